What follows belongs to an exercise in optimizing a design on an open flow for small area, a short achievable clock period and few clock cycles; a production flow would make more cautious choices. RTL that was checked went through simulation tests only; none was proved equivalent to the original. Order is by start time. A run may have started before the one above it ended, and the first run may already hold edits. Not every run is shown, and edits may drop behaviour that the tests do not exercise. No functional check of the RTL was part of runs 2 to 7 and 12. No activity file was given, so power comes from the tool's default toggle rates.

==> design.v <==
module lwc_spe (
    input  wire       clk,
    input  wire       rst,             
    input  wire       req_valid,
    output wire       req_ready,
    input  wire [1:0] req_op,          
    input  wire [7:0] req_in_len,
    input  wire [7:0] req_key_len,
    input  wire [7:0] req_ad_len,
    input  wire [7:0] req_nonce_len,   
    output reg  [1:0] buf_sel,         
    output reg  [7:0] buf_addr,
    input  wire [7:0] buf_data,
    output wire       res_valid,
    input  wire       res_ready,
    output wire [7:0] res_data,
    output wire       rsp_valid,
    input  wire       rsp_ready,
    output reg        rsp_ok,
    output reg  [3:0] rsp_err_class,
    output reg  [3:0] rsp_err_stage,
    output reg  [7:0] rsp_err_code,
    output wire       rsp_err_known,
    output reg        rsp_trace_valid,
    output reg        rsp_flags_valid,
    output reg        rsp_key_is_done,
    output reg        rsp_input_min_len,
    output wire       tx_valid,
    input  wire       tx_ready,
    output reg  [7:0] tx_data,
    output wire       tx_last,
    output wire       link_flush,
    input  wire       rx_valid,
    output wire       rx_ready,
    input  wire [7:0] rx_data,
    input  wire       rx_last,
    input  wire       rx_empty,        
    output wire       inst_arm,
    output wire       cap_req,
    input  wire       cap_done,
    input  wire       cap_timeout,
    output wire       inst_trace,
    output wire       ent_req,
    input  wire [7:0] ent_data
);
    localparam [7:0] MAX_INPUT_LEN  = 8'd200;
    localparam [7:0] KEY_LEN        = 8'd32;
    localparam [7:0] MAX_AD_LEN     = 8'd160;
    localparam [4:0] NONCE_LEN      = 5'd16;
    localparam [7:0] CHUNK_SIZE     = 8'd100;
    localparam [8:0] MAX_RESULT_LEN = 9'd128;
    localparam [1:0] OP_ENC = 2'd0, OP_DEC = 2'd1, OP_HASH = 2'd2, OP_STATUS = 2'd3;
    localparam [7:0] T_I = 8'h69, T_K = 8'h6B, T_A = 8'h61, T_P = 8'h70, T_H = 8'h68,
                     T_S = 8'h73, T_R = 8'h72, T_E = 8'h65, T_T = 8'h74;
    localparam [3:0] C_PROTOCOL = 4'd1, C_CONFIG_LENGTH = 4'd2, C_LOCAL_TIMEOUT = 4'd3,
                     C_UNEXPECTED_TAG = 4'd4, C_RESULT_LENGTH = 4'd5,
                     C_INSTRUMENT_TIMEOUT = 4'd6, C_MALFORMED_FRAME = 4'd7,
                     C_RESULT_OVERFLOW = 4'd9, C_ERROR_FRAME_ZERO = 4'd10;
    localparam [3:0] G_SET_INPUT = 4'd1, G_SET_KEY = 4'd2, G_SET_AD = 4'd3,
                     G_PERFORM = 4'd4, G_FETCH_RESULT = 4'd5, G_FINAL_ACK = 4'd6,
                     G_STATUS_QUERY = 4'd7, G_STATUS_ACK = 4'd8, G_CAPTURE = 4'd9;
    localparam [3:0] M_FLUSH = 4'd0, M_UP_IN = 4'd1, M_UP_KEY = 4'd2, M_UP_AD = 4'd3,
                     M_NONCE = 4'd4, M_ARM = 4'd5, M_PERFORM = 4'd6, M_DRAIN = 4'd7,
                     M_FINAL_ACK = 4'd8, M_CAPTURE = 4'd9, M_TRACE = 4'd10,
                     M_COMPLETE = 4'd11, M_SEND_STATUS = 4'd12, M_READ_STATUS = 4'd13,
                     M_STATUS_ACK = 4'd14;
    localparam [3:0] S_IDLE = 4'd0, S_DISPATCH = 4'd1, S_FLUSH = 4'd2, S_CHECK = 4'd3,
                     S_TX = 4'd4, S_RX = 4'd5, S_EVAL = 4'd6, S_NONCE = 4'd7,
                     S_ARM = 4'd8, S_CAPTURE = 4'd9, S_TRACE = 4'd10,
                     S_RESULT = 4'd11, S_RSP = 4'd12;
    localparam PH_CLEAR = 1'b0, PH_APPEND = 1'b1;
    localparam [1:0] RK_ACK = 2'd0, RK_DRAIN = 2'd1, RK_STATUS = 2'd2;
    localparam [1:0] SRC_NONE = 2'd0, SRC_BUF = 2'd1, SRC_NONCE_REG = 2'd2;
    function [3:0] program_step;
        input [1:0] op;
        input [3:0] pc;
        begin
            program_step = M_COMPLETE;
            case (op)
                OP_ENC: case (pc)
                    4'd0: program_step = M_FLUSH;
                    4'd1: program_step = M_UP_IN;
                    4'd2: program_step = M_UP_KEY;
                    4'd3: program_step = M_UP_AD;
                    4'd4: program_step = M_NONCE;
                    4'd5: program_step = M_ARM;
                    4'd6: program_step = M_PERFORM;
                    4'd7: program_step = M_DRAIN;
                    4'd8: program_step = M_FINAL_ACK;
                    4'd9: program_step = M_CAPTURE;
                    4'd10: program_step = M_TRACE;
                    default: program_step = M_COMPLETE;
                endcase
                OP_DEC: case (pc)
                    4'd0: program_step = M_FLUSH;
                    4'd1: program_step = M_UP_IN;
                    4'd2: program_step = M_UP_KEY;
                    4'd3: program_step = M_UP_AD;
                    4'd4: program_step = M_NONCE;
                    4'd5: program_step = M_PERFORM;
                    4'd6: program_step = M_DRAIN;
                    4'd7: program_step = M_FINAL_ACK;
                    default: program_step = M_COMPLETE;
                endcase
                OP_HASH: case (pc)
                    4'd0: program_step = M_FLUSH;
                    4'd1: program_step = M_UP_IN;
                    4'd2: program_step = M_ARM;
                    4'd3: program_step = M_PERFORM;
                    4'd4: program_step = M_DRAIN;
                    4'd5: program_step = M_FINAL_ACK;
                    4'd6: program_step = M_CAPTURE;
                    4'd7: program_step = M_TRACE;
                    default: program_step = M_COMPLETE;
                endcase
                default: case (pc)
                    4'd0: program_step = M_FLUSH;
                    4'd1: program_step = M_SEND_STATUS;
                    4'd2: program_step = M_READ_STATUS;
                    4'd3: program_step = M_STATUS_ACK;
                    default: program_step = M_COMPLETE;
                endcase
            endcase
        end
    endfunction
    reg  [3:0] st;
    reg  [1:0] op;
    reg  [3:0] pc;
    reg  [3:0] macro;         
    reg  [7:0] in_len, key_len, ad_len, nonce_len;
    reg  [7:0] nonce_reg [0:15];
    reg  [4:0] ent_cnt;
    reg  [1:0] role;          
    reg        seg_phase;
    reg  [7:0] seg_off;
    reg  [7:0] tx_cmd, tx_scmd, tx_len, tx_base;
    reg  [1:0] tx_src;
    reg  [8:0] tx_idx;
    reg  [1:0] rk;
    reg  [7:0] raw_cnt;       
    reg  [7:0] rx_cmd, rx_b3, rx_b4;
    reg  [7:0] d1, d2;        
    reg        rx_filled;
    reg  [7:0] rx_len;        
    reg  [7:0] pay_cnt;       
    reg        ovf;
    reg  [7:0] res_mem [0:127];
    reg  [8:0] res_len;
    reg  [7:0] nchunk;
    reg  [8:0] res_idx;
    reg [7:0] role_len, role_max, role_tag;
    reg [3:0] role_stage;
    always @(*) begin
        case (role)
            2'd0: begin role_len = in_len;  role_max = MAX_INPUT_LEN; role_tag = T_I; role_stage = G_SET_INPUT; end
            2'd1: begin role_len = key_len; role_max = KEY_LEN;       role_tag = T_K; role_stage = G_SET_KEY;   end
            default: begin role_len = ad_len; role_max = MAX_AD_LEN;  role_tag = T_A; role_stage = G_SET_AD;    end
        endcase
    end
    wire [7:0] remaining = role_len - seg_off;
    wire [7:0] chunk     = (remaining > CHUNK_SIZE) ? CHUNK_SIZE : remaining;
    reg [3:0] cur_stage;
    always @(*) begin
        case (macro)
            M_UP_IN:       cur_stage = G_SET_INPUT;
            M_UP_KEY:      cur_stage = G_SET_KEY;
            M_UP_AD:       cur_stage = G_SET_AD;
            M_PERFORM:     cur_stage = G_PERFORM;
            M_DRAIN:       cur_stage = G_FETCH_RESULT;
            M_FINAL_ACK:   cur_stage = G_FINAL_ACK;
            M_SEND_STATUS: cur_stage = G_STATUS_QUERY;
            M_READ_STATUS: cur_stage = G_STATUS_QUERY;
            M_STATUS_ACK:  cur_stage = G_STATUS_ACK;
            M_CAPTURE:     cur_stage = G_CAPTURE;
            default:       cur_stage = 4'd0;
        endcase
    end
    assign req_ready  = (st == S_IDLE);
    assign link_flush = (st == S_FLUSH);
    assign inst_arm   = (st == S_ARM);
    assign inst_trace = (st == S_TRACE);
    assign cap_req    = (st == S_CAPTURE);
    assign ent_req    = (st == S_NONCE) && (nonce_len == 8'd0) && (ent_cnt != NONCE_LEN);
    assign rx_ready   = (st == S_RX);
    assign tx_valid   = (st == S_TX);
    assign tx_last    = (tx_idx == {1'b0, tx_len} + 9'd2);
    assign res_valid  = (st == S_RESULT) && (res_idx != res_len);
    assign res_data   = res_mem[res_idx[6:0]];
    assign rsp_valid  = (st == S_RSP);
    assign rsp_err_known = (rsp_err_class == C_PROTOCOL) &&
                           (rsp_err_code >= 8'h01) && (rsp_err_code <= 8'h05);
    wire [8:0] pay_idx = tx_idx - 9'd3;
    always @(*) begin
        buf_sel  = (tx_src == SRC_BUF && macro == M_PERFORM) ? 2'd3 : role;
        buf_addr = tx_base + pay_idx[7:0];
        case (tx_idx)
            9'd0:    tx_data = tx_cmd;
            9'd1:    tx_data = tx_scmd;
            9'd2:    tx_data = tx_len;
            default: tx_data = (tx_src == SRC_NONCE_REG) ? nonce_reg[pay_idx[3:0]] : buf_data;
        endcase
    end
    wire       rx_beat  = rx_valid && rx_ready;
    wire       rx_end   = rx_beat && (rx_empty || rx_last);
    wire [8:0] wr_pos   = res_len + {1'b0, pay_cnt};
    integer i;
    task fail;
        input [3:0] cls;
        input [3:0] stg;
        input [7:0] code;
        begin
            rsp_ok        <= 1'b0;
            rsp_err_class <= cls;
            rsp_err_stage <= stg;
            rsp_err_code  <= code;
            rsp_trace_valid   <= 1'b0;
            rsp_flags_valid   <= 1'b0;
            rsp_key_is_done   <= 1'b0;
            rsp_input_min_len <= 1'b0;
            st <= S_RSP;
        end
    endtask
    task advance;
        begin
            pc <= pc + 4'd1;
            st <= S_DISPATCH;
        end
    endtask
    task start_read;
        input [1:0] kind;
        begin
            rk        <= kind;
            raw_cnt   <= 8'd0;
            rx_cmd    <= 8'd0;
            rx_b3     <= 8'd0;
            rx_b4     <= 8'd0;
            pay_cnt   <= 8'd0;
            ovf       <= 1'b0;
            st        <= S_RX;
        end
    endtask
    task start_send;
        input [7:0] cmd;
        input [7:0] scmd;
        input [7:0] len;
        input [1:0] src;
        input [7:0] base;
        begin
            tx_cmd  <= cmd;
            tx_scmd <= scmd;
            tx_len  <= len;
            tx_src  <= src;
            tx_base <= base;
            tx_idx  <= 9'd0;
            st      <= S_TX;
        end
    endtask
    always @(posedge clk) begin
        if (rst) begin
            st <= S_IDLE;
            op <= 2'd0;
            pc <= 4'd0;
            macro <= M_FLUSH;
            role <= 2'd0;
            seg_phase <= PH_CLEAR;
            seg_off <= 8'd0;
            tx_idx <= 9'd0;
            tx_len <= 8'd0;
            tx_base <= 8'd0;
            tx_src <= SRC_NONE;
            res_len <= 9'd0;
            res_idx <= 9'd0;
            nchunk <= 8'd0;
            ent_cnt <= 5'd0;
            rsp_ok <= 1'b0;
            rsp_err_class <= 4'd0;
            rsp_err_stage <= 4'd0;
            rsp_err_code <= 8'd0;
            rsp_trace_valid <= 1'b0;
            rsp_flags_valid <= 1'b0;
            rsp_key_is_done <= 1'b0;
            rsp_input_min_len <= 1'b0;
        end else begin
            case (st)
            S_IDLE: if (req_valid) begin
                op        <= req_op;
                in_len    <= req_in_len;
                key_len   <= req_key_len;
                ad_len    <= req_ad_len;
                nonce_len <= req_nonce_len;
                pc        <= 4'd0;
                res_len   <= 9'd0;
                nchunk    <= 8'd0;
                rsp_ok        <= 1'b0;
                rsp_err_class <= 4'd0;
                rsp_err_stage <= 4'd0;
                rsp_err_code  <= 8'd0;
                rsp_trace_valid   <= 1'b0;
                rsp_flags_valid   <= 1'b0;
                rsp_key_is_done   <= 1'b0;
                rsp_input_min_len <= 1'b0;
                st <= S_DISPATCH;
            end
            S_DISPATCH: begin
                macro <= program_step(op, pc);
                case (program_step(op, pc))
                    M_FLUSH:  st <= S_FLUSH;
                    M_UP_IN:  begin role <= 2'd0; seg_off <= 8'd0; st <= S_CHECK; end
                    M_UP_KEY: begin role <= 2'd1; seg_off <= 8'd0; st <= S_CHECK; end
                    M_UP_AD:  begin role <= 2'd2; seg_off <= 8'd0; st <= S_CHECK; end
                    M_NONCE:  begin ent_cnt <= 5'd0; st <= S_NONCE; end
                    M_ARM:    st <= S_ARM;
                    M_PERFORM: begin
                        if (op == OP_HASH)
                            start_send(T_H, 8'h00, 8'd0, SRC_NONE, 8'd0);
                        else if (nonce_len == 8'd0)
                            start_send(T_P, (op == OP_ENC) ? 8'h01 : 8'h00,
                                       {3'd0, NONCE_LEN}, SRC_NONCE_REG, 8'd0);
                        else
                            start_send(T_P, (op == OP_ENC) ? 8'h01 : 8'h00,
                                       nonce_len, SRC_BUF, 8'd0);
                    end
                    M_DRAIN: begin
                        res_len <= 9'd0;
                        nchunk  <= 8'd0;
                        start_read(RK_DRAIN);
                    end
                    M_FINAL_ACK:   start_read(RK_ACK);
                    M_CAPTURE:     st <= S_CAPTURE;
                    M_TRACE:       st <= S_TRACE;
                    M_SEND_STATUS: start_send(T_S, 8'h00, 8'd0, SRC_NONE, 8'd0);
                    M_READ_STATUS: start_read(RK_STATUS);
                    M_STATUS_ACK:  start_read(RK_ACK);
                    default: begin
                        rsp_ok <= 1'b1;
                        rsp_trace_valid <= (op == OP_ENC) || (op == OP_HASH);
                        rsp_flags_valid <= (op == OP_STATUS);
                        res_idx <= 9'd0;
                        if (op == OP_STATUS) begin
                            res_len <= 9'd0;
                            st <= S_RSP;
                        end else begin
                            st <= S_RESULT;
                        end
                    end
                endcase
            end
            S_FLUSH: advance();
            S_ARM: advance();
            S_TRACE: advance();
            S_CHECK: begin
                if (role_len > role_max) begin
                    fail(C_CONFIG_LENGTH, role_stage, 8'h00);
                end else begin
                    seg_phase <= PH_CLEAR;
                    start_send(role_tag, 8'h01, 8'd0, SRC_NONE, 8'd0);
                end
            end
            S_NONCE: begin
                if (nonce_len != 8'd0 || ent_cnt == NONCE_LEN) begin
                    advance();
                end else begin
                    nonce_reg[ent_cnt[3:0]] <= ent_data;
                    ent_cnt <= ent_cnt + 5'd1;
                end
            end
            S_TX: if (tx_ready) begin
                tx_idx <= tx_idx + 9'd1;
                if (tx_last) begin
                    case (macro)
                        M_PERFORM:     advance();
                        M_SEND_STATUS: advance();
                        default: begin
                            if (seg_phase == PH_APPEND)
                                seg_off <= seg_off + tx_len;
                            start_read(RK_ACK);
                        end
                    endcase
                end
            end
            S_RX: if (rx_beat) begin
                if (rx_empty) begin
                    rx_filled <= 1'b0;
                    rx_len    <= 8'd0;
                    st        <= S_EVAL;
                end else begin
                    if (raw_cnt != 8'hFF)
                        raw_cnt <= raw_cnt + 8'd1;
                    if (raw_cnt == 8'd1) rx_cmd <= rx_data;
                    if (raw_cnt == 8'd3) rx_b3  <= rx_data;
                    if (raw_cnt == 8'd4) rx_b4  <= rx_data;
                    d1 <= rx_data;
                    d2 <= d1;
                    if (rk == RK_DRAIN && rx_cmd == T_R && raw_cnt >= 8'd5) begin
                        if (wr_pos < MAX_RESULT_LEN) begin
                            res_mem[wr_pos[6:0]] <= d2;
                            pay_cnt <= pay_cnt + 8'd1;
                        end else begin
                            ovf <= 1'b1;
                        end
                    end
                    if (rx_last) begin
                        rx_filled <= (raw_cnt >= 8'd3);
                        rx_len    <= (raw_cnt == 8'hFF) ? 8'hFF : raw_cnt + 8'd1;
                        st        <= S_EVAL;
                    end
                end
            end
            S_EVAL: begin
                if (!rx_filled) begin
                    fail(C_LOCAL_TIMEOUT, cur_stage, 8'h00);
                end else begin
                    case (rk)
                    RK_ACK: begin
                        if (rx_cmd != T_E)
                            fail(C_UNEXPECTED_TAG, cur_stage, rx_cmd);
                        else if (rx_len < 8'd6)
                            fail(C_MALFORMED_FRAME, cur_stage, rx_cmd);
                        else if (rx_b3 != 8'h00)
                            fail(C_PROTOCOL, cur_stage, rx_b3);
                        else if (macro == M_UP_IN || macro == M_UP_KEY || macro == M_UP_AD) begin
                            if (seg_off == role_len) begin
                                advance();
                            end else begin
                                seg_phase <= PH_APPEND;
                                start_send(role_tag, 8'h00, chunk, SRC_BUF, seg_off);
                            end
                        end else begin
                            advance();
                        end
                    end
                    RK_DRAIN: begin
                        case (rx_cmd)
                        T_R: begin
                            if (ovf) begin
                                fail(C_RESULT_OVERFLOW, G_FETCH_RESULT, T_R);
                            end else begin
                                res_len <= res_len + {1'b0, pay_cnt};
                                nchunk  <= nchunk + 8'd1;
                                start_read(RK_DRAIN);
                            end
                        end
                        T_T: begin
                            if (rx_len < 8'd6)
                                fail(C_MALFORMED_FRAME, G_FETCH_RESULT, T_T);
                            else if (rx_b3 != nchunk)
                                fail(C_RESULT_LENGTH, G_FETCH_RESULT, rx_b3);
                            else
                                advance();
                        end
                        T_E: begin
                            if (rx_len < 8'd6)
                                fail(C_MALFORMED_FRAME, G_FETCH_RESULT, T_E);
                            else if (rx_b3 != 8'h00)
                                fail(C_PROTOCOL, G_FETCH_RESULT, rx_b3);
                            else
                                fail(C_ERROR_FRAME_ZERO, G_FETCH_RESULT, 8'h00);
                        end
                        default: fail(C_UNEXPECTED_TAG, G_FETCH_RESULT, rx_cmd);
                        endcase
                    end
                    default: begin
                        case (rx_cmd)
                        T_R: begin
                            if (rx_len < 8'd7) begin
                                fail(C_MALFORMED_FRAME, G_STATUS_QUERY, T_R);
                            end else begin
                                rsp_key_is_done   <= (rx_b3 != 8'h00);
                                rsp_input_min_len <= (rx_b4 != 8'h00);
                                advance();
                            end
                        end
                        T_E: begin
                            if (rx_len < 8'd6)
                                fail(C_MALFORMED_FRAME, G_STATUS_QUERY, T_E);
                            else if (rx_b3 != 8'h00)
                                fail(C_PROTOCOL, G_STATUS_QUERY, rx_b3);
                            else
                                fail(C_ERROR_FRAME_ZERO, G_STATUS_QUERY, 8'h00);
                        end
                        default: fail(C_UNEXPECTED_TAG, G_STATUS_QUERY, rx_cmd);
                        endcase
                    end
                    endcase
                end
            end
            S_CAPTURE: if (cap_done) begin
                if (cap_timeout)
                    fail(C_INSTRUMENT_TIMEOUT, G_CAPTURE, 8'h00);
                else
                    advance();
            end
            S_RESULT: begin
                if (res_idx == res_len)
                    st <= S_RSP;
                else if (res_ready)
                    res_idx <= res_idx + 9'd1;
            end
            S_RSP: if (rsp_ready) st <= S_IDLE;
            default: st <= S_IDLE;
            endcase
        end
    end
endmodule
==> run.sh <==
#!/bin/bash
# synth_recipe.tcl (not shown) runs the flow's synth.tcl, then flattens the netlist and writes it again
# the make line also repeats each setting of config.mk as NAME=value (left out here)
make -C /OpenROAD-flow-scripts/flow DESIGN_CONFIG=/design/flow/config.mk WORK_HOME=/design/flow/orfs CLKGATE_MAP_FILE= SYNTH_SCRIPT=/design/flow/synth_recipe.tcl finish
==> config.mk <==
export PLATFORM = sky130hd
export DESIGN_NAME = lwc_spe
export DESIGN_NICKNAME = lwc_spe
export VERILOG_FILES = /design/flow/design.v
export SDC_FILE = /design/flow/constraint.sdc
export NUM_CORES = 4
export LEC_CHECK = 0
export CAP_MARGIN = 20
export CORE_MARGIN = 2
export CORE_UTILIZATION = 40
export SLEW_MARGIN = 20
==> constraint.sdc <==
create_clock -name core_clock -period 7.0 [get_ports {clk}]
set_input_delay 1.4000 -clock core_clock [delete_from_list [all_inputs] [get_ports {clk}]]
set_output_delay 1.4000 -clock core_clock [all_outputs]
set_load 0.01 [all_outputs]
==> results.tsv, run 1 <==
stage	metric	value	unit
clock_tree	clk root buf	clkbuf_16	
logic_synthesis	Mapped Area	57500	sq um
detailed_routing	vias per std cell	5.67	
timing	fin crit share	86.9	%
clock_tree	CTS tree	done	
logic_synthesis	Main synth FF type	edfxtp_1	
grt	Global Route Usage Sum	19.4	%
timing	Slew Viols, Final	0	
grt	largest net degree at the start of global routing	105	
setup_path	critical path capture point type	output pin	
logic_synthesis	dominant combinational cell family by area after synthesis	multiplexers	
layout	Fill cells	12000	
detailed_routing	via count	31100	
logic_synthesis	top cell type's share of synthesized area	65.6	%
detailed_routing	router iterations before antenna repair	5	
floorplanning	die width	383	um
timing	Setup-failing EPs final	0	
logic_synthesis	post-synthesis compound-gate area fraction	3.84	%
floorplanning	initial core utilization	40.2	%
layout	nets	3593	
logic_synthesis	syn nets	3357	
clock_tree	CTS sink cnt	1384	
logic_synthesis	Mapped Cells	3228	
grt	vias in the first global route	31200	
timing	setup repair after global routing missed its margin	no	
grt	first-pass GRT wire length	211000	um
floorplanning	die span in y	383	um
setup_path	WP depth	6	
logic_synthesis	simple-gate portion of the synthesized area	6.21	%
timing	fmax	164	MHz
setup_path	Slowest-stage cell, CP	dfxtp_4	
layout	synthesis-to-layout area growth	15.7	%
placed_design	RePlAce Congestion	0.837	
clock_tree	cts hold-fix bufs	0	
setup_path	Most common cell on crit path	mux4_2	
grt	initial antenna violation count	6	
timing	WHS	0.421	ns
timing	Slew @ Worst Pin	1.18	ns
layout	share of cells above drive strength 1	22.9	%
timing	Slew headroom	21.1	%
logic_synthesis	largest cells by area after synthesis	edfxtp_1, mux4_2, dfxtp_1	
detailed_routing	DRC	0	
power_and_ir_drop	Power Dens Cells	299	nW/um^2
setup_path	CP max stage delay	0.83	ns
job	Max Cap Viol	0	
logic_synthesis	xor and xnor fraction of the mapped netlist area	1.42	%
logic_synthesis	async set-or-reset flop fraction in the synthesized netlist	0	%
setup_path	CP cell instances	buf_12, mux4_2, mux4_2, mux4_2, mux2_2, clkdlybuf4s50_1	
detailed_routing	antenna-violating nets left	0	
placed_design	Port Buffers	127	
clock_tree	CTS Buffer Depth	3	
worst_hold_path	Min-Delay Path Class	reg -> reg	
setup_path	crit path DAT	4.68	ns
setup_path	Crit Path Max Fanout	58	
clock_tree	worst skew pair latency	0.78	ns
timing	Final TNS setup	0	ns
logic_synthesis	multiplexer share of the synthesized area	15.5	%
setup_path	crit-path leading delay family	multiplexers	
clock_tree	post-CTS sizing	0	
timing	Fin. Hold Viols	0	
detailed_routing	Routed WL	142000	um
detailed_routing	Post-Route M1 WL	59900	um
logic_synthesis	Avg Cell Area, Syn	17.8	sq um
clock_tree	number of setup buffers added after CTS	0	
detailed_routing	top sig layer	met5	
logic_synthesis	synth warn	1	
setup_path	Setup CP Type	reg -> out	
logic_synthesis	register area share after synthesis	70.0	%
detailed_routing	routed wl met2	69000	um
timing	Period minus WS final	6.08	ns
clock_tree	H-tree depth	4	
logic_synthesis	post-synthesis adder-cell area fraction	1.36	%
detailed_routing	wire per inst	25.9	um
power_and_ir_drop	P_leak	20.6	nW
setup_path	Reg2Reg Depth	11	
detailed_routing	routed wl met3	9480	um
logic_synthesis	largest area contributor in the netlist	edfxtp_1	
layout	max reg flops	1024	
detailed_routing	Initial DRC Count	3221	
logic_synthesis	EDFF count, synth	1257	
setup_path	R2R setup slack	1.83	ns
setup_path	Critical Path Source Type	register	
floorplanning	I/O pin count	128	
setup_path	WP buf/inv	2	
timing	clock skew	0.0440	ns
setup_path	Worst Path Required	5.60	ns
floorplanning	Core Rows	139	
worst_hold_path	hold depth	0	
floorplanning	Die ar.	147000	sq um
logic_synthesis	FF+latch count, synth	1384	
run_status	status	timing/DRC/antenna clean	
floorplanning	core area	143000	sq um
power_and_ir_drop	Max VDD drop	235	uV
clock_tree	CTS buffer count	146	
placed_design	hpwl dp	90600	um
grt	Overflow after GRT	0	
logic_synthesis	Unique masters post-synth	95	
clock_tree	clock transition at the registers of the reported paths	0.06	ns
layout	final design utilization	46.5	%
layout by cell type, fill, tap and decap left out, types with 9 or more instances in the layout:
cell and instances:
a22oi_1 19, nand2_1 115, edfxtp_1 1257, o21a_1 11, nor4_1 18, nand3b_1 9, inv_1 43, a21o_1 13
nand4_1 22, and3_1 11, nor3_2 40, o31ai_1 11, clkbuf_1 39, o22ai_1 13, xor2_1 47, a21oi_1 98
a31oi_1 9, nor2b_1 17, clkdlybuf4s50_1 126, bufinv_16 12, a211oi_1 15, clkinv_1 16, buf_4 136, nor2_1 186
clkinv_2 19, mux2i_1 32, dfxtp_1 122, and2_1 16, mux4_2 376, nand3_1 59, nand2b_1 24, o21ai_0 67
clkinvlp_4 11, ha_1 56, nor3_1 131, xnor2_1 46, or3_1 12, clkbuf_16 146
worst reg2reg max path: cells and delay by family (launching register included):
kind,cells,cell delay (ns)
DFF,1,0.48
buffers and inverters,1,0.60
AOI/OAI and AO/OA,4,0.83
and+or+nand+nor,3,1.96
adders and majority gates,2,0.72
xor gates and xnor gates,1,0.15
report_power, final:
part	internal, mW	total [mW]	leakage (nW)	switching (mW)
logic	1.08	2.77	5.91	1.68
registers	9.20	9.44	12.4	0.247
clock network	4.38	7.70	2.28	3.32
per-stage QoR:
stage / setup WS (ns) / instances / instance area [sq um] / total power, mW
2_1_floorplan: 2.32 / 3228 / 57500 / 11.5
3_3_place_gp: 1.64 / 5218 / 61700 / 12.3
3_5_place_dp: 1.62 / 5218 / 61700 / 12.4
4_1_cts: 0.776 / 5481 / 66500 / 20.1
5_1_grt: 0.685 / 5483 / 66600 / 20.7
6_report: 0.915 / 5484 / 66600 / 19.9
cells in the mapped netlist (5+ instances only):
cell,instances
a211oi_1,15
a21o_1,13
a21oi_1,98
a22oi_1,19
a311oi_1,6
a31oi_1,9
and2_1,16
and3_1,11
buf_1,30
buf_2,64
buf_4,8
clkbuf_1,79
dfxtp_1,127
edfxtp_1,1257
ha_1,56
inv_1,43
mux2_2,8
mux2i_1,32
mux4_2,376
nand2_1,115
nand2b_1,24
nand3_1,59
nand3b_1,9
nand4_1,22
nor2_1,187
nor2b_1,17
nor3_1,171
nor3b_1,6
nor4_1,18
o2111ai_1,7
o211ai_1,5
o21a_1,11
o21ai_0,67
o21bai_1,7
o22ai_1,13
o31ai_1,11
or2_2,5
or3_1,12
or4_1,9
xnor2_1,46
xor2_1,47
worst paths after layout:
kind,start,end
worst max-delay path,register,res_data[4]
worst min-delay path,d1[3],d2[3]
worst max register to register,pay_cnt[0],res_mem[58][7]
worst min register to register,d1[3],d2[3]
routing by layer:
layer	GRT usage, %	up-vias
li1	-	13600
met1	26.8	16200
met2	31.4	1109
met3	3.46	225
met4	5.80	2
met5	0	-
area by class of cell:
cell class                      count  area [sq um]  share of cell area, %
Sequential cell                  1384         40300                   60.6
Multi-Input combinational cell   1616         16500                   24.8
Clock buffer                      186          3810                   5.73
Timing Repair Buffer              270          2430                   3.65
Tap cell                         1903          2380                   3.58
Clock inverter                     77           968                   1.45
Inverter                           46           175                  0.263
Antenna cell                        2          5.00                0.00752
cell families (layout without fill, tap and decap cells):
kind of cell / count (synthesis) / count (layout)
and+or+nand+nor: 711 / 711
other: 0 / 2
buffers and inverters: 228 / 579
muxes: 417 / 417
AOI/OAI and AO/OA: 335 / 335
DFF: 1384 / 1384
xor gates and xnor gates: 93 / 93
adders and majority gates: 60 / 60
Testbench counts, summed over its fixed seeds: cycles 82,561.
==> run 2: changes to the inputs <==
==> design.v (replaced) <==
module lwc_spe (
    input  wire       clk,
    input  wire       rst,             
    input  wire       req_valid,
    output wire       req_ready,
    input  wire [1:0] req_op,          
    input  wire [7:0] req_in_len,
    input  wire [7:0] req_key_len,
    input  wire [7:0] req_ad_len,
    input  wire [7:0] req_nonce_len,   
    output reg  [1:0] buf_sel,         
    output reg  [7:0] buf_addr,
    input  wire [7:0] buf_data,
    output wire       res_valid,
    input  wire       res_ready,
    output wire [7:0] res_data,
    output wire       rsp_valid,
    input  wire       rsp_ready,
    output reg        rsp_ok,
    output reg  [3:0] rsp_err_class,
    output reg  [3:0] rsp_err_stage,
    output reg  [7:0] rsp_err_code,
    output wire       rsp_err_known,
    output reg        rsp_trace_valid,
    output reg        rsp_flags_valid,
    output reg        rsp_key_is_done,
    output reg        rsp_input_min_len,
    output wire       tx_valid,
    input  wire       tx_ready,
    output reg  [7:0] tx_data,
    output wire       tx_last,
    output wire       link_flush,
    input  wire       rx_valid,
    output wire       rx_ready,
    input  wire [7:0] rx_data,
    input  wire       rx_last,
    input  wire       rx_empty,        
    output wire       inst_arm,
    output wire       cap_req,
    input  wire       cap_done,
    input  wire       cap_timeout,
    output wire       inst_trace,
    output wire       ent_req,
    input  wire [7:0] ent_data
);
    localparam [7:0] MAX_INPUT_LEN  = 8'd200;
    localparam [7:0] KEY_LEN        = 8'd32;
    localparam [7:0] MAX_AD_LEN     = 8'd160;
    localparam [4:0] NONCE_LEN      = 5'd16;
    localparam [7:0] CHUNK_SIZE     = 8'd100;
    localparam [1:0] OP_ENC = 2'd0, OP_DEC = 2'd1, OP_HASH = 2'd2, OP_STATUS = 2'd3;
    localparam [7:0] T_I = 8'h69, T_K = 8'h6B, T_A = 8'h61, T_P = 8'h70, T_H = 8'h68,
                     T_S = 8'h73, T_R = 8'h72, T_E = 8'h65, T_T = 8'h74;
    localparam [3:0] C_PROTOCOL = 4'd1, C_CONFIG_LENGTH = 4'd2, C_LOCAL_TIMEOUT = 4'd3,
                     C_UNEXPECTED_TAG = 4'd4, C_RESULT_LENGTH = 4'd5,
                     C_INSTRUMENT_TIMEOUT = 4'd6, C_MALFORMED_FRAME = 4'd7,
                     C_RESULT_OVERFLOW = 4'd9, C_ERROR_FRAME_ZERO = 4'd10;
    localparam [3:0] G_SET_INPUT = 4'd1, G_SET_KEY = 4'd2, G_SET_AD = 4'd3,
                     G_FETCH_RESULT = 4'd5, G_FINAL_ACK = 4'd6,
                     G_STATUS_QUERY = 4'd7, G_STATUS_ACK = 4'd8, G_CAPTURE = 4'd9;
    localparam [3:0] ST_IDLE = 4'd0, ST_FFAIL = 4'd1, ST_IN = 4'd2, ST_KEY = 4'd3,
                     ST_AD = 4'd4, ST_PERF = 4'd5, ST_FACK = 4'd6, ST_CAP = 4'd7,
                     ST_TRACE = 4'd8, ST_RES = 4'd9, ST_RSP = 4'd10, ST_STAT = 4'd11,
                     ST_SACK = 4'd12;
    reg  [3:0] step;
    reg  [1:0] op;
    reg  [7:0] key_len, ad_len, nonce_len;
    reg  [7:0] rem;           
    reg        req_ready_r, rsp_valid_r, link_flush_r, inst_arm_r, inst_trace_r;
    reg        cap_req_r, ent_req_r, rx_ready_r, res_valid_r, tx_valid_r, tx_last_r;
    reg        rsp_err_known_r;
    reg  [7:0] res_data_r;
    reg        tx_act;        
    reg  [1:0] hdr;           
    reg        scmd1;
    reg  [7:0] plen;          
    reg        src_fifo;      
    reg        arm_done;
    reg  [4:0] draws;         
    reg  [7:0] f0, f1;
    reg  [1:0] fcnt;
    reg  [2:0] cnt;           
    reg  [7:0] tag, b3;
    reg        tag_r, tag_e, tag_t;
    reg        b3_zero, b3_eq, b3_known, b4_nz;
    reg  [7:0] d1, d2;
    reg  [7:0] nchunk;
    reg  [7:0] wr_ptr;        
    reg        ovf;
    reg        wr_en_q;
    reg  [6:0] wr_addr_q;
    reg  [7:0] wr_data_q;
    reg  [7:0] res_mem [0:127];
    reg  [7:0] rd_ptr;
    assign req_ready     = req_ready_r;
    assign rsp_valid     = rsp_valid_r;
    assign link_flush    = link_flush_r;
    assign inst_arm      = inst_arm_r;
    assign inst_trace    = inst_trace_r;
    assign cap_req       = cap_req_r;
    assign ent_req       = ent_req_r;
    assign rx_ready      = rx_ready_r;
    assign res_valid     = res_valid_r;
    assign res_data      = res_data_r;
    assign tx_valid      = tx_valid_r;
    assign tx_last       = tx_last_r;
    assign rsp_err_known = rsp_err_known_r;
    wire       tx_take  = tx_valid_r & tx_ready;
    wire       tx_done  = tx_take & tx_last_r;
    wire       tx_load  = tx_act & ~tx_done & (tx_take | ~tx_valid_r);
    wire       arm_ok   = (op != OP_ENC) | arm_done | inst_arm_r;
    wire       pay_ok   = ~src_fifo | ((fcnt != 2'd0) & ((plen != 8'd1) | arm_ok));
    wire       pay_load = tx_load & hdr[1] & pay_ok;
    wire       pop      = pay_load & src_fifo;
    wire [7:0] chunk    = (rem > CHUNK_SIZE) ? CHUNK_SIZE : rem;
    wire       rx_beat  = rx_valid & rx_ready_r;
    wire       rx_byte  = rx_beat & ~rx_empty;
    wire       rx_end   = rx_beat & (rx_empty | rx_last);
    wire       filled   = ~rx_empty & (cnt >= 3'd3);
    wire       ge6      = cnt >= 3'd5;
    wire       ge7      = cnt == 3'd6;
    wire       wr_now   = rx_byte & (step == ST_PERF) & tag_r & (cnt >= 3'd5);
    wire       ovf_fin  = ovf | (wr_now & wr_ptr[7]);
    reg  [3:0] ack_stage;
    always @(*) begin
        case (step)
            ST_IN:   ack_stage = G_SET_INPUT;
            ST_KEY:  ack_stage = G_SET_KEY;
            ST_AD:   ack_stage = G_SET_AD;
            ST_FACK: ack_stage = G_FINAL_ACK;
            default: ack_stage = G_STATUS_ACK;
        endcase
    end
    reg  [7:0] role_tag;
    always @(*) begin
        case (step)
            ST_IN:   role_tag = T_I;
            ST_KEY:  role_tag = T_K;
            default: role_tag = T_A;
        endcase
    end
    wire [1:0] fcnt_pop = fcnt - {1'b0, pop};
    wire [1:0] fcnt_nx  = fcnt_pop + {1'b0, ent_req_r};
    wire [4:0] draws_nx = draws - {4'd0, ent_req_r};
    task fail;
        input [3:0] cls;
        input [3:0] stg;
        input [7:0] code;
        input       known;
        begin
            rsp_ok            <= 1'b0;
            rsp_err_class     <= cls;
            rsp_err_stage     <= stg;
            rsp_err_code      <= code;
            rsp_err_known_r   <= known;
            rsp_trace_valid   <= 1'b0;
            rsp_flags_valid   <= 1'b0;
            rsp_key_is_done   <= 1'b0;
            rsp_input_min_len <= 1'b0;
            rsp_valid_r       <= 1'b1;
            step              <= ST_RSP;
        end
    endtask
    task frame;
        input [7:0] cmd;
        input       scmd;
        input [7:0] len;
        input       fifo;
        input [1:0] sel;
        input       clr;
        begin
            tx_act     <= 1'b1;
            tx_valid_r <= 1'b1;
            tx_data    <= cmd;
            tx_last_r  <= 1'b0;
            hdr        <= 2'd0;
            scmd1      <= scmd;
            plen       <= len;
            src_fifo   <= fifo;
            buf_sel    <= sel;
            if (clr) buf_addr <= 8'd0;
        end
    endtask
    task results;
        begin
            if (wr_ptr == 8'd0) begin
                rsp_valid_r <= 1'b1;
                step        <= ST_RSP;
            end else begin
                res_valid_r <= 1'b1;
                res_data_r  <= res_mem[7'd0];
                rd_ptr      <= 8'd1;
                step        <= ST_RES;
            end
        end
    endtask
    always @(posedge clk) begin
        if (wr_en_q) res_mem[wr_addr_q] <= wr_data_q;
    end
    always @(posedge clk) begin
        if (rst) begin
            step         <= ST_IDLE;
            req_ready_r  <= 1'b1;
            rsp_valid_r  <= 1'b0;
            link_flush_r <= 1'b0;
            inst_arm_r   <= 1'b0;
            inst_trace_r <= 1'b0;
            cap_req_r    <= 1'b0;
            ent_req_r    <= 1'b0;
            rx_ready_r   <= 1'b0;
            res_valid_r  <= 1'b0;
            tx_valid_r   <= 1'b0;
            tx_last_r    <= 1'b0;
            tx_act       <= 1'b0;
            wr_en_q      <= 1'b0;
            draws        <= 5'd0;
            fcnt         <= 2'd0;
            cnt          <= 3'd0;
        end else begin
            link_flush_r <= 1'b0;
            inst_arm_r   <= 1'b0;
            inst_trace_r <= 1'b0;
            wr_en_q      <= 1'b0;
            if (inst_arm_r) arm_done <= 1'b1;
            if (pop && fcnt == 2'd2) f0 <= f1;
            if (ent_req_r) begin
                if (fcnt_pop == 2'd0) f0 <= ent_data;
                else                  f1 <= ent_data;
            end
            fcnt      <= fcnt_nx;
            draws     <= draws_nx;
            ent_req_r <= (draws_nx != 5'd0) && (fcnt_nx <= 2'd1);
            if (ent_req_r && draws == 5'd1 && op == OP_ENC) inst_arm_r <= 1'b1;
            if (tx_done) begin
                tx_valid_r <= 1'b0;
                tx_act     <= 1'b0;
                rx_ready_r <= 1'b1;
                cnt        <= 3'd0;
            end else if (tx_load) begin
                if (hdr == 2'd0) begin
                    tx_data    <= {7'd0, scmd1};
                    tx_last_r  <= 1'b0;
                    hdr        <= 2'd1;
                    tx_valid_r <= 1'b1;
                end else if (hdr == 2'd1) begin
                    tx_data    <= plen;
                    tx_last_r  <= (plen == 8'd0);
                    hdr        <= 2'd2;
                    tx_valid_r <= 1'b1;
                end else if (pay_ok) begin
                    tx_data    <= src_fifo ? f0 : buf_data;
                    tx_last_r  <= (plen == 8'd1);
                    plen       <= plen - 8'd1;
                    buf_addr   <= buf_addr + 8'd1;
                    tx_valid_r <= 1'b1;
                end else begin
                    tx_valid_r <= 1'b0;
                end
            end
            if (rx_byte) begin
                if (cnt != 3'd6) cnt <= cnt + 3'd1;
                if (cnt == 3'd1) begin
                    tag   <= rx_data;
                    tag_r <= (rx_data == T_R);
                    tag_e <= (rx_data == T_E);
                    tag_t <= (rx_data == T_T);
                end
                if (cnt == 3'd3) begin
                    b3       <= rx_data;
                    b3_zero  <= (rx_data == 8'd0);
                    b3_eq    <= (rx_data == nchunk);
                    b3_known <= (rx_data >= 8'h01) && (rx_data <= 8'h05);
                end
                if (cnt == 3'd4) b4_nz <= (rx_data != 8'd0);
                d1 <= rx_data;
                d2 <= d1;
                if (wr_now) begin
                    if (!wr_ptr[7]) begin
                        wr_en_q   <= 1'b1;
                        wr_addr_q <= wr_ptr[6:0];
                        wr_data_q <= d2;
                        wr_ptr    <= wr_ptr + 8'd1;
                    end else begin
                        ovf <= 1'b1;
                    end
                end
            end
            if (rx_end) begin
                cnt        <= 3'd0;
                rx_ready_r <= 1'b0;
                case (step)
                ST_PERF: begin
                    if (!filled)
                        fail(C_LOCAL_TIMEOUT, G_FETCH_RESULT, 8'h00, 1'b0);
                    else if (tag_r) begin
                        if (ovf_fin)
                            fail(C_RESULT_OVERFLOW, G_FETCH_RESULT, T_R, 1'b0);
                        else begin
                            nchunk     <= nchunk + 8'd1;
                            rx_ready_r <= 1'b1;
                        end
                    end else if (tag_t) begin
                        if (!ge6)
                            fail(C_MALFORMED_FRAME, G_FETCH_RESULT, T_T, 1'b0);
                        else if (!b3_eq)
                            fail(C_RESULT_LENGTH, G_FETCH_RESULT, b3, 1'b0);
                        else begin
                            step       <= ST_FACK;
                            rx_ready_r <= 1'b1;
                        end
                    end else if (tag_e) begin
                        if (!ge6)
                            fail(C_MALFORMED_FRAME, G_FETCH_RESULT, T_E, 1'b0);
                        else if (!b3_zero)
                            fail(C_PROTOCOL, G_FETCH_RESULT, b3, b3_known);
                        else
                            fail(C_ERROR_FRAME_ZERO, G_FETCH_RESULT, 8'h00, 1'b0);
                    end else
                        fail(C_UNEXPECTED_TAG, G_FETCH_RESULT, tag, 1'b0);
                end
                ST_STAT: begin
                    if (!filled)
                        fail(C_LOCAL_TIMEOUT, G_STATUS_QUERY, 8'h00, 1'b0);
                    else if (tag_r) begin
                        if (!ge7)
                            fail(C_MALFORMED_FRAME, G_STATUS_QUERY, T_R, 1'b0);
                        else begin
                            rsp_key_is_done   <= ~b3_zero;
                            rsp_input_min_len <= b4_nz;
                            step              <= ST_SACK;
                            rx_ready_r        <= 1'b1;
                        end
                    end else if (tag_e) begin
                        if (!ge6)
                            fail(C_MALFORMED_FRAME, G_STATUS_QUERY, T_E, 1'b0);
                        else if (!b3_zero)
                            fail(C_PROTOCOL, G_STATUS_QUERY, b3, b3_known);
                        else
                            fail(C_ERROR_FRAME_ZERO, G_STATUS_QUERY, 8'h00, 1'b0);
                    end else
                        fail(C_UNEXPECTED_TAG, G_STATUS_QUERY, tag, 1'b0);
                end
                default: begin
                    if (!filled)
                        fail(C_LOCAL_TIMEOUT, ack_stage, 8'h00, 1'b0);
                    else if (!tag_e)
                        fail(C_UNEXPECTED_TAG, ack_stage, tag, 1'b0);
                    else if (!ge6)
                        fail(C_MALFORMED_FRAME, ack_stage, tag, 1'b0);
                    else if (!b3_zero)
                        fail(C_PROTOCOL, ack_stage, b3, b3_known);
                    else if (step == ST_FACK) begin
                        if (op == OP_DEC)
                            results();
                        else begin
                            cap_req_r <= 1'b1;
                            step      <= ST_CAP;
                        end
                    end else if (step == ST_SACK) begin
                        rsp_valid_r <= 1'b1;
                        step        <= ST_RSP;
                    end else if (rem != 8'd0) begin
                        frame(role_tag, 1'b0, chunk, 1'b0, step[1:0] - 2'd2, 1'b0);
                        rem <= rem - chunk;
                    end else if (step == ST_IN && op == OP_HASH) begin
                        frame(T_H, 1'b0, 8'd0, 1'b0, 2'd0, 1'b0);
                        inst_arm_r <= 1'b1;
                        arm_done   <= 1'b0;
                        step       <= ST_PERF;
                    end else if (step == ST_IN) begin
                        if (key_len > KEY_LEN)
                            fail(C_CONFIG_LENGTH, G_SET_KEY, 8'h00, 1'b0);
                        else begin
                            frame(T_K, 1'b1, 8'd0, 1'b0, 2'd1, 1'b1);
                            rem  <= key_len;
                            step <= ST_KEY;
                        end
                    end else if (step == ST_KEY) begin
                        if (ad_len > MAX_AD_LEN)
                            fail(C_CONFIG_LENGTH, G_SET_AD, 8'h00, 1'b0);
                        else begin
                            frame(T_A, 1'b1, 8'd0, 1'b0, 2'd2, 1'b1);
                            rem  <= ad_len;
                            step <= ST_AD;
                        end
                    end else begin
                        step     <= ST_PERF;
                        arm_done <= 1'b0;
                        if (nonce_len == 8'd0) begin
                            frame(T_P, op == OP_ENC, {3'd0, NONCE_LEN}, 1'b1, 2'd3, 1'b1);
                            draws     <= NONCE_LEN;
                            ent_req_r <= 1'b1;
                        end else begin
                            frame(T_P, op == OP_ENC, nonce_len, 1'b0, 2'd3, 1'b1);
                            inst_arm_r <= (op == OP_ENC);
                        end
                    end
                end
                endcase
            end
            case (step)
            ST_IDLE: if (req_valid) begin
                req_ready_r     <= 1'b0;
                op              <= req_op;
                key_len         <= req_key_len;
                ad_len          <= req_ad_len;
                nonce_len       <= req_nonce_len;
                rem             <= req_in_len;
                nchunk          <= 8'd0;
                wr_ptr          <= 8'd0;
                ovf             <= 1'b0;
                rsp_ok          <= 1'b1;
                rsp_err_class   <= 4'd0;
                rsp_err_stage   <= 4'd0;
                rsp_err_code    <= 8'd0;
                rsp_err_known_r <= 1'b0;
                rsp_trace_valid <= (req_op == OP_ENC) || (req_op == OP_HASH);
                rsp_flags_valid <= (req_op == OP_STATUS);
                rsp_key_is_done   <= 1'b0;
                rsp_input_min_len <= 1'b0;
                link_flush_r    <= 1'b1;
                if (req_op == OP_STATUS) begin
                    frame(T_S, 1'b0, 8'd0, 1'b0, 2'd0, 1'b1);
                    step <= ST_STAT;
                end else if (req_in_len > MAX_INPUT_LEN) begin
                    step <= ST_FFAIL;
                end else begin
                    frame(T_I, 1'b1, 8'd0, 1'b0, 2'd0, 1'b1);
                    step <= ST_IN;
                end
            end
            ST_FFAIL: fail(C_CONFIG_LENGTH, G_SET_INPUT, 8'h00, 1'b0);
            ST_CAP: if (cap_done) begin
                cap_req_r <= 1'b0;
                if (cap_timeout)
                    fail(C_INSTRUMENT_TIMEOUT, G_CAPTURE, 8'h00, 1'b0);
                else begin
                    inst_trace_r <= 1'b1;
                    step         <= ST_TRACE;
                end
            end
            ST_TRACE: results();
            ST_RES: if (res_ready) begin
                if (rd_ptr == wr_ptr) begin
                    res_valid_r <= 1'b0;
                    rsp_valid_r <= 1'b1;
                    step        <= ST_RSP;
                end else begin
                    res_data_r <= res_mem[rd_ptr[6:0]];
                    rd_ptr     <= rd_ptr + 8'd1;
                end
            end
            ST_RSP: if (rsp_ready) begin
                rsp_valid_r <= 1'b0;
                req_ready_r <= 1'b1;
                step        <= ST_IDLE;
            end
            default: ;
            endcase
        end
    end
endmodule
==> results.tsv, run 2 <==
stage	metric	value	unit	change
run_status	status	timing/DRC/antenna clean		
logic_synthesis	async set-or-reset flop fraction in the synthesized netlist	0	%	unchanged
layout	nets	3481		-3.1%
power_and_ir_drop	total power	19.6	mW	-1.8%
grt	vias in the first global route	30100		-3.4%
detailed_routing	DRC	0		unchanged
logic_synthesis	FF+latch count, synth	1248		-9.8%
placed_design	DP Worst Slack	2.37	ns	+0.745 ns
power_and_ir_drop	Power Dens Cells	326	nW/um^2	+9.1%
logic_synthesis	largest cells by area after synthesis	edfxtp_1, mux4_2, mux2i_1		
logic_synthesis	syn nets	3341		-0.48%
floorplanning	core area	131000	sq um	-8.3%
logic_synthesis	Mapped Area	52800	sq um	-8.2%
floorplanning	Die ar.	135000	sq um	-8.1%
setup_path	Crit Path Max Fanout	17		-71%
worst_hold_path	hold depth	0		unchanged
layout	final std cells w/o fill	5241		-4.4%
timing	Slew Viols, Final	0		unchanged
timing	fmax	250	MHz	+52%
logic_synthesis	Mapped Cells	3251		+0.71%
setup_path	Worst Path Required	7.59	ns	+1.99 ns
logic_synthesis	Unique masters post-synth	111		+17%
logic_synthesis	synth warn	1		unchanged
floorplanning	I/O pin count	128		unchanged
timing	Period minus WS final	4.00	ns	-2.09 ns
detailed_routing	Initial DRC Count	2976		-7.6%
setup_path	Critical Path Source Type	input pin		
placed_design	Area after DPL	55800	sq um	-9.6%
power_and_ir_drop	Max VDD drop	252	uV	+7.0%
placed_design	hpwl dp	82600	um	-8.9%
worst_hold_path	Min-Delay Endpoint	wr_data_q[3]		
setup_path	Slowest-stage cell, CP	nor4_4		
logic_synthesis	EDFF count, synth	1214		-3.4%
detailed_routing	vias per std cell	5.79		+2.0%
setup_path	CP cell instances	clkdlybuf4s50_1, o211ai_4, or3_1, nor4_4, nand2_1, nor4_1, a21oi_1, a21oi_1		
timing	Slew headroom	25.3	%	+4.2 points
detailed_routing	via count	30300		-2.5%
clock_tree	H-tree depth	4		unchanged
floorplanning	die span in y	367	um	-4.1%
timing	Fin. Hold Viols	0		unchanged
placed_design	Port Buffers	127		unchanged
grt	largest net degree at the start of global routing	113		+7.6%
grt	Global Route Usage Sum	19.5	%	+0.086 points
clock_tree	number of setup buffers added after CTS	0		unchanged
layout	final design utilization	45.6	%	-0.86 points
logic_synthesis	top cell type's share of synthesized area	69.0	%	+3.4 points
setup_path	reg2reg end	res_data_r[7]		
power_and_ir_drop	P_leak	19.2	nW	-6.4%
grt	Overflow after GRT	0		unchanged
layout	most frequent cells in the layout	edfxtp_1, nor2_1, mux4_2		
layout	Final Cell Area	59900	sq um	-10%
setup_path	R2R setup slack	3.24	ns	+1.41 ns
detailed_routing	antenna-violating nets left	0		unchanged
timing	setup ws final	3.00	ns	+2.09 ns
worst_hold_path	hold_sp	d2[3]		
layout	Fill cells	11300		-6.2%
grt	first-pass GRT wire length	198000	um	-5.7%
layout	max reg flops	1024		unchanged
detailed_routing	router iterations before antenna repair	6		+1
detailed_routing	Routed WL	133000	um	-6.4%
logic_synthesis	Avg Cell Area, Syn	16.2	sq um	-8.8%
setup_path	critical path capture point type	register		
layout	share of cells above drive strength 1	14.4	%	-8.5 points
clock_tree	CTS buffer count	130		-11%
timing	Final TNS setup	0	ns	unchanged
timing	WHS	0.415	ns	-0.00593 ns
clock_tree	CTS sink cnt	1248		-9.8%
setup_path	Most common cell on crit path	a21oi_1		
timing	fin crit share	57.1	%	-30 points
logic_synthesis	top-count cell post-synth	edfxtp_1		
layout	diodes inserted	0		-2
clock_tree	worst skew pair latency	0.76	ns	-0.02 ns
logic_synthesis	synth cell count leaders	edfxtp_1, nor2_1, mux4_2		
placed_design	RePlAce Congestion	0.890		+6.4%
setup_path	Reg2Reg Depth	7		-4
setup_path	crit path DAT	4.59	ns	-0.09 ns
floorplanning	initial core utilization	40.2	%	about the same
job	Max Cap Viol	0		unchanged
timing	setup repair after global routing missed its margin	no		
grt	initial antenna violation count	0		-6
logic_synthesis	largest area contributor in the netlist	edfxtp_1		
clock_tree	CTS Buffer Depth	3		unchanged
clock_tree	post-CTS sizing	0		unchanged
worst_hold_path	Min-Delay Path Class	reg -> reg		
setup_path	CP max stage delay	0.77	ns	-0.06 ns
floorplanning	die width	367	um	-4.1%
timing	Setup-failing EPs final	0		unchanged
clock_tree	cts hold-fix bufs	0		unchanged
logic_synthesis	register area share after synthesis	70.3	%	+0.27 points
detailed_routing	wire per inst	25.4	um	-2.1%
placed_design	Placed Cells incl. Taps	5009		-4.0%
layout	synthesis-to-layout area growth	13.4	%	
clock_tree	CTS tree	done		
timing	clock skew	0.0336	ns	-0.0104 ns
layout	commonest non-fill, non-tap cell in the layout	edfxtp_1		
clock_tree	clock transition at the registers of the reported paths	0.06	ns	about the same
floorplanning	Core Rows	133		-4.3%
timing	Slew @ Worst Pin	1.12	ns	-0.0610 ns
clock_tree	clk root buf	clkbuf_16		
setup_path	Setup CP Type	in -> reg		
logic_synthesis	Main synth FF type	edfxtp_1		
==> run 2: report_power, final <==
part	internal (mW)	switching, mW
combinational	1.69	2.39
clock	3.72	2.93
sequential	8.44	0.389
total	13.9	5.71
==> run 2: cells by family after synthesis <==
logic type	share of synthesized area [%]
DFF	70.3
and+or+nand+nor	7.21
AOI/OAI and AO/OA	7.61
muxes	11.6
buffers and inverters	2.00
xor gates and xnor gates	0.796
adders and majority gates	0.497
other	0.00710
==> run 2: how the worst max path moves through the flow <==
stage | cells after the start | start | end
after floorplan | 3 | rst | f1[0]
after global placement | 8 | rx_empty | rem[7]
after detailed placement | 8 | rx_empty | rem[7]
after CTS | 8 | rx_empty | rem[7]
after global routing | 8 | rx_empty | rem[7]
final | 8 | rx_empty | rem[7]
==> run 2: area by class of cell <==
type	count	area, sq um	share of cell area, %
Multi-Input combinational cell	1798	14700	24.5
Tap cell	1755	2200	3.66
Timing Repair Buffer	182	1760	2.94
Sequential cell	1248	37100	62.0
Clock buffer	164	3420	5.71
Clock inverter	63	612	1.02
Inverter	31	119	0.198
==> run 2: critical path, delay by kind of cell <==
family	cells	cell delay, ns
buffers and inverters	1	0.70
AO/OA/AOI/OAI	3	0.52
AND/OR/NAND/NOR	4	1.95
==> run 2: layer usage <==
| metal | track usage, % | routed length [um] | vias up |
|---|---|---|---|
| met5 | 0 | 0 | - |
| met4 | 5.79 | 3280 | 0 |
| met3 | 3.26 | 9060 | 206 |
| met2 | 31.6 | 64200 | 1206 |
| met1 | 27.0 | 56500 | 15600 |
| li1 | - | - | 13400 |
==> run 3: changes to the inputs <==
--- a/design.v
+++ b/design.v
@@ -80,18 +80,20 @@
     reg  [7:0] f0, f1;
     reg  [1:0] fcnt;
     reg  [2:0] cnt;           
-    reg  [7:0] tag, b3;
     reg        tag_r, tag_e, tag_t;
     reg        b3_zero, b3_eq, b3_known, b4_nz;
-    reg  [7:0] d1, d2;
+    reg  [7:0] d1, d2, d3;
     reg  [7:0] nchunk;
     reg  [7:0] wr_ptr;        
     reg        ovf;
-    reg        wr_en_q;
-    reg  [6:0] wr_addr_q;
-    reg  [7:0] wr_data_q;
     reg  [7:0] res_mem [0:127];
-    reg  [7:0] rd_ptr;
+    reg        msh;           
+    reg        fetch;         
+    reg  [1:0] mph;           
+    reg  [2:0] pad;           
+    reg  [3:0] tap;
+    reg  [7:0] sp;            
+    reg  [1:0] occ;           
     assign req_ready     = req_ready_r;
     assign rsp_valid     = rsp_valid_r;
     assign link_flush    = link_flush_r;
@@ -119,8 +121,16 @@
     wire       filled   = ~rx_empty & (cnt >= 3'd3);
     wire       ge6      = cnt >= 3'd5;
     wire       ge7      = cnt == 3'd6;
-    wire       wr_now   = rx_byte & (step == ST_PERF) & tag_r & (cnt >= 3'd5);
+    wire       drain    = (step == ST_PERF);
+    wire       wr_now   = rx_byte & drain & tag_r & (cnt >= 3'd5);
     wire       ovf_fin  = ovf | (wr_now & wr_ptr[7]);
+    wire       stored   = (drain & rx_ready_r & ~tag_r & (cnt >= 3'd2)) |
+                          (step == ST_FACK) | (step == ST_CAP) | (step == ST_TRACE);
+    wire [2:0] mis      = wr_ptr[2:0] + pad;
+    wire [7:0] wr_m1    = wr_ptr - 8'd1;
+    wire       res_take = res_valid_r & res_ready;
+    wire [1:0] occ_nx   = occ + {1'b0, fetch} - {1'b0, res_take};
+    wire       fetch_nx = (mph == 2'd2) & (wr_ptr != 8'd0) & (occ_nx <= 2'd1);
     reg  [3:0] ack_stage;
     always @(*) begin
         case (step)
@@ -142,6 +152,15 @@
     wire [1:0] fcnt_pop = fcnt - {1'b0, pop};
     wire [1:0] fcnt_nx  = fcnt_pop + {1'b0, ent_req_r};
     wire [4:0] draws_nx = draws - {4'd0, ent_req_r};
+    integer k;
+    always @(posedge clk) begin
+        if (msh) begin
+            res_mem[0] <= d3;
+            for (k = 1; k < 128; k = k + 1)
+                res_mem[k] <= res_mem[k - 1];
+        end
+    end
+    wire [7:0] tap_byte = res_mem[{tap, 3'd7}];
     task fail;
         input [3:0] cls;
         input [3:0] stg;
@@ -183,21 +202,17 @@
     endtask
     task results;
         begin
-            if (wr_ptr == 8'd0) begin
+            rsp_err_code <= 8'h00;
+            if (wr_ptr == 8'd0 && occ_nx == 2'd0) begin
                 rsp_valid_r <= 1'b1;
                 step        <= ST_RSP;
             end else begin
-                res_valid_r <= 1'b1;
-                res_data_r  <= res_mem[7'd0];
-                rd_ptr      <= 8'd1;
+                res_valid_r <= (occ_nx != 2'd0);
                 step        <= ST_RES;
             end
         end
     endtask
     always @(posedge clk) begin
-        if (wr_en_q) res_mem[wr_addr_q] <= wr_data_q;
-    end
-    always @(posedge clk) begin
         if (rst) begin
             step         <= ST_IDLE;
             req_ready_r  <= 1'b1;
@@ -212,15 +227,17 @@
             tx_valid_r   <= 1'b0;
             tx_last_r    <= 1'b0;
             tx_act       <= 1'b0;
-            wr_en_q      <= 1'b0;
             draws        <= 5'd0;
             fcnt         <= 2'd0;
             cnt          <= 3'd0;
+            msh          <= 1'b0;
+            fetch        <= 1'b0;
+            mph          <= 2'd0;
+            occ          <= 2'd0;
         end else begin
             link_flush_r <= 1'b0;
             inst_arm_r   <= 1'b0;
             inst_trace_r <= 1'b0;
-            wr_en_q      <= 1'b0;
             if (inst_arm_r) arm_done <= 1'b1;
             if (pop && fcnt == 2'd2) f0 <= f1;
             if (ent_req_r) begin
@@ -257,16 +274,35 @@
                     tx_valid_r <= 1'b0;
                 end
             end
+            msh   <= 1'b0;
+            fetch <= fetch_nx;
+            occ   <= occ_nx;
+            if (drain) tap <= wr_m1[6:3];
+            if (fetch_nx) begin
+                msh    <= 1'b1;
+                wr_ptr <= wr_ptr - 8'd1;
+            end
+            if (mph == 2'd0 && stored) mph <= (mis == 3'd0) ? 2'd2 : 2'd1;
+            if (mph == 2'd1) begin
+                msh <= 1'b1;
+                pad <= pad + 3'd1;
+                if (mis == 3'd7) mph <= 2'd2;
+            end
+            if (fetch) begin
+                if (occ != 2'd0 && !(occ == 2'd1 && res_take)) sp <= tap_byte;
+                else                                           res_data_r <= tap_byte;
+            end
+            if (res_take && occ == 2'd2) res_data_r <= sp;
             if (rx_byte) begin
                 if (cnt != 3'd6) cnt <= cnt + 3'd1;
                 if (cnt == 3'd1) begin
-                    tag   <= rx_data;
+                    rsp_err_code <= rx_data;
                     tag_r <= (rx_data == T_R);
                     tag_e <= (rx_data == T_E);
                     tag_t <= (rx_data == T_T);
                 end
                 if (cnt == 3'd3) begin
-                    b3       <= rx_data;
+                    if (tag_e || (tag_t && drain)) rsp_err_code <= rx_data;
                     b3_zero  <= (rx_data == 8'd0);
                     b3_eq    <= (rx_data == nchunk);
                     b3_known <= (rx_data >= 8'h01) && (rx_data <= 8'h05);
@@ -274,12 +310,11 @@
                 if (cnt == 3'd4) b4_nz <= (rx_data != 8'd0);
                 d1 <= rx_data;
                 d2 <= d1;
+                d3 <= d2;
                 if (wr_now) begin
                     if (!wr_ptr[7]) begin
-                        wr_en_q   <= 1'b1;
-                        wr_addr_q <= wr_ptr[6:0];
-                        wr_data_q <= d2;
-                        wr_ptr    <= wr_ptr + 8'd1;
+                        msh    <= 1'b1;
+                        wr_ptr <= wr_ptr + 8'd1;
                     end else begin
                         ovf <= 1'b1;
                     end
@@ -303,7 +338,7 @@
                         if (!ge6)
                             fail(C_MALFORMED_FRAME, G_FETCH_RESULT, T_T, 1'b0);
                         else if (!b3_eq)
-                            fail(C_RESULT_LENGTH, G_FETCH_RESULT, b3, 1'b0);
+                            fail(C_RESULT_LENGTH, G_FETCH_RESULT, rsp_err_code, 1'b0);
                         else begin
                             step       <= ST_FACK;
                             rx_ready_r <= 1'b1;
@@ -312,11 +347,11 @@
                         if (!ge6)
                             fail(C_MALFORMED_FRAME, G_FETCH_RESULT, T_E, 1'b0);
                         else if (!b3_zero)
-                            fail(C_PROTOCOL, G_FETCH_RESULT, b3, b3_known);
+                            fail(C_PROTOCOL, G_FETCH_RESULT, rsp_err_code, b3_known);
                         else
                             fail(C_ERROR_FRAME_ZERO, G_FETCH_RESULT, 8'h00, 1'b0);
                     end else
-                        fail(C_UNEXPECTED_TAG, G_FETCH_RESULT, tag, 1'b0);
+                        fail(C_UNEXPECTED_TAG, G_FETCH_RESULT, rsp_err_code, 1'b0);
                 end
                 ST_STAT: begin
                     if (!filled)
@@ -334,21 +369,21 @@
                         if (!ge6)
                             fail(C_MALFORMED_FRAME, G_STATUS_QUERY, T_E, 1'b0);
                         else if (!b3_zero)
-                            fail(C_PROTOCOL, G_STATUS_QUERY, b3, b3_known);
+                            fail(C_PROTOCOL, G_STATUS_QUERY, rsp_err_code, b3_known);
                         else
                             fail(C_ERROR_FRAME_ZERO, G_STATUS_QUERY, 8'h00, 1'b0);
                     end else
-                        fail(C_UNEXPECTED_TAG, G_STATUS_QUERY, tag, 1'b0);
+                        fail(C_UNEXPECTED_TAG, G_STATUS_QUERY, rsp_err_code, 1'b0);
                 end
                 default: begin
                     if (!filled)
                         fail(C_LOCAL_TIMEOUT, ack_stage, 8'h00, 1'b0);
                     else if (!tag_e)
-                        fail(C_UNEXPECTED_TAG, ack_stage, tag, 1'b0);
+                        fail(C_UNEXPECTED_TAG, ack_stage, rsp_err_code, 1'b0);
                     else if (!ge6)
-                        fail(C_MALFORMED_FRAME, ack_stage, tag, 1'b0);
+                        fail(C_MALFORMED_FRAME, ack_stage, T_E, 1'b0);
                     else if (!b3_zero)
-                        fail(C_PROTOCOL, ack_stage, b3, b3_known);
+                        fail(C_PROTOCOL, ack_stage, rsp_err_code, b3_known);
                     else if (step == ST_FACK) begin
                         if (op == OP_DEC)
                             results();
@@ -357,8 +392,9 @@
                             step      <= ST_CAP;
                         end
                     end else if (step == ST_SACK) begin
-                        rsp_valid_r <= 1'b1;
-                        step        <= ST_RSP;
+                        rsp_err_code <= 8'h00;
+                        rsp_valid_r  <= 1'b1;
+                        step         <= ST_RSP;
                     end else if (rem != 8'd0) begin
                         frame(role_tag, 1'b0, chunk, 1'b0, step[1:0] - 2'd2, 1'b0);
                         rem <= rem - chunk;
@@ -409,10 +445,13 @@
                 nchunk          <= 8'd0;
                 wr_ptr          <= 8'd0;
                 ovf             <= 1'b0;
+                mph             <= 2'd0;
+                pad             <= 3'd0;
+                fetch           <= 1'b0;
+                occ             <= 2'd0;
                 rsp_ok          <= 1'b1;
                 rsp_err_class   <= 4'd0;
                 rsp_err_stage   <= 4'd0;
-                rsp_err_code    <= 8'd0;
                 rsp_err_known_r <= 1'b0;
                 rsp_trace_valid <= (req_op == OP_ENC) || (req_op == OP_HASH);
                 rsp_flags_valid <= (req_op == OP_STATUS);
@@ -440,14 +479,12 @@
                 end
             end
             ST_TRACE: results();
-            ST_RES: if (res_ready) begin
-                if (rd_ptr == wr_ptr) begin
+            ST_RES: begin
+                res_valid_r <= (occ_nx != 2'd0);
+                if (res_take && occ_nx == 2'd0 && wr_ptr == 8'd0 && !fetch) begin
                     res_valid_r <= 1'b0;
                     rsp_valid_r <= 1'b1;
                     step        <= ST_RSP;
-                end else begin
-                    res_data_r <= res_mem[rd_ptr[6:0]];
-                    rd_ptr     <= rd_ptr + 8'd1;
                 end
             end
             ST_RSP: if (rsp_ready) begin
--- a/config.mk
+++ b/config.mk
@@ -8,4 +8,5 @@
 export CAP_MARGIN = 20
 export CORE_MARGIN = 2
 export CORE_UTILIZATION = 40
+export SETUP_SLACK_MARGIN = 4.0
 export SLEW_MARGIN = 20
==> results.tsv, run 3 <==
stage	metric	value	unit	change
run_status	status	timing/DRC/antenna clean		
timing	setup ws final	3.89	ns	+0.885 ns
layout	commonest non-fill, non-tap cell in the layout	edfxtp_1		
power_and_ir_drop	Max VDD drop	233	uV	-7.5%
logic_synthesis	Mapped Area	44000	sq um	-17%
floorplanning	Die ar.	113000	sq um	-16%
setup_path	Crit Path Max Fanout	10		-7
clock_tree	CTS buffer count	121		-6.9%
setup_path	CP max stage delay	0.80	ns	+0.03 ns
detailed_routing	Routed WL	91400	um	-31%
clock_tree	H-tree depth	3		-1
logic_synthesis	Main synth FF type	edfxtp_1		
timing	fin crit share	44.4	%	-13 points
logic_synthesis	Mapped Cells	2428		-25%
timing	WHS	0.387	ns	-0.0279 ns
logic_synthesis	top-count cell post-synth	edfxtp_1		
layout	synthesis-to-layout area growth	18.5	%	
grt	largest net degree at the start of global routing	220		+95%
power_and_ir_drop	Power Dens Cells	328	nW/um^2	+0.62%
detailed_routing	DRC	0		unchanged
floorplanning	core area	109000	sq um	-17%
logic_synthesis	Avg Cell Area, Syn	18.1	sq um	+12%
placed_design	RePlAce Congestion	0.857		-3.7%
power_and_ir_drop	Comb pwr share	8.0	%	-13 points
floorplanning	I/O pin count	128		unchanged
logic_synthesis	syn nets	2522		-25%
timing	Slew Viols, Final	0		unchanged
floorplanning	initial core utilization	40.4	%	+0.15 points
layout	Fill cells	9085		-19%
power_and_ir_drop	Flop pwr share	51.9	%	+6.8 points
timing	Fin. Hold Viols	0		unchanged
timing	Slew headroom	27.5	%	+2.2 points
logic_synthesis	largest cells by area after synthesis	edfxtp_1, dfxtp_1, nor2_1		
power_and_ir_drop	Net Sw Frac	22.8	%	-6.3 points
power_and_ir_drop	P_leak	16.9	nW	-12%
clock_tree	worst skew pair latency	0.71	ns	-0.05 ns
setup_path	Worst Path Required	7.42	ns	-0.17 ns
logic_synthesis	largest area contributor in the netlist	edfxtp_1		
power_and_ir_drop	Pint	13.2	mW	-4.5%
timing	fmax	321	MHz	+28%
logic_synthesis	dominant combinational cell family by area after synthesis	compound AO/OA/AOI/OAI gates		
clock_tree	CTS Buffer Depth	3		unchanged
logic_synthesis	xor and xnor fraction of the mapped netlist area	1.09	%	+0.29 points
power_and_ir_drop	Clock Power Share	40.1	%	+6.1 points
clock_tree	clock transition at the registers of the reported paths	0.07	ns	about the same
power_and_ir_drop	Psw	3.91	mW	-31%
logic_synthesis	FF+latch count, synth	1230		-1.4%
placed_design	DP Worst Slack	2.34	ns	-0.0239 ns
placed_design	hpwl dp	54400	um	-34%
logic_synthesis	EDFF count, synth	1198		-1.3%
logic_synthesis	synth cell count leaders	edfxtp_1, nor2_1, nand2_1		
logic_synthesis	post-synthesis compound-gate area fraction	6.66	%	-0.95 points
grt	initial antenna violation count	2		+2
setup_path	crit-path leading delay family	compound AO/OA/AOI/OAI gates		
setup_path	Slowest-stage cell, CP	edfxtp_1		
layout	final design utilization	47.9	%	+2.2 points
setup_path	worst r2r src	b3_zero		
grt	vias in the first global route	22200		-26%
grt	Overflow after GRT	0		unchanged
setup_path	WP buf/inv	0		-1
timing	Period minus WS final	3.11	ns	-0.885 ns
layout	share of cells above drive strength 1	14.5	%	+0.10 points
setup_path	critical path capture point type	register		
clock_tree	CTS tree	done		
setup_path	Critical Path Source Type	register		
detailed_routing	via count	22800		-25%
logic_synthesis	register area share after synthesis	83.2	%	+13 points
grt	first-pass GRT wire length	137000	um	-31%
detailed_routing	Initial DRC Count	2208		-26%
grt	Global Route Usage Sum	15.8	%	-3.7 points
setup_path	Worst Setup SP	b3_zero		
logic_synthesis	top cell type's share of synthesized area	81.7	%	+13 points
layout	nets	2788		-20%
placed_design	Area after DPL	47100	sq um	-16%
setup_path	crit path DAT	3.53	ns	-1.06 ns
floorplanning	Core Rows	121		-9.0%
logic_synthesis	async set-or-reset flop fraction in the synthesized netlist	0	%	unchanged
logic_synthesis	multiplexer share of the synthesized area	1.45	%	-10 points
job	Max Cap Viol	0		unchanged
logic_synthesis	synth warn	2		+1
clock_tree	clk root buf	clkbuf_16		
detailed_routing	wire per inst	21.7	um	-15%
setup_path	Setup CP Type	reg -> reg		
timing	Setup-failing EPs final	0		unchanged
timing	Slew @ Worst Pin	1.08	ns	-0.0346 ns
detailed_routing	antenna-violating nets left	0		unchanged
logic_synthesis	post-synthesis adder-cell area fraction	0.728	%	+0.23 points
worst_hold_path	hold_sp	res_mem[62][1]		
detailed_routing	router iterations before antenna repair	6		unchanged
setup_path	CP cell instances	o2111ai_2, or2_2, a311oi_1, o21ai_1, a31oi_1, nor3_1		
clock_tree	CTS sink cnt	1230		-1.4%
floorplanning	die width	336	um	-8.6%
logic_synthesis	Unique masters post-synth	100		-9.9%
detailed_routing	vias per std cell	5.41		-6.5%
layout	max reg flops	1024		unchanged
clock_tree	cts hold-fix bufs	0		unchanged
logic_synthesis	simple-gate portion of the synthesized area	5.80	%	-1.4 points
placed_design	Port Buffers	127		unchanged
timing	clock skew	0.0386	ns	+0.00503 ns
layout	most frequent cells in the layout	edfxtp_1, nor2_1, nand2_1, clkbuf_16, a21oi_1		
worst_hold_path	Min-Delay Path Class	reg -> reg		
layout	Final Cell Area	52200	sq um	-13%
floorplanning	die span in y	336	um	-8.6%
timing	setup repair after global routing missed its margin	yes		
-- run 3: worst reg2reg max path, cell delays in order, from the launching register on --
cell,delay (ns)
edfxtp_1,0.80
o2111ai_2,0.44
or2_2,0.47
a311oi_1,0.67
o21ai_1,0.14
a31oi_1,0.25
nor3_1,0.09
-- run 3: routing by layer --
layer	vias to the layer above	wire, um	global-route usage [%]
met5	-	0	0
met4	0	2820	5.41
met3	202	5140	3.22
met2	814	41800	24.4
met1	11600	41700	22.4
li1	10200	-	-
-- run 3: power groups by stage --
| stage | combinational [mW] | clock, mW | sequential, mW |
|---|---|---|---|
| floorplan | 0.755 | 0 | 9.13 |
| finish | 1.38 | 6.87 | 8.89 |
| global placement | 1.27 | 0 | 9.03 |
| global route | 1.51 | 7.34 | 8.93 |
| detailed placement | 1.31 | 0 | 9.04 |
| CTS | 1.34 | 7.08 | 8.88 |
-- run 3: cell families (layout without fill, tap and decap cells) --
| kind of cell | Yosys count | count (layout) |
|---|---|---|
| adders and majority gates | 25 | 25 |
| and+or+nand+nor | 511 | 512 |
| AOI/OAI and AO/OA | 433 | 433 |
| xor gates and xnor gates | 53 | 53 |
| DFF | 1230 | 1230 |
| muxes | 56 | 56 |
| other | 1 | 2 |
| buffers and inverters | 119 | 491 |
-- run 3: layout make-up --
type                       instances  area, sq um  area share (%)
antenna                            1         2.50         0.00480
tap                             1414         1770            3.39
sequential                      1230        36600            70.2
clock buffer                     143         3130            6.00
clock inverter                    87         1170            2.24
timing repair buffer             219         2000            3.83
multi-input combinational       1080         7310            14.0
inverter                          41          164           0.314
timing repair inverter             1         5.00         0.00959
-- run 3: repair_timing --
item	4_1_cts	5_1_grt
pin swaps	6	11
setup endpoints to repair	257	102
cloned	1	1
setup buffers	37	24
gates resized for setup	107	36
-- run 3: final timing paths --
check                     end  slack, ns  cells past startpoint
min            res_mem[63][1]       0.39                      0
min reg2reg    res_mem[63][1]       0.39                      0
max          rsp_err_stage[1]       3.89                      6
max reg2reg  rsp_err_stage[1]       3.89                      6
-- run 3: per-stage QoR --
| stage | instances | setup TNS [ns] | power (mW) |
|---|---|---|---|
| after floorplan | 2428 | -752.68 | 9.89 |
| after CTS | 4189 | 0 | 17.3 |
| after global routing | 4215 | 0 | 17.8 |
| after global placement | 3921 | 0 | 10.3 |
| final | 4216 | 0 | 17.1 |
| after detailed placement | 3921 | 0 | 10.4 |
==> run 4: changes to the inputs <==
--- a/config.mk
+++ b/config.mk
@@ -8,5 +8,4 @@
 export CAP_MARGIN = 20
 export CORE_MARGIN = 2
 export CORE_UTILIZATION = 40
-export SETUP_SLACK_MARGIN = 4.0
 export SLEW_MARGIN = 20
==> results.tsv, run 4 <==
stage	metric	value	unit	change
run_status	status	timing/DRC/antenna clean		
detailed_routing	Routed WL	89800	um	-1.8%
layout	Final Cell Area	50800	sq um	-2.6%
logic_synthesis	top-count cell post-synth	edfxtp_1		
power_and_ir_drop	Comb pwr share	8.0	%	about the same
setup_path	R2R setup slack	2.93	ns	-0.96 ns
detailed_routing	Initial DRC Count	2447		+11%
setup_path	Worst Path Required	7.43	ns	about the same
setup_path	Critical Path Source Type	register		
logic_synthesis	Mapped Area	44000	sq um	unchanged
setup_path	worst r2r src	step[2]		
timing	Slew @ Worst Pin	1.06	ns	-0.0247 ns
logic_synthesis	Mapped Cells	2428		unchanged
placed_design	hpwl dp	55300	um	+1.6%
logic_synthesis	Avg Cell Area, Syn	18.1	sq um	unchanged
clock_tree	CTS sink cnt	1230		unchanged
setup_path	CP cell instances	and4b_1, nor4_4, and3_1, o21ai_4, nand2_1, nor2_1, a41o_1		
grt	Overflow after GRT	0		unchanged
clock_tree	number of setup buffers added after CTS	0		-100%
worst_hold_path	Min-Delay Path Class	reg -> reg		
logic_synthesis	async set-or-reset flop fraction in the synthesized netlist	0	%	unchanged
setup_path	Reg2Reg Depth	7		+1
logic_synthesis	largest area contributor in the netlist	edfxtp_1		
clock_tree	post-CTS sizing	0		-100%
detailed_routing	antenna-violating nets left	0		unchanged
floorplanning	die width	336	um	unchanged
clock_tree	clk root buf	clkbuf_16		
setup_path	Crit Path Max Fanout	25		+15
setup_path	critical path capture point type	register		
timing	setup repair after global routing missed its margin	no		
power_and_ir_drop	Power Dens Cells	320	nW/um^2	-2.5%
floorplanning	Core Rows	121		unchanged
placed_design	Area after DPL	47100	sq um	-0.12%
worst_hold_path	hold_sp	res_mem[82][2]		
logic_synthesis	Unique masters post-synth	100		unchanged
floorplanning	initial core utilization	40.4	%	unchanged
layout	synthesis-to-layout area growth	15.4	%	
setup_path	reg2reg end	plen[7]		
timing	fin crit share	58.2	%	+14 points
detailed_routing	via count	22400		-1.7%
timing	Final TNS setup	0	ns	unchanged
timing	Period minus WS final	4.07	ns	+0.963 ns
grt	vias in the first global route	22000		-0.85%
clock_tree	cts hold-fix bufs	0		unchanged
detailed_routing	DRC	0		unchanged
floorplanning	I/O pin count	128		unchanged
setup_path	crit-path leading delay family	simple AND/OR/NAND/NOR gates		
power_and_ir_drop	P_leak	16.1	nW	-4.4%
grt	Global Route Usage Sum	15.7	%	-0.10 points
grt	first-pass GRT wire length	135000	um	-1.3%
logic_synthesis	syn nets	2522		unchanged
detailed_routing	wire per inst	21.6	um	-0.23%
setup_path	Setup CP Type	reg -> reg		
layout	nets	2728		-2.2%
logic_synthesis	largest cells by area after synthesis	edfxtp_1, dfxtp_1, nor2_1		
setup_path	CP max stage delay	0.95	ns	+0.15 ns
logic_synthesis	synth cell count leaders	edfxtp_1, nor2_1, nand2_1		
timing	fmax	245	MHz	-24%
logic_synthesis	FF+latch count, synth	1230		unchanged
power_and_ir_drop	Pint	12.5	mW	-5.8%
setup_path	WP depth	7		+1
timing	clock skew	0.0482	ns	+0.00960 ns
grt	largest net degree at the start of global routing	169		-23%
grt	initial antenna violation count	2		unchanged
layout	commonest non-fill, non-tap cell in the layout	edfxtp_1		
clock_tree	CTS Buffer Depth	3		unchanged
layout	most frequent cells in the layout	edfxtp_1, nor2_1, clkdlybuf4s50_1		
placed_design	Port Buffers	127		unchanged
layout	max reg flops	1024		unchanged
job	Max Cap Viol	0		unchanged
power_and_ir_drop	Clock Power Share	37.2	%	-2.9 points
worst_hold_path	Min-Delay Endpoint	res_mem[83][2]		
timing	Setup-failing EPs final	0		unchanged
timing	Slew headroom	29.6	%	+2.0 points
timing	Slew Viols, Final	0		unchanged
detailed_routing	vias per std cell	5.40		-0.15%
power_and_ir_drop	total power	16.3	mW	-5.1%
floorplanning	core area	109000	sq um	unchanged
clock_tree	H-tree depth	3		unchanged
clock_tree	worst skew pair latency	0.72	ns	about the same
power_and_ir_drop	Psw	3.80	mW	-2.7%
power_and_ir_drop	Net Sw Frac	23.4	%	+0.56 points
logic_synthesis	Main synth FF type	edfxtp_1		
setup_path	Slowest-stage cell, CP	dfxtp_1		
logic_synthesis	register area share after synthesis	83.2	%	unchanged
logic_synthesis	EDFF count, synth	1198		unchanged
clock_tree	CTS tree	done		
floorplanning	die span in y	336	um	unchanged
power_and_ir_drop	Flop pwr share	54.8	%	+2.9 points
setup_path	WP buf/inv	0		unchanged
clock_tree	clock transition at the registers of the reported paths	0.06	ns	about the same
timing	Fin. Hold Viols	0		unchanged
power_and_ir_drop	Max VDD drop	222	uV	-4.5%
placed_design	RePlAce Congestion	0.863		+0.65%
logic_synthesis	synth warn	2		unchanged
clock_tree	CTS buffer count	121		unchanged
detailed_routing	router iterations before antenna repair	6		unchanged
setup_path	crit path DAT	4.50	ns	+0.97 ns
worst_hold_path	hold depth	0		unchanged
logic_synthesis	top cell type's share of synthesized area	81.7	%	unchanged
layout	share of cells above drive strength 1	9.44	%	-5.1 points
floorplanning	Die ar.	113000	sq um	unchanged
## run 4: cell counts after synthesis
No cell type changed its count.
## run 4: worst max-delay path by stage
stage                     startpoint             to  slack (ns)
final                        step[2]        plen[7]        2.93
after global routing         step[2]        plen[7]        2.79
after CTS                    step[2]        plen[7]        2.96
after detailed placement    rx_empty        plen[7]        2.40
after global placement      rx_empty        plen[7]        2.45
after floorplan                  msh  res_mem[0][0]       -0.74
## run 4: through the flow
stage | hold slack, ns | cells | setup slack, ns | util [%]
2_1_floorplan | 0.400 | 2428 | -0.735 | -
3_3_place_gp | 0.401 | 3925 | 2.45 | 43.2
3_5_place_dp | 0.405 | 3925 | 2.40 | 43.2
4_1_cts | 0.371 | 4147 | 2.96 | 46.6
5_1_grt | 0.373 | 4148 | 2.79 | 46.6
6_report | 0.375 | 4149 | 2.93 | 46.6
## run 4: area by class of cell
cell class	count	area, sq um
clock buffers	152	3180
multi-input cells	1079	6940
well taps	1414	1770
diodes	2	5.00
repair buffers	161	1600
inverters	41	155
flip-flops and latches	1230	36600
fillers	9173	58200
clock inverters	70	541
## run 4: kinds of logic after synthesis
family	synth area share, %
AND/OR/NAND/NOR	5.80
XOR/XNOR	1.09
multiplexers	1.45
AO/OA/AOI/OAI	6.66
buffers and inverters	1.10
flip-flops	83.2
adder cells (fa/ha/maj)	0.728
other	0.00852
## run 4: power by group through the flow
stage | sequential (mW) | clock [mW] | combinational (mW)
4_1_cts | 8.91 | 6.24 | 1.30
5_1_grt | 8.95 | 6.53 | 1.42
3_3_place_gp | 9.04 | 0 | 1.25
2_1_floorplan | 9.13 | 0 | 0.735
6_report | 8.91 | 6.05 | 1.30
3_5_place_dp | 9.05 | 0 | 1.29
## run 4: per-layer routing
layer / wire length (um) / up-vias / part of all wire [%] / GRT usage (%)
li1: - / 10100 / - / -
met1: 40800 / 11300 / 45 / 22.4
met2: 40100 / 877 / 45 / 23.7
met3: 5760 / 198 / 6.4 / 3.28
met4: 3130 / 0 / 3.5 / 6.09
met5: 0 / - / 0 / 0
## run 4: worst reg2reg max path: stages, from the launching register on
cell and delay, ns:
dfxtp_1 0.95, and4b_1 0.49, nor4_4 0.57, and3_1 0.89
o21ai_4 0.21, nand2_1 0.39, nor2_1 0.10, a41o_1 0.22
==> run 5: changes to the inputs <==
==> flow/run.sh (new file) <==
#!/bin/bash
# The standard layout, with two changes to how the ports are buffered: each port
# gets a sky130_fd_sc_hd__buf_2 instead of the smallest buffer, and timing repair
# may resize cells across footprints. Every tool's output goes to flow_make.log
# here (and ORFS's own per-step logs under orfs/logs/).
set -euo pipefail
bash standard.sh MATCH_CELL_FOOTPRINT=0 \
    "BUFFER_PORTS_ARGS=-buffer_cell sky130_fd_sc_hd__buf_2" finish > flow_make.log 2>&1
==> standard.sh (new file) <==
#!/bin/bash
# synth_recipe.tcl (not shown) runs the flow's synth.tcl, then flattens the netlist and writes it again
# the make line also repeats each setting of config.mk as NAME=value (left out here)
make -C /OpenROAD-flow-scripts/flow DESIGN_CONFIG=/design/flow/config.mk WORK_HOME=/design/flow/orfs CLKGATE_MAP_FILE= SYNTH_SCRIPT=/design/flow/synth_recipe.tcl "${@:-finish}"
--- a/config.mk
+++ b/config.mk
@@ -8,4 +8,5 @@
 export CAP_MARGIN = 20
 export CORE_MARGIN = 2
 export CORE_UTILIZATION = 40
+export SETUP_SLACK_MARGIN = 4.0
 export SLEW_MARGIN = 20
removed: run.sh
==> results.tsv, run 5 <==
stage	metric	value	unit	change
clock_tree	H-tree depth	3		unchanged
detailed_routing	router iterations before antenna repair	7		+1
logic_synthesis	synth cell count leaders	edfxtp_1, nor2_1, nand2_1		
logic_synthesis	Unique masters post-synth	100		unchanged
timing	Setup-failing EPs final	0		unchanged
timing	Slew @ Worst Pin	0.994	ns	-0.0628 ns
detailed_routing	Routed WL	89400	um	-0.37%
floorplanning	I/O pin count	128		unchanged
floorplanning	Die ar.	113000	sq um	unchanged
logic_synthesis	syn nets	2522		unchanged
power_and_ir_drop	Power Dens Cells	322	nW/um^2	+0.45%
grt	initial antenna violation count	1		-1
layout	max reg flops	1024		unchanged
floorplanning	core area	109000	sq um	unchanged
placed_design	Port Buffers	127		unchanged
layout	commonest non-fill, non-tap cell in the layout	edfxtp_1		
logic_synthesis	top-count cell post-synth	edfxtp_1		
floorplanning	Core Rows	121		unchanged
setup_path	crit path DAT	3.41	ns	-1.09 ns
floorplanning	initial core utilization	40.4	%	unchanged
clock_tree	clk root buf	clkbuf_16		
timing	Slew Viols, Final	0		unchanged
logic_synthesis	Mapped Area	44000	sq um	unchanged
layout	synthesis-to-layout area growth	15.2	%	
clock_tree	worst skew pair latency	0.71	ns	about the same
detailed_routing	DRC	0		unchanged
logic_synthesis	Main synth FF type	edfxtp_1		
run_status	status	timing/DRC/antenna clean		
logic_synthesis	largest cells by area after synthesis	edfxtp_1, dfxtp_1, nor2_1		
logic_synthesis	synth warn	2		unchanged
placed_design	Placed Cells incl. Taps	3919		-0.15%
timing	Period minus WS final	2.97	ns	-1.11 ns
power_and_ir_drop	Max VDD drop	203	uV	-8.9%
logic_synthesis	top cell type's share of synthesized area	81.7	%	unchanged
detailed_routing	Initial DRC Count	2521		+3.0%
layout	share of cells above drive strength 1	16.4	%	+7.0 points
floorplanning	die span in y	336	um	unchanged
worst_hold_path	hold_sp	res_mem[52][2]		
job	Max Cap Viol	0		unchanged
timing	Slew headroom	33.7	%	+4.2 points
grt	vias in the first global route	22100		+0.38%
layout	most frequent cells in the layout	edfxtp_1, nor2_1, buf_2		
logic_synthesis	FF+latch count, synth	1230		unchanged
clock_tree	CTS Buffer Depth	3		unchanged
setup_path	Critical Path Source Type	input pin		
detailed_routing	vias per std cell	5.39		-0.19%
logic_synthesis	largest area contributor in the netlist	edfxtp_1		
timing	fin crit share	42.4	%	-16 points
placed_design	Area after DPL	46500	sq um	-1.3%
setup_path	worst r2r src	tap[1]		
logic_synthesis	register area share after synthesis	83.2	%	unchanged
layout	nets	2750		+0.81%
clock_tree	CTS buffer count	120		-0.83%
layout	Final Cell Area	50700	sq um	-0.21%
placed_design	RePlAce Congestion	0.865		+0.25%
timing	Fin. Hold Viols	0		unchanged
layout	final std cells w/o fill	4176		+0.65%
setup_path	critical path capture point type	register		
clock_tree	CTS tree	done		
floorplanning	die width	336	um	unchanged
detailed_routing	via count	22500		+0.46%
clock_tree	CTS sink cnt	1230		unchanged
power_and_ir_drop	P_leak	16.3	nW	+1.1%
logic_synthesis	Mapped Cells	2428		unchanged
timing	clock skew	0.0484	ns	+0.000151 ns
grt	first-pass GRT wire length	135000	um	-0.14%
setup_path	Worst Path Required	7.44	ns	about the same
detailed_routing	antenna-violating nets left	0		unchanged
clock_tree	clock transition at the registers of the reported paths	0.07	ns	about the same
setup_path	Worst Setup SP	res_ready		
detailed_routing	wire per inst	21.4	um	-1.0%
worst_hold_path	Min-Delay Path Class	reg -> reg		
logic_synthesis	EDFF count, synth	1198		unchanged
logic_synthesis	Avg Cell Area, Syn	18.1	sq um	unchanged
grt	largest net degree at the start of global routing	216		+28%
placed_design	hpwl dp	54300	um	-1.7%
timing	setup repair after global routing missed its margin	no		
timing	fmax	337	MHz	+37%
setup_path	Crit Path Max Fanout	3		-88%
setup_path	Setup CP Type	in -> reg		
grt	Overflow after GRT	0		unchanged
grt	Global Route Usage Sum	15.6	%	-0.17 points
logic_synthesis	async set-or-reset flop fraction in the synthesized netlist	0	%	unchanged
[run 5: cell counts after synthesis]
No cell type changed its count.
[run 5: kinds of logic (layout without fill, tap and decap cells)]
group,count (synthesis),in the layout,synth area share [%]
other cells,1,2,0.00852
buf+inv,119,452,1.10
xor+xnor,53,53,1.09
compound gates,433,433,6.66
mux,56,56,1.45
fa+ha+maj,25,25,0.728
flops,1230,1230,83.2
simple gates,511,511,5.80
[run 5: critical path, stage by stage]
cell	delay [ns]
buf_6	0.11
nand2_8	0.06
inv_4	0.04
ha_4	0.25
inv_2	0.03
ha_4	0.14
xnor3_1	0.25
nand3b_1	0.11
nand2b_4	0.16
or3b_4	0.41
o31ai_4	0.25
xnor2_1	0.15
nor2_1	0.05
[run 5: repair_timing]
item,4_1_cts,5_1_grt
resized for setup,22,24
endpoints found under the setup margin,167,63
gates cloned,1,1
hold buffers,0,0
setup buffers,7,18
pin swaps,5,7
[run 5: final timing paths]
check                                      end  slack, ns  cells past startpoint
worst max-delay path                 wr_ptr[4]       4.03                     13
worst min-delay path            res_mem[53][2]       0.40                      0
worst max register to register   res_data_r[5]       4.14                      7
worst min register to register  res_mem[53][2]       0.40                      0
[run 5: cell type report]
class	count	area (sq um)
antenna	1	2.50
tap	1414	1770
clock buffer	152	3170
multi-input combinational	1079	7220
clock inverter	75	599
timing repair inverter	2	12.5
sequential	1230	36600
inverter	41	164
timing repair buffer	182	1140
fill	9248	58300
[run 5: per-layer routing]
metal / global-route usage (%) / part of all wire (%) / vias up
met5: 0 / 0 / -
li1: - / - / 10100
met4: 5.73 / 3.1 / 0
met2: 23.2 / 45 / 856
met1: 22.6 / 46 / 11400
met3: 3.10 / 6.3 / 183
[run 5: where the power goes]
| group | internal [mW] | total (mW) | switching, mW |
|---|---|---|---|
| Combinational | 0.443 | 1.27 | 0.831 |
| Clock | 3.43 | 6.12 | 2.69 |
| Sequential | 8.61 | 8.91 | 0.304 |
| Total | 12.5 | 16.3 | 3.83 |
[run 5: through the flow]
step / TNS, ns / setup WS (ns) / hold slack (ns) / util (%) / power (mW)
after floorplan: -752.68 / -0.735 / 0.400 / - / 9.89
after CTS: 0 / 3.93 / 0.385 / 46.2 / 16.4
final: 0 / 4.03 / 0.395 / 46.5 / 16.3
after detailed placement: 0 / 2.79 / 0.405 / 42.6 / 10.3
after global placement: 0 / 2.90 / 0.401 / 42.6 / 10.2
after global routing: 0 / 3.99 / 0.401 / 46.5 / 16.9
==> run 6: changes to the inputs <==
--- a/design.v
+++ b/design.v
@@ -77,7 +77,6 @@
     reg        src_fifo;      
     reg        arm_done;
     reg  [4:0] draws;         
-    reg  [7:0] f0, f1;
     reg  [1:0] fcnt;
     reg  [2:0] cnt;           
     reg        tag_r, tag_e, tag_t;
@@ -149,8 +148,7 @@
             default: role_tag = T_A;
         endcase
     end
-    wire [1:0] fcnt_pop = fcnt - {1'b0, pop};
-    wire [1:0] fcnt_nx  = fcnt_pop + {1'b0, ent_req_r};
+    wire [1:0] fcnt_nx  = fcnt - {1'b0, pop} + {1'b0, ent_req_r};
     wire [4:0] draws_nx = draws - {4'd0, ent_req_r};
     integer k;
     always @(posedge clk) begin
@@ -164,13 +162,13 @@
     task fail;
         input [3:0] cls;
         input [3:0] stg;
-        input [7:0] code;
+        input       keep;       
         input       known;
         begin
             rsp_ok            <= 1'b0;
             rsp_err_class     <= cls;
             rsp_err_stage     <= stg;
-            rsp_err_code      <= code;
+            if (!keep) rsp_err_code <= 8'h00;
             rsp_err_known_r   <= known;
             rsp_trace_valid   <= 1'b0;
             rsp_flags_valid   <= 1'b0;
@@ -239,10 +237,9 @@
             inst_arm_r   <= 1'b0;
             inst_trace_r <= 1'b0;
             if (inst_arm_r) arm_done <= 1'b1;
-            if (pop && fcnt == 2'd2) f0 <= f1;
             if (ent_req_r) begin
-                if (fcnt_pop == 2'd0) f0 <= ent_data;
-                else                  f1 <= ent_data;
+                d1 <= ent_data;
+                d2 <= d1;
             end
             fcnt      <= fcnt_nx;
             draws     <= draws_nx;
@@ -265,7 +262,7 @@
                     hdr        <= 2'd2;
                     tx_valid_r <= 1'b1;
                 end else if (pay_ok) begin
-                    tx_data    <= src_fifo ? f0 : buf_data;
+                    tx_data    <= src_fifo ? ((fcnt == 2'd2) ? d2 : d1) : buf_data;
                     tx_last_r  <= (plen == 8'd1);
                     plen       <= plen - 8'd1;
                     buf_addr   <= buf_addr + 8'd1;
@@ -277,7 +274,7 @@
             msh   <= 1'b0;
             fetch <= fetch_nx;
             occ   <= occ_nx;
-            if (drain) tap <= wr_m1[6:3];
+            if (mph == 2'd0) tap <= wr_m1[6:3];
             if (fetch_nx) begin
                 msh    <= 1'b1;
                 wr_ptr <= wr_ptr - 8'd1;
@@ -301,8 +298,9 @@
                     tag_e <= (rx_data == T_E);
                     tag_t <= (rx_data == T_T);
                 end
+                if (cnt == 3'd5 && (tag_e || (tag_t && drain)))
+                    rsp_err_code <= d2;      
                 if (cnt == 3'd3) begin
-                    if (tag_e || (tag_t && drain)) rsp_err_code <= rx_data;
                     b3_zero  <= (rx_data == 8'd0);
                     b3_eq    <= (rx_data == nchunk);
                     b3_known <= (rx_data >= 8'h01) && (rx_data <= 8'h05);
@@ -326,39 +324,39 @@
                 case (step)
                 ST_PERF: begin
                     if (!filled)
-                        fail(C_LOCAL_TIMEOUT, G_FETCH_RESULT, 8'h00, 1'b0);
+                        fail(C_LOCAL_TIMEOUT, G_FETCH_RESULT, 1'b0, 1'b0);
                     else if (tag_r) begin
                         if (ovf_fin)
-                            fail(C_RESULT_OVERFLOW, G_FETCH_RESULT, T_R, 1'b0);
+                            fail(C_RESULT_OVERFLOW, G_FETCH_RESULT, 1'b1, 1'b0);
                         else begin
                             nchunk     <= nchunk + 8'd1;
                             rx_ready_r <= 1'b1;
                         end
                     end else if (tag_t) begin
                         if (!ge6)
-                            fail(C_MALFORMED_FRAME, G_FETCH_RESULT, T_T, 1'b0);
+                            fail(C_MALFORMED_FRAME, G_FETCH_RESULT, 1'b1, 1'b0);
                         else if (!b3_eq)
-                            fail(C_RESULT_LENGTH, G_FETCH_RESULT, rsp_err_code, 1'b0);
+                            fail(C_RESULT_LENGTH, G_FETCH_RESULT, 1'b1, 1'b0);
                         else begin
                             step       <= ST_FACK;
                             rx_ready_r <= 1'b1;
                         end
                     end else if (tag_e) begin
                         if (!ge6)
-                            fail(C_MALFORMED_FRAME, G_FETCH_RESULT, T_E, 1'b0);
+                            fail(C_MALFORMED_FRAME, G_FETCH_RESULT, 1'b1, 1'b0);
                         else if (!b3_zero)
-                            fail(C_PROTOCOL, G_FETCH_RESULT, rsp_err_code, b3_known);
+                            fail(C_PROTOCOL, G_FETCH_RESULT, 1'b1, b3_known);
                         else
-                            fail(C_ERROR_FRAME_ZERO, G_FETCH_RESULT, 8'h00, 1'b0);
+                            fail(C_ERROR_FRAME_ZERO, G_FETCH_RESULT, 1'b0, 1'b0);
                     end else
-                        fail(C_UNEXPECTED_TAG, G_FETCH_RESULT, rsp_err_code, 1'b0);
+                        fail(C_UNEXPECTED_TAG, G_FETCH_RESULT, 1'b1, 1'b0);
                 end
                 ST_STAT: begin
                     if (!filled)
-                        fail(C_LOCAL_TIMEOUT, G_STATUS_QUERY, 8'h00, 1'b0);
+                        fail(C_LOCAL_TIMEOUT, G_STATUS_QUERY, 1'b0, 1'b0);
                     else if (tag_r) begin
                         if (!ge7)
-                            fail(C_MALFORMED_FRAME, G_STATUS_QUERY, T_R, 1'b0);
+                            fail(C_MALFORMED_FRAME, G_STATUS_QUERY, 1'b1, 1'b0);
                         else begin
                             rsp_key_is_done   <= ~b3_zero;
                             rsp_input_min_len <= b4_nz;
@@ -367,23 +365,23 @@
                         end
                     end else if (tag_e) begin
                         if (!ge6)
-                            fail(C_MALFORMED_FRAME, G_STATUS_QUERY, T_E, 1'b0);
+                            fail(C_MALFORMED_FRAME, G_STATUS_QUERY, 1'b1, 1'b0);
                         else if (!b3_zero)
-                            fail(C_PROTOCOL, G_STATUS_QUERY, rsp_err_code, b3_known);
+                            fail(C_PROTOCOL, G_STATUS_QUERY, 1'b1, b3_known);
                         else
-                            fail(C_ERROR_FRAME_ZERO, G_STATUS_QUERY, 8'h00, 1'b0);
+                            fail(C_ERROR_FRAME_ZERO, G_STATUS_QUERY, 1'b0, 1'b0);
                     end else
-                        fail(C_UNEXPECTED_TAG, G_STATUS_QUERY, rsp_err_code, 1'b0);
+                        fail(C_UNEXPECTED_TAG, G_STATUS_QUERY, 1'b1, 1'b0);
                 end
                 default: begin
                     if (!filled)
-                        fail(C_LOCAL_TIMEOUT, ack_stage, 8'h00, 1'b0);
+                        fail(C_LOCAL_TIMEOUT, ack_stage, 1'b0, 1'b0);
                     else if (!tag_e)
-                        fail(C_UNEXPECTED_TAG, ack_stage, rsp_err_code, 1'b0);
+                        fail(C_UNEXPECTED_TAG, ack_stage, 1'b1, 1'b0);
                     else if (!ge6)
-                        fail(C_MALFORMED_FRAME, ack_stage, T_E, 1'b0);
+                        fail(C_MALFORMED_FRAME, ack_stage, 1'b1, 1'b0);
                     else if (!b3_zero)
-                        fail(C_PROTOCOL, ack_stage, rsp_err_code, b3_known);
+                        fail(C_PROTOCOL, ack_stage, 1'b1, b3_known);
                     else if (step == ST_FACK) begin
                         if (op == OP_DEC)
                             results();
@@ -405,7 +403,7 @@
                         step       <= ST_PERF;
                     end else if (step == ST_IN) begin
                         if (key_len > KEY_LEN)
-                            fail(C_CONFIG_LENGTH, G_SET_KEY, 8'h00, 1'b0);
+                            fail(C_CONFIG_LENGTH, G_SET_KEY, 1'b0, 1'b0);
                         else begin
                             frame(T_K, 1'b1, 8'd0, 1'b0, 2'd1, 1'b1);
                             rem  <= key_len;
@@ -413,7 +411,7 @@
                         end
                     end else if (step == ST_KEY) begin
                         if (ad_len > MAX_AD_LEN)
-                            fail(C_CONFIG_LENGTH, G_SET_AD, 8'h00, 1'b0);
+                            fail(C_CONFIG_LENGTH, G_SET_AD, 1'b0, 1'b0);
                         else begin
                             frame(T_A, 1'b1, 8'd0, 1'b0, 2'd2, 1'b1);
                             rem  <= ad_len;
@@ -435,8 +433,7 @@
                 endcase
             end
             case (step)
-            ST_IDLE: if (req_valid) begin
-                req_ready_r     <= 1'b0;
+            ST_IDLE: begin
                 op              <= req_op;
                 key_len         <= req_key_len;
                 ad_len          <= req_ad_len;
@@ -457,22 +454,35 @@
                 rsp_flags_valid <= (req_op == OP_STATUS);
                 rsp_key_is_done   <= 1'b0;
                 rsp_input_min_len <= 1'b0;
-                link_flush_r    <= 1'b1;
-                if (req_op == OP_STATUS) begin
-                    frame(T_S, 1'b0, 8'd0, 1'b0, 2'd0, 1'b1);
-                    step <= ST_STAT;
-                end else if (req_in_len > MAX_INPUT_LEN) begin
-                    step <= ST_FFAIL;
-                end else begin
-                    frame(T_I, 1'b1, 8'd0, 1'b0, 2'd0, 1'b1);
-                    step <= ST_IN;
+                tx_data         <= (req_op == OP_STATUS) ? T_S : T_I;
+                tx_last_r       <= 1'b0;
+                hdr             <= 2'd0;
+                scmd1           <= (req_op != OP_STATUS);
+                plen            <= 8'd0;
+                src_fifo        <= 1'b0;
+                buf_sel         <= 2'd0;
+                buf_addr        <= 8'd0;
+                if (req_valid) begin
+                    req_ready_r  <= 1'b0;
+                    link_flush_r <= 1'b1;
+                    if (req_op == OP_STATUS) begin
+                        tx_act     <= 1'b1;
+                        tx_valid_r <= 1'b1;
+                        step       <= ST_STAT;
+                    end else if (req_in_len > MAX_INPUT_LEN) begin
+                        step       <= ST_FFAIL;
+                    end else begin
+                        tx_act     <= 1'b1;
+                        tx_valid_r <= 1'b1;
+                        step       <= ST_IN;
+                    end
                 end
             end
-            ST_FFAIL: fail(C_CONFIG_LENGTH, G_SET_INPUT, 8'h00, 1'b0);
+            ST_FFAIL: fail(C_CONFIG_LENGTH, G_SET_INPUT, 1'b0, 1'b0);
             ST_CAP: if (cap_done) begin
                 cap_req_r <= 1'b0;
                 if (cap_timeout)
-                    fail(C_INSTRUMENT_TIMEOUT, G_CAPTURE, 8'h00, 1'b0);
+                    fail(C_INSTRUMENT_TIMEOUT, G_CAPTURE, 1'b0, 1'b0);
                 else begin
                     inst_trace_r <= 1'b1;
                     step         <= ST_TRACE;
--- a/config.mk
+++ b/config.mk
@@ -8,5 +8,5 @@
 export CAP_MARGIN = 20
 export CORE_MARGIN = 2
 export CORE_UTILIZATION = 40
-export SETUP_SLACK_MARGIN = 4.0
+export SETUP_SLACK_MARGIN = 4.5
 export SLEW_MARGIN = 20
==> results.tsv, run 6 <==
stage	metric	value	unit	change
clock_tree	CTS Buffer Depth	3		unchanged
logic_synthesis	Avg Cell Area, Syn	18.4	sq um	+1.5%
floorplanning	Core Rows	120		-0.83%
job	Max Cap Viol	0		unchanged
grt	met2 GRT Util	25.0	%	+1.8 points
grt	GR Util met3	3.42	%	+0.33 points
logic_synthesis	Mapped Area	43200	sq um	-1.9%
detailed_routing	wire per inst	21.7	um	+1.4%
timing	fin crit share	39.9	%	-2.5 points
floorplanning	die width	333	um	-0.93%
detailed_routing	antenna-violating nets left	0		unchanged
grt	met1 Track Usage GR	21.8	%	-0.79 points
clock_tree	clock transition at the registers of the reported paths	0.06	ns	about the same
floorplanning	Die ar.	111000	sq um	-1.8%
timing	Slew Viols, Final	0		unchanged
layout	nets	2772		+0.80%
logic_synthesis	register area share after synthesis	83.6	%	+0.47 points
detailed_routing	vias per std cell	5.27		-2.2%
layout	area of the multi-input gates	7420	sq um	+2.8%
layout	max reg flops	1024		unchanged
clock_tree	CTS buffer count	116		-3.3%
detailed_routing	Initial DRC Count	2132		-15%
power_and_ir_drop	Max VDD drop	227	uV	+12%
logic_synthesis	Unique masters post-synth	97		-3.0%
setup_path	Worst Path Required	7.50	ns	+0.06 ns
timing	Period minus WS final	2.79	ns	-0.176 ns
placed_design	Area after DPL	45700	sq um	-1.7%
clock_tree	clk root buf	clkbuf_16		
grt	Overflow after GRT	0		unchanged
layout	Reg area	36200	sq um	-1.2%
timing	Fin. Hold Viols	0		unchanged
layout	synthesis-to-layout area growth	20.1	%	
layout	Fill cells	8828		-4.5%
grt	largest net degree at the start of global routing	223		+3.2%
floorplanning	core area	107000	sq um	-1.8%
logic_synthesis	Main synth FF type	edfxtp_1		
setup_path	R2R setup slack	4.32	ns	+0.18 ns
logic_synthesis	EDFF count, synth	1182		-1.3%
grt	initial antenna violation count	8		+7
setup_path	Crit Path Max Fanout	7		+4
logic_synthesis	syn nets	2441		-3.2%
timing	Slew headroom	37.4	%	+3.7 points
timing	clock skew	0.0530	ns	+0.00460 ns
setup_path	Setup CP Type	in -> reg		
run_status	status	timing/DRC/antenna clean		
detailed_routing	router iterations before antenna repair	5		-2
grt	grt peak-use layer	met2		
logic_synthesis	largest area contributor in the netlist	edfxtp_1		
clock_tree	worst skew pair latency	0.72	ns	about the same
layout	Final Cell Area	51900	sq um	+2.3%
floorplanning	die span in y	333	um	-0.93%
grt	first-pass GRT wire length	134000	um	-0.39%
placed_design	Port Buffers	127		unchanged
detailed_routing	via count	22100		-2.0%
timing	setup repair after global routing missed its margin	yes		
layout	commonest non-fill, non-tap cell in the layout	edfxtp_1		
logic_synthesis	Mapped Cells	2347		-3.3%
detailed_routing	Routed WL	90900	um	+1.7%
floorplanning	I/O pin count	128		unchanged
clock_tree	CTS sink cnt	1214		-1.3%
logic_synthesis	FF+latch count, synth	1214		-1.3%
timing	Setup-failing EPs final	0		unchanged
timing	fmax	358	MHz	+6.3%
logic_synthesis	synth cell count leaders	edfxtp_1, nand2_1, nor2_1		
worst_hold_path	Min-Delay Path Class	reg -> reg		
floorplanning	initial core utilization	40.4	%	about the same
logic_synthesis	top-count cell post-synth	edfxtp_1		
placed_design	RePlAce Congestion	0.909		+5.1%
power_and_ir_drop	P_leak	17.0	nW	+4.1%
setup_path	crit path DAT	3.29	ns	-0.12 ns
placed_design	hpwl dp	54700	um	+0.72%
grt	Global Route Usage Sum	15.9	%	+0.36 points
timing	WHS	0.379	ns	-0.0164 ns
setup_path	critical path capture point type	register		
setup_path	Critical Path Source Type	input pin		
clock_tree	H-tree depth	3		unchanged
logic_synthesis	largest cells by area after synthesis	edfxtp_1, dfxtp_1, nand2_1		
timing	Slew @ Worst Pin	0.939	ns	-0.0550 ns
logic_synthesis	top cell type's share of synthesized area	82.2	%	+0.44 points
layout	share of cells above drive strength 1	23.6	%	+7.2 points
grt	vias in the first global route	21600		-2.4%
logic_synthesis	async set-or-reset flop fraction in the synthesized netlist	0	%	unchanged
clock_tree	CTS tree	done		
logic_synthesis	synth warn	2		unchanged
detailed_routing	DRC	0		unchanged
layout	most frequent cells in the layout	edfxtp_1, buf_4, nand2_1		
power_and_ir_drop	Power Dens Cells	366	nW/um^2	+14%
==> run 6: final cells by class <==
class / instances / area share, %
timing repair buffer: 294 / 4.74
sequential: 1214 / 69.7
antenna: 2 / 0.00965
timing repair inverter: 1 / 0.00965
clock buffer: 139 / 5.76
multi-input combinational: 1010 / 14.3
inverter: 41 / 0.333
tap: 1403 / 3.38
clock inverter: 81 / 1.72
==> run 6: layer usage <==
metal  up-vias  share of wire, %
met5         -             0.089
met4        12               3.7
met3       213               5.9
met2       729                46
met1     11200                44
li1       9933                 -
==> run 6: report_power, final <==
group / switching [mW] / total (mW) / leakage (nW) / internal [mW]
Sequential: 0.433 / 9.31 / 11.0 / 8.88
Clock: 2.69 / 6.31 / 1.89 / 3.62
Combinational: 2.06 / 3.37 / 4.09 / 1.30
==> run 6: final timing paths <==
kind,end,from,cells after the start
max,wr_ptr[7],res_ready,13
min,res_mem[79][3],res_mem[78][3],0
max reg2reg,wr_ptr[4],wr_ptr[0],9
min reg2reg,res_mem[79][3],res_mem[78][3],0
==> run 6: critical path: stages <==
cell and delay [ns]:
buf_8 0.11, nand2_8 0.06, inv_6 0.03, ha_4 0.26
inv_4 0.03, ha_4 0.14, xnor3_2 0.27, buf_6 0.12
o2111ai_4 0.18, nand2b_4 0.23, o41ai_2 0.22, nor2_1 0.06
a211oi_1 0.18
==> run 6: what timing repair did <==
item / in CTS / in global routing
setup endpoints to repair: 235 / 144
cloned: 4 / 2
gates resized for setup: 202 / 84
hold buffers: 0 / 0
pin swaps: 34 / 40
setup buffers: 88 / 43
==> run 6: cells by family after synthesis <==
kind of cell	synth area share (%)
AND/OR/NAND/NOR	5.86
AO/OA/AOI/OAI	6.09
adder cells (fa/ha/maj)	0.741
buffers and inverters	1.19
other	0.00868
flip-flops	83.6
XOR/XNOR	1.03
multiplexers	1.45
==> run 6: metrics by stage <==
stage / power [mW] / setup slack, ns / std cells / utilization, % / setup TNS [ns]
2_1_floorplan: 11.2 / -0.735 / 2347 / - / -752.68
3_3_place_gp: 12.1 / 2.99 / 3824 / 42.7 / 0
3_5_place_dp: 12.2 / 2.86 / 3824 / 42.7 / 0
4_1_cts: 19.0 / 4.19 / 4136 / 47.7 / 0
5_1_grt: 19.8 / 4.19 / 4183 / 48.5 / 0
6_report: 19.0 / 4.21 / 4185 / 48.5 / 0
==> run 7: changes to the inputs <==
--- a/config.mk
+++ b/config.mk
@@ -7,6 +7,6 @@
 export LEC_CHECK = 0
 export CAP_MARGIN = 20
 export CORE_MARGIN = 2
-export CORE_UTILIZATION = 40
+export CORE_UTILIZATION = 65
 export SETUP_SLACK_MARGIN = 4.5
 export SLEW_MARGIN = 20
==> results.tsv, run 7 <==
stage	metric	value	unit	change
logic_synthesis	register area share after synthesis	83.6	%	unchanged
job	Max Cap Viol	0		unchanged
timing	Fin. Hold Viols	0		unchanged
logic_synthesis	Mapped Area	43200	sq um	unchanged
timing	fmax	362	MHz	+0.88%
floorplanning	core area	65700	sq um	-39%
timing	Slew headroom	25.6	%	-12 points
timing	Slew @ Worst Pin	1.12	ns	+0.177 ns
logic_synthesis	async set-or-reset flop fraction in the synthesized netlist	0	%	unchanged
placed_design	Area after DPL	45000	sq um	-1.6%
timing	Slew Viols, Final	0		unchanged
floorplanning	initial core utilization	65.7	%	+25 points
clock_tree	CTS Buffer Depth	3		unchanged
logic_synthesis	synth cell count leaders	edfxtp_1, nand2_1, nor2_1		
run_status	status	timing/DRC/antenna clean		
placed_design	Port Buffers	127		unchanged
grt	Overflow after GRT	0		unchanged
floorplanning	die span in y	262	um	-21%
timing	clock skew	0.0708	ns	+0.0178 ns
placed_design	Placed Cells incl. Taps	3279		-14%
layout	max reg flops	1024		unchanged
timing	fin crit share	39.5	%	-0.35 points
layout	Final Cell Area	51200	sq um	-1.3%
floorplanning	Core Rows	94		-22%
logic_synthesis	xor and xnor fraction of the mapped netlist area	1.03	%	unchanged
clock_tree	clock transition at the registers of the reported paths	0.06	ns	about the same
logic_synthesis	simple-gate portion of the synthesized area	5.86	%	unchanged
detailed_routing	Routed WL	97600	um	+7.4%
power_and_ir_drop	Power Dens Cells	372	nW/um^2	+1.6%
layout	most frequent cells in the layout	edfxtp_1, buf_4, nand2_1		
worst_hold_path	Min-Delay Path Class	reg -> reg		
grt	largest net degree at the start of global routing	218		-2.2%
setup_path	crit path DAT	3.14	ns	-0.15 ns
clock_tree	H-tree depth	3		unchanged
timing	Setup-failing EPs final	0		unchanged
layout	final design utilization	77.8	%	+29 points
clock_tree	worst skew pair latency	0.71	ns	about the same
clock_tree	CTS tree	done		
floorplanning	Die ar.	68500	sq um	-38%
power_and_ir_drop	total power	19.0	mW	+0.26%
setup_path	critical path capture point type	register		
layout	share of cells above drive strength 1	24.0	%	+0.42 points
logic_synthesis	top-count cell post-synth	edfxtp_1		
grt	initial antenna violation count	2		-6
floorplanning	I/O pin count	128		unchanged
setup_path	Worst Path Required	7.38	ns	-0.12 ns
clock_tree	CTS sink cnt	1214		unchanged
logic_synthesis	Main synth FF type	edfxtp_1		
detailed_routing	wire per inst	26.7	um	+23%
layout	synthesis-to-layout area growth	18.4	%	
detailed_routing	antenna-violating nets left	0		unchanged
logic_synthesis	EDFF count, synth	1182		unchanged
logic_synthesis	post-synthesis adder-cell area fraction	0.741	%	unchanged
layout	commonest non-fill, non-tap cell in the layout	edfxtp_1		
detailed_routing	router iterations before antenna repair	5		unchanged
logic_synthesis	top cell type's share of synthesized area	82.2	%	unchanged
grt	vias in the first global route	22000		+2.1%
logic_synthesis	FF+latch count, synth	1214		unchanged
timing	setup repair after global routing missed its margin	yes		
setup_path	Setup CP Type	in -> reg		
detailed_routing	DRC	0		unchanged
floorplanning	die width	262	um	-21%
logic_synthesis	syn nets	2441		unchanged
grt	Global Route Usage Sum	26.9	%	+11 points
logic_synthesis	Unique masters post-synth	97		unchanged
logic_synthesis	multiplexer share of the synthesized area	1.45	%	unchanged
logic_synthesis	largest area contributor in the netlist	edfxtp_1		
logic_synthesis	largest cells by area after synthesis	edfxtp_1, dfxtp_1, nand2_1		
detailed_routing	via count	23000		+4.0%
placed_design	RePlAce Congestion	0.927		+1.9%
power_and_ir_drop	Max VDD drop	266	uV	+17%
detailed_routing	Initial DRC Count	2715		+27%
logic_synthesis	post-synthesis compound-gate area fraction	6.09	%	unchanged
setup_path	Critical Path Source Type	input pin		
clock_tree	cts hold-fix bufs	0		unchanged
layout	final std cells w/o fill	3652		-13%
layout	nets	2784		+0.43%
logic_synthesis	Mapped Cells	2347		unchanged
grt	first-pass GRT wire length	136000	um	+1.4%
detailed_routing	vias per std cell	6.29		+19%
setup_path	Crit Path Max Fanout	5		-2
logic_synthesis	Avg Cell Area, Syn	18.4	sq um	unchanged
clock_tree	CTS buffer count	112		-3.4%
placed_design	hpwl dp	50000	um	-8.6%
logic_synthesis	dominant combinational cell family by area after synthesis	compound AO/OA/AOI/OAI gates		
clock_tree	clk root buf	clkbuf_16		
power_and_ir_drop	P_leak	17.0	nW	+0.11%
timing	Period minus WS final	2.77	ns	-0.0243 ns
logic_synthesis	synth warn	2		unchanged
[run 7: kinds of logic (layout without fill, tap and decap cells)]
family / Yosys count / in the layout
compound gates: 369 / 370
buf+inv: 125 / 560
fa+ha+maj: 25 / 25
simple gates: 508 / 511
other cells: 1 / 3
flops: 1214 / 1214
mux: 56 / 56
xor+xnor: 49 / 49
[run 7: final timing paths]
kind / slack (ns) / cells past startpoint / endpoint / from
max reg2reg: 4.37 / 8 / step[1] / wr_ptr[0]
min reg2reg: 0.38 / 0 / res_mem[6][7] / res_mem[5][7]
min: 0.38 / 0 / res_mem[6][7] / res_mem[5][7]
max: 4.23 / 12 / wr_ptr[6] / res_ready
[run 7: through the flow]
step | setup TNS (ns) | hold slack (ns) | setup slack [ns]
after global routing | 0 | 0.375 | 4.17
after CTS | 0 | 0.368 | 4.21
after floorplan | -752.68 | 0.400 | -0.735
final | 0 | 0.382 | 4.23
after detailed placement | 0 | 0.405 | 2.98
after global placement | 0 | 0.400 | 3.09
[run 7: layout make-up]
class / count / area, sq um
antenna: 2 / 5.00
clock buffer: 131 / 2890
clock inverter: 79 / 816
fill: 3393 / 14600
inverter: 41 / 170
multi-input combinational: 1012 / 7430
sequential: 1214 / 36200
tap: 864 / 1080
timing repair buffer: 309 / 2590
[run 7: power by group]
part	internal, mW	switching (mW)	leakage [nW]
clock network	3.43	2.77	1.81
logic	1.36	2.14	4.19
registers	8.88	0.460	11.0
total	13.7	5.37	17.0
[run 7: critical path, stage by stage]
cell,delay (ns)
buf_8,0.11
nand2_8,0.06
inv_6,0.03
ha_4,0.25
inv_2,0.04
ha_4,0.14
xnor3_2,0.31
buf_4,0.17
buf_6,0.11
and4_1,0.21
a211oi_2,0.25
a211oi_2,0.06
[run 7: timing repair]
action / 4_1_cts / 5_1_grt
gates cloned: 1 / 10
resized for setup: 149 / 112
pin swaps: 15 / 50
endpoints found under the setup margin: 513 / 379
setup buffers: 77 / 72
[run 7: routing by layer]
layer	vias to the layer above	GRT usage, %	wire length [um]
met3	190	3.99	7940
met2	1232	41.4	46400
li1	9950	-	-
met1	11600	39.9	40100
met4	0	9.83	3200
met5	-	0	0
==> run 8: changes to the inputs <==
--- a/design.v
+++ b/design.v
@@ -89,8 +89,8 @@
     reg        msh;           
     reg        fetch;         
     reg  [1:0] mph;           
-    reg  [2:0] pad;           
-    reg  [3:0] tap;
+    reg  [3:0] pad;           
+    reg  [2:0] tap;
     reg  [7:0] sp;            
     reg  [1:0] occ;           
     assign req_ready     = req_ready_r;
@@ -125,7 +125,7 @@
     wire       ovf_fin  = ovf | (wr_now & wr_ptr[7]);
     wire       stored   = (drain & rx_ready_r & ~tag_r & (cnt >= 3'd2)) |
                           (step == ST_FACK) | (step == ST_CAP) | (step == ST_TRACE);
-    wire [2:0] mis      = wr_ptr[2:0] + pad;
+    wire [3:0] mis      = wr_ptr[3:0] + pad;
     wire [7:0] wr_m1    = wr_ptr - 8'd1;
     wire       res_take = res_valid_r & res_ready;
     wire [1:0] occ_nx   = occ + {1'b0, fetch} - {1'b0, res_take};
@@ -158,7 +158,7 @@
                 res_mem[k] <= res_mem[k - 1];
         end
     end
-    wire [7:0] tap_byte = res_mem[{tap, 3'd7}];
+    wire [7:0] tap_byte = res_mem[{tap, 4'd15}];
     task fail;
         input [3:0] cls;
         input [3:0] stg;
@@ -274,16 +274,16 @@
             msh   <= 1'b0;
             fetch <= fetch_nx;
             occ   <= occ_nx;
-            if (mph == 2'd0) tap <= wr_m1[6:3];
+            if (mph == 2'd0) tap <= wr_m1[6:4];
             if (fetch_nx) begin
                 msh    <= 1'b1;
                 wr_ptr <= wr_ptr - 8'd1;
             end
-            if (mph == 2'd0 && stored) mph <= (mis == 3'd0) ? 2'd2 : 2'd1;
+            if (mph == 2'd0 && stored) mph <= (mis == 4'd0) ? 2'd2 : 2'd1;
             if (mph == 2'd1) begin
                 msh <= 1'b1;
-                pad <= pad + 3'd1;
-                if (mis == 3'd7) mph <= 2'd2;
+                pad <= pad + 4'd1;
+                if (mis == 4'd15) mph <= 2'd2;
             end
             if (fetch) begin
                 if (occ != 2'd0 && !(occ == 2'd1 && res_take)) sp <= tap_byte;
@@ -443,7 +443,7 @@
                 wr_ptr          <= 8'd0;
                 ovf             <= 1'b0;
                 mph             <= 2'd0;
-                pad             <= 3'd0;
+                pad             <= 4'd0;
                 fetch           <= 1'b0;
                 occ             <= 2'd0;
                 rsp_ok          <= 1'b1;
--- a/config.mk
+++ b/config.mk
@@ -7,6 +7,6 @@
 export LEC_CHECK = 0
 export CAP_MARGIN = 20
 export CORE_MARGIN = 2
-export CORE_UTILIZATION = 65
+export CORE_UTILIZATION = 40
 export SETUP_SLACK_MARGIN = 4.5
 export SLEW_MARGIN = 20
==> results.tsv, run 8 <==
stage	metric	value	unit	change
placed_design	Port Buffers	127		unchanged
detailed_routing	router iterations before antenna repair	8		+3
setup_path	worst r2r src	step[0]		
logic_synthesis	syn nets	2319		-5.0%
clock_tree	CTS tree	done		
timing	Final TNS setup	0	ns	unchanged
timing	WHS	0.400	ns	+0.0182 ns
timing	Slew @ Worst Pin	1.04	ns	-0.0731 ns
layout	final std cells w/o fill	4065		+11%
logic_synthesis	Avg Cell Area, Syn	19.1	sq um	+3.5%
timing	Period minus WS final	2.97	ns	+0.205 ns
logic_synthesis	register area share after synthesis	85.3	%	+1.7 points
setup_path	crit path DAT	3.38	ns	+0.24 ns
worst_hold_path	hold depth	0		unchanged
floorplanning	Die ar.	109000	sq um	+58%
power_and_ir_drop	P_leak	16.6	nW	-2.2%
detailed_routing	via count	21200		-7.6%
setup_path	R2R setup slack	4.36	ns	about the same
layout	max reg flops	1024		unchanged
clock_tree	clock transition at the registers of the reported paths	0.07	ns	about the same
power_and_ir_drop	Power Dens Cells	360	nW/um^2	-3.1%
detailed_routing	antenna-violating nets left	0		unchanged
logic_synthesis	synth warn	2		unchanged
logic_synthesis	Main synth FF type	edfxtp_1		
power_and_ir_drop	Max VDD drop	242	uV	-8.9%
timing	fmax	337	MHz	-6.9%
layout	commonest non-fill, non-tap cell in the layout	edfxtp_1		
worst_hold_path	Min-Delay Path Class	reg -> reg		
timing	Slew Viols, Final	0		unchanged
layout	Reg area	36200	sq um	about the same
timing	Setup-failing EPs final	0		unchanged
layout	share of cells above drive strength 1	25.4	%	+1.5 points
logic_synthesis	EDFF count, synth	1182		unchanged
setup_path	Crit Path Max Fanout	4		-1
logic_synthesis	largest area contributor in the netlist	edfxtp_1		
placed_design	hpwl dp	46600	um	-6.9%
setup_path	reg2reg end	buf_sel[1]		
setup_path	Worst Path Required	7.41	ns	+0.03 ns
layout	diodes inserted	0		-2
logic_synthesis	Mapped Cells	2223		-5.3%
timing	Slew headroom	30.4	%	+4.9 points
grt	first-pass GRT wire length	122000	um	-10%
setup_path	critical path capture point type	register		
clock_tree	CTS sink cnt	1214		unchanged
grt	initial antenna violation count	0		-2
setup_path	Setup CP Type	in -> reg		
placed_design	Placed Cells incl. Taps	3695		+13%
grt	largest net degree at the start of global routing	217		-0.46%
layout	most frequent cells in the layout	edfxtp_1, buf_4, clkbuf_16		
clock_tree	CTS buffer count	114		+1.8%
layout	final design utilization	48.8	%	-29 points
floorplanning	die span in y	329	um	+26%
detailed_routing	Routed WL	82200	um	-16%
clock_tree	H-tree depth	3		unchanged
logic_synthesis	synth cell count leaders	edfxtp_1, nor2_1, nand2_1		
layout	area of the multi-input gates	6920	sq um	-6.9%
detailed_routing	wire per inst	20.2	um	-24%
layout	synthesis-to-layout area growth	21.1	%	
logic_synthesis	largest cells by area after synthesis	edfxtp_1, dfxtp_1, nor2_1		
logic_synthesis	top cell type's share of synthesized area	83.8	%	+1.6 points
placed_design	Area after DPL	44900	sq um	-0.18%
clock_tree	CTS Buffer Depth	3		unchanged
layout	nets	2673		-4.0%
floorplanning	initial core utilization	40.3	%	-25 points
floorplanning	die width	329	um	+26%
grt	vias in the first global route	20600		-6.7%
floorplanning	core area	105000	sq um	+60%
detailed_routing	DRC	0		unchanged
floorplanning	Core Rows	119		+27%
timing	Fin. Hold Viols	0		unchanged
grt	Global Route Usage Sum	14.6	%	-12 points
placed_design	RePlAce Congestion	0.861		-7.1%
logic_synthesis	top-count cell post-synth	edfxtp_1		
clock_tree	clk root buf	clkbuf_16		
layout	Final Cell Area	51300	sq um	+0.27%
clock_tree	worst skew pair latency	0.70	ns	about the same
detailed_routing	Initial DRC Count	2179		-20%
clock_tree	cts hold-fix bufs	0		unchanged
run_status	status	timing/DRC/antenna clean		
worst_hold_path	hold_sp	res_mem[88][3]		
logic_synthesis	async set-or-reset flop fraction in the synthesized netlist	0	%	unchanged
grt	Overflow after GRT	0		unchanged
timing	setup repair after global routing missed its margin	yes		
setup_path	Reg2Reg Depth	11		+3
detailed_routing	vias per std cell	5.22		-17%
floorplanning	I/O pin count	128		unchanged
setup_path	Critical Path Source Type	input pin		
logic_synthesis	Unique masters post-synth	91		-6.2%
timing	fin crit share	42.4	%	+2.9 points
worst_hold_path	Min-Delay Endpoint	res_mem[89][3]		
logic_synthesis	FF+latch count, synth	1214		unchanged
logic_synthesis	Mapped Area	42400	sq um	-2.0%
layout	Fill cells	8607		+150%
job	Max Cap Viol	0		unchanged
timing	clock skew	0.0320	ns	-0.0388 ns
[run 8: cell types whose count changed after synthesis, sizes merged, moves of 10 or more]
| cell | previous run | this run |
|---|---|---|
| o21ai | 70 | 49 |
| nand2b | 18 | 8 |
| nor2 | 132 | 143 |
| o211a | 12 | 2 |
| buf | 36 | 16 |
| mux2i | 30 | 18 |
| nand2 | 134 | 111 |
[run 8: kinds of logic (layout without fill, tap and decap cells)]
| logic type | count (synthesis) | after routing | share of synthesized area, % |
|---|---|---|---|
| compound gates | 323 | 323 | 5.28 |
| simple gates | 455 | 458 | 5.35 |
| other cells | 1 | 1 | 0.00885 |
| buf+inv | 112 | 560 | 1.02 |
| xor+xnor | 51 | 51 | 1.09 |
| mux | 40 | 40 | 1.12 |
| fa+ha+maj | 27 | 27 | 0.815 |
| flops | 1214 | 1214 | 85.3 |
[run 8: critical path, cell delays in order]
cell      delay, ns
buf_8          0.11
nand2_8        0.05
inv_4          0.03
ha_4           0.25
inv_2          0.03
ha_4           0.14
xor3_2         0.22
or3_4          0.36
or2_4          0.25
buf_6          0.13
nor4_4         0.17
buf_4          0.17
a211oi_2       0.06
[run 8: worst max-delay path by stage]
| stage | from | endpoint | slack (ns) | cells after the start |
|---|---|---|---|---|
| 6_report | res_ready | wr_ptr[7] | 4.03 | 13 |
| 5_1_grt | res_ready | wr_ptr[7] | 3.92 | 13 |
| 4_1_cts | res_ready | wr_ptr[3] | 4.09 | 12 |
| 3_5_place_dp | rx_empty | wr_ptr[2] | 3.01 | 7 |
| 3_3_place_gp | rx_empty | wr_ptr[4] | 3.09 | 7 |
| 2_1_floorplan | msh | res_mem[0][0] | -0.74 | 0 |
[run 8: final cells by class]
cell class,instances,share of cell area (%)
clock inverter,76,1.77
sequential,1214,70.5
multi-input combinational,900,13.5
clock buffer,137,5.73
timing repair buffer,307,4.79
tap,1391,3.39
inverter,40,0.310
[run 8: per-stage QoR]
stage / power, mW / setup slack, ns
finish: 18.5 / 4.03
global route: 19.3 / 3.92
CTS: 18.4 / 4.09
detailed placement: 11.7 / 3.01
global placement: 11.6 / 3.09
floorplan: 10.9 / -0.735
[run 8: repair_timing]
action | 4_1_cts | 5_1_grt
endpoints found under the setup margin | 356 | 362
gates resized for setup | 185 | 130
setup buffers | 83 | 68
pin swaps | 25 | 66
gates cloned | 3 | 2
[run 8: metal layers]
metal	routed length, um	vias to the layer above	GRT usage, %
met5	0	-	0
met4	2730	0	5.96
met3	5340	178	3.02
met2	37300	796	22.1
met1	36800	10700	20.6
li1	-	9495	-
[run 8: report_power, final]
| part | leakage (nW) | total, mW | switching (mW) | internal, mW |
|---|---|---|---|---|
| Clock | 1.86 | 6.25 | 2.65 | 3.61 |
| Combinational | 3.76 | 2.93 | 1.77 | 1.16 |
| Sequential | 11.0 | 9.31 | 0.447 | 8.86 |
| Total | 16.6 | 18.5 | 4.86 | 13.6 |
Testbench counts for the RTL of run 8, summed over its fixed seeds: cycles 73,899.
==> run 9: changes to the inputs <==
--- a/config.mk
+++ b/config.mk
@@ -7,6 +7,8 @@
 export LEC_CHECK = 0
 export CAP_MARGIN = 20
 export CORE_MARGIN = 2
-export CORE_UTILIZATION = 40
+export CORE_UTILIZATION = 65
+export CTS_CLUSTER_DIAMETER = 50
+export CTS_CLUSTER_SIZE = 25
 export SETUP_SLACK_MARGIN = 4.5
 export SLEW_MARGIN = 20
==> results.tsv, run 9 <==
stage	metric	value	unit	change
setup_path	Critical Path Source Type	input pin		
setup_path	Most common cell on crit path	ha_4		
layout	most frequent cells in the layout	edfxtp_1, buf_4, nor2_1		
logic_synthesis	Unique masters post-synth	91		unchanged
grt	Global Route Usage Sum	26.6	%	+12 points
detailed_routing	vias per std cell	6.35		+22%
clock_tree	CTS sink cnt	1214		unchanged
logic_synthesis	Mapped Cells	2223		unchanged
floorplanning	initial core utilization	65.7	%	+25 points
placed_design	Port Buffers	127		unchanged
detailed_routing	Initial DRC Count	2984		+37%
timing	fmax	316	MHz	-6.2%
timing	Slew Viols, Final	0		unchanged
layout	commonest non-fill, non-tap cell in the layout	edfxtp_1		
setup_path	Setup CP Type	in -> reg		
timing	setup repair after global routing missed its margin	yes		
floorplanning	Die ar.	67200	sq um	-38%
logic_synthesis	async set-or-reset flop fraction in the synthesized netlist	0	%	unchanged
floorplanning	Core Rows	93		-22%
setup_path	crit path DAT	3.58	ns	+0.20 ns
detailed_routing	antenna-violating nets left	0		unchanged
setup_path	worst r2r src	step[3]		
setup_path	reg2reg end	mph[0]		
logic_synthesis	top-count cell post-synth	edfxtp_1		
logic_synthesis	synth cell count leaders	edfxtp_1, nor2_1, nand2_1		
grt	vias in the first global route	21200		+2.9%
timing	Fin. Hold Viols	0		unchanged
setup_path	Reg2Reg Depth	8		-3
floorplanning	core area	64500	sq um	-39%
layout	Final Cell Area	50000	sq um	-2.5%
worst_hold_path	Min-Delay Endpoint	res_mem[109][1]		
power_and_ir_drop	Power Dens Cells	362	nW/um^2	+0.38%
logic_synthesis	FF+latch count, synth	1214		unchanged
setup_path	Worst Path Required	7.41	ns	about the same
timing	Slew headroom	29.7	%	-0.73 points
run_status	status	timing/DRC/antenna clean		
floorplanning	I/O pin count	128		unchanged
power_and_ir_drop	Max VDD drop	307	uV	+27%
logic_synthesis	EDFF count, synth	1182		unchanged
placed_design	hpwl dp	45500	um	-2.3%
placed_design	RePlAce Congestion	0.897		+4.2%
timing	setup ws final	3.83	ns	-0.196 ns
timing	clock skew	0.0491	ns	+0.0171 ns
power_and_ir_drop	total power	18.1	mW	-2.2%
logic_synthesis	largest cells by area after synthesis	edfxtp_1, dfxtp_1, nor2_1		
layout	Fill cells	3338		-61%
detailed_routing	wire per inst	26.6	um	+31%
clock_tree	clock transition at the registers of the reported paths	0.11	ns	+0.04 ns
setup_path	critical path capture point type	register		
timing	Period minus WS final	3.17	ns	+0.196 ns
job	Max Cap Viol	0		unchanged
floorplanning	die span in y	259	um	-21%
logic_synthesis	register area share after synthesis	85.3	%	unchanged
timing	Slew @ Worst Pin	1.05	ns	+0.0109 ns
clock_tree	CTS buffer count	93		-18%
worst_hold_path	hold_sp	res_mem[108][1]		
detailed_routing	Routed WL	92800	um	+13%
logic_synthesis	Main synth FF type	edfxtp_1		
grt	Overflow after GRT	0		unchanged
logic_synthesis	syn nets	2319		unchanged
clock_tree	CTS Buffer Depth	3		unchanged
logic_synthesis	synth warn	2		unchanged
worst_hold_path	hold depth	0		unchanged
clock_tree	H-tree depth	3		unchanged
detailed_routing	DRC	0		unchanged
floorplanning	die width	259	um	-21%
setup_path	Slowest-stage cell, CP	or3_4		
timing	Setup-failing EPs final	0		unchanged
power_and_ir_drop	P_leak	16.4	nW	-1.4%
placed_design	DP Worst Slack	3.13	ns	+0.119 ns
grt	initial antenna violation count	3		+3
placed_design	Area after DPL	44200	sq um	-1.5%
setup_path	CP cell instances	buf_12, nand2_8, inv_6, ha_4, inv_4, ha_4, xor3_2, or3_4, buf_4, nor4b_2, a41oi_1, xor2_1, nor2_1		
clock_tree	worst skew pair latency	0.68	ns	-0.02 ns
layout	nets	2651		-0.82%
layout	synthesis-to-layout area growth	18.1	%	
setup_path	CP max stage delay	0.38	ns	+0.02 ns
logic_synthesis	top cell type's share of synthesized area	83.8	%	unchanged
clock_tree	clk root buf	clkbuf_16		
grt	first-pass GRT wire length	133000	um	+8.8%
grt	largest net degree at the start of global routing	189		-13%
timing	fin crit share	45.2	%	+2.8 points
setup_path	R2R setup slack	4.16	ns	-0.20 ns
detailed_routing	router iterations before antenna repair	6		-2
layout	max reg flops	1024		unchanged
layout	share of cells above drive strength 1	25.2	%	-0.21 points
clock_tree	CTS tree	done		
worst_hold_path	Min-Delay Path Class	reg -> reg		
logic_synthesis	Mapped Area	42400	sq um	unchanged
detailed_routing	via count	22100		+4.4%
logic_synthesis	largest area contributor in the netlist	edfxtp_1		
logic_synthesis	Avg Cell Area, Syn	19.1	sq um	unchanged
setup_path	Crit Path Max Fanout	4		unchanged
-- run 9: cell types whose count changed in the layout (fill, tap and decap cells not counted), moves of 13 or more --
cell,before,now
clkbuf_1,23,6
clkbuf_16,116,98
buf_6,52,28
clkinv_8,2,15
nor2_1,111,124
clkinv_1,24,4
buf_2,96,110
-- run 9: what timing repair did --
action | in CTS | in global routing
hold buffers | 0 | 0
gates resized for setup | 152 | 108
pin swaps | 30 | 37
setup buffers | 81 | 70
setup endpoints to repair | 268 | 260
gates cloned | 7 | 0
-- run 9: how the worst max path moves through the flow --
| stage | end | cells past startpoint | start | slack (ns) |
|---|---|---|---|---|
| after floorplan | res_mem[0][0] | 0 | msh | -0.74 |
| after global placement | wr_ptr[3] | 12 | res_ready | 3.15 |
| after detailed placement | plen[7] | 6 | rx_empty | 3.13 |
| after CTS | wr_ptr[3] | 12 | res_ready | 3.97 |
| after global routing | wr_ptr[3] | 12 | res_ready | 3.85 |
| final | wr_ptr[4] | 13 | res_ready | 3.83 |
-- run 9: logic make-up after synthesis --
logic type	Yosys count	share of synthesized area, %
xor+xnor	51	1.09
flops	1214	85.3
buf+inv	112	1.02
other cells	1	0.00885
mux	40	1.12
compound gates	323	5.28
fa+ha+maj	27	0.815
simple gates	455	5.35
-- run 9: power breakdown --
group | total, mW | internal, mW | switching, mW
Sequential | 9.34 | 8.86 | 0.479
Clock | 5.80 | 2.87 | 2.92
Combinational | 2.96 | 1.13 | 1.83
Total | 18.1 | 12.9 | 5.23
-- run 9: worst max-delay path: cells and delay by family --
family	cells	cell delay [ns]
buffers and inverters	4	0.35
AND/OR/NAND/NOR	4	0.85
XOR/XNOR	2	0.43
adder cells (fa/ha/maj)	2	0.40
AO/OA/AOI/OAI	1	0.13
-- run 9: layout make-up --
type	instances	area, sq um	area share, %
diodes	2	5.00	0.0100
clock buffers	101	2400	4.80
clock inverters	72	946	1.89
inverters	40	164	0.328
multi-input cells	900	6810	13.6
flip-flops and latches	1214	36200	72.4
well taps	855	1070	2.14
repair buffers	305	2410	4.81
repair inverters	1	7.51	0.0150
-- run 9: metal layers --
metal,routed length (um),part of all wire (%),vias up,global-route usage (%)
met5,6,0.0065,-,0
met4,2870,3.1,2,7.92
met3,8080,8.7,213,4.28
met2,44100,48,1315,42.7
met1,37700,41,11200,38.8
li1,-,-,9436,-
-- run 9: per-stage QoR --
step           hold slack, ns  instances  TNS (ns)  utilization, %
5_1_grt                 0.398       3488         0            77.6
3_5_place_dp            0.405       3156         0            68.6
6_report                0.397       3490         0            77.6
2_1_floorplan           0.400       2223   -752.68               -
4_1_cts                 0.400       3417         0            75.9
3_3_place_gp            0.400       3156         0            68.6
==> run 10: changes to the inputs <==
--- a/design.v
+++ b/design.v
@@ -73,7 +73,7 @@
     reg        tx_act;        
     reg  [1:0] hdr;           
     reg        scmd1;
-    reg  [7:0] plen;          
+    reg        nopay;         
     reg        src_fifo;      
     reg        arm_done;
     reg  [4:0] draws;         
@@ -110,7 +110,7 @@
     wire       tx_done  = tx_take & tx_last_r;
     wire       tx_load  = tx_act & ~tx_done & (tx_take | ~tx_valid_r);
     wire       arm_ok   = (op != OP_ENC) | arm_done | inst_arm_r;
-    wire       pay_ok   = ~src_fifo | ((fcnt != 2'd0) & ((plen != 8'd1) | arm_ok));
+    wire       pay_ok   = ~src_fifo | ((fcnt != 2'd0) & ((rem != 8'd1) | arm_ok));
     wire       pay_load = tx_load & hdr[1] & pay_ok;
     wire       pop      = pay_load & src_fifo;
     wire [7:0] chunk    = (rem > CHUNK_SIZE) ? CHUNK_SIZE : rem;
@@ -128,8 +128,11 @@
     wire [3:0] mis      = wr_ptr[3:0] + pad;
     wire [7:0] wr_m1    = wr_ptr - 8'd1;
     wire       res_take = res_valid_r & res_ready;
-    wire [1:0] occ_nx   = occ + {1'b0, fetch} - {1'b0, res_take};
-    wire       fetch_nx = (mph == 2'd2) & (wr_ptr != 8'd0) & (occ_nx <= 2'd1);
+    wire [1:0] occ_in   = occ + {1'b0, fetch};
+    wire [1:0] occ_nx   = occ_in - {1'b0, res_take};
+    wire       occ_nz   = occ_in[1] | (occ_in[0] & ~res_take);
+    wire       fetch_nx = (mph == 2'd2) & (wr_ptr != 8'd0) & (~occ_in[1] | res_take);
+    wire       res_last = res_take & (occ_in == 2'd1) & (wr_ptr == 8'd0);
     reg  [3:0] ack_stage;
     always @(*) begin
         case (step)
@@ -181,7 +184,7 @@
     task frame;
         input [7:0] cmd;
         input       scmd;
-        input [7:0] len;
+        input       none;
         input       fifo;
         input [1:0] sel;
         input       clr;
@@ -192,7 +195,7 @@
             tx_last_r  <= 1'b0;
             hdr        <= 2'd0;
             scmd1      <= scmd;
-            plen       <= len;
+            nopay      <= none;
             src_fifo   <= fifo;
             buf_sel    <= sel;
             if (clr) buf_addr <= 8'd0;
@@ -201,11 +204,11 @@
     task results;
         begin
             rsp_err_code <= 8'h00;
-            if (wr_ptr == 8'd0 && occ_nx == 2'd0) begin
+            if (wr_ptr == 8'd0 && occ_in == 2'd0) begin
                 rsp_valid_r <= 1'b1;
                 step        <= ST_RSP;
             end else begin
-                res_valid_r <= (occ_nx != 2'd0);
+                res_valid_r <= (occ_in != 2'd0);
                 step        <= ST_RES;
             end
         end
@@ -257,14 +260,15 @@
                     hdr        <= 2'd1;
                     tx_valid_r <= 1'b1;
                 end else if (hdr == 2'd1) begin
-                    tx_data    <= plen;
-                    tx_last_r  <= (plen == 8'd0);
+                    tx_data    <= nopay ? 8'd0 : (buf_sel != 2'd3) ? chunk : rem;
+                    tx_last_r  <= nopay;
                     hdr        <= 2'd2;
                     tx_valid_r <= 1'b1;
                 end else if (pay_ok) begin
                     tx_data    <= src_fifo ? ((fcnt == 2'd2) ? d2 : d1) : buf_data;
-                    tx_last_r  <= (plen == 8'd1);
-                    plen       <= plen - 8'd1;
+                    tx_last_r  <= (rem == 8'd1) ||
+                                  (buf_sel != 2'd3 && (buf_addr == 8'd99 || buf_addr == 8'd199));
+                    rem        <= rem - 8'd1;
                     buf_addr   <= buf_addr + 8'd1;
                     tx_valid_r <= 1'b1;
                 end else begin
@@ -394,10 +398,9 @@
                         rsp_valid_r  <= 1'b1;
                         step         <= ST_RSP;
                     end else if (rem != 8'd0) begin
-                        frame(role_tag, 1'b0, chunk, 1'b0, step[1:0] - 2'd2, 1'b0);
-                        rem <= rem - chunk;
+                        frame(role_tag, 1'b0, 1'b0, 1'b0, step[1:0] - 2'd2, 1'b0);
                     end else if (step == ST_IN && op == OP_HASH) begin
-                        frame(T_H, 1'b0, 8'd0, 1'b0, 2'd0, 1'b0);
+                        frame(T_H, 1'b0, 1'b1, 1'b0, 2'd0, 1'b0);
                         inst_arm_r <= 1'b1;
                         arm_done   <= 1'b0;
                         step       <= ST_PERF;
@@ -405,7 +408,7 @@
                         if (key_len > KEY_LEN)
                             fail(C_CONFIG_LENGTH, G_SET_KEY, 1'b0, 1'b0);
                         else begin
-                            frame(T_K, 1'b1, 8'd0, 1'b0, 2'd1, 1'b1);
+                            frame(T_K, 1'b1, 1'b1, 1'b0, 2'd1, 1'b1);
                             rem  <= key_len;
                             step <= ST_KEY;
                         end
@@ -413,7 +416,7 @@
                         if (ad_len > MAX_AD_LEN)
                             fail(C_CONFIG_LENGTH, G_SET_AD, 1'b0, 1'b0);
                         else begin
-                            frame(T_A, 1'b1, 8'd0, 1'b0, 2'd2, 1'b1);
+                            frame(T_A, 1'b1, 1'b1, 1'b0, 2'd2, 1'b1);
                             rem  <= ad_len;
                             step <= ST_AD;
                         end
@@ -421,11 +424,13 @@
                         step     <= ST_PERF;
                         arm_done <= 1'b0;
                         if (nonce_len == 8'd0) begin
-                            frame(T_P, op == OP_ENC, {3'd0, NONCE_LEN}, 1'b1, 2'd3, 1'b1);
+                            frame(T_P, op == OP_ENC, 1'b0, 1'b1, 2'd3, 1'b1);
+                            rem       <= {3'd0, NONCE_LEN};
                             draws     <= NONCE_LEN;
                             ent_req_r <= 1'b1;
                         end else begin
-                            frame(T_P, op == OP_ENC, nonce_len, 1'b0, 2'd3, 1'b1);
+                            frame(T_P, op == OP_ENC, 1'b0, 1'b0, 2'd3, 1'b1);
+                            rem        <= nonce_len;
                             inst_arm_r <= (op == OP_ENC);
                         end
                     end
@@ -458,7 +463,7 @@
                 tx_last_r       <= 1'b0;
                 hdr             <= 2'd0;
                 scmd1           <= (req_op != OP_STATUS);
-                plen            <= 8'd0;
+                nopay           <= 1'b1;
                 src_fifo        <= 1'b0;
                 buf_sel         <= 2'd0;
                 buf_addr        <= 8'd0;
@@ -490,8 +495,8 @@
             end
             ST_TRACE: results();
             ST_RES: begin
-                res_valid_r <= (occ_nx != 2'd0);
-                if (res_take && occ_nx == 2'd0 && wr_ptr == 8'd0 && !fetch) begin
+                res_valid_r <= occ_nz;
+                if (res_last) begin
                     res_valid_r <= 1'b0;
                     rsp_valid_r <= 1'b1;
                     step        <= ST_RSP;
--- a/config.mk
+++ b/config.mk
@@ -10,5 +10,5 @@
 export CORE_UTILIZATION = 65
 export CTS_CLUSTER_DIAMETER = 50
 export CTS_CLUSTER_SIZE = 25
-export SETUP_SLACK_MARGIN = 4.5
+export SETUP_SLACK_MARGIN = 4.8
 export SLEW_MARGIN = 20
==> results.tsv, run 10 <==
stage	metric	value	unit	change
power_and_ir_drop	total power	18.3	mW	+0.88%
timing	fmax	371	MHz	+17%
timing	Slew @ Worst Pin	1.01	ns	-0.0452 ns
setup_path	Worst Setup SP	res_data_r[4]		
job	Max Cap Viol	0		unchanged
floorplanning	die width	258	um	-0.51%
floorplanning	Die ar.	66500	sq um	-1.0%
clock_tree	clk root buf	clkbuf_16		
power_and_ir_drop	Power Dens Cells	364	nW/um^2	+0.49%
clock_tree	clock transition at the registers of the reported paths	0.10	ns	about the same
logic_synthesis	synth warn	2		unchanged
clock_tree	worst skew pair latency	0.69	ns	about the same
setup_path	CP cell instances	buf_6		
layout	commonest non-fill, non-tap cell in the layout	edfxtp_1		
floorplanning	die span in y	258	um	-0.51%
setup_path	reg2reg end	ent_req_r		
clock_tree	CTS sink cnt	1207		-0.58%
layout	max reg flops	1024		unchanged
setup_path	Reg2Reg Depth	12		+4
timing	setup repair after global routing missed its margin	yes		
grt	first-pass GRT wire length	125000	um	-5.9%
logic_synthesis	async set-or-reset flop fraction in the synthesized netlist	0	%	unchanged
power_and_ir_drop	Max VDD drop	270	uV	-12%
logic_synthesis	register area share after synthesis	85.7	%	+0.38 points
logic_synthesis	syn nets	2251		-2.9%
worst_hold_path	Min-Delay Path Class	reg -> reg		
detailed_routing	antenna-violating nets left	0		unchanged
logic_synthesis	Mapped Area	41900	sq um	-1.0%
floorplanning	core area	64100	sq um	-0.54%
detailed_routing	Initial DRC Count	2690		-9.9%
logic_synthesis	FF+latch count, synth	1207		-0.58%
timing	Setup-failing EPs final	0		unchanged
placed_design	RePlAce Congestion	0.904		+0.84%
grt	largest net degree at the start of global routing	230		+22%
setup_path	critical path capture point type	output pin		
detailed_routing	router iterations before antenna repair	9		+3
layout	Final Cell Area	50200	sq um	+0.39%
timing	Slew Viols, Final	0		unchanged
placed_design	Area after DPL	43600	sq um	-1.3%
timing	clock skew	0.0568	ns	+0.00771 ns
clock_tree	H-tree depth	3		unchanged
detailed_routing	vias per std cell	6.18		-2.7%
placed_design	hpwl dp	43100	um	-5.2%
placed_design	Port Buffers	127		unchanged
setup_path	Slowest-stage cell, CP	edfxtp_1		
grt	Global Route Usage Sum	25.2	%	-1.4 points
floorplanning	I/O pin count	128		unchanged
logic_synthesis	top-count cell post-synth	edfxtp_1		
logic_synthesis	Unique masters post-synth	86		-5.5%
setup_path	Setup CP Type	reg -> out		
logic_synthesis	largest area contributor in the netlist	edfxtp_1		
clock_tree	CTS buffer count	89		-4.3%
layout	synthesis-to-layout area growth	19.8	%	
setup_path	R2R setup slack	4.36	ns	+0.20 ns
clock_tree	cts hold-fix bufs	0		unchanged
layout	most frequent cells in the layout	edfxtp_1, buf_4, nor2_1		
logic_synthesis	synth cell count leaders	edfxtp_1, nor2_1, nand2_1		
detailed_routing	DRC	0		unchanged
layout	share of cells above drive strength 1	28.0	%	+2.8 points
floorplanning	Core Rows	93		unchanged
logic_synthesis	Mapped Cells	2155		-3.1%
setup_path	crit-path leading delay family	flip-flops		
detailed_routing	Routed WL	89400	um	-3.6%
detailed_routing	wire per inst	25.9	um	-2.5%
grt	Overflow after GRT	0		unchanged
logic_synthesis	Avg Cell Area, Syn	19.5	sq um	+2.1%
timing	Period minus WS final	2.70	ns	-0.471 ns
logic_synthesis	largest cells by area after synthesis	edfxtp_1, dfxtp_1, nor2_1		
logic_synthesis	Main synth FF type	edfxtp_1		
setup_path	crit path DAT	1.30	ns	-2.28 ns
floorplanning	initial core utilization	65.4	%	-0.32 points
timing	fin crit share	38.5	%	-6.7 points
setup_path	WP buf/inv	1		-3
logic_synthesis	EDFF count, synth	1175		-0.59%
detailed_routing	via count	21300		-3.8%
run_status	status	timing/DRC/antenna clean		
setup_path	CP max stage delay	0.46	ns	+0.08 ns
setup_path	WP depth	1		-12
clock_tree	CTS tree	done		
grt	vias in the first global route	20200		-4.3%
setup_path	Crit Path Max Fanout	1		-3
timing	Slew headroom	32.7	%	+3.0 points
power_and_ir_drop	P_leak	16.6	nW	+1.2%
setup_path	worst r2r src	rem[1]		
grt	initial antenna violation count	3		unchanged
setup_path	Critical Path Sink	res_data[4]		
clock_tree	CTS Buffer Depth	3		unchanged
setup_path	Critical Path Source Type	register		
timing	Fin. Hold Viols	0		unchanged
setup_path	Worst Path Required	5.60	ns	-1.81 ns
layout	nets	2617		-1.3%
logic_synthesis	top cell type's share of synthesized area	84.2	%	+0.37 points
run 10: cell types whose count changed in the layout (fill, tap and decap cells not counted), sizes merged, moves of 8 or more:
cell    delta
buf       +30
clkbuf    -11
and2       +9
nand2     -10
inv        -8
a22oi     -20
nor3       -9
nor2      -17
run 10: logic make-up (layout without fill, tap and decap cells):
family,after synthesis,in the layout,share of synthesized area (%)
XOR/XNOR,47,47,0.982
other,0,1,0
buffers and inverters,98,534,0.958
flip-flops,1207,1207,85.7
AO/OA/AOI/OAI,296,296,4.78
AND/OR/NAND/NOR,433,434,5.29
adder cells (fa/ha/maj),27,27,0.824
multiplexers,47,47,1.47
run 10: power breakdown:
| group | internal, mW | switching, mW | total (mW) |
|---|---|---|---|
| Clock | 2.77 | 2.91 | 5.68 |
| Sequential | 8.88 | 0.481 | 9.36 |
| Combinational | 1.33 | 1.89 | 3.21 |
run 10: layout make-up:
class / instances / area, sq um
inverter: 36 / 146
tap: 855 / 1070
timing repair buffer: 336 / 2900
fill: 3198 / 13900
clock inverter: 73 / 1080
antenna: 1 / 2.50
sequential: 1207 / 36000
multi-input combinational: 851 / 6810
clock buffer: 89 / 2230
run 10: timing repair:
action / 4_1_cts / 5_1_grt
endpoints found under the setup margin: 406 / 388
gates cloned: 2 / 2
pin swaps: 78 / 69
resized for setup: 287 / 115
setup buffers: 117 / 66
run 10: stage by stage:
stage	std cells	setup TNS, ns	setup WS (ns)	utilization, %	hold slack, ns
2_1_floorplan	2155	-752.68	-0.735	-	0.400
6_report	3448	0	4.30	78.3	0.379
5_1_grt	3447	0	4.26	78.3	0.396
4_1_cts	3378	0	4.26	76.5	0.389
3_3_place_gp	3096	0	3.02	68.1	0.400
3_5_place_dp	3097	0	2.96	68.1	0.405
run 10: how the worst min path moves through the flow:
stage | from | cells past startpoint | slack, ns | endpoint
2_1_floorplan | d3[0] | 0 | 0.40 | res_mem[0][0]
3_3_place_gp | res_mem[9][2] | 0 | 0.40 | res_mem[10][2]
3_5_place_dp | d3[2] | 0 | 0.40 | res_mem[0][2]
4_1_cts | res_mem[8][2] | 0 | 0.39 | res_mem[9][2]
5_1_grt | res_mem[8][5] | 0 | 0.40 | res_mem[9][5]
6_report | res_mem[8][2] | 0 | 0.38 | res_mem[9][2]
run 10: routing by layer:
metal	wire, um	vias to the layer above	part of all wire (%)	global-route usage, %
met3	7400	143	8.3	4.81
met1	37000	10800	41	37.3
met4	1740	0	2.0	6.36
met5	0	-	0	0
met2	43300	1078	48	39.8
li1	-	9252	-	-
Testbench counts for the RTL of run 10, summed over its fixed seeds: cycles 73,899.
==> run 11: changes to the inputs <==
--- a/config.mk
+++ b/config.mk
@@ -10,5 +10,5 @@
 export CORE_UTILIZATION = 65
 export CTS_CLUSTER_DIAMETER = 50
 export CTS_CLUSTER_SIZE = 25
-export SETUP_SLACK_MARGIN = 4.8
+export SETUP_SLACK_MARGIN = 4.5
 export SLEW_MARGIN = 20
==> results.tsv, run 11 <==
stage	metric	value	unit	change
layout	share of cells above drive strength 1	22.9	%	-5.1 points
logic_synthesis	Unique masters post-synth	86		unchanged
floorplanning	Die ar.	66500	sq um	unchanged
clock_tree	clk root buf	clkbuf_16		
logic_synthesis	FF+latch count, synth	1207		unchanged
clock_tree	H-tree depth	3		unchanged
floorplanning	core area	64100	sq um	unchanged
placed_design	hpwl dp	42700	um	-0.90%
grt	initial antenna violation count	1		-2
placed_design	DP Worst Slack	3.06	ns	+0.0959 ns
floorplanning	initial core utilization	65.4	%	unchanged
setup_path	CP max stage delay	0.52	ns	+0.06 ns
setup_path	Setup CP Type	reg -> out		
logic_synthesis	top cell type's share of synthesized area	84.2	%	unchanged
timing	WHS	0.404	ns	+0.0242 ns
layout	synthesis-to-layout area growth	16.7	%	
clock_tree	CTS sink cnt	1207		unchanged
grt	Global Route Usage Sum	24.0	%	-1.2 points
run_status	status	timing/DRC/antenna clean		
setup_path	crit-path leading delay family	flip-flops		
timing	Fin. Hold Viols	0		unchanged
setup_path	R2R setup slack	4.47	ns	+0.11 ns
timing	fmax	360	MHz	-3.0%
logic_synthesis	Main synth FF type	edfxtp_1		
logic_synthesis	largest area contributor in the netlist	edfxtp_1		
grt	first-pass GRT wire length	120000	um	-4.0%
setup_path	WP depth	1		unchanged
clock_tree	worst skew pair latency	0.67	ns	-0.02 ns
logic_synthesis	register area share after synthesis	85.7	%	unchanged
placed_design	RePlAce Congestion	0.881		-2.5%
setup_path	critical path capture point type	output pin		
detailed_routing	Initial DRC Count	2295		-15%
grt	Overflow after GRT	0		unchanged
detailed_routing	wire per inst	23.9	um	-7.9%
power_and_ir_drop	P_leak	16.0	nW	-3.4%
setup_path	WP buf/inv	1		unchanged
logic_synthesis	Avg Cell Area, Syn	19.5	sq um	unchanged
placed_design	Placed Cells incl. Taps	3098		+0.032%
timing	Slew headroom	32.1	%	-0.60 points
setup_path	Worst Path Required	5.60	ns	about the same
clock_tree	clock transition at the registers of the reported paths	0.10	ns	about the same
logic_synthesis	top-count cell post-synth	edfxtp_1		
setup_path	Crit Path Max Fanout	1		unchanged
placed_design	Port Buffers	127		unchanged
power_and_ir_drop	Max VDD drop	322	uV	+20%
setup_path	Critical Path Sink	res_data[2]		
setup_path	Worst Setup SP	res_data_r[2]		
placed_design	Area after DPL	43600	sq um	about the same
layout	Fill cells	3410		+6.6%
detailed_routing	DRC	0		unchanged
layout	final std cells w/o fill	3378		-2.0%
layout	diodes inserted	0		-1
floorplanning	Core Rows	93		unchanged
layout	most frequent cells in the layout	edfxtp_1, nor2_1, buf_4		
timing	Setup-failing EPs final	0		unchanged
power_and_ir_drop	Power Dens Cells	364	nW/um^2	about the same
worst_hold_path	Min-Delay Path Class	reg -> reg		
layout	max reg flops	1024		unchanged
logic_synthesis	Mapped Cells	2155		unchanged
logic_synthesis	syn nets	2251		unchanged
logic_synthesis	synth warn	2		unchanged
detailed_routing	via count	20500		-3.5%
clock_tree	CTS buffer count	95		+6.7%
clock_tree	CTS tree	done		
logic_synthesis	EDFF count, synth	1175		unchanged
setup_path	Critical Path Source Type	register		
setup_path	CP cell instances	buf_6		
setup_path	crit path DAT	1.38	ns	+0.08 ns
detailed_routing	router iterations before antenna repair	5		-4
detailed_routing	Routed WL	80600	um	-9.8%
grt	largest net degree at the start of global routing	223		-3.0%
clock_tree	CTS Buffer Depth	3		unchanged
logic_synthesis	largest cells by area after synthesis	edfxtp_1, dfxtp_1, nor2_1		
setup_path	Slowest-stage cell, CP	edfxtp_1		
setup_path	worst r2r src	rem[3]		
setup_path	reg2reg end	buf_addr[6]		
detailed_routing	vias per std cell	6.08		-1.5%
floorplanning	die span in y	258	um	unchanged
floorplanning	die width	258	um	unchanged
layout	nets	2545		-2.8%
job	Max Cap Viol	0		unchanged
layout	Final Cell Area	48900	sq um	-2.6%
floorplanning	I/O pin count	128		unchanged
timing	setup repair after global routing missed its margin	yes		
clock_tree	cts hold-fix bufs	0		unchanged
timing	setup ws final	4.22	ns	-0.0826 ns
logic_synthesis	synth cell count leaders	edfxtp_1, nor2_1, nand2_1		
timing	clock skew	0.0317	ns	-0.0251 ns
logic_synthesis	Mapped Area	41900	sq um	unchanged
timing	fin crit share	39.7	%	+1.2 points
layout	final design utilization	76.3	%	-2.0 points
setup_path	Reg2Reg Depth	8		-4
layout	commonest non-fill, non-tap cell in the layout	edfxtp_1		
grt	vias in the first global route	19800		-2.4%
timing	Slew Viols, Final	0		unchanged
timing	Slew @ Worst Pin	1.02	ns	+0.00895 ns
logic_synthesis	async set-or-reset flop fraction in the synthesized netlist	0	%	unchanged
timing	Period minus WS final	2.78	ns	+0.0826 ns
detailed_routing	antenna-violating nets left	0		unchanged
[run 11: worst min-delay path by stage]
| stage | startpoint | end | cells past startpoint |
|---|---|---|---|
| after CTS | res_mem[64][4] | res_mem[65][4] | 0 |
| after global routing | res_mem[67][0] | res_mem[68][0] | 0 |
| final | res_mem[58][4] | res_mem[59][4] | 0 |
| after floorplan | d3[0] | res_mem[0][0] | 0 |
| after global placement | res_mem[55][2] | res_mem[56][2] | 0 |
| after detailed placement | d3[0] | res_mem[0][0] | 0 |
[run 11: kinds of logic after synthesis]
kind of cell    count (synthesis)  synth area share [%]
compound gates                296                  4.78
xor+xnor                       47                 0.982
fa+ha+maj                      27                 0.824
buf+inv                        98                 0.958
flops                        1207                  85.7
mux                            47                  1.47
simple gates                  433                  5.29
[run 11: timing repair]
item	in CTS	in global routing
gates resized for setup	184	66
setup buffers	55	51
endpoints found under the hold margin	0	0
endpoints found under the setup margin	492	476
pin swaps	33	31
cloned	2	0
[run 11: per-stage QoR]
| stage | power [mW] | TNS, ns |
|---|---|---|
| 3_3_place_gp | 11.5 | 0 |
| 4_1_cts | 17.7 | 0 |
| 2_1_floorplan | 11.0 | -752.68 |
| 5_1_grt | 18.4 | 0 |
| 6_report | 17.8 | 0 |
| 3_5_place_dp | 11.6 | 0 |
[run 11: report_power, final]
part	internal [mW]	switching (mW)
combinational	1.07	1.70
clock	2.79	2.88
sequential	8.88	0.471
[run 11: area by class of cell]
| class | count | area (sq um) | share of cell area, % |
|---|---|---|---|
| Multi-Input combinational cell | 851 | 6280 | 12.8 |
| Sequential cell | 1207 | 36000 | 73.6 |
| Inverter | 36 | 143 | 0.292 |
| Clock buffer | 100 | 2400 | 4.90 |
| Clock inverter | 71 | 946 | 1.93 |
| Timing Repair Buffer | 258 | 2100 | 4.29 |
| Tap cell | 855 | 1070 | 2.19 |
[run 11: metal layers]
metal	share of wire, %	wire length [um]	vias to the layer above	GRT usage (%)
met1	44	35100	10500	36.2
met4	2.8	2260	0	6.87
met3	6.5	5280	163	3.99
li1	-	-	9108	-
met2	47	38000	785	37.3
met5	0	0	-	0
==> run 12: changes to the inputs <==
--- a/design.v
+++ b/design.v
@@ -81,18 +81,14 @@
     reg  [2:0] cnt;           
     reg        tag_r, tag_e, tag_t;
     reg        b3_zero, b3_eq, b3_known, b4_nz;
-    reg  [7:0] d1, d2, d3;
+    reg  [7:0] d1, d2;
     reg  [7:0] nchunk;
     reg  [7:0] wr_ptr;        
     reg        ovf;
     reg  [7:0] res_mem [0:127];
-    reg        msh;           
-    reg        fetch;         
     reg  [1:0] mph;           
     reg  [3:0] pad;           
     reg  [2:0] tap;
-    reg  [7:0] sp;            
-    reg  [1:0] occ;           
     assign req_ready     = req_ready_r;
     assign rsp_valid     = rsp_valid_r;
     assign link_flush    = link_flush_r;
@@ -127,12 +123,14 @@
                           (step == ST_FACK) | (step == ST_CAP) | (step == ST_TRACE);
     wire [3:0] mis      = wr_ptr[3:0] + pad;
     wire [7:0] wr_m1    = wr_ptr - 8'd1;
+    wire       ack_ok   = filled & tag_e & ge6 & b3_zero;
     wire       res_take = res_valid_r & res_ready;
-    wire [1:0] occ_in   = occ + {1'b0, fetch};
-    wire [1:0] occ_nx   = occ_in - {1'b0, res_take};
-    wire       occ_nz   = occ_in[1] | (occ_in[0] & ~res_take);
-    wire       fetch_nx = (mph == 2'd2) & (wr_ptr != 8'd0) & (~occ_in[1] | res_take);
-    wire       res_last = res_take & (occ_in == 2'd1) & (wr_ptr == 8'd0);
+    wire       res_go   = (step == ST_TRACE) |
+                          ((step == ST_FACK) & (op == OP_DEC) & rx_end & ack_ok);
+    wire       ld       = (mph == 2'd2) & (wr_ptr != 8'd0) &
+                          (res_go | ((step == ST_RES) & (~res_valid_r | res_ready)));
+    wire       wr_sh    = wr_now & ~wr_ptr[7];
+    wire       msh      = wr_sh | (mph == 2'd1) | ld;
     reg  [3:0] ack_stage;
     always @(*) begin
         case (step)
@@ -156,7 +154,7 @@
     integer k;
     always @(posedge clk) begin
         if (msh) begin
-            res_mem[0] <= d3;
+            res_mem[0] <= d2;
             for (k = 1; k < 128; k = k + 1)
                 res_mem[k] <= res_mem[k - 1];
         end
@@ -204,11 +202,10 @@
     task results;
         begin
             rsp_err_code <= 8'h00;
-            if (wr_ptr == 8'd0 && occ_in == 2'd0) begin
+            if (wr_ptr == 8'd0) begin
                 rsp_valid_r <= 1'b1;
                 step        <= ST_RSP;
             end else begin
-                res_valid_r <= (occ_in != 2'd0);
                 step        <= ST_RES;
             end
         end
@@ -231,10 +228,7 @@
             draws        <= 5'd0;
             fcnt         <= 2'd0;
             cnt          <= 3'd0;
-            msh          <= 1'b0;
-            fetch        <= 1'b0;
             mph          <= 2'd0;
-            occ          <= 2'd0;
         end else begin
             link_flush_r <= 1'b0;
             inst_arm_r   <= 1'b0;
@@ -275,25 +269,17 @@
                     tx_valid_r <= 1'b0;
                 end
             end
-            msh   <= 1'b0;
-            fetch <= fetch_nx;
-            occ   <= occ_nx;
             if (mph == 2'd0) tap <= wr_m1[6:4];
-            if (fetch_nx) begin
-                msh    <= 1'b1;
-                wr_ptr <= wr_ptr - 8'd1;
+            if (ld) begin
+                res_data_r  <= tap_byte;
+                res_valid_r <= 1'b1;
+                wr_ptr      <= wr_ptr - 8'd1;
             end
             if (mph == 2'd0 && stored) mph <= (mis == 4'd0) ? 2'd2 : 2'd1;
             if (mph == 2'd1) begin
-                msh <= 1'b1;
                 pad <= pad + 4'd1;
                 if (mis == 4'd15) mph <= 2'd2;
             end
-            if (fetch) begin
-                if (occ != 2'd0 && !(occ == 2'd1 && res_take)) sp <= tap_byte;
-                else                                           res_data_r <= tap_byte;
-            end
-            if (res_take && occ == 2'd2) res_data_r <= sp;
             if (rx_byte) begin
                 if (cnt != 3'd6) cnt <= cnt + 3'd1;
                 if (cnt == 3'd1) begin
@@ -312,10 +298,8 @@
                 if (cnt == 3'd4) b4_nz <= (rx_data != 8'd0);
                 d1 <= rx_data;
                 d2 <= d1;
-                d3 <= d2;
                 if (wr_now) begin
                     if (!wr_ptr[7]) begin
-                        msh    <= 1'b1;
                         wr_ptr <= wr_ptr + 8'd1;
                     end else begin
                         ovf <= 1'b1;
@@ -449,8 +433,6 @@
                 ovf             <= 1'b0;
                 mph             <= 2'd0;
                 pad             <= 4'd0;
-                fetch           <= 1'b0;
-                occ             <= 2'd0;
                 rsp_ok          <= 1'b1;
                 rsp_err_class   <= 4'd0;
                 rsp_err_stage   <= 4'd0;
@@ -495,8 +477,7 @@
             end
             ST_TRACE: results();
             ST_RES: begin
-                res_valid_r <= occ_nz;
-                if (res_last) begin
+                if (res_take && !ld) begin
                     res_valid_r <= 1'b0;
                     rsp_valid_r <= 1'b1;
                     step        <= ST_RSP;
--- a/config.mk
+++ b/config.mk
@@ -7,7 +7,7 @@
 export LEC_CHECK = 0
 export CAP_MARGIN = 20
 export CORE_MARGIN = 2
-export CORE_UTILIZATION = 65
+export CORE_UTILIZATION = 55
 export CTS_CLUSTER_DIAMETER = 50
 export CTS_CLUSTER_SIZE = 25
 export SETUP_SLACK_MARGIN = 4.5
==> results.tsv, run 12 <==
stage	metric	value	unit	change
layout	share of cells above drive strength 1	30.4	%	+7.5 points
detailed_routing	wire per inst	24.6	um	+2.9%
clock_tree	worst skew pair latency	0.69	ns	+0.02 ns
worst_hold_path	hold depth	0		unchanged
setup_path	CP cell instances	buf_8, o211ai_1, buf_6, o41ai_4, buf_4, a21oi_4, nand2_8, buf_12, buf_16, buf_4, clkbuf_16		
setup_path	crit path DAT	3.24	ns	+1.86 ns
placed_design	Port Buffers	127		unchanged
timing	Final TNS setup	0	ns	unchanged
timing	Fin. Hold Viols	0		unchanged
detailed_routing	router iterations before antenna repair	6		+1
placed_design	RePlAce Congestion	0.914		+3.7%
layout	nets	2780		+9.2%
power_and_ir_drop	Max VDD drop	234	uV	-27%
grt	largest net degree at the start of global routing	60		-73%
clock_tree	CTS tree	done		
detailed_routing	Routed WL	92000	um	+14%
grt	grt peak-use layer	met2		
setup_path	Worst Path Required	7.44	ns	+1.84 ns
grt	GR Util met3	3.65	%	-0.33 points
setup_path	WP buf/inv	7		+6
setup_path	Reg2Reg Depth	12		+4
grt	vias in the first global route	21300		+7.9%
setup_path	Setup CP Type	in -> reg		
grt	Overflow after GRT	0		unchanged
timing	Period minus WS final	2.80	ns	+0.0250 ns
setup_path	critical path capture point type	register		
clock_tree	CTS sink cnt	1187		-1.7%
logic_synthesis	top cell type's share of synthesized area	84.2	%	about the same
grt	first-pass GRT wire length	134000	um	+11%
logic_synthesis	Main synth FF type	edfxtp_1		
floorplanning	initial core utilization	55.5	%	-9.9 points
detailed_routing	Initial DRC Count	2198		-4.2%
setup_path	Crit Path Max Fanout	12		+11
timing	Slew headroom	14.4	%	-18 points
layout	most frequent cells in the layout	edfxtp_1, clkbuf_16, buf_4		
power_and_ir_drop	P_leak	18.2	nW	+13%
timing	Setup-failing EPs final	0		unchanged
floorplanning	Die ar.	77400	sq um	+16%
logic_synthesis	synth warn	2		unchanged
setup_path	Slowest-stage cell, CP	buf_12		
grt	initial antenna violation count	0		-1
logic_synthesis	Unique masters post-synth	97		+13%
logic_synthesis	register area share after synthesis	85.5	%	-0.15 points
floorplanning	core area	74400	sq um	+16%
run_status	status	timing/DRC/antenna clean		
timing	setup repair after global routing missed its margin	yes		
grt	Global Route Usage Sum	23.2	%	-0.83 points
clock_tree	clock transition at the registers of the reported paths	0.07	ns	-0.03 ns
setup_path	CP max stage delay	0.25	ns	-0.27 ns
timing	clock skew	0.0428	ns	+0.0112 ns
logic_synthesis	Avg Cell Area, Syn	19.3	sq um	-0.65%
logic_synthesis	largest cells by area after synthesis	edfxtp_1, dfxtp_1, nor2_1		
timing	Slew @ Worst Pin	1.28	ns	+0.266 ns
detailed_routing	vias per std cell	5.79		-4.8%
setup_path	WP depth	11		+10
logic_synthesis	synth cell count leaders	edfxtp_1, nor2_1, nand2_1		
clock_tree	H-tree depth	3		unchanged
clock_tree	CTS buffer count	104		+9.5%
timing	Slew Viols, Final	0		unchanged
detailed_routing	via count	21700		+5.6%
detailed_routing	DRC	0		unchanged
job	Max Cap Viol	0		unchanged
timing	fmax	357	MHz	-0.89%
setup_path	crit-path leading delay family	buffers and inverters		
power_and_ir_drop	total power	18.1	mW	+2.0%
floorplanning	die width	278	um	+7.8%
setup_path	Critical Path Source Type	input pin		
detailed_routing	antenna-violating nets left	0		unchanged
logic_synthesis	EDFF count, synth	1159		-1.4%
logic_synthesis	syn nets	2233		-0.80%
timing	fin crit share	40.0	%	+0.36 points
logic_synthesis	Mapped Cells	2139		-0.74%
logic_synthesis	async set-or-reset flop fraction in the synthesized netlist	0	%	unchanged
grt	met2 GRT Util	36.7	%	-0.55 points
floorplanning	Core Rows	100		+7.5%
layout	synthesis-to-layout area growth	29.9	%	
clock_tree	CTS Buffer Depth	3		unchanged
layout	diodes inserted	0		unchanged
layout	commonest non-fill, non-tap cell in the layout	edfxtp_1		
floorplanning	die span in y	278	um	+7.8%
floorplanning	I/O pin count	128		unchanged
grt	met1 Track Usage GR	33.9	%	-2.3 points
power_and_ir_drop	Power Dens Cells	338	nW/um^2	-7.1%
logic_synthesis	FF+latch count, synth	1187		-1.7%
placed_design	hpwl dp	45000	um	+5.4%
clock_tree	clk root buf	clkbuf_16		
logic_synthesis	largest area contributor in the netlist	edfxtp_1		
setup_path	Most common cell on crit path	buf_4		
logic_synthesis	Mapped Area	41300	sq um	-1.4%
layout	max reg flops	1024		unchanged
logic_synthesis	top-count cell post-synth	edfxtp_1		
worst_hold_path	Min-Delay Path Class	reg -> reg		
## run 12: kinds of logic after synthesis
| kind of cell | synth area share [%] |
|---|---|
| fa+ha+maj | 0.775 |
| mux | 1.13 |
| buf+inv | 0.978 |
| simple gates | 5.38 |
| flops | 85.5 |
| compound gates | 5.22 |
| xor+xnor | 0.975 |
## run 12: timing repair
action | in CTS | in global routing
resized for setup | 267 | 119
hold endpoints to repair | 0 | 0
setup buffers | 107 | 60
hold buffers | 0 | 0
setup endpoints to repair | 1263 | 1146
gates cloned | 151 | 24
pin swaps | 24 | 35
## run 12: area by class of cell
class	count	area, sq um
fill	4406	20700
sequential	1187	35400
multi-input combinational	859	6350
timing repair buffer	495	6730
tap	969	1210
clock inverter	90	1200
clock buffer	108	2660
inverter	39	153
## run 12: where the power goes
part           total (mW)  leakage, nW  internal, mW  switching (mW)
combinational        3.00         5.54          1.36            1.64
clock                6.23         1.86          3.28            2.95
sequential           8.91         10.8          8.53           0.378
## run 12: worst paths after layout
kind                            slack (ns)        endpoint            from
worst min-delay path                  0.39  res_mem[87][1]  res_mem[86][1]
worst min register to register        0.39  res_mem[87][1]  res_mem[86][1]
worst max register to register        4.26  res_mem[40][2]          cnt[0]
worst max-delay path                  4.20  res_mem[40][2]         rx_last
## run 12: worst register-to-register path, stage by stage (launching register included)
cell	delay [ns]
dfxtp_4	0.37
ha_2	0.19
ha_1	0.19
a211o_4	0.36
nand3_4	0.09
o41ai_4	0.08
buf_4	0.17
a21oi_4	0.22
nand2_8	0.12
buf_12	0.25
buf_16	0.16
buf_4	0.17
clkbuf_16	0.17
## run 12: stage by stage
step                util [%]  std cells  worst slack [ns]  hold WS, ns  area (sq um)
finish                  72.1       3747              4.20        0.390         53700
global route            72.1       3747              4.18        0.385         53700
CTS                     70.2       3663              4.25        0.400         52300
detailed placement      58.3       3207              2.43        0.405         43400
global placement        58.3       3207              2.52        0.400         43400
floorplan                  -       2139             0.350        0.400         41500
## run 12: routing by layer
metal	vias to the layer above	share of wire, %
met5	-	0
met4	0	2.5
met3	180	5.7
met2	753	47
met1	11100	44
li1	9662	-
==> run 13: changes to the inputs <==
==> design.v: back to that of run 10 <==
--- a/config.mk
+++ b/config.mk
@@ -7,8 +7,8 @@
 export LEC_CHECK = 0
 export CAP_MARGIN = 20
 export CORE_MARGIN = 2
-export CORE_UTILIZATION = 55
+export CORE_UTILIZATION = 65
 export CTS_CLUSTER_DIAMETER = 50
 export CTS_CLUSTER_SIZE = 25
-export SETUP_SLACK_MARGIN = 4.5
+export SETUP_SLACK_MARGIN = 4.3
 export SLEW_MARGIN = 20
==> results.tsv, run 13 <==
stage	metric	value	unit	change
run_status	status	timing/DRC/antenna clean		
layout	diodes inserted	0		unchanged
grt	Global Route Usage Sum	23.8	%	+0.60 points
detailed_routing	vias per std cell	6.04		+4.2%
detailed_routing	wire per inst	23.9	um	-2.6%
timing	setup ws final	4.26	ns	+0.0641 ns
timing	Slew @ Worst Pin	1.10	ns	-0.180 ns
layout	final std cells w/o fill	3340		-11%
layout	most frequent cells in the layout	edfxtp_1, buf_2, nor2_1		
logic_synthesis	top cell type's share of synthesized area	84.2	%	about the same
timing	clock skew	0.0716	ns	+0.0288 ns
setup_path	Critical Path Source Type	input pin		
timing	WHS	0.385	ns	-0.00436 ns
logic_synthesis	synth cell count leaders	edfxtp_1, nor2_1, nand2_1		
logic_synthesis	FF+latch count, synth	1207		+1.7%
logic_synthesis	largest area contributor in the netlist	edfxtp_1		
logic_synthesis	EDFF count, synth	1175		+1.4%
setup_path	Setup CP Type	in -> reg		
detailed_routing	router iterations before antenna repair	7		+1
setup_path	CP cell instances	buf_12, o211ai_1, buf_6, or3_4, nor4_4, nand2_2, o21ai_4, buf_12, nor2_4		
timing	Slew Viols, Final	0		unchanged
power_and_ir_drop	P_leak	15.7	nW	-13%
setup_path	Most common cell on crit path	buf_12		
grt	first-pass GRT wire length	119000	um	-11%
detailed_routing	DRC	0		unchanged
setup_path	Reg2Reg Depth	9		-3
floorplanning	I/O pin count	128		unchanged
timing	fin crit share	39.1	%	-0.92 points
detailed_routing	Routed WL	79900	um	-13%
timing	fmax	365	MHz	+2.3%
setup_path	worst r2r src	cnt[1]		
timing	Setup-failing EPs final	0		unchanged
setup_path	Crit Path Max Fanout	7		-5
logic_synthesis	async set-or-reset flop fraction in the synthesized netlist	0	%	unchanged
layout	share of cells above drive strength 1	20.1	%	-10 points
clock_tree	CTS sink cnt	1207		+1.7%
setup_path	WP buf/inv	3		-4
logic_synthesis	register area share after synthesis	85.7	%	+0.15 points
logic_synthesis	Main synth FF type	edfxtp_1		
placed_design	Port Buffers	127		unchanged
timing	Slew headroom	26.4	%	+12 points
clock_tree	CTS tree	done		
clock_tree	CTS buffer count	97		-6.7%
grt	vias in the first global route	19700		-7.6%
power_and_ir_drop	Power Dens Cells	369	nW/um^2	+9.2%
setup_path	WP depth	9		-2
setup_path	Worst Path Required	7.40	ns	-0.04 ns
layout	area of the multi-input gates	5990	sq um	-5.6%
floorplanning	Core Rows	93		-7.0%
setup_path	critical path capture point type	register		
setup_path	Critical Path Sink	buf_addr[3]		
timing	setup repair after global routing missed its margin	yes		
timing	Period minus WS final	2.74	ns	-0.0641 ns
setup_path	crit-path leading delay family	simple AND/OR/NAND/NOR gates		
grt	largest net degree at the start of global routing	206		+240%
layout	Reg area	36000	sq um	+1.5%
placed_design	RePlAce Congestion	0.882		-3.5%
layout	nets	2498		-10%
layout	synthesis-to-layout area growth	14.8	%	
clock_tree	CTS Buffer Depth	3		unchanged
logic_synthesis	Mapped Area	41900	sq um	+1.4%
layout	Fill cells	3507		-20%
placed_design	hpwl dp	41600	um	-7.6%
floorplanning	die span in y	258	um	-7.3%
clock_tree	worst skew pair latency	0.69	ns	about the same
logic_synthesis	Avg Cell Area, Syn	19.5	sq um	+0.65%
floorplanning	die width	258	um	-7.3%
power_and_ir_drop	Max VDD drop	287	uV	+23%
layout	max reg flops	1024		unchanged
timing	Fin. Hold Viols	0		unchanged
setup_path	R2R setup slack	4.34	ns	+0.08 ns
layout	commonest non-fill, non-tap cell in the layout	edfxtp_1		
logic_synthesis	top-count cell post-synth	edfxtp_1		
placed_design	Placed Cells incl. Taps	3100		-3.3%
clock_tree	clk root buf	clkbuf_16		
logic_synthesis	syn nets	2251		+0.81%
placed_design	DP Worst Slack	2.93	ns	+0.500 ns
setup_path	reg2reg end	buf_addr[3]		
worst_hold_path	Min-Delay Path Class	reg -> reg		
setup_path	CP max stage delay	0.35	ns	+0.10 ns
clock_tree	H-tree depth	3		unchanged
setup_path	Slowest-stage cell, CP	or3_4		
floorplanning	initial core utilization	65.4	%	+9.9 points
grt	Overflow after GRT	0		unchanged
job	Max Cap Viol	0		unchanged
logic_synthesis	Unique masters post-synth	86		-11%
floorplanning	core area	64100	sq um	-14%
floorplanning	Die ar.	66500	sq um	-14%
setup_path	crit path DAT	3.14	ns	-0.10 ns
detailed_routing	via count	20200		-7.1%
logic_synthesis	largest cells by area after synthesis	edfxtp_1, dfxtp_1, nor2_1		
clock_tree	clock transition at the registers of the reported paths	0.08	ns	about the same
logic_synthesis	synth warn	2		unchanged
detailed_routing	Initial DRC Count	2418		+10%
logic_synthesis	Mapped Cells	2155		+0.75%
detailed_routing	antenna-violating nets left	0		unchanged
setup_path	Worst Setup SP	rx_empty		
grt	initial antenna violation count	0		unchanged
run 13: worst min path at each step:
stage | startpoint | end | slack, ns | cells after the start
detailed placement | d3[0] | res_mem[0][0] | 0.40 | 0
floorplan | d3[0] | res_mem[0][0] | 0.40 | 0
global route | res_mem[70][7] | res_mem[71][7] | 0.39 | 0
finish | res_mem[26][7] | res_mem[27][7] | 0.39 | 0
global placement | res_mem[12][2] | res_mem[13][2] | 0.40 | 0
CTS | res_mem[26][7] | res_mem[27][7] | 0.39 | 0
run 13: logic make-up (layout without fill, tap and decap cells):
| logic type | count (synthesis) | in the layout | synth area share, % |
|---|---|---|---|
| XOR/XNOR | 47 | 47 | 0.982 |
| flip-flops | 1207 | 1207 | 85.7 |
| buffers and inverters | 98 | 426 | 0.958 |
| AO/OA/AOI/OAI | 296 | 297 | 4.78 |
| AND/OR/NAND/NOR | 433 | 434 | 5.29 |
| multiplexers | 47 | 47 | 1.47 |
| adder cells (fa/ha/maj) | 27 | 27 | 0.824 |
run 13: layout make-up:
| cell class | count | share of cell area [%] |
|---|---|---|
| flip-flops and latches | 1207 | 74.7 |
| multi-input cells | 852 | 12.4 |
| clock buffers | 100 | 5.09 |
| repair buffers | 208 | 2.96 |
| clock inverters | 82 | 2.33 |
| well taps | 855 | 2.22 |
| inverters | 36 | 0.291 |
run 13: layer usage:
layer / vias up / global-route usage (%) / share of wire (%)
li1: 9010 / - / -
met1: 10300 / 35.6 / 44
met2: 761 / 37.2 / 47
met3: 132 / 4.30 / 6.3
met4: 0 / 6.18 / 2.2
met5: - / 0 / 0
run 13: metrics by stage:
step,setup TNS (ns),utilization (%),total power [mW],instance area [sq um]
finish,0,75.1,17.8,48100
global route,0,75.1,18.4,48100
CTS,0,74.5,17.7,47800
detailed placement,0,68.1,11.6,43600
global placement,0,68.1,11.5,43600
floorplan,-752.68,-,11.0,42000
run 13: report_power, final:
part	switching [mW]	leakage, nW	internal, mW
Clock	2.94	1.70	2.97
Combinational	1.58	3.09	0.913
Sequential	0.469	10.9	8.88
Total	5.00	15.7	12.8
run 13: timing repair:
action,4_1_cts,5_1_grt
gates cloned,2,1
resized for setup,65,46
setup buffers,35,20
endpoints found under the hold margin,0,0
hold buffers,0,0
pin swaps,16,15
endpoints found under the setup margin,227,301
Testbench counts for the RTL of run 13, summed over its fixed seeds: cycles 73,899.
==> run 14: changes to the inputs <==
--- a/config.mk
+++ b/config.mk
@@ -10,5 +10,5 @@
 export CORE_UTILIZATION = 65
 export CTS_CLUSTER_DIAMETER = 50
 export CTS_CLUSTER_SIZE = 25
-export SETUP_SLACK_MARGIN = 4.3
+export SETUP_SLACK_MARGIN = 4.0
 export SLEW_MARGIN = 20
==> results.tsv, run 14 <==
stage	metric	value	unit	change
setup_path	Critical Path Source Type	register		
power_and_ir_drop	Comb pwr share	12.7	%	-1.4 points
timing	clock skew	0.0331	ns	-0.0386 ns
power_and_ir_drop	Max VDD drop	299	uV	+4.0%
detailed_routing	via count	19700		-2.2%
power_and_ir_drop	Pint	12.5	mW	-2.1%
clock_tree	CTS tree	done		
clock_tree	CTS buffer count	94		-3.1%
grt	largest net degree at the start of global routing	202		-1.9%
detailed_routing	vias per std cell	6.00		-0.52%
grt	Overflow after GRT	0		unchanged
clock_tree	CTS sink cnt	1207		unchanged
logic_synthesis	synth cell count leaders	edfxtp_1, nor2_1, nand2_1		
timing	setup repair after global routing missed its margin	yes		
detailed_routing	DRC	0		unchanged
setup_path	Most common cell on crit path	buf_4		
logic_synthesis	top-count cell post-synth	edfxtp_1		
setup_path	crit-path leading delay family	simple AND/OR/NAND/NOR gates		
clock_tree	worst skew pair latency	0.67	ns	-0.02 ns
timing	Period minus WS final	2.93	ns	+0.187 ns
power_and_ir_drop	Power Dens Cells	366	nW/um^2	-0.69%
floorplanning	die width	258	um	unchanged
power_and_ir_drop	Psw	4.82	mW	-3.6%
clock_tree	H-tree depth	3		unchanged
power_and_ir_drop	P_leak	15.4	nW	-2.3%
layout	nets	2446		-2.1%
setup_path	crit path DAT	3.22	ns	+0.08 ns
setup_path	Setup CP Type	reg -> reg		
floorplanning	I/O pin count	128		unchanged
setup_path	Crit Path Max Fanout	38		+31
layout	max reg flops	1024		unchanged
layout	share of cells above drive strength 1	16.6	%	-3.5 points
timing	Slew @ Worst Pin	1.04	ns	-0.0673 ns
timing	Setup-failing EPs final	0		unchanged
logic_synthesis	EDFF count, synth	1175		unchanged
logic_synthesis	async set-or-reset flop fraction in the synthesized netlist	0	%	unchanged
clock_tree	clk root buf	clkbuf_16		
placed_design	Port Buffers	127		unchanged
floorplanning	initial core utilization	65.4	%	unchanged
power_and_ir_drop	Flop pwr share	54.1	%	+1.5 points
logic_synthesis	Unique masters post-synth	86		unchanged
logic_synthesis	top cell type's share of synthesized area	84.2	%	unchanged
logic_synthesis	synth warn	2		unchanged
placed_design	hpwl dp	41800	um	+0.54%
grt	first-pass GRT wire length	115000	um	-3.6%
run_status	status	timing/DRC/antenna clean		
detailed_routing	antenna-violating nets left	0		unchanged
grt	vias in the first global route	19000		-3.4%
logic_synthesis	Main synth FF type	edfxtp_1		
logic_synthesis	register area share after synthesis	85.7	%	unchanged
power_and_ir_drop	Net Sw Frac	27.8	%	-0.32 points
setup_path	CP cell instances	buf_4, or3_1, nor2_2, buf_4, a21oi_1, nor2_1		
timing	fmax	342	MHz	-6.4%
power_and_ir_drop	Clock Power Share	33.2	%	about the same
clock_tree	CTS Buffer Depth	3		unchanged
layout	synthesis-to-layout area growth	12.7	%	
logic_synthesis	largest area contributor in the netlist	edfxtp_1		
detailed_routing	wire per inst	23.4	um	-2.4%
setup_path	Worst Path Required	7.29	ns	-0.11 ns
floorplanning	Core Rows	93		unchanged
placed_design	RePlAce Congestion	0.893		+1.3%
detailed_routing	router iterations before antenna repair	6		-1
setup_path	WP buf/inv	2		-1
timing	Slew headroom	30.8	%	+4.5 points
timing	setup ws final	4.07	ns	-0.187 ns
grt	initial antenna violation count	2		+2
grt	Global Route Usage Sum	23.0	%	-0.78 points
floorplanning	die span in y	258	um	unchanged
logic_synthesis	Avg Cell Area, Syn	19.5	sq um	unchanged
clock_tree	clock transition at the registers of the reported paths	0.09	ns	about the same
job	Max Cap Viol	0		unchanged
placed_design	DP Worst Slack	2.90	ns	-0.0329 ns
logic_synthesis	FF+latch count, synth	1207		unchanged
logic_synthesis	Mapped Area	41900	sq um	unchanged
timing	Fin. Hold Viols	0		unchanged
worst_hold_path	Min-Delay Path Class	reg -> reg		
logic_synthesis	syn nets	2251		unchanged
floorplanning	core area	64100	sq um	unchanged
setup_path	critical path capture point type	register		
setup_path	Slowest-stage cell, CP	nor2_1		
setup_path	CP max stage delay	0.61	ns	+0.26 ns
layout	most frequent cells in the layout	edfxtp_1, buf_2, nor2_1		
timing	Slew Viols, Final	0		unchanged
timing	fin crit share	41.8	%	+2.7 points
detailed_routing	Routed WL	76700	um	-4.0%
logic_synthesis	largest cells by area after synthesis	edfxtp_1, dfxtp_1, nor2_1		
logic_synthesis	Mapped Cells	2155		unchanged
clock_tree	cts hold-fix bufs	0		unchanged
timing	WHS	0.400	ns	+0.0146 ns
detailed_routing	Initial DRC Count	2315		-4.3%
power_and_ir_drop	total power	17.3	mW	-2.5%
layout	commonest non-fill, non-tap cell in the layout	edfxtp_1		
floorplanning	Die ar.	66500	sq um	unchanged
-- run 14: changes by cell type in the layout (fill, tap and decap cells not counted), moves of 5 or more --
| cell | change |
|---|---|
| buf_6 | -11 |
| buf_2 | +5 |
| nor2_1 | +13 |
| nor2_2 | -7 |
| nor2_4 | -7 |
| buf_4 | -39 |
| clkinv_8 | -9 |
| dfxtp_4 | -5 |
| dfxtp_1 | +5 |
-- run 14: repair_timing --
action                                  CTS  global route
gates cloned                              0             0
pin swaps                                 4             2
gates resized for setup                  13            10
endpoints found under the setup margin   59            66
setup buffers                             6             5
-- run 14: power by group through the flow --
stage / combinational [mW] / sequential [mW] / clock (mW)
5_1_grt: 2.42 / 9.44 / 6.11
3_3_place_gp: 2.04 / 9.46 / 0
2_1_floorplan: 1.30 / 9.67 / 0
4_1_cts: 2.20 / 9.36 / 5.87
3_5_place_dp: 2.11 / 9.48 / 0
6_report: 2.20 / 9.37 / 5.74
-- run 14: layout make-up --
type	instances	area, sq um
diodes	1	2.50
clock buffers	99	2390
clock inverters	76	1020
fillers	3590	16900
inverters	36	135
multi-input cells	850	5740
flip-flops and latches	1207	35900
well taps	855	1070
repair buffers	161	972
-- run 14: path summary, 6_finish.rpt --
path	from	end	slack, ns	cells past startpoint
setup / recovery	step[3]	nchunk[1]	4.07	6
hold / removal	res_mem[80][7]	res_mem[81][7]	0.40	0
setup reg to reg	step[3]	nchunk[1]	4.07	6
hold reg to reg	res_mem[80][7]	res_mem[81][7]	0.40	0
-- run 14: per-stage QoR --
stage | util, % | cells | area [sq um] | TNS (ns)
6_report | 73.7 | 3285 | 47300 | 0
5_1_grt | 73.7 | 3285 | 47300 | 0
4_1_cts | 73.6 | 3279 | 47200 | 0
3_5_place_dp | 68.1 | 3098 | 43600 | 0
3_3_place_gp | 68.1 | 3097 | 43600 | 0
2_1_floorplan | - | 2155 | 42000 | -752.68
-- run 14: kinds of logic after synthesis --
logic type | after synthesis | synth area share (%)
fa+ha+maj | 27 | 0.824
compound gates | 296 | 4.78
xor+xnor | 47 | 0.982
flops | 1207 | 85.7
buf+inv | 98 | 0.958
mux | 47 | 1.47
simple gates | 433 | 5.29
-- run 14: layer usage --
layer,part of all wire [%],global-route usage (%),vias up
met5,0,0,-
met4,2.4,6.42,0
met3,6.0,4.04,121
met2,47,35.6,711
met1,44,34.7,9983
li1,-,-,8906
==> run 15: changes to the inputs <==
--- a/config.mk
+++ b/config.mk
@@ -10,5 +10,5 @@
 export CORE_UTILIZATION = 65
 export CTS_CLUSTER_DIAMETER = 50
 export CTS_CLUSTER_SIZE = 25
-export SETUP_SLACK_MARGIN = 4.0
+export SETUP_SLACK_MARGIN = 4.15
 export SLEW_MARGIN = 20
==> results.tsv, run 15 <==
stage	metric	value	unit	change
detailed_routing	DRC	0		unchanged
floorplanning	initial core utilization	65.4	%	unchanged
setup_path	WP buf/inv	3		+1
logic_synthesis	post-synthesis compound-gate area fraction	4.78	%	unchanged
clock_tree	clk root buf	clkbuf_16		
detailed_routing	Initial DRC Count	2441		+5.4%
detailed_routing	router iterations before antenna repair	6		unchanged
run_status	status	timing/DRC/antenna clean		
layout	commonest non-fill, non-tap cell in the layout	edfxtp_1		
power_and_ir_drop	Pint	12.6	mW	+0.95%
setup_path	Slowest-stage cell, CP	a311oi_1		
logic_synthesis	top-count cell post-synth	edfxtp_1		
floorplanning	die width	258	um	unchanged
grt	largest net degree at the start of global routing	220		+8.9%
clock_tree	cts hold-fix bufs	0		unchanged
logic_synthesis	Main synth FF type	edfxtp_1		
power_and_ir_drop	Max VDD drop	259	uV	-13%
placed_design	DP Worst Slack	2.85	ns	-0.0440 ns
layout	nets	2459		+0.53%
power_and_ir_drop	Clock Power Share	33.5	%	+0.3 points
clock_tree	worst skew pair latency	0.69	ns	+0.02 ns
floorplanning	Die ar.	66500	sq um	unchanged
grt	Overflow after GRT	0		unchanged
layout	diodes inserted	0		-1
detailed_routing	wire per inst	23.7	um	+1.7%
clock_tree	CTS buffer count	97		+3.2%
logic_synthesis	synth warn	2		unchanged
power_and_ir_drop	Psw	4.89	mW	+1.6%
logic_synthesis	post-synthesis adder-cell area fraction	0.824	%	unchanged
logic_synthesis	Mapped Area	41900	sq um	unchanged
layout	most frequent cells in the layout	edfxtp_1, buf_2, nor2_1		
setup_path	crit-path leading delay family	buffers and inverters		
floorplanning	die span in y	258	um	unchanged
placed_design	Area after DPL	43600	sq um	about the same
logic_synthesis	Avg Cell Area, Syn	19.5	sq um	unchanged
power_and_ir_drop	Flop pwr share	53.5	%	-0.6 points
logic_synthesis	xor and xnor fraction of the mapped netlist area	0.982	%	unchanged
timing	Slew Viols, Final	0		unchanged
detailed_routing	vias per std cell	6.06		+0.88%
job	Max Cap Viol	0		unchanged
timing	fin crit share	40.4	%	-1.4 points
timing	Period minus WS final	2.82	ns	-0.101 ns
power_and_ir_drop	total power	17.5	mW	+1.1%
grt	first-pass GRT wire length	118000	um	+2.4%
setup_path	CP max stage delay	0.58	ns	-0.03 ns
logic_synthesis	async set-or-reset flop fraction in the synthesized netlist	0	%	unchanged
layout	synthesis-to-layout area growth	13.4	%	
layout	Final Cell Area	47500	sq um	+0.61%
grt	initial antenna violation count	1		-1
clock_tree	CTS tree	done		
logic_synthesis	top cell type's share of synthesized area	84.2	%	unchanged
clock_tree	clock transition at the registers of the reported paths	0.07	ns	-0.02 ns
floorplanning	Core Rows	93		unchanged
setup_path	Worst Path Required	7.50	ns	+0.21 ns
setup_path	crit path DAT	3.32	ns	+0.10 ns
logic_synthesis	EDFF count, synth	1175		unchanged
logic_synthesis	largest cells by area after synthesis	edfxtp_1, dfxtp_1, nor2_1		
clock_tree	H-tree depth	3		unchanged
floorplanning	I/O pin count	128		unchanged
detailed_routing	Routed WL	78400	um	+2.1%
logic_synthesis	synth cell count leaders	edfxtp_1, nor2_1, nand2_1		
power_and_ir_drop	P_leak	15.5	nW	+0.79%
logic_synthesis	syn nets	2251		unchanged
timing	Slew @ Worst Pin	1.08	ns	+0.0464 ns
setup_path	CP cell instances	buf_2, buf_4, inv_2, nand2_1, a311oi_1		
setup_path	critical path capture point type	register		
timing	Fin. Hold Viols	0		unchanged
clock_tree	CTS sink cnt	1207		unchanged
logic_synthesis	largest area contributor in the netlist	edfxtp_1		
setup_path	Crit Path Max Fanout	32		-16%
placed_design	hpwl dp	42400	um	+1.4%
timing	fmax	354	MHz	+3.6%
logic_synthesis	Unique masters post-synth	86		unchanged
logic_synthesis	FF+latch count, synth	1207		unchanged
logic_synthesis	dominant combinational cell family by area after synthesis	simple AND/OR/NAND/NOR gates		
placed_design	Placed Cells incl. Taps	3097		-0.032%
setup_path	Critical Path Source Type	input pin		
placed_design	RePlAce Congestion	0.869		-2.7%
logic_synthesis	simple-gate portion of the synthesized area	5.29	%	unchanged
logic_synthesis	Mapped Cells	2155		unchanged
power_and_ir_drop	Power Dens Cells	368	nW/um^2	+0.51%
timing	setup ws final	4.18	ns	+0.101 ns
timing	clock skew	0.0476	ns	+0.0146 ns
layout	max reg flops	1024		unchanged
detailed_routing	antenna-violating nets left	0		unchanged
power_and_ir_drop	Net Sw Frac	27.9	%	+0.12 points
layout	final std cells w/o fill	3300		+0.46%
setup_path	Setup CP Type	in -> reg		
detailed_routing	via count	20000		+1.3%
layout	share of cells above drive strength 1	17.6	%	+1.0 points
timing	setup repair after global routing missed its margin	no		
logic_synthesis	multiplexer share of the synthesized area	1.47	%	unchanged
timing	Slew headroom	27.8	%	-3.1 points
grt	Global Route Usage Sum	23.6	%	+0.55 points
placed_design	Port Buffers	127		unchanged
worst_hold_path	Min-Delay Path Class	reg -> reg		
timing	Setup-failing EPs final	0		unchanged
clock_tree	CTS Buffer Depth	3		unchanged
timing	Final TNS setup	0	ns	unchanged
power_and_ir_drop	Comb pwr share	13.0	%	+0.3 points
logic_synthesis	register area share after synthesis	85.7	%	unchanged
grt	vias in the first global route	19600		+2.8%
floorplanning	core area	64100	sq um	unchanged
==> run 15: cell counts after synthesis <==
Identical to the previous run, type by type.
==> run 15: cells by family (layout without fill, tap and decap cells) <==
family          Yosys count  in the layout
compound gates          296            296
xor+xnor                 47             47
fa+ha+maj                27             27
buf+inv                  98            388
flops                  1207           1207
mux                      47             47
simple gates            433            433
==> run 15: stage by stage <==
step           util (%)  hold WS [ns]
2_1_floorplan         -         0.400
3_3_place_gp       68.0         0.400
3_5_place_dp       68.0         0.405
4_1_cts            73.8         0.389
5_1_grt            74.2         0.407
6_report           74.2         0.392
==> run 15: routing by layer <==
| layer | vias up | wire, um | global-route usage, % |
|---|---|---|---|
| li1 | 8931 | - | - |
| met1 | 10200 | 34500 | 35.5 |
| met2 | 767 | 37400 | 36.6 |
| met3 | 126 | 4700 | 3.53 |
| met4 | 0 | 1740 | 7.11 |
| met5 | - | 0 | 0 |
==> run 15: worst paths after layout <==
kind	endpoint	startpoint	cells after the start	slack (ns)
hold reg to reg	res_mem[26][7]	res_mem[25][7]	0	0.39
setup reg to reg	rsp_key_is_done	rem[0]	9	4.22
setup / recovery	tx_last_r	rst	5	4.18
hold / removal	res_mem[26][7]	res_mem[25][7]	0	0.39
==> run 15: power by group through the flow <==
stage	sequential, mW	combinational (mW)	clock (mW)
2_1_floorplan	9.67	1.31	0
3_3_place_gp	9.46	2.06	0
3_5_place_dp	9.48	2.14	0
4_1_cts	9.36	2.21	6.02
5_1_grt	9.44	2.48	6.25
6_report	9.37	2.27	5.87
==> run 15: area by class of cell <==
type                       instances  area, sq um
clock buffer                     101         2450
clock inverter                    80         1090
fill                            3506        16600
inverter                          36          135
multi-input combinational        850         5800
sequential                      1207        35900
tap                              855         1070
timing repair buffer             171         1070
==> run 15: repair_timing <==
item,4_1_cts,5_1_grt
pin swaps,5,4
gates cloned,0,1
endpoints found under the setup margin,85,362
setup buffers,10,11
resized for setup,18,24
==> run 16: changes to the inputs <==
--- a/config.mk
+++ b/config.mk
@@ -10,5 +10,6 @@
 export CORE_UTILIZATION = 65
 export CTS_CLUSTER_DIAMETER = 50
 export CTS_CLUSTER_SIZE = 25
-export SETUP_SLACK_MARGIN = 4.15
+export PLACE_DENSITY = 0.72
+export SETUP_SLACK_MARGIN = 4.3
 export SLEW_MARGIN = 20
==> results.tsv, run 16 <==
stage	metric	value	unit	change
power_and_ir_drop	Psw	4.86	mW	-0.58%
layout	Final Cell Area	47900	sq um	+0.71%
floorplanning	die span in y	258	um	unchanged
setup_path	Slowest-stage cell, CP	edfxtp_1		
timing	setup repair after global routing missed its margin	yes		
power_and_ir_drop	Power Dens Cells	364	nW/um^2	-1.1%
setup_path	Setup CP Type	reg -> out		
power_and_ir_drop	total power	17.4	mW	-0.44%
logic_synthesis	top cell type's share of synthesized area	84.2	%	unchanged
logic_synthesis	syn nets	2251		unchanged
floorplanning	die width	258	um	unchanged
floorplanning	I/O pin count	128		unchanged
clock_tree	worst skew pair latency	0.68	ns	about the same
run_status	status	timing/DRC/antenna clean		
clock_tree	CTS sink cnt	1207		unchanged
timing	Slew Viols, Final	0		unchanged
logic_synthesis	register area share after synthesis	85.7	%	unchanged
detailed_routing	Routed WL	80900	um	+3.2%
setup_path	CP cell instances	buf_2		
logic_synthesis	synth cell count leaders	edfxtp_1, nor2_1, nand2_1		
placed_design	RePlAce Congestion	0.936		+7.7%
logic_synthesis	largest area contributor in the netlist	edfxtp_1		
worst_hold_path	Min-Delay Path Class	reg -> reg		
setup_path	critical path capture point type	output pin		
detailed_routing	DRC	0		unchanged
timing	Slew @ Worst Pin	0.917	ns	-0.167 ns
grt	first-pass GRT wire length	120000	um	+2.0%
floorplanning	Die ar.	66500	sq um	unchanged
layout	synthesis-to-layout area growth	14.2	%	
power_and_ir_drop	Pint	12.6	mW	-0.38%
logic_synthesis	synth warn	2		unchanged
timing	fmax	366	MHz	+3.4%
setup_path	Worst Path Required	5.60	ns	-1.90 ns
floorplanning	Core Rows	93		unchanged
power_and_ir_drop	P_leak	15.7	nW	+1.3%
power_and_ir_drop	Flop pwr share	53.8	%	+0.3 points
logic_synthesis	Mapped Cells	2155		unchanged
clock_tree	H-tree depth	3		unchanged
logic_synthesis	Main synth FF type	edfxtp_1		
power_and_ir_drop	Net Sw Frac	27.9	%	-0.041 points
setup_path	crit path DAT	1.33	ns	-1.99 ns
clock_tree	CTS buffer count	90		-7.2%
timing	fin crit share	39.0	%	-1.3 points
worst_hold_path	hold_sp	res_mem[36][7]		
power_and_ir_drop	Comb pwr share	14.3	%	+1.3 points
setup_path	WP depth	1		-4
layout	nets	2495		+1.5%
setup_path	worst r2r src	step[1]		
layout	diodes inserted	0		unchanged
layout	max reg flops	1024		unchanged
logic_synthesis	async set-or-reset flop fraction in the synthesized netlist	0	%	unchanged
setup_path	R2R setup slack	4.38	ns	+0.16 ns
grt	largest net degree at the start of global routing	181		-18%
detailed_routing	vias per std cell	6.05		-0.10%
detailed_routing	router iterations before antenna repair	6		unchanged
setup_path	WP buf/inv	1		-2
setup_path	crit-path leading delay family	flip-flops		
grt	Global Route Usage Sum	24.3	%	+0.73 points
floorplanning	core area	64100	sq um	unchanged
grt	vias in the first global route	19500		-0.20%
timing	Slew headroom	38.9	%	+11 points
setup_path	Critical Path Source Type	register		
setup_path	Worst Setup SP	res_data_r[3]		
setup_path	Crit Path Max Fanout	1		-97%
logic_synthesis	Unique masters post-synth	86		unchanged
layout	Fill cells	3585		+2.3%
detailed_routing	via count	20100		+0.78%
clock_tree	clock transition at the registers of the reported paths	0.10	ns	+0.03 ns
timing	Final TNS setup	0	ns	unchanged
logic_synthesis	Mapped Area	41900	sq um	unchanged
timing	Setup-failing EPs final	0		unchanged
worst_hold_path	hold depth	0		unchanged
clock_tree	CTS tree	done		
setup_path	CP max stage delay	0.47	ns	-0.11 ns
timing	Period minus WS final	2.73	ns	-0.0933 ns
logic_synthesis	largest cells by area after synthesis	edfxtp_1, dfxtp_1, nor2_1		
power_and_ir_drop	Clock Power Share	31.9	%	-1.6 points
logic_synthesis	Avg Cell Area, Syn	19.5	sq um	unchanged
placed_design	Port Buffers	127		unchanged
detailed_routing	Initial DRC Count	2261		-7.4%
logic_synthesis	FF+latch count, synth	1207		unchanged
placed_design	Area after DPL	43700	sq um	about the same
placed_design	hpwl dp	43000	um	+1.4%
grt	Overflow after GRT	0		unchanged
layout	most frequent cells in the layout	edfxtp_1, nor2_1, buf_2		
floorplanning	initial core utilization	65.4	%	unchanged
setup_path	Reg2Reg Depth	8		-1
job	Max Cap Viol	0		unchanged
grt	initial antenna violation count	2		+1
clock_tree	CTS Buffer Depth	3		unchanged
timing	Fin. Hold Viols	0		unchanged
layout	commonest non-fill, non-tap cell in the layout	edfxtp_1		
logic_synthesis	top-count cell post-synth	edfxtp_1		
clock_tree	clk root buf	clkbuf_16		
detailed_routing	wire per inst	24.3	um	+2.3%
detailed_routing	antenna-violating nets left	0		unchanged
logic_synthesis	EDFF count, synth	1175		unchanged
timing	clock skew	0.0415	ns	-0.00612 ns
layout	share of cells above drive strength 1	19.6	%	+2.0 points
power_and_ir_drop	Max VDD drop	288	uV	+11%
## run 16: path summary, 6_finish.rpt
kind                                  endpoint
worst max-delay path               res_data[3]
worst min-delay path            res_mem[37][7]
worst max register to register          tx_act
worst min register to register  res_mem[37][7]
## run 16: power by group through the flow
stage,registers (mW),clock network (mW),logic [mW]
after global routing,9.44,5.93,2.69
after detailed placement,9.49,0,2.12
after CTS,9.36,5.69,2.36
after global placement,9.48,0,2.05
final,9.38,5.57,2.48
after floorplan,9.67,0,1.31
## run 16: cell type report
type | count | area (sq um) | share of cell area [%]
multi-input combinational | 851 | 5950 | 12.4
clock inverter | 74 | 967 | 2.02
sequential | 1207 | 36000 | 75.1
clock buffer | 93 | 2290 | 4.79
tap | 855 | 1070 | 2.23
inverter | 36 | 144 | 0.300
timing repair buffer | 213 | 1510 | 3.14
## run 16: metal layers
layer	vias up	global-route usage, %	part of all wire [%]	wire [um]
met5	-	0	0.015	12
met4	2	6.33	2.2	1790
met3	131	5.15	6.6	5340
met2	778	38.3	48	38700
met1	10200	35.5	43	35100
li1	9016	-	-	-
## run 16: timing repair
item	4_1_cts	5_1_grt
pin swaps	9	16
setup buffers	36	25
gates cloned	2	0
setup endpoints to repair	225	168
hold buffers	0	0
gates resized for setup	66	43
## run 16: through the flow
| step | hold slack, ns | std cells | util [%] | setup slack (ns) |
|---|---|---|---|---|
| 4_1_cts | 0.401 | 3304 | 74.1 | 4.24 |
| 6_report | 0.394 | 3329 | 74.7 | 4.27 |
| 3_5_place_dp | 0.405 | 3099 | 68.1 | 2.84 |
| 3_3_place_gp | 0.400 | 3099 | 68.1 | 2.94 |
| 2_1_floorplan | 0.400 | 2155 | - | -0.735 |
| 5_1_grt | 0.407 | 3329 | 74.7 | 4.22 |
## run 16: kinds of logic (layout without fill, tap and decap cells)
family | count (synthesis) | in the layout | synth area share [%]
AO/OA/AOI/OAI | 296 | 296 | 4.78
multiplexers | 47 | 47 | 1.47
AND/OR/NAND/NOR | 433 | 434 | 5.29
XOR/XNOR | 47 | 47 | 0.982
adder cells (fa/ha/maj) | 27 | 27 | 0.824
flip-flops | 1207 | 1207 | 85.7
buffers and inverters | 98 | 416 | 0.958
==> run 17: changes to the inputs <==
--- a/config.mk
+++ b/config.mk
@@ -10,6 +10,5 @@
 export CORE_UTILIZATION = 65
 export CTS_CLUSTER_DIAMETER = 50
 export CTS_CLUSTER_SIZE = 25
-export PLACE_DENSITY = 0.72
-export SETUP_SLACK_MARGIN = 4.3
+export SETUP_SLACK_MARGIN = 4.4
 export SLEW_MARGIN = 20
==> results.tsv, run 17 <==
stage	metric	value	unit	change
setup_path	critical path capture point type	output pin		
grt	largest net degree at the start of global routing	196		+8.3%
grt	vias in the first global route	19900		+1.9%
logic_synthesis	register area share after synthesis	85.7	%	unchanged
timing	Fin. Hold Viols	0		unchanged
detailed_routing	via count	20300		+0.96%
grt	first-pass GRT wire length	119000	um	-0.75%
grt	Overflow after GRT	0		unchanged
detailed_routing	DRC	0		unchanged
timing	Slew headroom	30.7	%	-8.1 points
logic_synthesis	top cell type's share of synthesized area	84.2	%	unchanged
grt	Global Route Usage Sum	23.8	%	-0.48 points
power_and_ir_drop	P_leak	16.0	nW	+1.8%
floorplanning	I/O pin count	128		unchanged
layout	share of cells above drive strength 1	22.0	%	+2.4 points
setup_path	crit-path leading delay family	flip-flops		
logic_synthesis	synth warn	2		unchanged
floorplanning	die width	258	um	unchanged
worst_hold_path	hold_sp	res_mem[10][7]		
grt	initial antenna violation count	1		-1
detailed_routing	Initial DRC Count	2332		+3.1%
clock_tree	CTS Buffer Depth	3		unchanged
setup_path	Reg2Reg Depth	10		+2
power_and_ir_drop	Power Dens Cells	371	nW/um^2	+1.9%
setup_path	Critical Path Source Type	register		
logic_synthesis	FF+latch count, synth	1207		unchanged
logic_synthesis	Main synth FF type	edfxtp_1		
placed_design	Area after DPL	43600	sq um	about the same
setup_path	Crit Path Max Fanout	3		+2
timing	setup repair after global routing missed its margin	yes		
clock_tree	clock transition at the registers of the reported paths	0.08	ns	-0.02 ns
logic_synthesis	EDFF count, synth	1175		unchanged
logic_synthesis	async set-or-reset flop fraction in the synthesized netlist	0	%	unchanged
setup_path	Worst Path Required	5.60	ns	about the same
setup_path	R2R setup slack	4.37	ns	about the same
placed_design	hpwl dp	42300	um	-1.5%
detailed_routing	wire per inst	23.7	um	-2.3%
power_and_ir_drop	Max VDD drop	324	uV	+12%
logic_synthesis	Mapped Area	41900	sq um	unchanged
logic_synthesis	syn nets	2251		unchanged
layout	most frequent cells in the layout	edfxtp_1, nor2_1, buf_2		
setup_path	CP cell instances	buf_2		
timing	fin crit share	39.2	%	+0.15 points
setup_path	Slowest-stage cell, CP	edfxtp_1		
setup_path	WP buf/inv	1		unchanged
floorplanning	die span in y	258	um	unchanged
timing	Setup-failing EPs final	0		unchanged
logic_synthesis	Avg Cell Area, Syn	19.5	sq um	unchanged
layout	max reg flops	1024		unchanged
clock_tree	clk root buf	clkbuf_16		
clock_tree	CTS buffer count	97		+7.8%
logic_synthesis	top-count cell post-synth	edfxtp_1		
run_status	status	timing/DRC/antenna clean		
detailed_routing	Routed WL	79900	um	-1.2%
timing	Slew Viols, Final	0		unchanged
timing	Slew @ Worst Pin	1.04	ns	+0.122 ns
layout	commonest non-fill, non-tap cell in the layout	edfxtp_1		
logic_synthesis	largest cells by area after synthesis	edfxtp_1, dfxtp_1, nor2_1		
timing	Period minus WS final	2.74	ns	+0.0102 ns
placed_design	RePlAce Congestion	0.871		-7.0%
logic_synthesis	largest area contributor in the netlist	edfxtp_1		
logic_synthesis	Mapped Cells	2155		unchanged
setup_path	reg2reg end	fcnt[1]		
layout	nets	2523		+1.1%
clock_tree	CTS sink cnt	1207		unchanged
worst_hold_path	Min-Delay Endpoint	res_mem[11][7]		
worst_hold_path	hold depth	0		unchanged
layout	diodes inserted	0		unchanged
setup_path	CP max stage delay	0.49	ns	+0.02 ns
layout	Fill cells	3420		-4.6%
floorplanning	Core Rows	93		unchanged
setup_path	crit path DAT	1.34	ns	about the same
detailed_routing	router iterations before antenna repair	7		+1
detailed_routing	vias per std cell	6.04		-0.12%
floorplanning	core area	64100	sq um	unchanged
setup_path	worst r2r src	rem[3]		
layout	synthesis-to-layout area growth	16.1	%	
placed_design	Port Buffers	127		unchanged
timing	fmax	365	MHz	-0.37%
logic_synthesis	synth cell count leaders	edfxtp_1, nor2_1, nand2_1		
layout	Final Cell Area	48700	sq um	+1.6%
floorplanning	Die ar.	66500	sq um	unchanged
floorplanning	initial core utilization	65.4	%	unchanged
detailed_routing	antenna-violating nets left	0		unchanged
timing	clock skew	0.0381	ns	-0.00339 ns
job	Max Cap Viol	0		unchanged
worst_hold_path	Min-Delay Path Class	reg -> reg		
setup_path	Setup CP Type	reg -> out		
clock_tree	H-tree depth	3		unchanged
clock_tree	worst skew pair latency	0.67	ns	about the same
logic_synthesis	Unique masters post-synth	86		unchanged
timing	Final TNS setup	0	ns	unchanged
clock_tree	CTS tree	done		
[run 17: cell counts after synthesis]
No cell type changed its count.
[run 17: layout make-up]
type                            count  area, sq um  share of cell area [%]
Clock inverter                     81         1120                    2.31
Clock buffer                      101         2480                    5.11
Inverter                           36          144                   0.296
Multi-Input combinational cell    851         6150                    12.6
Timing Repair Buffer              234         1720                    3.53
Tap cell                          855         1070                    2.20
Sequential cell                  1207        36000                    73.9
[run 17: routing by layer]
layer	vias up	global-route usage [%]	part of all wire, %
met2	816	37.6	48
met5	-	0	0.016
met1	10300	34.8	43
met3	147	4.73	6.6
met4	2	6.45	2.3
li1	9067	-	-
[run 17: metrics by stage]
step           hold slack (ns)  setup slack [ns]  instances  util (%)  power, mW
6_report                 0.399              4.26       3365      75.9       18.0
5_1_grt                  0.405              4.21       3365      75.9       18.7
4_1_cts                  0.401              4.22       3335      75.1       18.0
3_5_place_dp             0.405              2.93       3097      68.0       11.6
3_3_place_gp             0.401              2.96       3096      68.0       11.5
2_1_floorplan            0.400            -0.735       2155         -       11.0
[run 17: cell families after synthesis]
logic type / after synthesis / synth area share, %
mux: 47 / 1.47
fa+ha+maj: 27 / 0.824
flops: 1207 / 85.7
compound gates: 296 / 4.78
buf+inv: 98 / 0.958
xor+xnor: 47 / 0.982
simple gates: 433 / 5.29
[run 17: how the worst max path moves through the flow]
| stage | cells past startpoint | start | slack (ns) | end |
|---|---|---|---|---|
| 2_1_floorplan | 0 | msh | -0.74 | res_mem[0][0] |
| 3_3_place_gp | 7 | rx_empty | 2.96 | wr_ptr[2] |
| 3_5_place_dp | 7 | rx_empty | 2.93 | wr_ptr[2] |
| 4_1_cts | 1 | res_data_r[3] | 4.22 | res_data[3] |
| 5_1_grt | 1 | res_data_r[3] | 4.21 | res_data[3] |
| 6_report | 1 | rsp_err_stage[1] | 4.26 | rsp_err_stage[1] |
[run 17: worst reg2reg max path: stages, from the launching register on]
cell,delay (ns)
edfxtp_1,0.51
nor4_4,0.40
a31oi_2,0.19
and4_1,0.25
ha_1,0.30
inv_2,0.05
ha_4,0.15
xor2_2,0.18
xnor2_2,0.25
buf_4,0.17
nor2_1,0.04
[run 17: where the power goes]
group          internal (mW)  total, mW  switching, mW  leakage (nW)
clock network           2.98       5.99           3.00          1.74
registers               8.88       9.36          0.477          10.9
logic                   1.04       2.70           1.65          3.27
total                   12.9       18.0           5.13          16.0
[run 17: repair_timing]
item	CTS	global route
gates cloned	2	0
pin swaps	24	22
hold endpoints to repair	0	0
resized for setup	113	67
endpoints found under the setup margin	407	422
setup buffers	54	30
hold buffers	0	0
==> run 18: changes to the inputs <==
--- a/config.mk
+++ b/config.mk
@@ -7,8 +7,9 @@
 export LEC_CHECK = 0
 export CAP_MARGIN = 20
 export CORE_MARGIN = 2
-export CORE_UTILIZATION = 65
+export CORE_UTILIZATION = 72
 export CTS_CLUSTER_DIAMETER = 50
 export CTS_CLUSTER_SIZE = 25
+export PLACE_DENSITY = 0.78
 export SETUP_SLACK_MARGIN = 4.4
 export SLEW_MARGIN = 20
==> results.tsv, run 18 <==
stage	metric	value	unit	change
logic_synthesis	Mapped Cells	2155		unchanged
detailed_routing	antenna-violating nets left	0		unchanged
setup_path	critical path capture point type	register		
job	Max Cap Viol	0		unchanged
setup_path	Critical Path Source Type	register		
floorplanning	Die ar.	60200	sq um	-9.6%
placed_design	RePlAce Congestion	0.892		+2.4%
layout	share of cells above drive strength 1	22.2	%	+0.27 points
logic_synthesis	top cell type's share of synthesized area	84.2	%	unchanged
detailed_routing	via count	22800		+12%
logic_synthesis	largest cells by area after synthesis	edfxtp_1, dfxtp_1, nor2_1		
grt	initial antenna violation count	2		+1
power_and_ir_drop	Max VDD drop	426	uV	+32%
setup_path	CP max stage delay	0.58	ns	+0.09 ns
detailed_routing	Routed WL	104000	um	+30%
logic_synthesis	EDFF count, synth	1175		unchanged
logic_synthesis	async set-or-reset flop fraction in the synthesized netlist	0	%	unchanged
layout	Final Cell Area	48200	sq um	-0.94%
layout	most frequent cells in the layout	edfxtp_1, buf_2, nor2_1		
timing	setup repair after global routing missed its margin	yes		
clock_tree	worst skew pair latency	0.70	ns	+0.03 ns
logic_synthesis	Avg Cell Area, Syn	19.5	sq um	unchanged
timing	Slew @ Worst Pin	1.15	ns	+0.114 ns
clock_tree	clk root buf	clkbuf_16		
logic_synthesis	synth cell count leaders	edfxtp_1, nor2_1, nand2_1		
logic_synthesis	synth warn	2		unchanged
clock_tree	H-tree depth	3		unchanged
setup_path	Setup CP Type	reg -> reg		
clock_tree	cts hold-fix bufs	0		unchanged
detailed_routing	wire per inst	31.8	um	+34%
layout	nets	2524		+0.040%
detailed_routing	vias per std cell	7.01		+16%
grt	largest net degree at the start of global routing	209		+6.6%
layout	max reg flops	1024		unchanged
power_and_ir_drop	P_leak	15.8	nW	-0.96%
placed_design	hpwl dp	48300	um	+14%
floorplanning	I/O pin count	128		unchanged
floorplanning	core area	57600	sq um	-10%
power_and_ir_drop	Power Dens Cells	374	nW/um^2	+0.83%
logic_synthesis	top-count cell post-synth	edfxtp_1		
timing	clock skew	0.0529	ns	+0.0147 ns
detailed_routing	Initial DRC Count	3724		+60%
placed_design	Area after DPL	43500	sq um	-0.24%
logic_synthesis	Mapped Area	41900	sq um	unchanged
logic_synthesis	syn nets	2251		unchanged
floorplanning	die width	245	um	-4.9%
timing	Fin. Hold Viols	0		unchanged
logic_synthesis	largest area contributor in the netlist	edfxtp_1		
layout	commonest non-fill, non-tap cell in the layout	edfxtp_1		
logic_synthesis	Main synth FF type	edfxtp_1		
clock_tree	CTS Buffer Depth	3		unchanged
setup_path	crit path DAT	3.40	ns	+2.06 ns
grt	Global Route Usage Sum	34.1	%	+10 points
timing	fmax	353	MHz	-3.2%
layout	synthesis-to-layout area growth	15.0	%	
timing	Setup-failing EPs final	0		unchanged
setup_path	Crit Path Max Fanout	4		+1
timing	Period minus WS final	2.83	ns	+0.0918 ns
timing	Slew headroom	23.1	%	-7.6 points
timing	Slew Viols, Final	0		unchanged
timing	fin crit share	40.5	%	+1.3 points
worst_hold_path	Min-Delay Path Class	reg -> reg		
grt	first-pass GRT wire length	146000	um	+23%
logic_synthesis	FF+latch count, synth	1207		unchanged
clock_tree	CTS sink cnt	1207		unchanged
clock_tree	clock transition at the registers of the reported paths	0.13	ns	+0.05 ns
setup_path	R2R setup slack	4.17	ns	-0.20 ns
floorplanning	die span in y	245	um	-4.9%
floorplanning	initial core utilization	72.8	%	+7.4 points
detailed_routing	DRC	0		unchanged
setup_path	Worst Path Required	7.56	ns	+1.96 ns
floorplanning	Core Rows	88		-5.4%
setup_path	Slowest-stage cell, CP	nor4b_1		
setup_path	WP buf/inv	1		unchanged
setup_path	CP cell instances	inv_1, ha_1, nor3b_4, nand3_1, nor4b_1, a211o_1, nor2_1, o2bb2ai_1		
setup_path	crit-path leading delay family	simple AND/OR/NAND/NOR gates		
clock_tree	CTS tree	done		
logic_synthesis	Unique masters post-synth	86		unchanged
clock_tree	CTS buffer count	85		-12%
layout	final design utilization	83.7	%	+7.8 points
detailed_routing	router iterations before antenna repair	11		+4
grt	Overflow after GRT	0		unchanged
logic_synthesis	register area share after synthesis	85.7	%	unchanged
grt	vias in the first global route	21900		+10%
run_status	status	timing/DRC/antenna clean		
placed_design	Port Buffers	127		unchanged
==> run 18: cell counts after synthesis <==
Identical to the previous run, type by type.
==> run 18: final timing paths <==
path                                   endpoint  cells past startpoint       startpoint
worst max-delay path                    step[1]                      8        wr_ptr[1]
worst min-delay path            res_mem[123][4]                      0  res_mem[122][4]
worst max register to register          step[1]                      8        wr_ptr[1]
worst min register to register  res_mem[123][4]                      0  res_mem[122][4]
==> run 18: worst register-to-register path, stage by stage, from the launching register on <==
cell and delay [ns]:
edfxtp_1 0.43, inv_1 0.19, ha_1 0.32, nor3b_4 0.39
nand3_1 0.32, nor4b_1 0.58, a211o_1 0.21, nor2_1 0.06
o2bb2ai_1 0.21
==> run 18: repair_timing <==
item                       4_1_cts  5_1_grt
resized for setup              136       68
setup endpoints to repair      527      429
setup buffers                   65       31
pin swaps                       29       14
cloned                           1        1
==> run 18: kinds of logic after synthesis <==
kind of cell / Yosys count / synth area share [%]
compound gates: 296 / 4.78
xor+xnor: 47 / 0.982
fa+ha+maj: 27 / 0.824
buf+inv: 98 / 0.958
flops: 1207 / 85.7
mux: 47 / 1.47
simple gates: 433 / 5.29
==> run 18: metrics by stage <==
step / setup TNS [ns] / hold WS, ns / worst slack, ns / power (mW) / std cells
floorplan: -752.68 / 0.400 / -0.735 / 11.0 / 2155
global placement: 0 / 0.401 / 2.94 / 11.5 / 3007
detailed placement: 0 / 0.405 / 2.59 / 11.7 / 3008
CTS: 0 / 0.397 / 4.26 / 17.6 / 3226
global route: 0 / 0.395 / 4.20 / 18.4 / 3258
finish: 0 / 0.390 / 4.17 / 18.0 / 3259
==> run 18: area by class of cell <==
class | count | area (sq um)
Clock inverter | 62 | 865
Inverter | 36 | 141
Clock buffer | 90 | 2220
Timing Repair Buffer | 248 | 1830
Sequential cell | 1207 | 36000
Tap cell | 765 | 957
Fill cell | 2327 | 9390
Antenna cell | 1 | 2.50
Multi-Input combinational cell | 850 | 6210
==> run 18: metal layers <==
metal / part of all wire (%) / global-route usage, %
met2: 48 / 54.4
met3: 12 / 8.79
met5: 0.20 / 0
met1: 35 / 45.7
met4: 5.6 / 14.2
==> run 18: report_power, final <==
group / leakage, nW / internal, mW / switching, mW
logic: 3.37 / 1.03 / 1.91
registers: 10.9 / 8.89 / 0.576
clock network: 1.49 / 2.64 / 2.99
==> run 19: changes to the inputs <==
--- a/config.mk
+++ b/config.mk
@@ -5,11 +5,11 @@
 export SDC_FILE = /design/flow/constraint.sdc
 export NUM_CORES = 4
 export LEC_CHECK = 0
+export ABC_AREA = 1
 export CAP_MARGIN = 20
 export CORE_MARGIN = 2
-export CORE_UTILIZATION = 72
+export CORE_UTILIZATION = 65
 export CTS_CLUSTER_DIAMETER = 50
 export CTS_CLUSTER_SIZE = 25
-export PLACE_DENSITY = 0.78
 export SETUP_SLACK_MARGIN = 4.4
 export SLEW_MARGIN = 20
==> results.tsv, run 19 <==
stage	metric	value	unit	change
run_status	status	timing/DRC/antenna clean		
timing	clock skew	0.0451	ns	-0.00775 ns
logic_synthesis	EDFF count, synth	1175		unchanged
logic_synthesis	register area share after synthesis	85.6	%	-0.12 points
placed_design	RePlAce Congestion	0.915		+2.6%
timing	Slew @ Worst Pin	1.19	ns	+0.0328 ns
logic_synthesis	async set-or-reset flop fraction in the synthesized netlist	0	%	unchanged
detailed_routing	wire per inst	24.5	um	-23%
setup_path	Critical Path Source Type	register		
logic_synthesis	top-count cell post-synth	edfxtp_1		
logic_synthesis	largest area contributor in the netlist	edfxtp_1		
placed_design	hpwl dp	48000	um	-0.62%
power_and_ir_drop	total power	17.8	mW	-1.4%
setup_path	Setup CP Type	reg -> out		
setup_path	Crit Path Max Fanout	1		-3
layout	Final Cell Area	48500	sq um	+0.60%
setup_path	critical path capture point type	output pin		
setup_path	Worst Path Required	5.60	ns	-1.96 ns
placed_design	Port Buffers	127		unchanged
timing	fin crit share	39.9	%	-0.58 points
setup_path	crit-path leading delay family	flip-flops		
layout	most frequent cells in the layout	edfxtp_1, nand2_1, inv_1		
floorplanning	die width	258	um	+5.2%
placed_design	DP Worst Slack	3.31	ns	+0.718 ns
layout	nets	2806		+11%
grt	first-pass GRT wire length	131000	um	-11%
clock_tree	clk root buf	clkbuf_16		
floorplanning	Core Rows	93		+5.7%
logic_synthesis	synth cell count leaders	edfxtp_1, nand2_1, inv_1		
timing	Final TNS setup	0	ns	unchanged
floorplanning	initial core utilization	65.5	%	-7.3 points
setup_path	Worst Setup SP	res_data_r[2]		
setup_path	WP depth	1		-7
timing	Period minus WS final	2.79	ns	-0.0407 ns
job	Max Cap Viol	0		unchanged
grt	Overflow after GRT	0		unchanged
clock_tree	clock transition at the registers of the reported paths	0.09	ns	-0.04 ns
detailed_routing	Initial DRC Count	2622		-30%
placed_design	Placed Cells incl. Taps	3382		+12%
setup_path	crit path DAT	1.39	ns	-2.01 ns
setup_path	reg2reg end	res_data_r[5]		
logic_synthesis	Unique masters post-synth	56		-35%
detailed_routing	router iterations before antenna repair	7		-4
setup_path	Reg2Reg Depth	7		-1
floorplanning	Die ar.	66600	sq um	+11%
timing	setup repair after global routing missed its margin	yes		
power_and_ir_drop	Max VDD drop	275	uV	-36%
grt	vias in the first global route	21200		-3.2%
clock_tree	H-tree depth	3		unchanged
detailed_routing	Routed WL	89500	um	-14%
logic_synthesis	syn nets	2508		+11%
detailed_routing	DRC	0		unchanged
layout	share of cells above drive strength 1	19.2	%	-3.1 points
timing	Setup-failing EPs final	0		unchanged
layout	max reg flops	1024		unchanged
layout	final std cells w/o fill	3647		+12%
floorplanning	I/O pin count	128		unchanged
detailed_routing	vias per std cell	5.94		-15%
clock_tree	CTS sink cnt	1207		unchanged
detailed_routing	via count	21700		-5.1%
clock_tree	CTS buffer count	97		+14%
power_and_ir_drop	Power Dens Cells	366	nW/um^2	-2.0%
clock_tree	cts hold-fix bufs	0		unchanged
timing	fmax	358	MHz	+1.5%
logic_synthesis	Main synth FF type	edfxtp_1		
logic_synthesis	Avg Cell Area, Syn	17.4	sq um	-11%
setup_path	Slowest-stage cell, CP	edfxtp_1		
setup_path	CP cell instances	buf_2		
grt	Global Route Usage Sum	26.6	%	-7.5 points
clock_tree	worst skew pair latency	0.68	ns	-0.02 ns
logic_synthesis	FF+latch count, synth	1207		unchanged
timing	setup ws final	4.21	ns	+0.0407 ns
floorplanning	die span in y	258	um	+5.2%
worst_hold_path	Min-Delay Path Class	reg -> reg		
logic_synthesis	Mapped Area	42000	sq um	+0.14%
setup_path	Critical Path Sink	res_data[2]		
placed_design	Area after DPL	43800	sq um	+0.67%
setup_path	R2R setup slack	4.41	ns	+0.24 ns
grt	initial antenna violation count	0		-2
layout	synthesis-to-layout area growth	15.5	%	
timing	Slew Viols, Final	0		unchanged
floorplanning	core area	64100	sq um	+11%
logic_synthesis	largest cells by area after synthesis	edfxtp_1, nand2_1, inv_1		
logic_synthesis	Mapped Cells	2412		+12%
setup_path	CP max stage delay	0.51	ns	-0.07 ns
detailed_routing	antenna-violating nets left	0		unchanged
grt	largest net degree at the start of global routing	228		+9.1%
setup_path	WP buf/inv	1		unchanged
layout	commonest non-fill, non-tap cell in the layout	edfxtp_1		
clock_tree	CTS Buffer Depth	3		unchanged
setup_path	worst r2r src	tap[2]		
power_and_ir_drop	P_leak	16.7	nW	+5.8%
logic_synthesis	top cell type's share of synthesized area	84.0	%	-0.12 points
logic_synthesis	synth warn	2		unchanged
clock_tree	CTS tree	done		
timing	Fin. Hold Viols	0		unchanged
timing	Slew headroom	20.5	%	-2.6 points
run 19: changes by cell type in the layout (fill, tap and decap cells not counted), sizes merged, moves of 15 or more:
cell | before | now
nand2 | 101 | 316
inv | 71 | 224
o21ai | 53 | 106
nand3 | 33 | 78
nor2 | 126 | 171
buf | 244 | 219
clkinv | 21 | 42
mux2i | 21 | 0
and3 | 18 | 1
nor2b | 16 | 0
nand2b | 15 | 0
run 19: per-layer routing:
| layer | global-route usage, % | wire [um] | vias to the layer above |
|---|---|---|---|
| met5 | 0 | 0 | - |
| met4 | 10.1 | 3480 | 0 |
| met3 | 3.91 | 5760 | 207 |
| met2 | 42.4 | 43100 | 1022 |
| met1 | 38.0 | 37200 | 10900 |
| li1 | - | - | 9572 |
run 19: timing repair:
item / in CTS / in global routing
resized for setup: 67 / 44
gates cloned: 2 / 1
setup endpoints to repair: 208 / 131
setup buffers: 43 / 35
pin swaps: 4 / 14
endpoints found under the hold margin: 0 / 0
run 19: cell families after synthesis:
group                    after synthesis  share of synthesized area (%)
AND/OR/NAND/NOR                      640                           6.86
flip-flops                          1207                           85.6
buffers and inverters                220                           1.98
AO/OA/AOI/OAI                        282                           3.97
XOR/XNOR                              29                          0.605
adder cells (fa/ha/maj)               27                          0.823
multiplexers                           7                          0.188
run 19: worst min-delay path by stage:
stage               slack (ns)  depth (start not counted)      startpoint             end
floorplan                 0.40                          0           d3[0]   res_mem[0][0]
global placement          0.40                          0   res_mem[4][3]   res_mem[5][3]
detailed placement        0.40                          0           d3[4]   res_mem[0][4]
CTS                       0.39                          0  res_mem[56][3]  res_mem[57][3]
global route              0.40                          0  res_mem[37][3]  res_mem[38][3]
finish                    0.38                          0  res_mem[56][3]  res_mem[57][3]
run 19: report_power, final:
part           switching (mW)  internal, mW
clock network            3.00          2.95
registers               0.424          8.87
logic                    1.74         0.788
total                    5.16          12.6
run 19: per-stage QoR:
| stage | hold WS (ns) | utilization (%) |
|---|---|---|
| 2_1_floorplan | 0.400 | - |
| 3_3_place_gp | 0.400 | 68.3 |
| 3_5_place_dp | 0.405 | 68.3 |
| 4_1_cts | 0.390 | 74.8 |
| 5_1_grt | 0.397 | 75.6 |
| 6_report | 0.384 | 75.6 |
run 19: area by class of cell:
type	count	area [sq um]
antenna	1	2.50
clock buffer	102	2500
clock inverter	78	1090
fill	3527	15600
inverter	197	756
multi-input combinational	986	5530
sequential	1207	36000
tap	855	1070
timing repair buffer	220	1580
timing repair inverter	1	7.51

-- port drivers added, routing unchanged --
The flow's constraints put no driver on any port. The routed layouts listed below were extracted and timed again, unchanged, in two steps.
Step 1 sets driving cells, clkbuf_16 on the clock port and buf_2 on the other inputs (assumed; they add their load-dependent delay and slew).
Step 2 times the ports against the registers' clock, not the clock port: input delays grow and output delays shrink by t, the midpoint of the rising clock arrivals with the driver on.
Slacks: ideal / step 1 / step 2; pairs: ideal / step 1.
run	t (ns)	setup slack, ns	worst setup path after step 2	worst register clock-pin slew, ns	pins driven straight from the clock port
run 1	0.831	0.915 / 0.844 / 1.674	register to output	0.07 / 0.07	1
run 2	0.819	3.004 / 3.054 / 2.235	input to register	0.07 / 0.07	1
run 3	0.757	3.889 / 3.889 / 3.267	input to register	0.07 / 0.07	1
run 4	0.758	2.927 / 2.927 / 2.363	input to register	0.07 / 0.07	1
run 5	0.750	4.034 / 4.016 / 3.266	input to register	0.07 / 0.07	1
run 6	0.750	4.210 / 4.187 / 3.463	input to register	0.07 / 0.07	1
run 7	0.742	4.235 / 4.209 / 3.496	input to register	0.08 / 0.08	1
run 8	0.744	4.029 / 4.052 / 3.308	input to register	0.07 / 0.07	1
run 9	0.715	3.833 / 3.785 / 3.070	input to register	0.12 / 0.12	1
run 10	0.728	4.304 / 4.237 / 3.645	input to register	0.11 / 0.11	1
run 11	0.721	4.222 / 4.155 / 3.626	input to register	0.10 / 0.10	1
run 12	0.735	4.197 / 4.210 / 3.475	input to register	0.09 / 0.09	1
run 13	0.723	4.261 / 4.212 / 3.548	input to register	0.10 / 0.10	1
run 14	0.718	4.074 / 4.074 / 3.410	input to register	0.11 / 0.11	1
run 15	0.736	4.175 / 4.151 / 3.483	input to register	0.09 / 0.09	1
run 16	0.724	4.269 / 4.201 / 3.596	input to register	0.11 / 0.11	1
run 17	0.711	4.258 / 4.195 / 3.608	input to register	0.09 / 0.09	1
run 18	0.730	4.167 / 4.167 / 3.593	input to register	0.14 / 0.14	1
run 19	0.727	4.207 / 4.142 / 3.704	input to register	0.10 / 0.10	1
After both steps setup and hold are still met in every run listed. For run 2, which loses most, drivers alone change the setup slack by +0.050 ns; drivers and shift together by -0.769 ns.
